From an optimization exercise on the open Yosys and OpenROAD flow, aimed at small area, a short achievable clock period and few clock cycles; shortcuts taken in it are not production practice.
At most, simulation tests tie the RTL to the original design; equivalence was not proved.
The runs stand in the order in which they began. Some may have run side by side, so a run need not build on the results above it, and the first need not be the original design.
Some runs may be left out. An edit can pass the tests and still lose a function that they never use.
For run 1, only the layout was checked, not whether the RTL still works.
No activity file was given, so power comes from the tool's default toggle rates.

**flow/config.mk**
```make
export PLATFORM = sky130hd
export DESIGN_NAME = bbe
export DESIGN_NICKNAME = bbe
export VERILOG_FILES = /design/flow/design.v
export SDC_FILE = /design/flow/constraint.sdc
export NUM_CORES = 4
export LEC_CHECK = 0
export CAP_MARGIN = 20
export CELL_PAD_IN_SITES_DETAIL_PLACEMENT = 1
export CELL_PAD_IN_SITES_GLOBAL_PLACEMENT = 2
export CORE_MARGIN = 2
export CORE_UTILIZATION = 30
export GPL_ROUTABILITY_DRIVEN = 1
export PLACE_DENSITY = 0.45
export SLEW_MARGIN = 20
```
**flow/constraint.sdc**
```tcl
create_clock -name core_clock -period 15.0 [get_ports {clk}]
set_input_delay 3.0000 -clock core_clock [delete_from_list [all_inputs] [get_ports {clk}]]
set_output_delay 3.0000 -clock core_clock [all_outputs]
set_load 0.01 [all_outputs]
```
**flow/design.v**
```verilog
module bbe (
    input             clk,
    input             rst,         
    input             cmd_valid,   
    input      [31:0] cmd,
    input      [63:0] operand,
    output reg        rsp_valid,   
    output reg        rsp_ok,
    output     [63:0] result,
    output            fault_line,
    input      [5:0]  hrd_addr,    
    output     [7:0]  hrd_data
);
    localparam [6:0] CAP_MAX = 7'd64;
    localparam [2:0] F_ILLEGAL = 3'd1, F_MODE = 3'd2, F_OVERFLOW = 3'd3,
                     F_UNDERFLOW = 3'd4, F_DOMAIN = 3'd5, F_ALLOC = 3'd6;
    localparam [2:0] S_IDLE = 3'd0, S_CHECK = 3'd1, S_STEP = 3'd2, S_COMMIT = 3'd3;
    localparam [2:0] FD_FLAG = 3'd0, FD_SIGN = 3'd1, FD_PFX = 3'd2, FD_MAG = 3'd3, FD_PAD = 3'd4;
    reg [63:0] cache_q;
    reg [6:0]  free_q;
    reg        mode_q;        
    reg [6:0]  cap_q;
    reg [6:0]  wpos_q;
    reg [6:0]  rpos_q;
    reg [2:0]  fault_q;
    reg [31:0] fcmd_q;
    reg [63:0] result_q;
    reg [63:0] store [0:7];
    assign result     = result_q;
    assign fault_line = (fault_q != 3'd0);
    wire [63:0] hrd_word = store[hrd_addr[5:3]];
    assign hrd_data = hrd_word >> {hrd_addr[2:0], 3'b000};
    reg [2:0]  state_q;
    reg [2:0]  field_q;
    reg [31:0] cmd_q;
    reg [63:0] opnd_q;
    reg [63:0] wcache_q;
    reg [6:0]  wfree_q;
    reg [6:0]  wwpos_q;
    reg [6:0]  wrpos_q;
    reg [63:0] wres_q;
    reg [1:0]  npend_q;       
    reg [63:0] pend_data_q [0:1];
    reg [2:0]  pend_addr_q [0:1];
    reg        gflag_q;       
    reg        gsign_q;       
    reg [4:0]  gpfx_q;        
    function [63:0] mask;
        input [6:0] n;
        begin
            if (n >= 7'd64) mask = {64{1'b1}};
            else            mask = ({64'd0, 1'b1} << n) - 64'd1;
        end
    endfunction
    function [63:0] shl;       
        input [63:0] x;
        input [6:0]  n;
        begin
            if (n >= 7'd64) shl = 64'd0;
            else            shl = x << n[5:0];
        end
    endfunction
    function [63:0] shr;       
        input [63:0] x;
        input [6:0]  n;
        begin
            if (n >= 7'd64) shr = 64'd0;
            else            shr = x >> n[5:0];
        end
    endfunction
    function [63:0] byterev;   
        input [63:0] x;
        input [6:0]  n;
        begin
            case (n)
                7'd16:   byterev = {48'd0, x[7:0], x[15:8]};
                7'd32:   byterev = {32'd0, x[7:0], x[15:8], x[23:16], x[31:24]};
                7'd64:   byterev = {x[7:0], x[15:8], x[23:16], x[31:24],
                                    x[39:32], x[47:40], x[55:48], x[63:56]};
                default: byterev = {56'd0, x[7:0]};
            endcase
        end
    endfunction
    function [6:0] bitlen;     
        input [63:0] m;
        integer i;
        begin
            bitlen = 7'd0;
            for (i = 0; i < 64; i = i + 1)
                if (m[i]) bitlen = i + 1;
        end
    endfunction
    wire [7:0] op = cmd_q[7:0];
    wire is_putb  = (op == 8'h01);
    wire is_getb  = (op == 8'h02);
    wire is_putf  = (op >= 8'h10) && (op <= 8'h16);
    wire is_getf  = (op >= 8'h18) && (op <= 8'h1E);
    wire is_putv  = (op >= 8'h20) && (op <= 8'h22);
    wire is_getv  = (op >= 8'h28) && (op <= 8'h2A);
    wire is_alloc = (op == 8'h30);
    wire is_flip  = (op == 8'h31);
    wire is_comp  = (op == 8'h32);
    wire is_rdreg = (op == 8'h33);
    wire is_put = is_putb | is_putf | is_putv;
    wire is_get = is_getb | is_getf | is_getv;
    wire is_v   = is_putv | is_getv;
    reg legal;
    always @(*) begin
        if (is_putb | is_getb)             legal = (cmd_q[31:14] == 18'd0);
        else if (is_putf | is_getf)        legal = (cmd_q[31:9] == 23'd0);
        else if (is_v)                     legal = (cmd_q[31:11] == 21'd0) && (cmd_q[9:8] != 2'd3);
        else if (is_alloc | is_flip | is_comp) legal = (cmd_q[31:8] == 24'd0);
        else if (is_rdreg)                 legal = (cmd_q[31:11] == 21'd0);
        else                               legal = 1'b0;
    end
    wire [6:0] bwidth = {1'b0, cmd_q[13:8]} + 7'd1;    
    wire       bo     = cmd_q[8];
    wire [1:0] sm     = cmd_q[9:8];                    
    wire       st     = cmd_q[10];                     
    wire [2:0] idx    = cmd_q[10:8];
    reg [6:0] fwidth;
    always @(*) begin
        case (op[2:0])
            3'd0:         fwidth = 7'd8;
            3'd1, 3'd2:   fwidth = 7'd16;
            3'd3, 3'd5:   fwidth = 7'd32;
            default:      fwidth = 7'd64;
        endcase
    end
    reg [6:0] vw;
    reg [6:0] vl;
    always @(*) begin
        case (op[1:0])
            2'd0:    begin vw = 7'd16; vl = 7'd3; end
            2'd1:    begin vw = 7'd32; vl = 7'd4; end
            default: begin vw = 7'd64; vl = 7'd5; end
        endcase
    end
    reg [63:0] vval;        
    always @(*) begin
        case (op[1:0])
            2'd0:    vval = {{48{opnd_q[15]}}, opnd_q[15:0]};
            2'd1:    vval = {{32{opnd_q[31]}}, opnd_q[31:0]};
            default: vval = opnd_q;
        endcase
    end
    wire        vneg    = vval[63];
    wire [63:0] vmag    = vneg ? (~vval + 64'd1) : vval;
    wire        vdomain = vneg && (vmag == (64'd1 << (vw - 7'd1)));
    wire [6:0]  vbl     = bitlen(vmag);
    wire [6:0]  vn      = (vbl + 7'd3) >> 2;
    wire        vesc    = st ? ((vn >= 7'd8) || ({vn, 2'b00} >= (vw - 7'd4)))
                             : (vbl >= (vw - vl - 7'd1));
    reg [6:0]  uw;
    reg [63:0] uv;
    always @(*) begin
        uw = 7'd0;
        uv = 64'd0;
        if (is_putb) begin
            uw = bwidth;
            uv = opnd_q;
        end else if (is_getb) begin
            uw = bwidth;
        end else if (is_putf) begin
            uw = fwidth;
            uv = bo ? byterev(opnd_q, fwidth) : opnd_q;
        end else if (is_getf) begin
            uw = fwidth;
        end else if (is_putv) begin
            case (field_q)
                FD_FLAG: begin uw = 7'd1; uv = {63'd0, ~vesc}; end
                FD_SIGN: begin uw = (sm == 2'd2) ? 7'd1 : 7'd0; uv = {63'd0, vneg}; end
                FD_PFX: begin
                    uw = vesc ? 7'd0 : (st ? 7'd3 : vl);
                    uv = st ? {57'd0, vn} : {57'd0, vbl >> 1};
                end
                FD_MAG: begin
                    uw = vesc ? (vw - 7'd1) : (st ? {vn[4:0], 2'b00} : vbl);
                    uv = vmag;
                end
                default: begin
                    uw = (!vesc && !st && !vbl[0]) ? 7'd1 : 7'd0;
                    uv = 64'd0;
                end
            endcase
        end else if (is_getv) begin
            case (field_q)
                FD_FLAG: uw = 7'd1;
                FD_SIGN: uw = (sm == 2'd2) ? 7'd1 : 7'd0;
                FD_PFX:  uw = !gflag_q ? 7'd0 : (st ? 7'd3 : vl);
                FD_MAG:  uw = !gflag_q ? (vw - 7'd1)
                                       : (st ? {2'b00, gpfx_q[2:0], 2'b00} : {1'b0, gpfx_q, 1'b1});
                default: uw = 7'd0;
            endcase
        end
    end
    wire [6:0]  off    = 7'd64 - wfree_q;
    wire        fits   = (uw <= wfree_q);
    wire [6:0]  kbits  = wfree_q;
    wire [63:0] ux     = uv & mask(uw);
    wire [63:0] put_fit_cache = wcache_q | shl(ux, off);
    wire [63:0] put_flush     = wcache_q | shl(ux & mask(kbits), off);
    wire [63:0] put_spl_cache = shr(ux, kbits);
    wire        put_ovf       = ({1'b0, wwpos_q} + 8'd8) > {1'b0, cap_q};
    wire [63:0] get_lo        = shr(wcache_q, off) & mask(uw <= wfree_q ? uw : kbits);
    wire [63:0] refill        = store[wrpos_q[5:3]];
    wire [6:0]  short_s       = uw - kbits;
    wire [63:0] get_spl_val   = get_lo | shl(refill & mask(short_s), kbits);
    wire        get_unf       = ({1'b0, wrpos_q} + 8'd8) > {1'b0, wwpos_q};
    wire [63:0] get_val       = fits ? get_lo : get_spl_val;
    reg [63:0] getf_res;
    reg [63:0] getf_raw;
    always @(*) begin
        getf_raw = bo ? byterev(get_val, fwidth) : get_val;
        case (op[2:0])
            3'd0:    getf_res = {{56{getf_raw[7]}},  getf_raw[7:0]};
            3'd1:    getf_res = {48'd0,              getf_raw[15:0]};
            3'd2:    getf_res = {{48{getf_raw[15]}}, getf_raw[15:0]};
            3'd3:    getf_res = {{32{getf_raw[31]}}, getf_raw[31:0]};
            3'd5:    getf_res = {32'd0,              getf_raw[31:0]};
            default: getf_res = getf_raw;
        endcase
    end
    reg [63:0] getv_res;
    reg [63:0] getv_m;
    always @(*) begin
        getv_m = get_val;
        if ((sm == 2'd1) || gsign_q) getv_m = ~getv_m + 64'd1;
        case (op[1:0])
            2'd0:    getv_res = {{48{getv_m[15]}}, getv_m[15:0]};
            2'd1:    getv_res = {{32{getv_m[31]}}, getv_m[31:0]};
            default: getv_res = getv_m;
        endcase
    end
    reg [63:0] rdreg_val;
    always @(*) begin
        case (idx)
            3'd0:    rdreg_val = cache_q;
            3'd1:    rdreg_val = {57'd0, free_q};
            3'd2:    rdreg_val = {63'd0, mode_q};
            3'd3:    rdreg_val = {61'd0, fault_q};
            3'd4:    rdreg_val = {32'd0, fcmd_q};
            3'd5:    rdreg_val = {57'd0, cap_q};
            3'd6:    rdreg_val = {57'd0, wpos_q};
            default: rdreg_val = {57'd0, rpos_q};
        endcase
    end
    wire       refused   = (fault_q != 3'd0) && !((is_alloc || is_rdreg) && legal);
    wire       mode_bad  = (is_put && mode_q) || (is_get && !mode_q);
    wire       alloc_bad = is_alloc && (opnd_q > {57'd0, CAP_MAX});
    wire       flip_pend = is_flip && !mode_q && (free_q != 7'd64);
    wire       flip_ovf  = flip_pend && (({1'b0, wpos_q} + 8'd8) > {1'b0, cap_q});
    wire [63:0] alloc_cap = (opnd_q + 64'd7) & ~64'd7;
    wire last_field = !is_v || (field_q == FD_PAD);
    integer i;
    always @(posedge clk) begin
        if (rst) begin
            state_q   <= S_IDLE;
            field_q   <= FD_FLAG;
            rsp_valid <= 1'b0;
            rsp_ok    <= 1'b0;
            cache_q   <= 64'd0;
            free_q    <= 7'd64;
            mode_q    <= 1'b0;
            cap_q     <= 7'd0;
            wpos_q    <= 7'd0;
            rpos_q    <= 7'd0;
            fault_q   <= 3'd0;
            fcmd_q    <= 32'd0;
            result_q  <= 64'd0;
            npend_q   <= 2'd0;
        end else begin
            rsp_valid <= 1'b0;
            case (state_q)
                S_IDLE: begin
                    if (cmd_valid) begin
                        cmd_q    <= cmd;
                        opnd_q   <= operand;
                        wcache_q <= cache_q;
                        wfree_q  <= free_q;
                        wwpos_q  <= wpos_q;
                        wrpos_q  <= rpos_q;
                        npend_q  <= 2'd0;
                        gflag_q  <= 1'b0;
                        gsign_q  <= 1'b0;
                        gpfx_q   <= 5'd0;
                        field_q  <= FD_FLAG;
                        state_q  <= S_CHECK;
                    end
                end
                S_CHECK: begin
                    if (refused) begin
                        rsp_ok    <= 1'b0;
                        rsp_valid <= 1'b1;
                        state_q   <= S_IDLE;
                    end else if (!legal) begin
                        fault_q   <= F_ILLEGAL;
                        fcmd_q    <= cmd_q;
                        rsp_ok    <= 1'b0;
                        rsp_valid <= 1'b1;
                        state_q   <= S_IDLE;
                    end else if (mode_bad) begin
                        fault_q   <= F_MODE;
                        fcmd_q    <= cmd_q;
                        rsp_ok    <= 1'b0;
                        rsp_valid <= 1'b1;
                        state_q   <= S_IDLE;
                    end else if (is_putv && vdomain) begin
                        fault_q   <= F_DOMAIN;
                        fcmd_q    <= cmd_q;
                        rsp_ok    <= 1'b0;
                        rsp_valid <= 1'b1;
                        state_q   <= S_IDLE;
                    end else if (alloc_bad) begin
                        if (fault_q == 3'd0) begin
                            fault_q <= F_ALLOC;
                            fcmd_q  <= cmd_q;
                        end
                        rsp_ok    <= 1'b0;
                        rsp_valid <= 1'b1;
                        state_q   <= S_IDLE;
                    end else if (flip_ovf) begin
                        fault_q   <= F_OVERFLOW;
                        fcmd_q    <= cmd_q;
                        rsp_ok    <= 1'b0;
                        rsp_valid <= 1'b1;
                        state_q   <= S_IDLE;
                    end else if (is_put || is_get) begin
                        state_q <= S_STEP;
                    end else begin
                        state_q <= S_COMMIT;
                    end
                end
                S_STEP: begin
                    if (is_put) begin
                        if (fits) begin
                            wcache_q <= put_fit_cache;
                            wfree_q  <= wfree_q - uw;
                        end else if (put_ovf) begin
                            fault_q   <= F_OVERFLOW;
                            fcmd_q    <= cmd_q;
                            rsp_ok    <= 1'b0;
                            rsp_valid <= 1'b1;
                            state_q   <= S_IDLE;
                        end else begin
                            pend_data_q[npend_q[0]] <= put_flush;
                            pend_addr_q[npend_q[0]] <= wwpos_q[5:3];
                            npend_q  <= npend_q + 2'd1;
                            wwpos_q  <= wwpos_q + 7'd8;
                            wcache_q <= put_spl_cache;
                            wfree_q  <= 7'd64 - (uw - kbits);
                        end
                    end else begin
                        if (fits) begin
                            wfree_q <= wfree_q - uw;
                        end else if (get_unf) begin
                            fault_q   <= F_UNDERFLOW;
                            fcmd_q    <= cmd_q;
                            rsp_ok    <= 1'b0;
                            rsp_valid <= 1'b1;
                            state_q   <= S_IDLE;
                        end else begin
                            wcache_q <= refill;
                            wrpos_q  <= wrpos_q + 7'd8;
                            wfree_q  <= 7'd64 - short_s;
                        end
                        if (fits || !get_unf) begin
                            if (is_getb)       wres_q <= get_val;
                            else if (is_getf)  wres_q <= getf_res;
                            else if (field_q == FD_MAG) wres_q <= getv_res;
                            case (field_q)
                                FD_FLAG: gflag_q <= get_val[0];
                                FD_SIGN: gsign_q <= get_val[0];
                                FD_PFX:  gpfx_q  <= get_val[4:0];
                                default: ;
                            endcase
                        end
                    end
                    if (state_q == S_STEP && !(is_put && !fits && put_ovf)
                                          && !(is_get && !fits && get_unf)) begin
                        if (last_field) state_q <= S_COMMIT;
                        else            field_q <= field_q + 3'd1;
                    end
                end
                S_COMMIT: begin
                    rsp_ok    <= 1'b1;
                    rsp_valid <= 1'b1;
                    state_q   <= S_IDLE;
                    if (is_put || is_get) begin
                        cache_q <= wcache_q;
                        free_q  <= wfree_q;
                        wpos_q  <= wwpos_q;
                        rpos_q  <= wrpos_q;
                        if (is_get) result_q <= wres_q;
                        if (npend_q != 2'd0) store[pend_addr_q[0]] <= pend_data_q[0];
                        if (npend_q == 2'd2) store[pend_addr_q[1]] <= pend_data_q[1];
                    end else if (is_alloc) begin
                        cap_q   <= alloc_cap[6:0];
                        for (i = 0; i < 8; i = i + 1) store[i] <= 64'd0;
                        cache_q <= 64'd0;
                        free_q  <= 7'd64;
                        mode_q  <= 1'b0;
                        wpos_q  <= 7'd0;
                        rpos_q  <= 7'd0;
                        fault_q <= 3'd0;
                        fcmd_q  <= 32'd0;
                    end else if (is_flip) begin
                        if (flip_pend) begin
                            store[wpos_q[5:3]] <= cache_q;
                            wpos_q <= wpos_q + 7'd8;
                        end
                        mode_q  <= 1'b1;
                        cache_q <= 64'd0;
                        free_q  <= 7'd0;
                        rpos_q  <= 7'd0;
                    end else if (is_comp) begin
                        if (mode_q) begin
                            for (i = 0; i < 8; i = i + 1)
                                if (i < (wpos_q[6:3] - rpos_q[6:3]))
                                    store[i] <= store[i + rpos_q[6:3]];
                            wpos_q <= wpos_q - rpos_q;
                            rpos_q <= 7'd0;
                        end
                    end else if (is_rdreg) begin
                        result_q <= rdreg_val;
                    end
                end
                default: state_q <= S_IDLE;
            endcase
        end
    end
endmodule
```
**flow/run.sh**
```bash
#!/bin/bash
# synth_recipe.tcl (not shown) runs the flow's synth.tcl, then flattens the netlist and writes it again
# the make line also repeats each setting of config.mk as NAME=value (left out here)
make -C /OpenROAD-flow-scripts/flow DESIGN_CONFIG=/design/flow/config.mk WORK_HOME=/design/flow/orfs CLKGATE_MAP_FILE= SYNTH_SCRIPT=/design/flow/synth_recipe.tcl finish
```
==> results.sh, run 1 <==
export IMPL_synthDominantAreaCellType="edfxtp_1"
export IMPL_postSynth_topFlopCell="edfxtp_1"
export IMPL_delay_of_the_slowest_cell_on_the_worst_path_ps=900
export IMPL_final_nets=14600
export IMPL_cts_reportedPaths_clkPinSlew_ps=60
export IMPL_cp_num_buf_inv=11
export IMPL_dieWidth_um=633
export IMPL_synth_edf_count=898
export IMPL_post_drt_wl_per_cell_um=44.4
export IMPL_rows=230
export IMPL_clock_skew_final_ps=132
export IMPL_drc_errors=0
export IMPL_drv_max_cap_violation_count=0
export IMPL_detailroute_via_count=138000
export IMPL_timing_max_transition_violations_final=0
export IMPL_cts_htree_levels=4
export IMPL_synth_top_cell_area_share_pct=22.7
export IMPL_timing_critical_path_to_type="flip-flop"
export IMPL_asyncSetResetFlopFracSynth_pct=0
export IMPL_instances_no_fill=19800
export IMPL_rrSetupSlack_ps=450
export IMPL_aggregate_routed_wire_length_mm=879
export IMPL_io_port_bufs=179
export IMPL_worst_r2r_startpoint="opnd_q[0]"
export IMPL_ir_drop_v=0.0000934
export IMPL_drt_pre_antenna_iters=8
export IMPL_die_h_um=633
export IMPL_core_region_area_um2=393000
export IMPL_holdPathStages=2
export IMPL_min_path_type="reg -> reg"
export IMPL_min_to="fcmd_q[12]"
export IMPL_critPathKind="reg -> reg"
export IMPL_clock_insertion_delay_worst_skew_ps=970
export IMPL_combined_area_of_the_multi_input_logic_cells_um2=82800
export IMPL_postSynthAreaPerCell_um2=8.37
export IMPL_design_power_total_mw=8.68
export IMPL_syn_nets=14400
export IMPL_finalHoldViolations=0
export IMPL_effective_utilization_at_floorplan_pct=30.2
export IMPL_grt_ovfl_total=0
export IMPL_antenna_found_initial=93
export IMPL_yosys_synthesis_warning_count=2
export IMPL_maxClockFrequency_ghz=0.0687
export IMPL_final_critical_path_setup_slack_ps=451
export IMPL_crit_path_max_fanout=13
export IMPL_grt_total_usage_pct=42.3
export IMPL_slew_at_the_pin_closest_to_its_max_slew_limit_ps=1290
export IMPL_number_of_global_route_vias_before_repair=133000
export IMPL_place_worst_setup_slack_ps=475
export IMPL_slew_headroom_pct=12.9
export IMPL_mappedNetlistArea_um2=119000
export IMPL_max_clock_path_buffers=4
export IMPL_pwr_cell_area_nw_per_um2=62.9
export IMPL_full_die_area_um2=401000
export IMPL_place_detailed_hpwl_mm=642
export IMPL_final_fill_count=45700
export IMPL_grt_start_max_net_pins=153
export IMPL_clockRootBuffer="clkbuf_16"
export IMPL_area_growth_pct=16.4
export IMPL_share_of_synthesized_area_occupied_by_flip_flops_and_latches_pct=26.2
export IMPL_finalCritPeriodShare_pct=97.0
export IMPL_signal_arrival_time_at_the_worst_endpoint_ps=15170
export IMPL_floorplan_io_pins=180
export IMPL_synth_distinct_cells=136
export IMPL_critical_path_top_cell_by_count="buf_4"
export IMPL_finalCriticalPeriod_ps=14550
export IMPL_grt_setup_unrepaired="no"
export IMPL_total_leakage_power_nw=47.8
export IMPL_placedInstanceArea_um2=133000
export IMPL_finish_instance_area_um2=138000
export IMPL_crit_start="opnd_q[0]"
export IMPL_most_common_layout_cells="nand2_1, nor2_1, buf_4, o21ai_0, mux2i_1"
export IMPL_dpl_cell_count=19400
export IMPL_rr_endpoint="wres_q[59]"
export IMPL_grt_pass1_wl_mm=1180
export IMPL_synthTopCellsByArea="edfxtp_1, mux4_2, mux2i_1, nand2_1, o21ai_0"
export IMPL_post_drt_via_cell_ratio=6.98
export IMPL_syn_inst=14200
export IMPL_cts_sinks=1103
export IMPL_cts_inserted_buffers=158
export IMPL_worst_path_max_delay_cell="o31ai_1"
export IMPL_synth_ff_latch_count=1103
export IMPL_worstRegToRegCells=54
export IMPL_layout_cells_most_common="nand2_1"
export IMPL_worst_setup_path_start_kind="flip-flop"
export IMPL_cts_setup_buffers=0
export IMPL_timing_critical_path_required_ps=15620
export IMPL_outcome="finished clean"
export IMPL_hp_start="fcmd_q[12]"
export IMPL_drive_gt1_share_pct=19.1
export IMPL_cp_top_family="compound AO/OA/AOI/OAI gates"
export IMPL_place_congestion=1.04
export IMPL_initialDrtViolationCount=18300
export IMPL_antenna_violating_nets_left=0
export IMPL_seq_area_um2=31100
export IMPL_tritoncts="done"
export IMPL_finalSetupViolations=0
[sequential cells by signal, indices dropped and copies added (netlist names), 32 cells and up, named ones only]
name	count
cache_q	64
cmd_q	32
fcmd_q	32
opnd_q	64
pend_data_q	128
result_q	64
store	512
wcache_q	64
wres_q	64
[final cells by class]
class	instances	share of cell area (%)
multi-input combinational	11500	59.9
sequential	1103	22.5
timing repair buffer	1459	8.62
tap	5220	4.73
clock buffer	216	3.31
clock inverter	66	0.443
inverter	116	0.336
antenna	65	0.118
[synth_stat cells (all sizes together), types with 94 or more instances]
library cell     n
mux2           182
a211oi         449
nor3           244
mux2i          970
a22oi          193
nor2          1376
o31ai          150
xnor2           94
o22ai          555
a31oi          409
o211ai         194
inv            108
mux4           702
a21oi          800
buf            277
dfxtp          205
edfxtp         898
o21ai         1113
nand3          328
nand2         2080
clkbuf        1149
[logic make-up after synthesis]
| group | share of synthesized area, % |
|---|---|
| xor gates and xnor gates | 0.997 |
| other | 0.00316 |
| and+or+nand+nor | 16.9 |
| DFF | 26.2 |
| muxes | 23.2 |
| AOI/OAI and AO/OA | 26.8 |
| adders and majority gates | 0.911 |
| buffers and inverters | 5.01 |
[timing repair]
item	4_1_cts	5_1_grt
gates resized for setup	0	8
endpoints found under the hold margin	0	0
setup endpoints to repair	0	29
hold buffers	0	0
[tightest hold or removal path, delay by kind of cell (launching register included)]
kind,cells,cell delay [ps]
AOI/OAI and AO/OA,1,50
and+or+nand+nor,1,60
DFF,1,300
[where the power goes]
group	switching (mW)	internal [mW]	total [mW]
combinational	0.882	0.451	1.33
sequential	0.0472	3.29	3.34
clock	1.72	2.29	4.01
total	2.65	6.03	8.68
[worst max-delay path by stage]
stage | endpoint | slack, ps | cells after the start
3_3_place_gp | wres_q[54] | -370 | 60
6_report | wres_q[59] | 450 | 54
3_5_place_dp | wres_q[14] | 470 | 57
4_1_cts | wres_q[14] | 440 | 57
5_1_grt | wres_q[54] | 20 | 57
2_1_floorplan | wres_q[0] | 1060 | 45
[metal layers]
metal  track usage [%]  wire length, um
met4              31.9            79300
met2              63.5           376000
met5                 0              435
met3              10.8            85000
met1              52.1           338000
[through the flow]
stage / TNS [ps] / util (%) / hold WS (ps)
2_1_floorplan: 0 / - / 442
3_3_place_gp: -8900 / 33.7 / 449
3_5_place_dp: 0 / 33.7 / 460
4_1_cts: 0 / 35.0 / 468
5_1_grt: 0 / 35.1 / 486
6_report: 0 / 35.1 / 468
==> run 2, diff against run 1 <==
==> flow/design.v (replaced) <==
module bbe (
    input             clk,
    input             rst,         
    input             cmd_valid,   
    input      [31:0] cmd,
    input      [63:0] operand,
    output reg        rsp_valid,   
    output reg        rsp_ok,
    output     [63:0] result,
    output            fault_line,
    input      [5:0]  hrd_addr,    
    output     [7:0]  hrd_data
);
    localparam [2:0] F_ILLEGAL = 3'd1, F_MODE = 3'd2, F_OVERFLOW = 3'd3,
                     F_UNDERFLOW = 3'd4, F_DOMAIN = 3'd5, F_ALLOC = 3'd6;
    localparam [1:0] S_IDLE = 2'd0, S_PUT2 = 2'd1, S_GET2 = 2'd2, S_COMP = 2'd3;
    reg [63:0] cache_q;
    reg [6:0]  free_q;
    reg        mode_q;        
    reg [3:0]  capw_q;        
    reg [3:0]  wposw_q;       
    reg [3:0]  rposw_q;       
    reg [2:0]  fault_q;
    reg [31:0] fcmd_q;
    reg [63:0] result_q;
    reg [63:0] store [0:7];
    reg [1:0]  state_q;
    reg        x64_q;         
    reg [2:0]  cdst_q;        
    assign result     = result_q;
    assign fault_line = (fault_q != 3'd0);
    wire [63:0] hrd_word = store[hrd_addr[5:3]];
    assign hrd_data = hrd_word >> {hrd_addr[2:0], 3'b000};
    wire [2:0]  rnext2 = rposw_q[2:0] + 3'd1;
    wire [63:0] next   = store[rposw_q[2:0]];
    wire [5:0]  next2  = store[rnext2][5:0];
    function [63:0] mask;
        input [6:0] n;
        begin
            if (n >= 7'd64) mask = {64{1'b1}};
            else            mask = ({64'd0, 1'b1} << n) - 64'd1;
        end
    endfunction
    function [63:0] byterev;   
        input [63:0] x;
        input [1:0]  n;        
        begin
            case (n)
                2'd1:    byterev = {48'd0, x[7:0], x[15:8]};
                2'd2:    byterev = {32'd0, x[7:0], x[15:8], x[23:16], x[31:24]};
                2'd3:    byterev = {x[7:0], x[15:8], x[23:16], x[31:24],
                                    x[39:32], x[47:40], x[55:48], x[63:56]};
                default: byterev = {56'd0, x[7:0]};
            endcase
        end
    endfunction
    function [6:0] bitlen;     
        input [63:0] m;
        integer i;
        begin
            bitlen = 7'd0;
            for (i = 0; i < 64; i = i + 1)
                if (m[i]) bitlen = i + 1;
        end
    endfunction
    wire [7:0] op = cmd[7:0];
    wire is_putb  = (op == 8'h01);
    wire is_getb  = (op == 8'h02);
    wire is_putf  = (op[7:3] == 5'h02) && (op[2:0] != 3'd7);
    wire is_getf  = (op[7:3] == 5'h03) && (op[2:0] != 3'd7);
    wire is_putv  = (op[7:2] == 6'h08) && (op[1:0] != 2'd3);
    wire is_getv  = (op[7:2] == 6'h0A) && (op[1:0] != 2'd3);
    wire is_alloc = (op == 8'h30);
    wire is_flip  = (op == 8'h31);
    wire is_comp  = (op == 8'h32);
    wire is_rdreg = (op == 8'h33);
    wire is_put = is_putb | is_putf | is_putv;
    wire is_get = is_getb | is_getf | is_getv;
    wire is_v   = is_putv | is_getv;
    reg legal;
    always @(*) begin
        if (is_putb | is_getb)                 legal = (cmd[31:14] == 18'd0);
        else if (is_putf | is_getf)            legal = (cmd[31:9] == 23'd0);
        else if (is_v)                         legal = (cmd[31:11] == 21'd0) && (cmd[9:8] != 2'd3);
        else if (is_alloc | is_flip | is_comp) legal = (cmd[31:8] == 24'd0);
        else if (is_rdreg)                     legal = (cmd[31:11] == 21'd0);
        else                                   legal = 1'b0;
    end
    wire [6:0] bwidth = {1'b0, cmd[13:8]} + 7'd1;    
    wire       bo     = cmd[8];
    wire [1:0] sm     = cmd[9:8];                    
    wire       st     = cmd[10];                     
    wire [2:0] idx    = cmd[10:8];
    wire       sgn_f  = (sm == 2'd2);                
    reg [1:0] fsz;         
    always @(*) begin
        case (op[2:0])
            3'd0:         fsz = 2'd0;
            3'd1, 3'd2:   fsz = 2'd1;
            3'd3, 3'd5:   fsz = 2'd2;
            default:      fsz = 2'd3;
        endcase
    end
    wire [6:0] fwidth = 7'd8 << fsz;
    wire [1:0] vsz = op[1:0];
    reg  [6:0] vw;
    reg  [2:0] vl;
    always @(*) begin
        case (vsz)
            2'd0:    begin vw = 7'd16; vl = 3'd3; end
            2'd1:    begin vw = 7'd32; vl = 3'd4; end
            default: begin vw = 7'd64; vl = 3'd5; end
        endcase
    end
    reg [63:0] vval;        
    always @(*) begin
        case (vsz)
            2'd0:    vval = {{48{operand[15]}}, operand[15:0]};
            2'd1:    vval = {{32{operand[31]}}, operand[31:0]};
            default: vval = operand;
        endcase
    end
    wire        vneg    = vval[63];
    wire [63:0] vmag    = vneg ? (~vval + 64'd1) : vval;
    wire        vdomain = vneg && (vmag == (64'd1 << (vw - 7'd1)));
    wire [6:0]  vbl     = bitlen(vmag);
    wire [6:0]  vn      = (vbl + 7'd3) >> 2;
    wire        vesc    = st ? ((vn >= 7'd8) || ({vn, 2'b00} >= (vw - 7'd4)))
                             : (vbl >= (vw - {4'd0, vl} - 7'd1));
    wire [2:0]  pfx_w   = vesc ? 3'd0 : (st ? 3'd3 : vl);
    wire [4:0]  pfx_v   = st ? vn[4:0] : vbl[5:1];
    wire [2:0]  hdr_w   = 3'd1 + {2'd0, sgn_f} + pfx_w;
    wire [6:0]  hdr_v   = sgn_f ? {pfx_v, vneg, ~vesc} : {1'b0, pfx_v, ~vesc};
    wire [63:0] hdr_mf  = mask({4'd0, hdr_w});
    wire [6:0]  hdr_m   = hdr_mf[6:0];
    wire [6:0]  mag_w   = vesc ? (vw - 7'd1) : (st ? {vn[4:0], 2'b00} : (vbl | 7'd1));
    wire [64:0] putv_x  = ({1'b0, vmag} << hdr_w) | {58'd0, hdr_v & hdr_m};
    wire [6:0]  putv_t  = {4'd0, hdr_w} + mag_w;
    reg  [64:0] put_x;
    reg  [6:0]  put_t;
    always @(*) begin
        if (is_putb) begin
            put_t = bwidth;
            put_x = {1'b0, operand & mask(bwidth)};
        end else if (is_putf) begin
            put_t = fwidth;
            put_x = {1'b0, (bo ? byterev(operand, fsz) : operand) & mask(fwidth)};
        end else begin
            put_t = putv_t;
            put_x = putv_x;
        end
    end
    wire [6:0]   used   = 7'd64 - free_q;
    wire [128:0] comb   = {64'd0, cache_q} | ({64'd0, put_x} << used);
    wire [7:0]   put_d  = {1'b0, free_q} - {1'b0, put_t};    
    wire         put_k1 = put_d[7];
    wire         put_k2 = put_d[7] & ~put_d[6];
    wire         put_ovf = (put_k1 && (wposw_q + 4'd1 > capw_q)) ||
                           (put_k2 && (wposw_q + 4'd2 > capw_q));
    wire [6:0]   put_free = (put_d[7] & put_d[6]) ? {1'b0, put_d[5:0]} : put_d[6:0];
    wire [133:0] win_src = {next2, next, cache_q};
    wire [69:0]  S       = win_src >> used;
    wire         g_flag  = S[0];
    wire         g_sign  = sgn_f & S[1];
    wire [6:0]   g_hpos  = sgn_f ? 7'd2 : 7'd1;
    wire [63:0]  g_lmf   = mask({4'd0, vl});
    wire [4:0]   g_pfx   = (S >> g_hpos) & (st ? 5'h07 : g_lmf[4:0]);
    wire [6:0]   g_mpos  = g_hpos + (g_flag ? (st ? 7'd3 : {4'd0, vl}) : 7'd0);
    wire [6:0]   g_mw    = !g_flag ? (vw - 7'd1)
                                   : (st ? {2'b00, g_pfx[2:0], 2'b00} : {1'b0, g_pfx, 1'b1});
    wire [63:0]  g_mag   = (S >> g_mpos) & mask(g_mw);
    wire [63:0]  g_m     = ((sm == 2'd1) || g_sign) ? (~g_mag + 64'd1) : g_mag;
    reg  [63:0]  getv_res;
    always @(*) begin
        case (vsz)
            2'd0:    getv_res = {{48{g_m[15]}}, g_m[15:0]};
            2'd1:    getv_res = {{32{g_m[31]}}, g_m[31:0]};
            default: getv_res = g_m;
        endcase
    end
    wire [63:0]  getb_res = S[63:0] & mask(bwidth);
    wire [63:0]  getf_val = S[63:0] & mask(fwidth);
    wire [63:0]  getf_raw = bo ? byterev(getf_val, fsz) : getf_val;
    reg  [63:0]  getf_res;
    always @(*) begin
        case (op[2:0])
            3'd0:    getf_res = {{56{getf_raw[7]}},  getf_raw[7:0]};
            3'd1:    getf_res = {48'd0,              getf_raw[15:0]};
            3'd2:    getf_res = {{48{getf_raw[15]}}, getf_raw[15:0]};
            3'd3:    getf_res = {{32{getf_raw[31]}}, getf_raw[31:0]};
            3'd5:    getf_res = {32'd0,              getf_raw[31:0]};
            default: getf_res = getf_raw;
        endcase
    end
    reg [6:0]  get_t;
    reg [63:0] get_res;
    always @(*) begin
        if (is_getb) begin
            get_t   = bwidth;
            get_res = getb_res;
        end else if (is_getf) begin
            get_t   = fwidth;
            get_res = getf_res;
        end else begin
            get_t   = g_mpos + g_mw;
            get_res = getv_res;
        end
    end
    wire [7:0] get_d   = {1'b0, free_q} - {1'b0, get_t};
    wire       get_k1  = get_d[7];
    wire       get_k2  = get_d[7] & ~get_d[6];
    wire       get_unf = (get_k1 && (rposw_q + 4'd1 > wposw_q)) ||
                         (get_k2 && (rposw_q + 4'd2 > wposw_q));
    wire [6:0] get_free = (get_d[7] & get_d[6]) ? {1'b0, get_d[5:0]} : get_d[6:0];
    reg [63:0] rdreg_val;
    always @(*) begin
        case (idx)
            3'd0:    rdreg_val = cache_q;
            3'd1:    rdreg_val = {57'd0, free_q};
            3'd2:    rdreg_val = {63'd0, mode_q};
            3'd3:    rdreg_val = {61'd0, fault_q};
            3'd4:    rdreg_val = {32'd0, fcmd_q};
            3'd5:    rdreg_val = {57'd0, capw_q, 3'd0};
            3'd6:    rdreg_val = {57'd0, wposw_q, 3'd0};
            default: rdreg_val = {57'd0, rposw_q, 3'd0};
        endcase
    end
    wire refused   = (fault_q != 3'd0) && !((is_alloc || is_rdreg) && legal);
    wire mode_bad  = (is_put && mode_q) || (is_get && !mode_q);
    wire alloc_bad = is_alloc && (operand > 64'd64);
    wire flip_pend = is_flip && !mode_q && (free_q != 7'd64);
    wire flip_ovf  = flip_pend && (wposw_q + 4'd1 > capw_q);
    wire [3:0] alloc_capw = operand[6:3] + {3'd0, (operand[2:0] != 3'd0)};
    reg [2:0] fcode;       
    always @(*) begin
        if (!legal)                      fcode = F_ILLEGAL;
        else if (mode_bad)               fcode = F_MODE;
        else if (is_putv && vdomain)     fcode = F_DOMAIN;
        else if (alloc_bad)              fcode = F_ALLOC;
        else if (flip_ovf)               fcode = F_OVERFLOW;
        else if (is_put && put_ovf)      fcode = F_OVERFLOW;
        else if (is_get && get_unf)      fcode = F_UNDERFLOW;
        else                             fcode = 3'd0;
    end
    wire idle   = (state_q == S_IDLE);
    wire accept = idle && cmd_valid;
    wire exec   = accept && !refused && (fcode == 3'd0);
    wire comp_go   = exec && is_comp && mode_q && (rposw_q != 4'd0) && (rposw_q != wposw_q);
    wire comp_step = comp_go || (state_q == S_COMP);
    wire comp_last = (rposw_q + 4'd1 == wposw_q);
    reg        st_we;
    reg        st_clr;
    reg [2:0]  st_wa;
    reg [63:0] st_wd;
    always @(*) begin
        st_we  = 1'b0;
        st_clr = 1'b0;
        st_wa  = wposw_q[2:0];
        st_wd  = cache_q;
        if (comp_step) begin
            st_we = 1'b1;
            st_wa = cdst_q;
            st_wd = next;
        end else if (state_q == S_PUT2) begin
            st_we = 1'b1;
        end else if (exec) begin
            if (is_put) begin
                st_we = put_k1;
                st_wd = comb[63:0];
            end else if (is_flip) begin
                st_we = flip_pend;
            end else if (is_alloc) begin
                st_clr = 1'b1;
            end
        end
    end
    integer i;
    always @(posedge clk) begin
        for (i = 0; i < 8; i = i + 1)
            if (st_clr)
                store[i] <= 64'd0;
            else if (st_we && st_wa == i)
                store[i] <= st_wd;
    end
    always @(posedge clk) begin
        if (rst) begin
            state_q   <= S_IDLE;
            rsp_valid <= 1'b0;
            rsp_ok    <= 1'b0;
            cache_q   <= 64'd0;
            free_q    <= 7'd64;
            mode_q    <= 1'b0;
            capw_q    <= 4'd0;
            wposw_q   <= 4'd0;
            rposw_q   <= 4'd0;
            fault_q   <= 3'd0;
            fcmd_q    <= 32'd0;
            result_q  <= 64'd0;
            cdst_q    <= 3'd0;
            x64_q     <= 1'b0;
        end else begin
            rsp_valid <= 1'b0;
            case (state_q)
                S_IDLE: if (cmd_valid) begin
                    if (refused) begin
                        rsp_ok    <= 1'b0;
                        rsp_valid <= 1'b1;
                    end else if (fcode != 3'd0) begin
                        if (fault_q == 3'd0) begin
                            fault_q <= fcode;
                            fcmd_q  <= cmd;
                        end
                        rsp_ok    <= 1'b0;
                        rsp_valid <= 1'b1;
                    end else if (is_put) begin
                        cache_q <= put_k1 ? comb[127:64] : comb[63:0];
                        free_q  <= put_free;
                        x64_q   <= comb[128];
                        if (put_k1) wposw_q <= wposw_q + 4'd1;
                        if (put_k2) state_q <= S_PUT2;
                        else begin
                            rsp_ok    <= 1'b1;
                            rsp_valid <= 1'b1;
                        end
                    end else if (is_get) begin
                        result_q <= get_res;
                        free_q   <= get_free;
                        if (get_k1) begin
                            cache_q <= next;
                            rposw_q <= rposw_q + 4'd1;
                        end
                        if (get_k2) state_q <= S_GET2;
                        else begin
                            rsp_ok    <= 1'b1;
                            rsp_valid <= 1'b1;
                        end
                    end else if (is_alloc) begin
                        capw_q    <= alloc_capw;
                        cache_q   <= 64'd0;
                        free_q    <= 7'd64;
                        mode_q    <= 1'b0;
                        wposw_q   <= 4'd0;
                        rposw_q   <= 4'd0;
                        fault_q   <= 3'd0;
                        fcmd_q    <= 32'd0;
                        rsp_ok    <= 1'b1;
                        rsp_valid <= 1'b1;
                    end else if (is_flip) begin
                        if (flip_pend) wposw_q <= wposw_q + 4'd1;
                        mode_q    <= 1'b1;
                        cache_q   <= 64'd0;
                        free_q    <= 7'd0;
                        rposw_q   <= 4'd0;
                        rsp_ok    <= 1'b1;
                        rsp_valid <= 1'b1;
                    end else if (is_comp) begin
                        if (comp_go) begin
                            rposw_q <= rposw_q + 4'd1;
                            if (comp_last) begin
                                wposw_q   <= 4'd1;
                                rposw_q   <= 4'd0;
                                rsp_ok    <= 1'b1;
                                rsp_valid <= 1'b1;
                            end else begin
                                cdst_q  <= 3'd1;
                                state_q <= S_COMP;
                            end
                        end else begin
                            if (mode_q) begin
                                wposw_q <= wposw_q - rposw_q;
                                rposw_q <= 4'd0;
                            end
                            rsp_ok    <= 1'b1;
                            rsp_valid <= 1'b1;
                        end
                    end else begin   
                        result_q  <= rdreg_val;
                        rsp_ok    <= 1'b1;
                        rsp_valid <= 1'b1;
                    end
                end
                S_PUT2: begin
                    cache_q   <= {63'd0, x64_q};
                    wposw_q   <= wposw_q + 4'd1;
                    rsp_ok    <= 1'b1;
                    rsp_valid <= 1'b1;
                    state_q   <= S_IDLE;
                end
                S_GET2: begin
                    cache_q   <= next;
                    rposw_q   <= rposw_q + 4'd1;
                    rsp_ok    <= 1'b1;
                    rsp_valid <= 1'b1;
                    state_q   <= S_IDLE;
                end
                default: begin   
                    rposw_q <= rposw_q + 4'd1;
                    cdst_q  <= cdst_q + 3'd1;
                    if (comp_last) begin
                        wposw_q   <= {1'b0, cdst_q} + 4'd1;
                        rposw_q   <= 4'd0;
                        cdst_q    <= 3'd0;
                        rsp_ok    <= 1'b1;
                        rsp_valid <= 1'b1;
                        state_q   <= S_IDLE;
                    end
                end
            endcase
        end
    end
endmodule
==> results.sh, run 2 <==
export IMPL_final_fill_count=33300
export IMPL_synth_edf_count=0
export IMPL_worst_setup_path_start_kind="input port"
export IMPL_finalSetupViolations=0
export IMPL_effective_utilization_at_floorplan_pct=30.1
export IMPL_main_combinational_cell_family_by_area_after_synthesis="compound AO/OA/AOI/OAI gates"
export IMPL_synth_ff_latch_count=703
export IMPL_cts_sinks=703
export IMPL_design_power_total_mw=7.37
export IMPL_critPathKind="in -> reg"
export IMPL_power_clock_fraction_pct=33.0
export IMPL_slew_at_the_pin_closest_to_its_max_slew_limit_ps=1380
export IMPL_synth_most_common_cell="nand2_1"
export IMPL_grt_total_usage_pct=50.9
export IMPL_largest_reg_flops=512
export IMPL_place_worst_setup_slack_ps=-719
export IMPL_grt_setup_unrepaired="no"
export IMPL_cts_hold_buffers=0
export IMPL_area_growth_pct=22.5
export IMPL_pwr_cell_area_nw_per_um2=73.9
export IMPL_outcome="finished clean"
export IMPL_power_share_sequential_pct=25.6
export IMPL_clockRootBuffer="clkbuf_16"
export IMPL_internal_power_mw=4.33
export IMPL_critical_path_top_cell_by_count="buf_4"
export IMPL_synth_simple_area_share_pct=24.2
export IMPL_clock_skew_final_ps=70.5
export IMPL_yosys_synthesis_warning_count=2
export IMPL_final_nets=12600
export IMPL_synthDominantAreaCellType="dfxtp_1"
export IMPL_core_region_area_um2=271000
export IMPL_cts_htree_levels=3
export IMPL_clock_insertion_delay_worst_skew_ps=870
export IMPL_finalHoldViolations=0
export IMPL_share_of_total_power_consumed_by_net_switching_pct=41.3
export IMPL_grt_start_max_net_pins=134
export IMPL_worst_path_max_delay_cell="a211oi_1"
export IMPL_power_net_switching_mw=3.05
export IMPL_post_synth_mux_area_share_pct=12.2
export IMPL_synth_distinct_cells=131
export IMPL_synthTopCellsByArea="dfxtp_1, nand2_1, a21oi_1, o21ai_0, mux2i_1"
export IMPL_post_synth_fa_ha_maj_area_fraction_pct=1.53
export IMPL_initialDrtViolationCount=18100
export IMPL_grt_pass1_wl_mm=986
export IMPL_finalSetupTns_ps=0
export IMPL_drc_errors=0
export IMPL_combined_area_of_the_multi_input_logic_cells_um2=63100
export IMPL_finalCritPeriodShare_pct=97.7
export IMPL_post_drt_wl_per_cell_um=45.7
export IMPL_crit_path_max_fanout=18
export IMPL_combinational_share_of_power_pct=41.5
export IMPL_synth_xor_xnor_area_share_pct=1.63
export IMPL_max_clock_path_buffers=4
export IMPL_most_common_layout_cells="nand2_1, buf_4, a21oi_1, nor2_1, o21ai_0"
export IMPL_detailroute_via_count=116000
export IMPL_mappedNetlistArea_um2=81400
export IMPL_total_leakage_power_nw=36.7
export IMPL_cts_inserted_buffers=94
export IMPL_syn_nets=11900
export IMPL_drv_max_cap_violation_count=0
export IMPL_antenna_found_initial=70
export IMPL_tritoncts="done"
export IMPL_grt_ovfl_total=0
export IMPL_rows=191
export IMPL_postSynthAreaPerCell_um2=6.95
export IMPL_number_of_global_route_vias_before_repair=110000
export IMPL_timing_critical_path_required_ps=15720
export IMPL_maxClockFrequency_ghz=0.0683
export IMPL_asyncSetResetFlopFracSynth_pct=0
export IMPL_place_detailed_hpwl_mm=566
export IMPL_synth_top_cell_area_share_pct=17.3
export IMPL_drive_gt1_share_pct=19.1
export IMPL_worst_r2r_startpoint="rposw_q[1]"
export IMPL_full_die_area_um2=276000
export IMPL_final_critical_path_setup_slack_ps=349
export IMPL_layout_cells_most_common="nand2_1"
export IMPL_signal_arrival_time_at_the_worst_endpoint_ps=15370
export IMPL_die_h_um=525
export IMPL_share_of_synthesized_area_occupied_by_flip_flops_and_latches_pct=17.3
export IMPL_slew_headroom_pct=7.79
export IMPL_io_port_bufs=179
export IMPL_synth_common_cells="nand2_1, a21oi_1, nor2_1"
export IMPL_ir_drop_v=0.0000835
export IMPL_syn_inst=11700
export IMPL_crit_start="operand[0]"
export IMPL_timing_max_transition_violations_final=0
export IMPL_delay_of_the_slowest_cell_on_the_worst_path_ps=680
export IMPL_cts_reportedPaths_clkPinSlew_ps=60
export IMPL_aggregate_routed_wire_length_mm=734
export IMPL_antenna_violating_nets_left=0
export IMPL_timing_critical_path_to_type="flip-flop"
export IMPL_post_drt_via_cell_ratio=7.23
export IMPL_seq_area_um2=14100
export IMPL_drt_pre_antenna_iters=13
export IMPL_synth_compound_gate_area_share_pct=36.5
export IMPL_place_congestion=1.09
export IMPL_hp_start="result_q[6]"
export IMPL_top_register="store"
export IMPL_min_path_type="reg -> reg"
export IMPL_floorplan_io_pins=180
export IMPL_dieWidth_um=525
export IMPL_postSynth_topFlopCell="dfxtp_1"
export IMPL_finalCriticalPeriod_ps=14650
run 2: changes by cell type in the layout (fill, tap and decap cells not counted), moves of 282 or more:
cell and delta:
o22ai_1 -352, nand2_1 -530, mux2i_1 -467, a21oi_1 +282, edfxtp_1 -898, dfxtp_1 +508
a211oi_1 -285, nor2_1 -350, mux4_2 -553
run 2: area by class of cell:
| type | count | share of cell area, % |
|---|---|---|
| Multi-Input combinational cell | 9751 | 63.2 |
| Timing Repair Buffer | 1700 | 14.5 |
| Clock inverter | 32 | 0.409 |
| Tap cell | 3570 | 4.48 |
| Sequential cell | 703 | 14.1 |
| Antenna cell | 51 | 0.128 |
| Clock buffer | 138 | 2.76 |
| Inverter | 111 | 0.423 |
run 2: timing repair:
item                                    in CTS  in global routing
resized for setup                            0                 14
setup buffers                                0                  1
endpoints found under the setup margin       0                510
run 2: metal layers:
metal	vias to the layer above	global-route usage [%]	wire [um]
met3	2894	16.4	83700
li1	46100	-	-
met1	57900	60.5	272000
met5	-	0.416	414
met2	9199	72.0	292000
met4	40	47.5	85700
run 2: cells by family (layout without fill, tap and decap cells):
group,after synthesis,in the layout
buffers and inverters,1264,1981
flip-flops,703,703
multiplexers,783,783
AO/OA/AOI/OAI,4434,4434
XOR/XNOR,151,151
adder cells (fa/ha/maj),96,96
AND/OR/NAND/NOR,4287,4287
other,0,51
run 2: stage by stage:
stage / util (%) / cells / cell area, um2 / hold slack [ps]
after floorplan: - / 11700 / 81500 / 428
after global placement: 35.5 / 15800 / 96100 / 437
after detailed placement: 35.6 / 15800 / 96200 / 445
after CTS: 36.7 / 16000 / 99400 / 450
after global routing: 36.8 / 16000 / 99700 / 476
final: 36.9 / 16100 / 99800 / 451
run 2: path summary, 6_finish.rpt:
path,to,slack [ps],cells after the start
min,result_q[6],450,2
max,store[2][17],350,57
min reg2reg,result_q[6],450,2
max reg2reg,store[1][54],390,49
run 2: critical path, delay by kind of cell:
family                   cells  cell delay (ps)
AO/OA/AOI/OAI               18             4520
XOR/XNOR                     1              200
adder cells (fa/ha/maj)      6             1580
buffers and inverters       13             2530
multiplexers                 1              160
AND/OR/NAND/NOR             18             3240
run 2: power by group through the flow:
stage | Sequential (mW) | Combinational, mW | Clock [mW]
floorplan | 1.92 | 1.29 | 0
global placement | 1.93 | 2.86 | 0
detailed placement | 1.93 | 2.87 | 0
CTS | 1.89 | 2.89 | 2.44
global route | 1.89 | 3.10 | 2.51
finish | 1.89 | 3.06 | 2.43
Testbench counts for the RTL of run 2, summed over its fixed seeds: cycles 7,940.
==> run 3, diff against run 2 <==
--- a/flow/design.v
+++ b/flow/design.v
@@ -14,5 +14,5 @@
     localparam [2:0] F_ILLEGAL = 3'd1, F_MODE = 3'd2, F_OVERFLOW = 3'd3,
                      F_UNDERFLOW = 3'd4, F_DOMAIN = 3'd5, F_ALLOC = 3'd6;
-    localparam [1:0] S_IDLE = 2'd0, S_PUT2 = 2'd1, S_GET2 = 2'd2, S_COMP = 2'd3;
+    localparam [1:0] S_IDLE = 2'd0, S_PUT2 = 2'd1, S_GETV2 = 2'd2, S_COMP = 2'd3;
     reg [63:0] cache_q;
     reg [6:0]  free_q;
@@ -28,16 +28,16 @@
     reg        x64_q;         
     reg [2:0]  cdst_q;        
+    reg [5:0]  mw_q;          
+    reg        neg_q;         
     assign result     = result_q;
     assign fault_line = (fault_q != 3'd0);
     wire [63:0] hrd_word = store[hrd_addr[5:3]];
     assign hrd_data = hrd_word >> {hrd_addr[2:0], 3'b000};
-    wire [2:0]  rnext2 = rposw_q[2:0] + 3'd1;
-    wire [63:0] next   = store[rposw_q[2:0]];
-    wire [5:0]  next2  = store[rnext2][5:0];
-    function [63:0] mask;
+    wire [63:0] next = store[rposw_q[2:0]];
+    function [63:0] mask;      
         input [6:0] n;
         begin
-            if (n >= 7'd64) mask = {64{1'b1}};
-            else            mask = ({64'd0, 1'b1} << n) - 64'd1;
+            if (n[6]) mask = {64{1'b1}};
+            else      mask = ({64'd0, 1'b1} << n[5:0]) - 64'd1;
         end
     endfunction
@@ -55,11 +55,33 @@
         end
     endfunction
-    function [6:0] bitlen;     
+    function [63:0] bitrev;
+        input [63:0] x;
+        integer j;
+        begin
+            for (j = 0; j < 64; j = j + 1) bitrev[j] = x[63 - j];
+        end
+    endfunction
+    function [63:0] rotr;      
+        input [63:0] x;
+        input [5:0]  n;
+        begin
+            rotr = ({x, x} >> n);
+        end
+    endfunction
+    function [6:0] bitlen;
         input [63:0] m;
-        integer i;
+        integer j;
         begin
             bitlen = 7'd0;
-            for (i = 0; i < 64; i = i + 1)
-                if (m[i]) bitlen = i + 1;
+            for (j = 0; j < 64; j = j + 1)
+                if (m[j]) bitlen = j + 1;
+        end
+    endfunction
+    function [63:0] ge_mask;   
+        input [7:0] q;
+        begin
+            if (q[7])      ge_mask = {64{1'b1}};
+            else if (q[6]) ge_mask = 64'd0;
+            else           ge_mask = {64{1'b1}} << q[5:0];
         end
     endfunction
@@ -103,4 +125,5 @@
     end
     wire [6:0] fwidth = 7'd8 << fsz;
+    wire       fsigned = (op[2:0] == 3'd0) || (op[2:0] == 3'd2) || (op[2:0] == 3'd3);
     wire [1:0] vsz = op[1:0];
     reg  [6:0] vw;
@@ -113,4 +136,5 @@
         endcase
     end
+    wire [63:0] fm = bitrev(mask(free_q));
     reg [63:0] vval;        
     always @(*) begin
@@ -126,91 +150,100 @@
     wire [6:0]  vbl     = bitlen(vmag);
     wire [6:0]  vn      = (vbl + 7'd3) >> 2;
-    wire        vesc    = st ? ((vn >= 7'd8) || ({vn, 2'b00} >= (vw - 7'd4)))
-                             : (vbl >= (vw - {4'd0, vl} - 7'd1));
-    wire [2:0]  pfx_w   = vesc ? 3'd0 : (st ? 3'd3 : vl);
-    wire [4:0]  pfx_v   = st ? vn[4:0] : vbl[5:1];
-    wire [2:0]  hdr_w   = 3'd1 + {2'd0, sgn_f} + pfx_w;
-    wire [6:0]  hdr_v   = sgn_f ? {pfx_v, vneg, ~vesc} : {1'b0, pfx_v, ~vesc};
-    wire [63:0] hdr_mf  = mask({4'd0, hdr_w});
-    wire [6:0]  hdr_m   = hdr_mf[6:0];
-    wire [6:0]  mag_w   = vesc ? (vw - 7'd1) : (st ? {vn[4:0], 2'b00} : (vbl | 7'd1));
-    wire [64:0] putv_x  = ({1'b0, vmag} << hdr_w) | {58'd0, hdr_v & hdr_m};
-    wire [6:0]  putv_t  = {4'd0, hdr_w} + mag_w;
-    reg  [64:0] put_x;
-    reg  [6:0]  put_t;
-    always @(*) begin
-        if (is_putb) begin
-            put_t = bwidth;
-            put_x = {1'b0, operand & mask(bwidth)};
-        end else if (is_putf) begin
-            put_t = fwidth;
-            put_x = {1'b0, (bo ? byterev(operand, fsz) : operand) & mask(fwidth)};
-        end else begin
-            put_t = putv_t;
-            put_x = putv_x;
-        end
-    end
-    wire [6:0]   used   = 7'd64 - free_q;
-    wire [128:0] comb   = {64'd0, cache_q} | ({64'd0, put_x} << used);
-    wire [7:0]   put_d  = {1'b0, free_q} - {1'b0, put_t};    
-    wire         put_k1 = put_d[7];
-    wire         put_k2 = put_d[7] & ~put_d[6];
-    wire         put_ovf = (put_k1 && (wposw_q + 4'd1 > capw_q)) ||
-                           (put_k2 && (wposw_q + 4'd2 > capw_q));
-    wire [6:0]   put_free = (put_d[7] & put_d[6]) ? {1'b0, put_d[5:0]} : put_d[6:0];
-    wire [133:0] win_src = {next2, next, cache_q};
-    wire [69:0]  S       = win_src >> used;
-    wire         g_flag  = S[0];
-    wire         g_sign  = sgn_f & S[1];
-    wire [6:0]   g_hpos  = sgn_f ? 7'd2 : 7'd1;
-    wire [63:0]  g_lmf   = mask({4'd0, vl});
-    wire [4:0]   g_pfx   = (S >> g_hpos) & (st ? 5'h07 : g_lmf[4:0]);
-    wire [6:0]   g_mpos  = g_hpos + (g_flag ? (st ? 7'd3 : {4'd0, vl}) : 7'd0);
-    wire [6:0]   g_mw    = !g_flag ? (vw - 7'd1)
-                                   : (st ? {2'b00, g_pfx[2:0], 2'b00} : {1'b0, g_pfx, 1'b1});
-    wire [63:0]  g_mag   = (S >> g_mpos) & mask(g_mw);
-    wire [63:0]  g_m     = ((sm == 2'd1) || g_sign) ? (~g_mag + 64'd1) : g_mag;
-    reg  [63:0]  getv_res;
+    reg         vesc;
     always @(*) begin
-        case (vsz)
-            2'd0:    getv_res = {{48{g_m[15]}}, g_m[15:0]};
-            2'd1:    getv_res = {{32{g_m[31]}}, g_m[31:0]};
-            default: getv_res = g_m;
+        case ({st, vsz})
+            3'b000:  vesc = |vmag[63:11];
+            3'b001:  vesc = |vmag[63:26];
+            3'b010:  vesc = |vmag[63:57];
+            3'b100:  vesc = |vmag[63:8];
+            3'b101:  vesc = |vmag[63:24];
+            default: vesc = |vmag[63:28];
         endcase
     end
-    wire [63:0]  getb_res = S[63:0] & mask(bwidth);
-    wire [63:0]  getf_val = S[63:0] & mask(fwidth);
-    wire [63:0]  getf_raw = bo ? byterev(getf_val, fsz) : getf_val;
-    reg  [63:0]  getf_res;
-    always @(*) begin
-        case (op[2:0])
-            3'd0:    getf_res = {{56{getf_raw[7]}},  getf_raw[7:0]};
-            3'd1:    getf_res = {48'd0,              getf_raw[15:0]};
-            3'd2:    getf_res = {{48{getf_raw[15]}}, getf_raw[15:0]};
-            3'd3:    getf_res = {{32{getf_raw[31]}}, getf_raw[31:0]};
-            3'd5:    getf_res = {32'd0,              getf_raw[31:0]};
-            default: getf_res = getf_raw;
+    wire [4:0]  pfx_v   = st ? vn[4:0] : vbl[5:1];
+    wire [6:0]  hdr_c   = sgn_f ? {pfx_v, vneg, 1'b1} : {1'b0, pfx_v, 1'b1};
+    wire [1:0]  hdr_e   = sgn_f ? {vneg, 1'b0} : 2'b00;
+    wire [64:0] mag_a   = sgn_f ? {vmag, 1'b0} : {1'b0, vmag};
+    reg  [64:0] mag_c;
+    always @(*) begin
+        if (st)               mag_c = {mag_a[61:0], 3'b000};
+        else case (vsz)
+            2'd0:             mag_c = {mag_a[61:0], 3'b000};
+            2'd1:             mag_c = {mag_a[60:0], 4'b0000};
+            default:          mag_c = {mag_a[59:0], 5'b00000};
         endcase
     end
-    reg [6:0]  get_t;
-    reg [63:0] get_res;
-    always @(*) begin
-        if (is_getb) begin
-            get_t   = bwidth;
-            get_res = getb_res;
-        end else if (is_getf) begin
-            get_t   = fwidth;
-            get_res = getf_res;
-        end else begin
-            get_t   = g_mpos + g_mw;
-            get_res = getv_res;
-        end
+    wire [65:0] putv_x  = vesc ? {mag_a, 1'b0} | {64'd0, hdr_e}
+                               : {mag_c, 1'b0} | {59'd0, hdr_c};
+    wire [6:0]  pfx_w   = st ? 7'd3 : {4'd0, vl};
+    wire [6:0]  putv_t  = vesc ? (vw + {6'd0, sgn_f})
+                               : (7'd1 + {6'd0, sgn_f} + pfx_w +
+                                  (st ? {vn[4:0], 2'b00} : (vbl | 7'd1)));
+    wire [6:0]  pf_w    = is_putb ? bwidth : fwidth;
+    wire [63:0] pf_x    = ((is_putf & bo) ? byterev(operand, fsz) : operand) & mask(pf_w);
+    wire [63:0] put_x   = is_putv ? putv_x[63:0] : pf_x;
+    wire        put_x64 = is_putv & putv_x[64];
+    wire [6:0]  put_t   = is_putv ? putv_t : pf_w;
+    wire [63:0] prot    = rotr(put_x, free_q[5:0]);
+    wire [63:0] fm_low  = fm & ~{fm[62:0], 1'b0};           
+    wire [63:0] put_lo  = cache_q | (prot & fm);
+    wire [63:0] put_hi  = (prot & ~fm) | (put_x64 ? fm_low : 64'd0);
+    wire [7:0]  put_d   = {1'b0, free_q} - {1'b0, put_t};    
+    wire [7:0]  g_h     = {1'b0, free_q} - 8'd1 - {7'd0, sgn_f} - {5'd0, vl};
+    wire [7:0]  q_h     = g_h + {7'd0, g_h[0]} - 8'd1;      
+    wire [7:0]  g_b     = {1'b0, free_q} - 8'd4 - {7'd0, sgn_f};
+    wire [7:0]  q_b     = {g_b[7:2], 2'b00};                 
+    wire [7:0]  q_v     = st ? q_b : q_h;
+    wire        k1_vc   = q_v[7] | (|(vmag & ge_mask(q_v)));
+    wire        k1_ve   = ({1'b0, vw} + {7'd0, sgn_f}) > {1'b0, free_q};
+    wire        k1_b    = {1'b0, cmd[13:8]} >= free_q;
+    wire        k1_f    = fwidth > free_q;
+    wire        put_k1  = is_putv ? (vesc ? k1_ve : k1_vc) : is_putb ? k1_b : k1_f;
+    wire        put_k2  = is_putv & (vsz == 2'd2) & sgn_f & vesc & (free_q == 7'd0);
+    wire        room1   = (wposw_q + 4'd1 <= capw_q);
+    wire        room2   = (wposw_q + 4'd2 <= capw_q);
+    wire        put_ovf = (put_k1 & ~room1) | (put_k2 & ~room2);
+    wire [6:0]  put_free = (put_d[7] & put_d[6]) ? {1'b0, put_d[5:0]} : put_d[6:0];
+    wire [63:0] gm  = (cache_q & fm) | (next & ~fm);
+    wire [63:0] S   = bitrev(rotr(bitrev(gm), free_q[5:0]));
+    wire        getv2 = (state_q == S_GETV2);
+    wire        g_flag  = S[0];
+    wire        g_sign  = sgn_f & S[1];
+    wire [6:0]  S_h     = sgn_f ? S[8:2] : S[7:1];
+    wire [4:0]  g_lm    = (vsz == 2'd0) ? 5'h07 : (vsz == 2'd1) ? 5'h0f : 5'h1f;
+    wire [4:0]  g_pfx   = S_h[4:0] & (st ? 5'h07 : g_lm);
+    wire [2:0]  g_mpos  = 3'd1 + {2'd0, sgn_f} + (g_flag ? (st ? 3'd3 : vl) : 3'd0);
+    wire [6:0]  g_mw    = !g_flag ? (vw - 7'd1)
+                                  : (st ? {2'b00, g_pfx[2:0], 2'b00} : {1'b0, g_pfx, 1'b1});
+    wire [7:0]  gv_t    = {5'd0, g_mpos} + {1'b0, g_mw};
+    wire        gv_big  = gv_t[6] & (|gv_t[5:0]);   
+    wire [2:0]  gx_p    = (is_getv & ~getv2) ? g_mpos : 3'd0;
+    wire [6:0]  gx_w    = getv2 ? {1'b0, mw_q} : is_getb ? bwidth : is_getf ? fwidth : g_mw;
+    wire [63:0] gval    = (S >> gx_p) & mask(gx_w);
+    wire        gx_v    = getv2 | is_getv;
+    wire        gx_neg  = getv2 ? neg_q : ((sm == 2'd1) | g_sign);
+    wire [63:0] gneg    = (gx_v & gx_neg) ? (~gval + 64'd1) : gval;
+    wire [63:0] gbase   = gx_v ? gneg : ((is_getf & bo) ? byterev(gval, fsz) : gval);
+    wire [1:0]  gx_e    = getv2 ? 2'd3 : is_getv ? vsz + 2'd1 : is_getf ? fsz : 2'd3;
+    wire        gx_s    = gx_v | (is_getf & fsigned);
+    reg         gsbit;
+    always @(*) begin
+        case (gx_e)
+            2'd0:    gsbit = gbase[7];
+            2'd1:    gsbit = gbase[15];
+            2'd2:    gsbit = gbase[31];
+            default: gsbit = gbase[63];
+        endcase
     end
-    wire [7:0] get_d   = {1'b0, free_q} - {1'b0, get_t};
-    wire       get_k1  = get_d[7];
-    wire       get_k2  = get_d[7] & ~get_d[6];
-    wire       get_unf = (get_k1 && (rposw_q + 4'd1 > wposw_q)) ||
-                         (get_k2 && (rposw_q + 4'd2 > wposw_q));
-    wire [6:0] get_free = (get_d[7] & get_d[6]) ? {1'b0, get_d[5:0]} : get_d[6:0];
+    wire [63:0] gemask  = mask(7'd8 << gx_e);
+    wire [63:0] get_res = (gbase & gemask) | ((gx_s & gsbit) ? ~gemask : 64'd0);
+    wire [6:0]  get_t   = getv2 ? {1'b0, mw_q} : is_getb ? bwidth : is_getf ? fwidth : gv_t[6:0];
+    wire [6:0]  get_tc  = (is_getv & ~getv2 & gv_big) ? {4'd0, g_mpos} : get_t;
+    wire [7:0]  get_d   = {1'b0, free_q} - {1'b0, get_t};
+    wire [7:0]  get_dc  = {1'b0, free_q} - {1'b0, get_tc};
+    wire        get_unf = (get_d[7] & (rposw_q + 4'd1 > wposw_q)) |
+                          (get_d[7] & ~get_d[6] & (rposw_q + 4'd2 > wposw_q));
+    wire        get_k1  = get_dc[7];
+    wire [6:0]  get_free = get_dc[7] ? {1'b0, get_dc[5:0]} : get_dc[6:0];
     reg [63:0] rdreg_val;
     always @(*) begin
@@ -228,7 +261,7 @@
     wire refused   = (fault_q != 3'd0) && !((is_alloc || is_rdreg) && legal);
     wire mode_bad  = (is_put && mode_q) || (is_get && !mode_q);
-    wire alloc_bad = is_alloc && (operand > 64'd64);
+    wire alloc_bad = is_alloc && ((|operand[63:7]) || (operand[6] && (|operand[5:0])));
     wire flip_pend = is_flip && !mode_q && (free_q != 7'd64);
-    wire flip_ovf  = flip_pend && (wposw_q + 4'd1 > capw_q);
+    wire flip_ovf  = flip_pend && !room1;
     wire [3:0] alloc_capw = operand[6:3] + {3'd0, (operand[2:0] != 3'd0)};
     reg [2:0] fcode;       
@@ -244,41 +277,19 @@
     end
     wire idle   = (state_q == S_IDLE);
-    wire accept = idle && cmd_valid;
-    wire exec   = accept && !refused && (fcode == 3'd0);
+    wire exec   = idle && cmd_valid && !refused && (fcode == 3'd0);
     wire comp_go   = exec && is_comp && mode_q && (rposw_q != 4'd0) && (rposw_q != wposw_q);
     wire comp_step = comp_go || (state_q == S_COMP);
     wire comp_last = (rposw_q + 4'd1 == wposw_q);
-    reg        st_we;
-    reg        st_clr;
-    reg [2:0]  st_wa;
-    reg [63:0] st_wd;
-    always @(*) begin
-        st_we  = 1'b0;
-        st_clr = 1'b0;
-        st_wa  = wposw_q[2:0];
-        st_wd  = cache_q;
-        if (comp_step) begin
-            st_we = 1'b1;
-            st_wa = cdst_q;
-            st_wd = next;
-        end else if (state_q == S_PUT2) begin
-            st_we = 1'b1;
-        end else if (exec) begin
-            if (is_put) begin
-                st_we = put_k1;
-                st_wd = comb[63:0];
-            end else if (is_flip) begin
-                st_we = flip_pend;
-            end else if (is_alloc) begin
-                st_clr = 1'b1;
-            end
-        end
-    end
+    wire        st_clr = exec && is_alloc;
+    wire        st_we  = comp_step || (state_q == S_PUT2) ||
+                         (exec && ((is_put && put_k1) || flip_pend));
+    wire [2:0]  st_wa  = comp_step ? cdst_q : wposw_q[2:0];
+    wire [63:0] st_wd  = st_clr ? 64'd0 :
+                         comp_step ? next :
+                         (idle && is_put) ? put_lo : cache_q;
     integer i;
     always @(posedge clk) begin
         for (i = 0; i < 8; i = i + 1)
-            if (st_clr)
-                store[i] <= 64'd0;
-            else if (st_we && st_wa == i)
+            if (st_clr || (st_we && st_wa == i))
                 store[i] <= st_wd;
     end
@@ -299,4 +310,6 @@
             cdst_q    <= 3'd0;
             x64_q     <= 1'b0;
+            mw_q      <= 6'd0;
+            neg_q     <= 1'b0;
         end else begin
             rsp_valid <= 1'b0;
@@ -314,7 +327,7 @@
                         rsp_valid <= 1'b1;
                     end else if (is_put) begin
-                        cache_q <= put_k1 ? comb[127:64] : comb[63:0];
+                        cache_q <= put_k1 ? put_hi : put_lo;
                         free_q  <= put_free;
-                        x64_q   <= comb[128];
+                        x64_q   <= put_x64;
                         if (put_k1) wposw_q <= wposw_q + 4'd1;
                         if (put_k2) state_q <= S_PUT2;
@@ -324,5 +337,4 @@
                         end
                     end else if (is_get) begin
-                        result_q <= get_res;
                         free_q   <= get_free;
                         if (get_k1) begin
@@ -330,6 +342,10 @@
                             rposw_q <= rposw_q + 4'd1;
                         end
-                        if (get_k2) state_q <= S_GET2;
-                        else begin
+                        if (is_getv && gv_big) begin
+                            mw_q    <= g_mw[5:0];
+                            neg_q   <= gx_neg;
+                            state_q <= S_GETV2;
+                        end else begin
+                            result_q  <= get_res;
                             rsp_ok    <= 1'b1;
                             rsp_valid <= 1'b1;
@@ -387,7 +403,11 @@
                     state_q   <= S_IDLE;
                 end
-                S_GET2: begin
-                    cache_q   <= next;
-                    rposw_q   <= rposw_q + 4'd1;
+                S_GETV2: begin
+                    result_q  <= get_res;
+                    free_q    <= get_free;
+                    if (get_k1) begin
+                        cache_q <= next;
+                        rposw_q <= rposw_q + 4'd1;
+                    end
                     rsp_ok    <= 1'b1;
                     rsp_valid <= 1'b1;
--- a/flow/config.mk
+++ b/flow/config.mk
@@ -6,10 +6,12 @@
 export NUM_CORES = 4
 export LEC_CHECK = 0
+export ABC_AREA = 1
 export CAP_MARGIN = 20
 export CELL_PAD_IN_SITES_DETAIL_PLACEMENT = 1
 export CELL_PAD_IN_SITES_GLOBAL_PLACEMENT = 2
 export CORE_MARGIN = 2
-export CORE_UTILIZATION = 30
+export CORE_UTILIZATION = 45
 export GPL_ROUTABILITY_DRIVEN = 1
-export PLACE_DENSITY = 0.45
+export PLACE_DENSITY = 0.6
+export SETUP_SLACK_MARGIN = 3
 export SLEW_MARGIN = 20
==> results.sh, run 3 <==
export IMPL_slew_headroom_pct=-11.7
export IMPL_synth_top_cell_area_share_pct=21.7
export IMPL_delay_of_the_slowest_cell_on_the_worst_path_ps=460
export IMPL_post_drt_wl_per_cell_um=32.2
export IMPL_postSynthAreaPerCell_um2=6.13
export IMPL_place_congestion=1.18
export IMPL_internal_power_mw=3.60
export IMPL_critical_path_depth=67
export IMPL_aggregate_routed_wire_length_mm=438
export IMPL_effective_utilization_at_floorplan_pct=45.4
export IMPL_post_drt_via_cell_ratio=6.83
export IMPL_layout_cells_most_common="nand2_1"
export IMPL_top_layer_used="met5"
export IMPL_drv_max_cap_violation_count=1
export IMPL_final_critical_path_setup_slack_ps=3120
export IMPL_synth_most_common_cell="nand2_1"
export IMPL_min_to="mw_q[4]"
export IMPL_drt_pre_antenna_iters=13
export IMPL_synth_common_cells="nand2_1, nor2_1, inv_1"
export IMPL_total_leakage_power_nw=33.0
export IMPL_finalSetupTns_ps=0
export IMPL_asyncSetResetFlopFracSynth_pct=0
export IMPL_share_of_total_power_consumed_by_net_switching_pct=39.1
export IMPL_place_worst_setup_slack_ps=98.5
export IMPL_maxClockFrequency_ghz=0.0842
export IMPL_cts_inserted_buffers=78
export IMPL_signal_arrival_time_at_the_worst_endpoint_ps=12300
export IMPL_worst_r2r_startpoint="free_q[1]"
export IMPL_clock_insertion_delay_worst_skew_ps=730
export IMPL_syn_inst=11600
export IMPL_final_hold_slack_ps=460
export IMPL_antenna_violating_nets_left=0
export IMPL_final_fill_count=21100
export IMPL_finalCriticalPeriod_ps=11880
export IMPL_grt_start_max_net_pins=133
export IMPL_cp_top_family="simple AND/OR/NAND/NOR gates"
export IMPL_worst_setup_path_start_kind="flip-flop"
export IMPL_max_clock_path_buffers=3
export IMPL_finalSetupViolations=0
export IMPL_ir_drop_v=0.0000917
export IMPL_power_clock_fraction_pct=33.4
export IMPL_mappedNetlistArea_um2=70900
export IMPL_final_nets=11700
export IMPL_power_net_switching_mw=2.31
export IMPL_detailroute_via_count=92800
export IMPL_min_path_type="reg -> reg"
export IMPL_worst_path_max_delay_cell="a211oi_4"
export IMPL_pwr_cell_area_nw_per_um2=74.0
export IMPL_full_die_area_um2=161000
export IMPL_combinational_share_of_power_pct=29.5
export IMPL_area_growth_pct=12.6
export IMPL_slew_at_the_pin_closest_to_its_max_slew_limit_ps=1670
export IMPL_rrSetupSlack_ps=3120
export IMPL_postSynth_topFlopCell="edfxtp_1"
export IMPL_die_h_um=401
export IMPL_tritoncts="done"
export IMPL_critical_path_top_cell_by_count="nand2_1"
export IMPL_power_share_sequential_pct=37.1
export IMPL_floorplan_io_pins=180
export IMPL_grt_ovfl_total=0
export IMPL_crit_start="free_q[1]"
export IMPL_critPathKind="reg -> reg"
export IMPL_dieWidth_um=401
export IMPL_synth_ff_latch_count=710
export IMPL_wl_met3_mm=61.8
export IMPL_cts_hold_buffers=0
export IMPL_yosys_synthesis_warning_count=2
export IMPL_timing_critical_path_to_type="flip-flop"
export IMPL_crit_path_max_fanout=25
export IMPL_synthDominantAreaCellType="edfxtp_1"
export IMPL_drc_errors=0
export IMPL_synth_edf_count=512
export IMPL_most_common_layout_cells="nand2_1, nor2_1, inv_1, o21ai_0, nand3_1"
export IMPL_layout_core_utilization_pct=51.1
export IMPL_timing_max_transition_violations_final=3
export IMPL_synth_distinct_cells=84
export IMPL_detail_route_met2_wl_mm=174
export IMPL_cts_sinks=710
export IMPL_place_detailed_hpwl_mm=317
export IMPL_grt_total_usage_pct=51.7
export IMPL_holdPathStages=2
export IMPL_initialDrtViolationCount=15100
export IMPL_io_port_bufs=179
export IMPL_cp_num_buf_inv=10
export IMPL_grt_setup_unrepaired="yes"
export IMPL_top_register="store"
export IMPL_grt_pass1_wl_mm=614
export IMPL_syn_nets=11800
export IMPL_cts_htree_levels=3
export IMPL_synthTopCellsByArea="edfxtp_1, nand2_1, o21ai_0, nor2_1, inv_1"
export IMPL_hp_start="mw_q[4]"
export IMPL_finalCritPeriodShare_pct=79.2
export IMPL_rr_endpoint="store[2][59]"
export IMPL_antenna_found_initial=46
export IMPL_cts_reportedPaths_clkPinSlew_ps=70
export IMPL_timing_critical_path_required_ps=15420
export IMPL_rows=145
export IMPL_met1Wirelength_mm=157
export IMPL_clockRootBuffer="clkbuf_16"
export IMPL_clock_skew_final_ps=61.8
export IMPL_failed_layout_checks="max-capacitance violations, max-slew violations"
export IMPL_outcome="finished with violations"
export IMPL_number_of_global_route_vias_before_repair=87600
export IMPL_drive_gt1_share_pct=8.61
export IMPL_largest_reg_flops=512
export IMPL_core_region_area_um2=156000
export IMPL_share_of_synthesized_area_occupied_by_flip_flops_and_latches_pct=27.3
export IMPL_worstRegToRegCells=67
export IMPL_finalHoldViolations=0
run 3: repair_timing:
| action | 4_1_cts | 5_1_grt |
|---|---|---|
| cloned | 11 | 9 |
| setup endpoints to repair | 1174 | 1221 |
| resized for setup | 133 | 261 |
| pin swaps | 10 | 30 |
| setup buffers | 30 | 65 |
| hold endpoints to repair | 0 | 0 |
run 3: worst register-to-register path: cells and delay by family, from the launching register on:
kind | cells | cell delay (ps)
AOI/OAI and AO/OA | 15 | 2700
adders and majority gates | 5 | 1320
xor gates and xnor gates | 2 | 470
buffers and inverters | 10 | 1630
DFF | 1 | 440
and+or+nand+nor | 35 | 5060
run 3: layout make-up:
cell class / instances / area, um2 / share of cell area (%)
Antenna cell: 20 / 50.0 / 0.0627
Clock buffer: 101 / 2090 / 2.62
Clock inverter: 42 / 435 / 0.546
Inverter: 1189 / 4610 / 5.78
Multi-Input combinational cell: 8976 / 45900 / 57.5
Sequential cell: 710 / 19400 / 24.3
Tap cell: 2058 / 2570 / 3.23
Timing Repair Buffer: 498 / 4810 / 6.03
Timing Repair inverter: 1 / 8.76 / 0.0110
run 3: through the flow:
| step | cells | power [mW] | cell area [um2] |
|---|---|---|---|
| after global routing | 13600 | 6.02 | 79800 |
| after CTS | 13500 | 5.70 | 77900 |
| after detailed placement | 13300 | 3.78 | 74500 |
| after floorplan | 11600 | 3.11 | 70900 |
| final | 13600 | 5.91 | 79800 |
| after global placement | 13300 | 3.75 | 74500 |
run 3: routing by layer:
metal  vias to the layer above  track usage [%]
met2                      7319             72.4
met1                     44200             62.3
li1                      39100                -
met5                         -            0.624
met3                      2123             19.9
met4                        46             42.6
run 3: worst max path at each step:
stage	slack, ps	endpoint
floorplan	3310	store[4][0]
global placement	460	store[4][11]
detailed placement	100	store[6][31]
CTS	2930	store[0][37]
global route	2730	cache_q[41]
finish	3120	store[2][59]
run 3: cells by family (layout without fill, tap and decap cells):
kind of cell,after synthesis,in the layout,share of synthesized area [%]
multiplexers,56,56,0.791
AND/OR/NAND/NOR,5904,5914,34.9
AO/OA/AOI/OAI,2820,2821,23.8
other,0,20,0
flip-flops,710,710,27.3
buffers and inverters,1884,1831,10.3
adder cells (fa/ha/maj),125,125,2.29
XOR/XNOR,60,60,0.742
run 3: power by group through the flow:
stage / Combinational (mW) / Clock [mW] / Sequential, mW
floorplan: 0.941 / 0 / 2.17
detailed placement: 1.56 / 0 / 2.22
global route: 1.81 / 2.02 / 2.19
global placement: 1.53 / 0 / 2.22
finish: 1.74 / 1.97 / 2.19
CTS: 1.58 / 1.94 / 2.18
Testbench counts for the RTL of run 3, summed over its fixed seeds: cycles 7,977.
==> run 4, diff against run 3 <==
--- a/flow/config.mk
+++ b/flow/config.mk
@@ -14,4 +14,4 @@
 export GPL_ROUTABILITY_DRIVEN = 1
 export PLACE_DENSITY = 0.6
-export SETUP_SLACK_MARGIN = 3
+export SETUP_SLACK_MARGIN = 5
 export SLEW_MARGIN = 20
==> results.sh, run 4 <==
export IMPL_globalroute_repair_timing_worst_endpoint="store[1][15]$_DFFE_PP_/DE"
export IMPL_postSynthAreaPerCell_um2=6.13
export IMPL_firstError="[ERROR GRT-0232] Routing congestion too high. Check the congestion heatmap in the GUI."
export IMPL_synth_edf_count=512
export IMPL_synth_simple_area_share_pct=34.9
export IMPL_main_combinational_cell_family_by_area_after_synthesis="simple AND/OR/NAND/NOR gates"
export IMPL_synth_ff_latch_count=710
export IMPL_die_h_um=401
export IMPL_synth_xor_xnor_area_share_pct=0.742
export IMPL_place_congestion=1.17
export IMPL_cts_sinks=710
export IMPL_lastStage="global routing"
export IMPL_synthDominantAreaCellType="edfxtp_1"
export IMPL_effective_utilization_at_floorplan_pct=45.4
export IMPL_cts_inserted_buffers=79
export IMPL_grt_ovfl_total=42
export IMPL_synth_top_cell_area_share_pct=21.7
export IMPL_synthTopCellsByArea="edfxtp_1, nand2_1, o21ai_0, nor2_1, inv_1"
export IMPL_dieWidth_um=401
export IMPL_synth_distinct_cells=84
export IMPL_place_detailed_hpwl_mm=314
export IMPL_io_port_bufs=179
export IMPL_synth_common_cells="nand2_1, nor2_1, inv_1"
export IMPL_synth_compound_gate_area_share_pct=23.8
export IMPL_asyncSetResetFlopFracSynth_pct=0
export IMPL_post_synth_mux_area_share_pct=0.791
export IMPL_grt_start_max_net_pins=81
export IMPL_post_synth_fa_ha_maj_area_fraction_pct=2.29
export IMPL_syn_nets=11800
export IMPL_floorplan_io_pins=180
export IMPL_mappedNetlistArea_um2=70900
export IMPL_place_worst_setup_slack_ps=34.2
export IMPL_rows=145
export IMPL_share_of_synthesized_area_occupied_by_flip_flops_and_latches_pct=27.3
export IMPL_max_clock_path_buffers=3
export IMPL_postSynth_topFlopCell="edfxtp_1"
export IMPL_timing_worst_endpoint_kind="sequential cell input"
export IMPL_cts_hold_buffers=0
export IMPL_yosys_synthesis_warning_count=2
export IMPL_antenna_found_initial=114
export IMPL_cts_htree_levels=3
export IMPL_syn_inst=11600
export IMPL_clockRootBuffer="clkbuf_16"
export IMPL_synth_most_common_cell="nand2_1"
export IMPL_outcome="stopped before the end"
export IMPL_grt_total_usage_pct=76.8
-- run 4: cell counts after synthesis --
No cell type changed its count.
-- run 4: worst max path at each step --
stage	to	slack, ps	cells after the start
after CTS	store[1][8]	4730	65
after detailed placement	store[7][43]	30	55
after global placement	store[3][23]	350	55
after floorplan	store[1][0]	4730	60
-- run 4: routing by layer --
metal | overflow | GRT usage [%]
met1 | 2 | 78.6
met2 | 16 | 89.3
met3 | 5 | 66.0
met4 | 19 | 69.8
met5 | 0 | 46.6
-- run 4: logic make-up after synthesis --
kind of cell	count (synthesis)
and+or+nand+nor	5904
AOI/OAI and AO/OA	2820
buffers and inverters	1884
DFF	710
adders and majority gates	125
xor gates and xnor gates	60
muxes	56
-- run 4: repair_timing --
action | 4_1_cts
setup buffers | 361
gates cloned | 86
gates resized for setup | 1059
pin swaps | 261
endpoints found under the setup margin | 1228
-- run 4: power by group through the flow --
| stage | combinational (mW) | sequential (mW) | clock [mW] |
|---|---|---|---|
| after floorplan | 0.945 | 2.17 | 0 |
| after global placement | 1.53 | 2.22 | 0 |
| after detailed placement | 1.56 | 2.22 | 0 |
| after CTS | 1.78 | 2.18 | 2.08 |
-- run 4: metrics by stage --
stage	power, mW	util (%)	cells	area, um2
after CTS	6.04	54.9	13900	85800
after detailed placement	3.78	47.7	13300	74600
after floorplan	3.11	-	11600	71200
after global placement	3.75	47.7	13300	74500
==> run 5, diff against run 4 <==
--- a/flow/design.v
+++ b/flow/design.v
@@ -39,5 +39,25 @@
         begin
             if (n[6]) mask = {64{1'b1}};
-            else      mask = ({64'd0, 1'b1} << n[5:0]) - 64'd1;
+            else      mask = ~({64{1'b1}} << n[5:0]);
+        end
+    endfunction
+    function [63:0] pre_or;    
+        input [63:0] x;
+        reg   [63:0] p1, p2, p4, p8, p16;
+        begin
+            p1     = x  | {x[62:0],  1'b0};
+            p2     = p1 | {p1[61:0], 2'b0};
+            p4     = p2 | {p2[59:0], 4'b0};
+            p8     = p4 | {p4[55:0], 8'b0};
+            p16    = p8 | {p8[47:0], 16'b0};
+            pre_or = p16 | {p16[31:0], 32'b0};
+        end
+    endfunction
+    function [63:0] negate;    
+        input [63:0] x;
+        reg   [63:0] p;
+        begin
+            p      = pre_or(x);
+            negate = x ^ {p[62:0], 1'b0};
         end
     endfunction
@@ -69,11 +89,17 @@
         end
     endfunction
-    function [6:0] bitlen;
+    function [6:0] bitlen;     
         input [63:0] m;
-        integer j;
+        reg   [63:0] up, top;
         begin
-            bitlen = 7'd0;
-            for (j = 0; j < 64; j = j + 1)
-                if (m[j]) bitlen = j + 1;
+            up  = bitrev(pre_or(bitrev(m)));        
+            top = m & ~{1'b0, up[63:1]};
+            bitlen[0] = |(top & 64'h5555555555555555);
+            bitlen[1] = |(top & 64'h6666666666666666);
+            bitlen[2] = |(top & 64'h7878787878787878);
+            bitlen[3] = |(top & 64'h7f807f807f807f80);
+            bitlen[4] = |(top & 64'h7fff80007fff8000);
+            bitlen[5] = |(top & 64'h7fffffff80000000);
+            bitlen[6] = |(top & 64'h8000000000000000);
         end
     endfunction
@@ -146,5 +172,5 @@
     end
     wire        vneg    = vval[63];
-    wire [63:0] vmag    = vneg ? (~vval + 64'd1) : vval;
+    wire [63:0] vmag    = vneg ? negate(vval) : vval;
     wire        vdomain = vneg && (vmag == (64'd1 << (vw - 7'd1)));
     wire [6:0]  vbl     = bitlen(vmag);
@@ -176,33 +202,96 @@
     wire [65:0] putv_x  = vesc ? {mag_a, 1'b0} | {64'd0, hdr_e}
                                : {mag_c, 1'b0} | {59'd0, hdr_c};
-    wire [6:0]  pfx_w   = st ? 7'd3 : {4'd0, vl};
-    wire [6:0]  putv_t  = vesc ? (vw + {6'd0, sgn_f})
-                               : (7'd1 + {6'd0, sgn_f} + pfx_w +
-                                  (st ? {vn[4:0], 2'b00} : (vbl | 7'd1)));
     wire [6:0]  pf_w    = is_putb ? bwidth : fwidth;
     wire [63:0] pf_x    = ((is_putf & bo) ? byterev(operand, fsz) : operand) & mask(pf_w);
     wire [63:0] put_x   = is_putv ? putv_x[63:0] : pf_x;
     wire        put_x64 = is_putv & putv_x[64];
-    wire [6:0]  put_t   = is_putv ? putv_t : pf_w;
     wire [63:0] prot    = rotr(put_x, free_q[5:0]);
     wire [63:0] fm_low  = fm & ~{fm[62:0], 1'b0};           
     wire [63:0] put_lo  = cache_q | (prot & fm);
     wire [63:0] put_hi  = (prot & ~fm) | (put_x64 ? fm_low : 64'd0);
-    wire [7:0]  put_d   = {1'b0, free_q} - {1'b0, put_t};    
-    wire [7:0]  g_h     = {1'b0, free_q} - 8'd1 - {7'd0, sgn_f} - {5'd0, vl};
-    wire [7:0]  q_h     = g_h + {7'd0, g_h[0]} - 8'd1;      
-    wire [7:0]  g_b     = {1'b0, free_q} - 8'd4 - {7'd0, sgn_f};
-    wire [7:0]  q_b     = {g_b[7:2], 2'b00};                 
-    wire [7:0]  q_v     = st ? q_b : q_h;
+    wire [7:0]  F8      = {1'b0, free_q};
+    wire        f_lt8   = (free_q < 7'd8);
+    wire        f_lt16  = (free_q < 7'd16);
+    wire        f_lt17  = (free_q < 7'd17);
+    wire        f_lt32  = (free_q < 7'd32);
+    wire        f_lt33  = (free_q < 7'd33);
+    wire        f_lt64  = (free_q < 7'd64);
+    wire        f_zero  = (free_q == 7'd0);
+    wire [7:0]  qh5     = (F8 - 8'd5) | 8'd1;
+    wire [7:0]  qh6     = (F8 - 8'd6) | 8'd1;
+    wire [7:0]  qh7     = (F8 - 8'd7) | 8'd1;
+    wire [7:0]  qh8     = (F8 - 8'd8) | 8'd1;
+    wire [7:0]  qb0     = (F8 - 8'd4) & 8'hFC;
+    wire [7:0]  qb1     = (F8 - 8'd5) & 8'hFC;
+    reg  [7:0]  q_v;
+    always @(*) begin
+        if (st) q_v = sgn_f ? qb1 : qb0;
+        else case ({sgn_f, vsz})
+            3'b000:  q_v = qh5;
+            3'b001:  q_v = qh6;
+            3'b100:  q_v = qh6;
+            3'b101:  q_v = qh7;
+            3'b110:  q_v = qh8;
+            default: q_v = qh7;
+        endcase
+    end
     wire        k1_vc   = q_v[7] | (|(vmag & ge_mask(q_v)));
-    wire        k1_ve   = ({1'b0, vw} + {7'd0, sgn_f}) > {1'b0, free_q};
-    wire        k1_b    = {1'b0, cmd[13:8]} >= free_q;
-    wire        k1_f    = fwidth > free_q;
+    reg         k1_ve;
+    always @(*) begin
+        case (vsz)
+            2'd0:    k1_ve = sgn_f ? f_lt17 : f_lt16;
+            2'd1:    k1_ve = sgn_f ? f_lt33 : f_lt32;
+            default: k1_ve = sgn_f | f_lt64;
+        endcase
+    end
+    wire        k1_b    = ~fm[~cmd[13:8]];           
+    reg         k1_f;                                
+    always @(*) begin
+        case (fsz)
+            2'd0:    k1_f = f_lt8;
+            2'd1:    k1_f = f_lt16;
+            2'd2:    k1_f = f_lt32;
+            default: k1_f = f_lt64;
+        endcase
+    end
     wire        put_k1  = is_putv ? (vesc ? k1_ve : k1_vc) : is_putb ? k1_b : k1_f;
-    wire        put_k2  = is_putv & (vsz == 2'd2) & sgn_f & vesc & (free_q == 7'd0);
+    wire        put_k2  = is_putv & (vsz == 2'd2) & sgn_f & vesc & f_zero;
     wire        room1   = (wposw_q + 4'd1 <= capw_q);
     wire        room2   = (wposw_q + 4'd2 <= capw_q);
     wire        put_ovf = (put_k1 & ~room1) | (put_k2 & ~room2);
-    wire [6:0]  put_free = (put_d[7] & put_d[6]) ? {1'b0, put_d[5:0]} : put_d[6:0];
+    wire [5:0]  F6      = free_q[5:0];
+    wire [5:0]  fe4 = F6 - 6'd4, fe5 = F6 - 6'd5, fe6 = F6 - 6'd6, fe7 = F6 - 6'd7;
+    wire [5:0]  fe16 = F6 - 6'd16, fe17 = F6 - 6'd17, fe32 = F6 - 6'd32, fe33 = F6 - 6'd33;
+    wire [5:0]  fe1 = F6 - 6'd1;
+    reg  [5:0]  fe_c, fe_e;
+    always @(*) begin
+        if (st) fe_c = sgn_f ? fe5 : fe4;                       
+        else case ({sgn_f, vsz})                                
+            3'b000:  fe_c = fe4;
+            3'b001:  fe_c = fe5;
+            3'b100:  fe_c = fe5;
+            3'b101:  fe_c = fe6;
+            3'b110:  fe_c = fe7;
+            default: fe_c = fe6;
+        endcase
+        case (vsz)                                              
+            2'd0:    fe_e = sgn_f ? fe17 : fe16;
+            2'd1:    fe_e = sgn_f ? fe33 : fe32;
+            default: fe_e = sgn_f ? fe1 : F6;
+        endcase
+    end
+    wire [5:0]  pv_var  = st ? {vn[3:0], 2'b00} : (vbl[5:0] | 6'd1);
+    wire [5:0]  pv_free = vesc ? fe_e : (fe_c - pv_var);
+    wire [5:0]  pb_free = F6 + ~cmd[13:8];                     
+    reg  [5:0]  pf_free;
+    always @(*) begin
+        case (fsz)
+            2'd0:    pf_free = F6 - 6'd8;
+            2'd1:    pf_free = fe16;
+            2'd2:    pf_free = fe32;
+            default: pf_free = F6;
+        endcase
+    end
+    wire [6:0]  put_free = {1'b0, is_putv ? pv_free : is_putb ? pb_free : pf_free};
     wire [63:0] gm  = (cache_q & fm) | (next & ~fm);
     wire [63:0] S   = bitrev(rotr(bitrev(gm), free_q[5:0]));
@@ -216,6 +305,48 @@
     wire [6:0]  g_mw    = !g_flag ? (vw - 7'd1)
                                   : (st ? {2'b00, g_pfx[2:0], 2'b00} : {1'b0, g_pfx, 1'b1});
-    wire [7:0]  gv_t    = {5'd0, g_mpos} + {1'b0, g_mw};
-    wire        gv_big  = gv_t[6] & (|gv_t[5:0]);   
+    wire [6:0]  t_h30   = 7'd5 + {3'd0, S[3:1], 1'b0};
+    wire [6:0]  t_h31   = 7'd6 + {3'd0, S[4:2], 1'b0};
+    wire [6:0]  t_h40   = 7'd6 + {2'd0, S[4:1], 1'b0};
+    wire [6:0]  t_h41   = 7'd7 + {2'd0, S[5:2], 1'b0};
+    wire [6:0]  t_h50   = 7'd7 + {1'd0, S[5:1], 1'b0};
+    wire [6:0]  t_h51   = 7'd8 + {1'd0, S[6:2], 1'b0};
+    wire [6:0]  t_b0    = 7'd4 + {2'd0, S[3:1], 2'b0};
+    wire [6:0]  t_b1    = 7'd5 + {2'd0, S[4:2], 2'b0};
+    wire        k_h30 = t_h30 > free_q, k_h31 = t_h31 > free_q;
+    wire        k_h40 = t_h40 > free_q, k_h41 = t_h41 > free_q;
+    wire        k_h50 = t_h50 > free_q, k_h51 = t_h51 > free_q;
+    wire        k_b0  = t_b0 > free_q,  k_b1  = t_b1 > free_q;
+    wire        k2_h50 = f_zero & (t_h50 > 7'd64), k2_h51 = f_zero & (t_h51 > 7'd64);
+    wire        big_h50 = (t_h50 > 7'd64), big_h51 = (t_h51 > 7'd64);
+    reg  [6:0]  gv_t;
+    reg         gv_k1, gv_k2, gv_big;
+    always @(*) begin
+        gv_k2  = 1'b0;
+        gv_big = 1'b0;
+        if (!g_flag) begin
+            gv_t  = vw + {6'd0, sgn_f};
+            gv_k1 = k1_ve;
+            gv_k2 = (vsz == 2'd2) & sgn_f & f_zero;
+            gv_big = (vsz == 2'd2) & sgn_f;
+        end else if (st) begin
+            gv_t  = sgn_f ? t_b1 : t_b0;
+            gv_k1 = sgn_f ? k_b1 : k_b0;
+        end else case (vsz)
+            2'd0: begin
+                gv_t  = sgn_f ? t_h31 : t_h30;
+                gv_k1 = sgn_f ? k_h31 : k_h30;
+            end
+            2'd1: begin
+                gv_t  = sgn_f ? t_h41 : t_h40;
+                gv_k1 = sgn_f ? k_h41 : k_h40;
+            end
+            default: begin
+                gv_t   = sgn_f ? t_h51 : t_h50;
+                gv_k1  = sgn_f ? k_h51 : k_h50;
+                gv_k2  = sgn_f ? k2_h51 : k2_h50;
+                gv_big = sgn_f ? big_h51 : big_h50;
+            end
+        endcase
+    end
     wire [2:0]  gx_p    = (is_getv & ~getv2) ? g_mpos : 3'd0;
     wire [6:0]  gx_w    = getv2 ? {1'b0, mw_q} : is_getb ? bwidth : is_getf ? fwidth : g_mw;
@@ -223,5 +354,5 @@
     wire        gx_v    = getv2 | is_getv;
     wire        gx_neg  = getv2 ? neg_q : ((sm == 2'd1) | g_sign);
-    wire [63:0] gneg    = (gx_v & gx_neg) ? (~gval + 64'd1) : gval;
+    wire [63:0] gneg    = (gx_v & gx_neg) ? negate(gval) : gval;
     wire [63:0] gbase   = gx_v ? gneg : ((is_getf & bo) ? byterev(gval, fsz) : gval);
     wire [1:0]  gx_e    = getv2 ? 2'd3 : is_getv ? vsz + 2'd1 : is_getf ? fsz : 2'd3;
@@ -238,12 +369,16 @@
     wire [63:0] gemask  = mask(7'd8 << gx_e);
     wire [63:0] get_res = (gbase & gemask) | ((gx_s & gsbit) ? ~gemask : 64'd0);
-    wire [6:0]  get_t   = getv2 ? {1'b0, mw_q} : is_getb ? bwidth : is_getf ? fwidth : gv_t[6:0];
-    wire [6:0]  get_tc  = (is_getv & ~getv2 & gv_big) ? {4'd0, g_mpos} : get_t;
-    wire [7:0]  get_d   = {1'b0, free_q} - {1'b0, get_t};
-    wire [7:0]  get_dc  = {1'b0, free_q} - {1'b0, get_tc};
-    wire        get_unf = (get_d[7] & (rposw_q + 4'd1 > wposw_q)) |
-                          (get_d[7] & ~get_d[6] & (rposw_q + 4'd2 > wposw_q));
-    wire        get_k1  = get_dc[7];
-    wire [6:0]  get_free = get_dc[7] ? {1'b0, get_dc[5:0]} : get_dc[6:0];
+    wire        rroom1  = (rposw_q + 4'd1 <= wposw_q);
+    wire        rroom2  = (rposw_q + 4'd2 <= wposw_q);
+    wire        get_k1f = is_getb ? k1_b : is_getf ? k1_f : gv_k1;     
+    wire        get_k2f = is_getv & gv_k2;
+    wire        get_unf = (get_k1f & ~rroom1) | (get_k2f & ~rroom2);
+    wire        gbig    = is_getv & ~getv2 & gv_big;
+    wire        k1_mw   = {1'b0, mw_q} > free_q;
+    wire        k1_mp   = {4'd0, g_mpos} > free_q;
+    wire        get_k1  = getv2 ? k1_mw : gbig ? k1_mp : get_k1f;
+    wire [5:0]  get_t6  = getv2 ? mw_q : gbig ? {3'd0, g_mpos} :
+                          is_getb ? cmd[13:8] + 6'd1 : is_getf ? fwidth[5:0] : gv_t[5:0];
+    wire [6:0]  get_free = {1'b0, free_q[5:0] - get_t6};
     reg [63:0] rdreg_val;
     always @(*) begin
@@ -342,5 +477,5 @@
                             rposw_q <= rposw_q + 4'd1;
                         end
-                        if (is_getv && gv_big) begin
+                        if (gbig) begin
                             mw_q    <= g_mw[5:0];
                             neg_q   <= gx_neg;
--- a/flow/config.mk
+++ b/flow/config.mk
@@ -11,7 +11,7 @@
 export CELL_PAD_IN_SITES_GLOBAL_PLACEMENT = 2
 export CORE_MARGIN = 2
-export CORE_UTILIZATION = 45
+export CORE_UTILIZATION = 35
 export GPL_ROUTABILITY_DRIVEN = 1
-export PLACE_DENSITY = 0.6
+export PLACE_DENSITY = 0.5
 export SETUP_SLACK_MARGIN = 5
 export SLEW_MARGIN = 20
==> results.sh, run 5 <==
export IMPL_share_of_total_power_consumed_by_net_switching_pct=37.2
export IMPL_post_drt_wl_per_cell_um=33.7
export IMPL_power_share_sequential_pct=36.7
export IMPL_finalCritPeriodShare_pct=66.9
export IMPL_place_detailed_hpwl_mm=391
export IMPL_critical_path_top_cell_by_count="nand2_1"
export IMPL_clockRootBuffer="clkbuf_16"
export IMPL_postSynth_topFlopCell="edfxtp_1"
export IMPL_design_power_total_mw=5.81
export IMPL_tritoncts="done"
export IMPL_drv_max_cap_violation_count=0
export IMPL_signal_arrival_time_at_the_worst_endpoint_ps=10640
export IMPL_worstRegToRegCells=45
export IMPL_worst_setup_path_start_kind="input port"
export IMPL_most_common_layout_cells="nand2_1, nand3_1, inv_1, nor2_1, o21ai_0"
export IMPL_max_clock_path_buffers=3
export IMPL_drc_errors=0
export IMPL_combinational_share_of_power_pct=26.5
export IMPL_synth_top_cell_area_share_pct=20.9
export IMPL_crit_path_max_fanout=25
export IMPL_mappedNetlistArea_um2=73500
export IMPL_full_die_area_um2=214000
export IMPL_timing_critical_path_required_ps=15600
export IMPL_asyncSetResetFlopFracSynth_pct=0
export IMPL_synth_distinct_cells=73
export IMPL_slew_at_the_pin_closest_to_its_max_slew_limit_ps=1220
export IMPL_synthTopCellsByArea="edfxtp_1, nand2_1, nand3_1, o21ai_0, inv_1"
export IMPL_min_path_type="reg -> reg"
export IMPL_floorplan_io_pins=180
export IMPL_grt_pass1_wl_mm=706
export IMPL_cts_hold_buffers=0
export IMPL_finalCriticalPeriod_ps=10040
export IMPL_synth_most_common_cell="nand2_1"
export IMPL_io_port_bufs=179
export IMPL_post_drt_via_cell_ratio=6.41
export IMPL_ir_drop_v=0.0000997
export IMPL_dieWidth_um=462
export IMPL_critPathKind="in -> reg"
export IMPL_initialDrtViolationCount=14200
export IMPL_internal_power_mw=3.65
export IMPL_syn_nets=12600
export IMPL_grt_start_max_net_pins=119
export IMPL_pwr_cell_area_nw_per_um2=69.9
export IMPL_cts_reportedPaths_clkPinSlew_ps=60
export IMPL_grt_ovfl_total=0
export IMPL_worst_r2r_startpoint="rposw_q[1]"
export IMPL_share_of_synthesized_area_occupied_by_flip_flops_and_latches_pct=26.3
export IMPL_final_fill_count=27900
export IMPL_power_net_switching_mw=2.16
export IMPL_effective_utilization_at_floorplan_pct=35.2
export IMPL_largest_reg_flops=512
export IMPL_clock_insertion_delay_worst_skew_ps=770
export IMPL_delay_of_the_slowest_cell_on_the_worst_path_ps=620
export IMPL_rrSetupSlack_ps=5050
export IMPL_total_leakage_power_nw=37.2
export IMPL_instances_no_fill=15200
export IMPL_rows=168
export IMPL_grt_setup_unrepaired="yes"
export IMPL_cts_sinks=710
export IMPL_timing_max_transition_violations_final=0
export IMPL_grt_total_usage_pct=45.4
export IMPL_place_congestion=1.14
export IMPL_synth_edf_count=512
export IMPL_top_register="store"
export IMPL_postSynthAreaPerCell_um2=5.94
export IMPL_rr_endpoint="store[5][21]"
export IMPL_finalSetupTns_ps=0
export IMPL_number_of_global_route_vias_before_repair=92700
export IMPL_outcome="finished clean"
export IMPL_dpl_cell_count=14900
export IMPL_die_h_um=462
export IMPL_drive_gt1_share_pct=7.64
export IMPL_area_growth_pct=13.0
export IMPL_maxClockFrequency_ghz=0.0996
export IMPL_synthDominantAreaCellType="edfxtp_1"
export IMPL_final_nets=12500
export IMPL_worst_path_max_delay_cell="clkdlybuf4s50_1"
export IMPL_core_region_area_um2=209000
export IMPL_layout_cells_most_common="nand2_1"
export IMPL_antenna_found_initial=29
export IMPL_power_clock_fraction_pct=36.8
export IMPL_yosys_synthesis_warning_count=2
export IMPL_drt_pre_antenna_iters=6
export IMPL_detailroute_via_count=97200
export IMPL_synth_common_cells="nand2_1, nand3_1, inv_1"
export IMPL_hp_start="result_q[60]"
export IMPL_finalSetupViolations=0
export IMPL_clock_skew_final_ps=47.0
export IMPL_timing_critical_path_to_type="flip-flop"
export IMPL_cts_inserted_buffers=85
export IMPL_slew_headroom_pct=18.1
export IMPL_synth_ff_latch_count=710
export IMPL_aggregate_routed_wire_length_mm=510
export IMPL_cts_htree_levels=3
export IMPL_holdPathStages=2
export IMPL_finalHoldViolations=0
export IMPL_syn_inst=12400
export IMPL_antenna_violating_nets_left=0
export IMPL_min_to="result_q[60]"
## run 5: cell count changes after synthesis, moves of 69 or more
cell and delta:
buf_2 +89, o22ai_1 +156, o21ai_0 -140, nand3_1 +1024, o21ai_1 -69, nand2_1 +351, nor2_1 -95, inv_1 +75
clkbuf_1 -81
## run 5: what timing repair did
action / 4_1_cts / 5_1_grt
setup endpoints to repair: 1229 / 1162
pin swaps: 34 / 25
setup buffers: 36 / 42
gates cloned: 7 / 6
gates resized for setup: 217 / 149
## run 5: power by group through the flow
stage / Clock (mW) / Sequential [mW] / Combinational [mW]
2_1_floorplan: 0 / 2.17 / 0.796
3_3_place_gp: 0 / 2.17 / 1.41
3_5_place_dp: 0 / 2.17 / 1.42
4_1_cts: 2.14 / 2.13 / 1.45
5_1_grt: 2.20 / 2.14 / 1.60
6_report: 2.14 / 2.13 / 1.54
## run 5: worst max path at each step
stage                    start      endpoint  slack (ps)  depth (start not counted)
floorplan               cmd[8]   store[1][0]        5440                         39
detailed placement      cmd[0]  store[6][15]        1960                         31
global route        operand[0]  store[7][12]        4970                         44
CTS                     cmd[1]  store[5][52]        5000                         43
finish                  cmd[9]   store[7][7]        4960                         32
global placement        cmd[0]  store[6][39]        2050                         31
## run 5: critical path: cells and delay by family
| kind | cells | cell delay (ps) |
|---|---|---|
| buf+inv | 9 | 2950 |
| compound gates | 6 | 1760 |
| simple gates | 16 | 2480 |
| fa+ha+maj | 1 | 400 |
## run 5: routing by layer
layer / vias to the layer above / routed length, um / global-route usage (%)
li1: 41500 / - / -
met1: 47700 / 204000 / 59.9
met2: 6396 / 206000 / 65.0
met3: 1507 / 57800 / 10.7
met4: 26 / 42000 / 31.1
met5: - / 409 / 0
## run 5: final cells by class
cell class	instances	area (um2)	area share, %
inverter	1261	4840	5.83
clock buffer	107	2260	2.72
sequential	710	19400	23.3
timing repair inverter	2	12.5	0.0151
antenna	11	27.5	0.0331
multi-input combinational	9698	47800	57.5
tap	2805	3510	4.22
clock inverter	50	478	0.575
timing repair buffer	520	4800	5.78
## run 5: cells by family (layout without fill, tap and decap cells)
logic type	after synthesis	count (layout)	share of synthesized area [%]
xor gates and xnor gates	64	64	0.773
muxes	25	25	0.340
and+or+nand+nor	6991	6999	40.0
DFF	710	710	26.3
buffers and inverters	1984	1940	10.6
AOI/OAI and AO/OA	2467	2467	19.5
other	0	11	0
adders and majority gates	143	143	2.47
## run 5: metrics by stage
stage / area, um2 / hold WS, ps / util [%] / setup slack [ps]
after floorplan: 73500 / 435 / - / 5440
after global placement: 78200 / 442 / 37.4 / 2050
after detailed placement: 78200 / 457 / 37.4 / 1960
after CTS: 82200 / 466 / 39.3 / 5000
after global routing: 83100 / 485 / 39.7 / 4970
final: 83100 / 464 / 39.7 / 4960
Testbench counts for the RTL of run 5, summed over its fixed seeds: cycles 7,977.
==> run 6, diff against run 5 <==
--- a/flow/config.mk
+++ b/flow/config.mk
@@ -16,2 +16,3 @@
 export SETUP_SLACK_MARGIN = 5
 export SLEW_MARGIN = 20
+export TNS_END_PERCENT = 5
==> results.sh, run 6 <==
export IMPL_place_worst_setup_slack_ps=1960
export IMPL_min_to="result_q[60]"
export IMPL_io_port_bufs=179
export IMPL_tritoncts="done"
export IMPL_synth_edf_count=512
export IMPL_clockRootBuffer="clkbuf_16"
export IMPL_cts_sinks=710
export IMPL_postSynth_topFlopCell="edfxtp_1"
export IMPL_cts_inserted_buffers=85
export IMPL_met1Wirelength_mm=203
export IMPL_clock_skew_final_ps=51.2
export IMPL_crit_path_max_fanout=28
export IMPL_rows=168
export IMPL_worstRegToRegCells=46
export IMPL_syn_nets=12600
export IMPL_maxClockFrequency_ghz=0.0985
export IMPL_asyncSetResetFlopFracSynth_pct=0
export IMPL_signal_arrival_time_at_the_worst_endpoint_ps=7150
export IMPL_effective_utilization_at_floorplan_pct=35.2
export IMPL_mappedNetlistArea_um2=73500
export IMPL_critPathKind="in -> out"
export IMPL_synth_common_cells="nand2_1, nand3_1, inv_1"
export IMPL_post_drt_via_cell_ratio=6.43
export IMPL_core_region_area_um2=209000
export IMPL_drt_pre_antenna_iters=7
export IMPL_postSynthAreaPerCell_um2=5.94
export IMPL_ir_drop_v=0.0000992
export IMPL_total_leakage_power_nw=37.1
export IMPL_floorplan_io_pins=180
export IMPL_crit_start="hrd_addr[4]"
export IMPL_final_fill_count=27900
export IMPL_initialDrtViolationCount=14700
export IMPL_drv_max_cap_violation_count=0
export IMPL_place_congestion=1.14
export IMPL_synth_most_common_cell="nand2_1"
export IMPL_final_critical_path_setup_slack_ps=4850
export IMPL_max_clock_path_buffers=3
export IMPL_drc_errors=0
export IMPL_min_path_type="reg -> reg"
export IMPL_finalHoldViolations=0
export IMPL_top_register="store"
export IMPL_syn_inst=12400
export IMPL_rrSetupSlack_ps=5000
export IMPL_finalSetupViolations=0
export IMPL_layout_core_utilization_pct=39.6
export IMPL_die_h_um=462
export IMPL_wl_met3_mm=59.3
export IMPL_finalSetupTns_ps=0
export IMPL_cts_reportedPaths_clkPinSlew_ps=60
export IMPL_grt_pass1_wl_mm=705
export IMPL_yosys_synthesis_warning_count=2
export IMPL_synth_distinct_cells=73
export IMPL_top_layer_used="met5"
export IMPL_synthDominantAreaCellType="edfxtp_1"
export IMPL_holdPathStages=2
export IMPL_pwr_cell_area_nw_per_um2=70.0
export IMPL_antenna_found_initial=31
export IMPL_timing_max_transition_violations_final=0
export IMPL_dpl_cell_count=14900
export IMPL_share_of_synthesized_area_occupied_by_flip_flops_and_latches_pct=26.3
export IMPL_timing_critical_path_required_ps=12000
export IMPL_cts_hold_buffers=0
export IMPL_instances_no_fill=15200
export IMPL_layout_cells_most_common="nand2_1"
export IMPL_final_hold_slack_ps=464
export IMPL_grt_setup_unrepaired="yes"
export IMPL_full_die_area_um2=214000
export IMPL_slew_headroom_pct=19.0
export IMPL_synthTopCellsByArea="edfxtp_1, nand2_1, nand3_1, o21ai_0, inv_1"
export IMPL_outcome="finished clean"
export IMPL_dieWidth_um=462
export IMPL_worst_r2r_startpoint="free_q[6]"
export IMPL_most_common_layout_cells="nand2_1, nand3_1, inv_1, nor2_1, o21ai_0"
export IMPL_antenna_violating_nets_left=0
export IMPL_slew_at_the_pin_closest_to_its_max_slew_limit_ps=1180
export IMPL_synth_top_cell_area_share_pct=20.9
export IMPL_grt_start_max_net_pins=119
export IMPL_grt_total_usage_pct=45.3
export IMPL_timing_critical_path_to_type="output port"
export IMPL_post_drt_wl_per_cell_um=33.7
export IMPL_combined_area_of_the_multi_input_logic_cells_um2=47600
export IMPL_area_growth_pct=12.7
export IMPL_rr_endpoint="store[5][23]"
export IMPL_number_of_global_route_vias_before_repair=92500
export IMPL_grt_ovfl_total=0
export IMPL_worst_setup_path_start_kind="input port"
export IMPL_detailroute_via_count=97500
export IMPL_seq_area_um2=19400
export IMPL_cts_htree_levels=3
export IMPL_final_nets=12500
export IMPL_detail_route_met2_wl_mm=207
export IMPL_aggregate_routed_wire_length_mm=511
export IMPL_hp_start="result_q[60]"
export IMPL_finalCritPeriodShare_pct=67.7
export IMPL_place_detailed_hpwl_mm=391
export IMPL_synth_ff_latch_count=710
export IMPL_clock_insertion_delay_worst_skew_ps=770
export IMPL_finalCriticalPeriod_ps=10150
export IMPL_drive_gt1_share_pct=7.33
export IMPL_largest_reg_flops=512
run 6: cell counts after synthesis:
Identical to the previous run, type by type.
run 6: cell families (layout without fill, tap and decap cells):
family / Yosys count / count (layout) / synth area share [%]
AO/OA/AOI/OAI: 2467 / 2467 / 19.5
XOR/XNOR: 64 / 64 / 0.773
adder cells (fa/ha/maj): 143 / 143 / 2.47
buffers and inverters: 1984 / 1934 / 10.6
flip-flops: 710 / 710 / 26.3
multiplexers: 25 / 25 / 0.340
other: 0 / 11 / 0
AND/OR/NAND/NOR: 6991 / 6997 / 40.0
run 6: through the flow:
stage          cell area, um2  power [mW]
5_1_grt                 82800        5.93
4_1_cts                 81900        5.72
2_1_floorplan           73500        2.96
6_report                82800        5.80
3_5_place_dp            78200        3.60
3_3_place_gp            78200        3.59
run 6: how the worst max path moves through the flow:
stage / endpoint / depth (start not counted)
2_1_floorplan: store[1][0] / 39
3_3_place_gp: store[6][39] / 31
3_5_place_dp: store[6][15] / 31
4_1_cts: result_q[37] / 43
5_1_grt: store[7][7] / 45
6_report: hrd_data[4] / 11
run 6: worst max-delay path: stages:
cell	delay [ps]
clkdlybuf4s50_1	510
inv_1	220
nor3_2	60
buf_6	260
inv_4	290
buf_6	330
o22ai_1	160
a2111oi_1	780
o221ai_1	570
a32o_1	410
clkdlybuf4s50_1	490
run 6: routing by layer:
metal / vias to the layer above / global-route usage, %
met2: 6604 / 65.2
met1: 47900 / 59.9
met4: 22 / 30.6
met3: 1460 / 10.9
met5: - / 0
li1: 41500 / -
run 6: final cells by class:
cell class	instances	share of cell area (%)
multi-input combinational	9696	57.5
sequential	710	23.4
inverter	1261	5.83
timing repair buffer	514	5.70
tap	2805	4.24
clock buffer	107	2.73
clock inverter	50	0.577
antenna	11	0.0332
timing repair inverter	2	0.0121
run 6: where the power goes:
| part | total [mW] | switching, mW | internal, mW |
|---|---|---|---|
| combinational | 1.53 | 1.17 | 0.367 |
| sequential | 2.13 | 0.0213 | 2.11 |
| clock | 2.13 | 0.968 | 1.17 |
| total | 5.80 | 2.16 | 3.64 |
run 6: what timing repair did:
item,in CTS,in global routing
setup buffers,25,47
cloned,6,5
setup endpoints to repair,1229,1169
resized for setup,188,126
pin swaps,25,27
==> run 7, diff against run 6 <==
==> flow/flow/run.sh (new file) <==
#!/bin/bash
set -euo pipefail
bash standard.sh SETUP_SLACK_MARGIN=7 finish > standard_flow.log 2>&1
==> flow/standard.sh (new file) <==
#!/bin/bash
# synth_recipe.tcl (not shown) runs the flow's synth.tcl, then flattens the netlist and writes it again
# the make line also repeats each setting of config.mk as NAME=value (left out here)
make -C /OpenROAD-flow-scripts/flow DESIGN_CONFIG=/design/flow/config.mk WORK_HOME=/design/flow/orfs CLKGATE_MAP_FILE= SYNTH_SCRIPT=/design/flow/synth_recipe.tcl "${@:-finish}"
removed: flow/run.sh
==> results.sh, run 7 <==
export IMPL_dpl_cell_count=14900
export IMPL_largest_reg_flops=512
export IMPL_clock_skew_final_ps=113
export IMPL_worst_setup_path_start_kind="flip-flop"
export IMPL_clockRootBuffer="clkbuf_16"
export IMPL_post_drt_via_cell_ratio=6.56
export IMPL_drive_gt1_share_pct=14.4
export IMPL_drc_errors=0
export IMPL_asyncSetResetFlopFracSynth_pct=0
export IMPL_total_leakage_power_nw=40.0
export IMPL_finalHoldViolations=0
export IMPL_finalCriticalPeriod_ps=9010
export IMPL_antenna_violating_nets_left=0
export IMPL_initialDrtViolationCount=15400
export IMPL_antenna_found_initial=40
export IMPL_outcome="finished clean"
export IMPL_grt_ovfl_total=0
export IMPL_final_nets=12800
export IMPL_grt_start_max_net_pins=89
export IMPL_critical_path_top_cell_by_count="nand2_1"
export IMPL_top_register="store"
export IMPL_maxClockFrequency_ghz=0.111
export IMPL_effective_utilization_at_floorplan_pct=35.2
export IMPL_finalSetupViolations=0
export IMPL_min_path_type="reg -> reg"
export IMPL_synth_most_common_cell="nand2_1"
export IMPL_synth_distinct_cells=73
export IMPL_yosys_synthesis_warning_count=2
export IMPL_signal_arrival_time_at_the_worst_endpoint_ps=9560
export IMPL_grt_pass1_wl_mm=764
export IMPL_syn_inst=12400
export IMPL_place_detailed_hpwl_mm=391
export IMPL_io_port_bufs=179
export IMPL_slew_headroom_pct=12.0
export IMPL_grt_total_usage_pct=49.7
export IMPL_drt_pre_antenna_iters=7
export IMPL_postSynth_topFlopCell="edfxtp_1"
export IMPL_post_drt_wl_per_cell_um=36.1
export IMPL_instances_no_fill=15400
export IMPL_synth_common_cells="nand2_1, nand3_1, inv_1"
export IMPL_area_growth_pct=23.3
export IMPL_synth_edf_count=512
export IMPL_number_of_global_route_vias_before_repair=96200
export IMPL_cts_sinks=710
export IMPL_core_region_area_um2=209000
export IMPL_cts_hold_buffers=0
export IMPL_rows=168
export IMPL_pwr_cell_area_nw_per_um2=67.4
export IMPL_clock_insertion_delay_worst_skew_ps=860
export IMPL_postSynthAreaPerCell_um2=5.94
export IMPL_tritoncts="done"
export IMPL_drv_max_cap_violation_count=0
export IMPL_aggregate_routed_wire_length_mm=557
export IMPL_max_clock_path_buffers=3
export IMPL_most_common_layout_cells="nand2_1, nand3_1, inv_1, nor2_1, o21ai_0"
export IMPL_timing_critical_path_to_type="flip-flop"
export IMPL_floorplan_io_pins=180
export IMPL_crit_path_max_fanout=34
export IMPL_cts_inserted_buffers=86
export IMPL_cts_htree_levels=3
export IMPL_finalSetupTns_ps=0
export IMPL_critPathKind="reg -> reg"
export IMPL_place_congestion=1.12
export IMPL_slew_at_the_pin_closest_to_its_max_slew_limit_ps=1310
export IMPL_synth_top_cell_area_share_pct=20.9
export IMPL_delay_of_the_slowest_cell_on_the_worst_path_ps=490
export IMPL_dieWidth_um=462
export IMPL_cts_reportedPaths_clkPinSlew_ps=60
export IMPL_worst_path_max_delay_cell="buf_16"
export IMPL_share_of_synthesized_area_occupied_by_flip_flops_and_latches_pct=26.3
export IMPL_synthDominantAreaCellType="edfxtp_1"
export IMPL_final_fill_count=27200
export IMPL_layout_cells_most_common="nand2_1"
export IMPL_grt_setup_unrepaired="yes"
export IMPL_timing_max_transition_violations_final=0
export IMPL_die_h_um=462
export IMPL_detailroute_via_count=101000
export IMPL_synthTopCellsByArea="edfxtp_1, nand2_1, nand3_1, o21ai_0, inv_1"
export IMPL_syn_nets=12600
export IMPL_ir_drop_v=0.0000868
export IMPL_timing_critical_path_required_ps=15550
export IMPL_full_die_area_um2=214000
export IMPL_synth_ff_latch_count=710
export IMPL_mappedNetlistArea_um2=73500
export IMPL_finalCritPeriodShare_pct=60.1
export IMPL_final_hold_slack_ps=463
## run 7: changes by cell type in the layout (fill, tap and decap cells not counted), moves of 68 or more
| cell | change |
|---|---|
| buf_4 | +77 |
| nand3_1 | -145 |
| nor2_1 | -128 |
| nand2_1 | -193 |
| o21ai_0 | -97 |
| buf_12 | +68 |
| nand3_2 | +117 |
| o21ai_2 | +71 |
| nand2_2 | +135 |
## run 7: routing by layer
metal	GRT usage, %	part of all wire (%)	wire (um)	up-vias
li1	-	-	-	42200
met1	62.4	38	209000	49500
met2	70.6	40	222000	7390
met3	14.9	13	69800	2065
met4	39.2	10	55800	22
met5	0	0.065	362	-
## run 7: metrics by stage
step	utilization (%)	power [mW]	setup WS, ps	instance area (um2)
2_1_floorplan	-	2.97	6960	73900
4_1_cts	42.7	5.98	6510	89200
6_report	43.3	6.11	5990	90700
3_5_place_dp	37.4	3.60	2190	78100
3_3_place_gp	37.3	3.58	2460	78100
5_1_grt	43.3	6.22	5860	90600
## run 7: final timing paths
kind	start	to	slack, ps	depth (start not counted)
setup reg to reg	rposw_q[0]	store[1][55]	5990	45
hold / removal	result_q[50]	result_q[50]	460	2
hold reg to reg	result_q[50]	result_q[50]	460	2
setup / recovery	rposw_q[0]	store[1][55]	5990	45
## run 7: logic make-up after synthesis
kind of cell	synth area share (%)
simple gates	40.0
buf+inv	10.6
compound gates	19.5
flops	26.3
fa+ha+maj	2.47
xor+xnor	0.773
mux	0.340
## run 7: critical path, delay by kind of cell, from the launching register on
kind	cells	cell delay (ps)
XOR/XNOR	1	180
AO/OA/AOI/OAI	8	1570
adder cells (fa/ha/maj)	2	640
AND/OR/NAND/NOR	29	4120
flip-flops	1	370
buffers and inverters	5	1700
## run 7: area by class of cell
cell class / count / area, um2 / area share (%)
multi-input cells: 9747 / 52000 / 57.4
flip-flops and latches: 710 / 19400 / 21.4
repair buffers: 696 / 7680 / 8.47
inverters: 1261 / 5050 / 5.57
well taps: 2805 / 3510 / 3.87
clock buffers: 102 / 2240 / 2.47
clock inverters: 56 / 663 / 0.732
diodes: 28 / 70.1 / 0.0773
repair inverters: 4 / 46.3 / 0.0511
## run 7: where the power goes
group / leakage [nW] / total [mW] / internal, mW / switching (mW)
logic: 32.2 / 1.74 / 0.458 / 1.28
registers: 6.34 / 2.14 / 2.11 / 0.0250
clock network: 1.38 / 2.24 / 1.23 / 1.01
## run 7: what timing repair did
item,4_1_cts,5_1_grt
cloned,79,8
setup buffers,210,50
gates resized for setup,1311,187
pin swaps,224,101
setup endpoints to repair,1230,1230
==> run 8, diff against run 7 <==
==> flow/flow/run.sh (replaced) <==
#!/bin/bash
set -euo pipefail
bash standard.sh SETUP_SLACK_MARGIN=7 MATCH_CELL_FOOTPRINT=0 \
  "BUFFER_PORTS_ARGS=-buffer_cell sky130_fd_sc_hd__buf_4" finish > standard_flow.log 2>&1
==> results.sh, run 8 <==
export IMPL_finalSetupViolations=0
export IMPL_effective_utilization_at_floorplan_pct=35.2
export IMPL_critical_path_top_cell_by_count="nand2_1"
export IMPL_drt_pre_antenna_iters=8
export IMPL_seq_area_um2=19400
export IMPL_worst_r2r_startpoint="free_q[2]"
export IMPL_rr_endpoint="result_q[53]"
export IMPL_detailroute_via_count=99000
export IMPL_antenna_found_initial=41
export IMPL_grt_setup_unrepaired="yes"
export IMPL_signal_arrival_time_at_the_worst_endpoint_ps=10290
export IMPL_mappedNetlistArea_um2=73500
export IMPL_min_to="fcmd_q[16]"
export IMPL_syn_inst=12400
export IMPL_slew_headroom_pct=18.5
export IMPL_delay_of_the_slowest_cell_on_the_worst_path_ps=790
export IMPL_critPathKind="reg -> reg"
export IMPL_cp_top_family="simple AND/OR/NAND/NOR gates"
export IMPL_core_region_area_um2=209000
export IMPL_drv_max_cap_violation_count=0
export IMPL_synth_edf_count=512
export IMPL_antenna_violating_nets_left=0
export IMPL_postSynth_topFlopCell="edfxtp_1"
export IMPL_total_leakage_power_nw=38.7
export IMPL_outcome="finished clean"
export IMPL_clock_skew_final_ps=43.8
export IMPL_syn_nets=12600
export IMPL_post_drt_wl_per_cell_um=35.2
export IMPL_maxClockFrequency_ghz=0.104
export IMPL_finalSetupTns_ps=0
export IMPL_final_nets=12600
export IMPL_share_of_synthesized_area_occupied_by_flip_flops_and_latches_pct=26.3
export IMPL_clockRootBuffer="clkbuf_16"
export IMPL_worst_setup_path_start_kind="flip-flop"
export IMPL_floorplan_io_pins=180
export IMPL_initialDrtViolationCount=14800
export IMPL_tritoncts="done"
export IMPL_final_fill_count=27600
export IMPL_design_power_total_mw=6.01
export IMPL_cp_num_buf_inv=8
export IMPL_slew_at_the_pin_closest_to_its_max_slew_limit_ps=1210
export IMPL_asyncSetResetFlopFracSynth_pct=0
export IMPL_full_die_area_um2=214000
export IMPL_clock_insertion_delay_worst_skew_ps=780
export IMPL_synth_distinct_cells=73
export IMPL_min_path_type="reg -> reg"
export IMPL_synthDominantAreaCellType="edfxtp_1"
export IMPL_synth_ff_latch_count=710
export IMPL_finalHoldViolations=0
export IMPL_drc_errors=0
export IMPL_top_register="store"
export IMPL_max_clock_path_buffers=3
export IMPL_finalCriticalPeriod_ps=9600
export IMPL_cts_inserted_buffers=85
export IMPL_hp_start="fcmd_q[16]"
export IMPL_yosys_synthesis_warning_count=2
export IMPL_worst_path_max_delay_cell="nand2_1"
export IMPL_cts_reportedPaths_clkPinSlew_ps=60
export IMPL_dieWidth_um=462
export IMPL_timing_max_transition_violations_final=0
export IMPL_crit_path_max_fanout=58
export IMPL_grt_total_usage_pct=47.7
export IMPL_timing_critical_path_required_ps=15690
export IMPL_synth_common_cells="nand2_1, nand3_1, inv_1"
export IMPL_die_h_um=462
export IMPL_io_port_bufs=179
export IMPL_post_drt_via_cell_ratio=6.49
export IMPL_finalCritPeriodShare_pct=64.0
export IMPL_holdPathStages=2
export IMPL_cts_htree_levels=3
export IMPL_cts_sinks=710
export IMPL_rrSetupSlack_ps=5400
export IMPL_synth_top_cell_area_share_pct=20.9
export IMPL_worstRegToRegCells=43
export IMPL_aggregate_routed_wire_length_mm=537
export IMPL_rows=168
export IMPL_postSynthAreaPerCell_um2=5.94
export IMPL_cts_hold_buffers=0
export IMPL_area_growth_pct=17.7
export IMPL_place_congestion=1.14
export IMPL_timing_critical_path_to_type="flip-flop"
export IMPL_most_common_layout_cells="nand2_1, nand3_1, inv_1, nor2_1, o21ai_0"
export IMPL_grt_start_max_net_pins=103
export IMPL_largest_reg_flops=512
export IMPL_grt_pass1_wl_mm=733
export IMPL_synthTopCellsByArea="edfxtp_1, nand2_1, nand3_1, o21ai_0, inv_1"
export IMPL_layout_cells_most_common="nand2_1"
export IMPL_ir_drop_v=0.0000867
export IMPL_drive_gt1_share_pct=12.7
export IMPL_number_of_global_route_vias_before_repair=93100
export IMPL_combined_area_of_the_multi_input_logic_cells_um2=50500
export IMPL_grt_ovfl_total=0
export IMPL_place_detailed_hpwl_mm=389
export IMPL_pwr_cell_area_nw_per_um2=69.5
export IMPL_synth_most_common_cell="nand2_1"
run 8: layout make-up:
type / instances / area share, %
inverters: 1261 / 5.67
repair buffers: 569 / 6.00
clock inverters: 49 / 0.753
clock buffers: 105 / 2.63
diodes: 20 / 0.0578
multi-input cells: 9739 / 58.4
flip-flops and latches: 710 / 22.4
repair inverters: 4 / 0.0376
well taps: 2805 / 4.06
run 8: metal layers:
layer	global-route usage, %	vias up	share of wire, %
met2	67.4	6797	40
met3	13.2	1748	12
met5	0	-	0.086
met4	36.8	40	9.5
met1	61.1	48600	39
li1	-	41800	-
run 8: worst register-to-register path: cells and delay by family, from the launching register on:
kind | cells | cell delay [ps]
flops | 1 | 450
fa+ha+maj | 2 | 760
buf+inv | 8 | 1500
simple gates | 27 | 5520
compound gates | 6 | 1270
run 8: repair_timing:
item | 4_1_cts | 5_1_grt
setup buffers | 97 | 70
endpoints found under the setup margin | 1230 | 1230
resized for setup | 555 | 359
pin swaps | 92 | 92
hold endpoints to repair | 0 | 0
gates cloned | 57 | 10
run 8: kinds of logic (layout without fill, tap and decap cells):
group                      count (synthesis)  count (layout)  share of synthesized area, %
buffers and inverters                   1984            1988                          10.6
AOI/OAI and AO/OA                       2467            2468                          19.5
DFF                                      710             710                          26.3
adders and majority gates                143             143                          2.47
other                                      0              20                             0
xor gates and xnor gates                  64              64                         0.773
and+or+nand+nor                         6991            7039                          40.0
muxes                                     25              25                         0.340
run 8: metrics by stage:
step / area, um2 / worst slack [ps] / cells / hold WS, ps / util, %
finish: 86500 / 5400 / 15300 / 462 / 41.4
global route: 86500 / 5300 / 15200 / 475 / 41.4
CTS: 84400 / 5870 / 15200 / 464 / 40.4
detailed placement: 77600 / 1990 / 14900 / 452 / 37.1
global placement: 77600 / 2220 / 14900 / 442 / 37.1
floorplan: 73900 / 6950 / 12400 / 435 / -
run 8: worst max path at each step:
stage          startpoint           end  slack (ps)  cells past startpoint
2_1_floorplan      cmd[1]   store[5][0]        6950                     45
3_3_place_gp       cmd[0]  store[5][39]        2220                     36
3_5_place_dp       cmd[0]  store[2][32]        1990                     36
4_1_cts            cmd[1]  store[5][16]        5870                     43
5_1_grt         free_q[2]  result_q[52]        5300                     42
6_report        free_q[2]  result_q[53]        5400                     43
run 8: where the power goes:
group / internal [mW] / switching [mW] / leakage [nW]
Combinational: 0.393 / 1.23 / 30.9
Clock: 1.27 / 0.989 / 1.42
Sequential: 2.11 / 0.0258 / 6.34
Total: 3.77 / 2.24 / 38.7
==> run 9, diff against run 8 <==
--- a/flow/design.v
+++ b/flow/design.v
@@ -176,13 +176,26 @@
     wire [6:0]  vbl     = bitlen(vmag);
     wire [6:0]  vn      = (vbl + 7'd3) >> 2;
+    function esc_at;
+        input [63:0] v;
+        input [5:0]  k;
+        reg   [63:0] hi, lo;
+        begin
+            hi = {64{1'b1}} << k;
+            lo = ~hi;
+            if (v[63]) esc_at = ~((&(v | lo)) & (|(v & lo)));
+            else       esc_at = |(v & hi);
+        end
+    endfunction
+    wire        esc_h16 = esc_at(vval, 6'd11), esc_h32 = esc_at(vval, 6'd26), esc_h64 = esc_at(vval, 6'd57);
+    wire        esc_b16 = esc_at(vval, 6'd8),  esc_b32 = esc_at(vval, 6'd24), esc_b64 = esc_at(vval, 6'd28);
     reg         vesc;
     always @(*) begin
         case ({st, vsz})
-            3'b000:  vesc = |vmag[63:11];
-            3'b001:  vesc = |vmag[63:26];
-            3'b010:  vesc = |vmag[63:57];
-            3'b100:  vesc = |vmag[63:8];
-            3'b101:  vesc = |vmag[63:24];
-            default: vesc = |vmag[63:28];
+            3'b000:  vesc = esc_h16;
+            3'b001:  vesc = esc_h32;
+            3'b010:  vesc = esc_h64;
+            3'b100:  vesc = esc_b16;
+            3'b101:  vesc = esc_b32;
+            default: vesc = esc_b64;
         endcase
     end
@@ -203,5 +216,7 @@
                                : {mag_c, 1'b0} | {59'd0, hdr_c};
     wire [6:0]  pf_w    = is_putb ? bwidth : fwidth;
-    wire [63:0] pf_x    = ((is_putf & bo) ? byterev(operand, fsz) : operand) & mask(pf_w);
+    wire [63:0] wmask;
+    wire [63:0] brv;
+    wire [63:0] pf_x    = ((is_putf & bo) ? brv : operand) & wmask;
     wire [63:0] put_x   = is_putv ? putv_x[63:0] : pf_x;
     wire        put_x64 = is_putv & putv_x[64];
@@ -351,9 +366,11 @@
     wire [2:0]  gx_p    = (is_getv & ~getv2) ? g_mpos : 3'd0;
     wire [6:0]  gx_w    = getv2 ? {1'b0, mw_q} : is_getb ? bwidth : is_getf ? fwidth : g_mw;
-    wire [63:0] gval    = (S >> gx_p) & mask(gx_w);
+    wire [63:0] gval    = (S >> gx_p) & wmask;
+    assign      wmask   = mask(mode_q ? gx_w : pf_w);
+    assign      brv     = byterev(mode_q ? gval : operand, fsz);
     wire        gx_v    = getv2 | is_getv;
     wire        gx_neg  = getv2 ? neg_q : ((sm == 2'd1) | g_sign);
     wire [63:0] gneg    = (gx_v & gx_neg) ? negate(gval) : gval;
-    wire [63:0] gbase   = gx_v ? gneg : ((is_getf & bo) ? byterev(gval, fsz) : gval);
+    wire [63:0] gbase   = gx_v ? gneg : ((is_getf & bo) ? brv : gval);
     wire [1:0]  gx_e    = getv2 ? 2'd3 : is_getv ? vsz + 2'd1 : is_getf ? fsz : 2'd3;
     wire        gx_s    = gx_v | (is_getf & fsigned);
@@ -412,5 +429,9 @@
     end
     wire idle   = (state_q == S_IDLE);
-    wire exec   = idle && cmd_valid && !refused && (fcode == 3'd0);
+    wire accept = idle && cmd_valid;
+    wire put_go = accept && is_put && (fault_q == 3'd0) && legal && !mode_q &&
+                  !(is_putv && vdomain) && !put_ovf;
+    wire get_go = accept && is_get && (fault_q == 3'd0) && legal && mode_q && !get_unf;
+    wire exec   = accept && !is_put && !is_get && !refused && legal && !alloc_bad && !flip_ovf;
     wire comp_go   = exec && is_comp && mode_q && (rposw_q != 4'd0) && (rposw_q != wposw_q);
     wire comp_step = comp_go || (state_q == S_COMP);
@@ -418,5 +439,5 @@
     wire        st_clr = exec && is_alloc;
     wire        st_we  = comp_step || (state_q == S_PUT2) ||
-                         (exec && ((is_put && put_k1) || flip_pend));
+                         (put_go && put_k1) || (exec && flip_pend);
     wire [2:0]  st_wa  = comp_step ? cdst_q : wposw_q[2:0];
     wire [63:0] st_wd  = st_clr ? 64'd0 :
@@ -451,15 +472,5 @@
             case (state_q)
                 S_IDLE: if (cmd_valid) begin
-                    if (refused) begin
-                        rsp_ok    <= 1'b0;
-                        rsp_valid <= 1'b1;
-                    end else if (fcode != 3'd0) begin
-                        if (fault_q == 3'd0) begin
-                            fault_q <= fcode;
-                            fcmd_q  <= cmd;
-                        end
-                        rsp_ok    <= 1'b0;
-                        rsp_valid <= 1'b1;
-                    end else if (is_put) begin
+                    if (put_go) begin
                         cache_q <= put_k1 ? put_hi : put_lo;
                         free_q  <= put_free;
@@ -471,5 +482,5 @@
                             rsp_valid <= 1'b1;
                         end
-                    end else if (is_get) begin
+                    end else if (get_go) begin
                         free_q   <= get_free;
                         if (get_k1) begin
@@ -486,4 +497,14 @@
                             rsp_valid <= 1'b1;
                         end
+                    end else if (refused) begin
+                        rsp_ok    <= 1'b0;
+                        rsp_valid <= 1'b1;
+                    end else if (fcode != 3'd0) begin
+                        if (fault_q == 3'd0) begin
+                            fault_q <= fcode;
+                            fcmd_q  <= cmd;
+                        end
+                        rsp_ok    <= 1'b0;
+                        rsp_valid <= 1'b1;
                     end else if (is_alloc) begin
                         capw_q    <= alloc_capw;
==> flow/run.sh (new file) <==
#!/bin/bash
# synth_recipe.tcl (not shown) runs the flow's synth.tcl, then flattens the netlist and writes it again
# the make line also repeats each setting of config.mk as NAME=value (left out here)
make -C /OpenROAD-flow-scripts/flow DESIGN_CONFIG=/design/flow/config.mk WORK_HOME=/design/flow/orfs CLKGATE_MAP_FILE= SYNTH_SCRIPT=/design/flow/synth_recipe.tcl finish
removed: flow/flow/run.sh
removed: flow/standard.sh
==> results.sh, run 9 <==
export IMPL_synth_distinct_cells=83
export IMPL_rr_endpoint="store[4][5]"
export IMPL_grt_start_max_net_pins=87
export IMPL_core_region_area_um2=207000
export IMPL_number_of_global_route_vias_before_repair=96900
export IMPL_grt_setup_unrepaired="yes"
export IMPL_drive_gt1_share_pct=8.58
export IMPL_tritoncts="done"
export IMPL_syn_nets=12300
export IMPL_layout_core_utilization_pct=40.4
export IMPL_min_to="result_q[36]"
export IMPL_holdPathStages=2
export IMPL_timing_critical_path_required_ps=12000
export IMPL_instances_no_fill=14800
export IMPL_clockRootBuffer="clkbuf_16"
export IMPL_finalSetupTns_ps=0
export IMPL_asyncSetResetFlopFracSynth_pct=0
export IMPL_syn_inst=12100
export IMPL_clock_skew_final_ps=125
export IMPL_signal_arrival_time_at_the_worst_endpoint_ps=7360
export IMPL_place_congestion=1.11
export IMPL_combined_area_of_the_multi_input_logic_cells_um2=48800
export IMPL_finalCriticalPeriod_ps=10360
export IMPL_timing_critical_path_cells="clkdlybuf4s50_1, inv_1, nor3_2, buf_4, buf_4, nand2_1, nand2_1, a221oi_1, o2111ai_1, a21oi_1, o221ai_1, a32o_1, clkdlybuf4s50_1"
export IMPL_postSynth_topFlopCell="edfxtp_1"
export IMPL_max_clock_path_buffers=3
export IMPL_delay_of_the_slowest_cell_on_the_worst_path_ps=910
export IMPL_worst_path_max_delay_cell="o221ai_1"
export IMPL_top_register="store"
export IMPL_rrSetupSlack_ps=4670
export IMPL_outcome="finished clean"
export IMPL_yosys_synthesis_warning_count=2
export IMPL_cts_htree_levels=3
export IMPL_total_leakage_power_nw=35.3
export IMPL_synth_most_common_cell="nand2_1"
export IMPL_min_path_type="reg -> reg"
export IMPL_full_die_area_um2=211000
export IMPL_antenna_violating_nets_left=0
export IMPL_initialDrtViolationCount=15500
export IMPL_finalSetupViolations=0
export IMPL_die_h_um=460
export IMPL_critPathKind="in -> out"
export IMPL_worst_r2r_startpoint="free_q[3]"
export IMPL_synthTopCellsByArea="edfxtp_1, nand2_1, nand3_1, nor2_1, dfxtp_1"
export IMPL_hp_start="result_q[36]"
export IMPL_slew_headroom_pct=8.98
export IMPL_clock_insertion_delay_worst_skew_ps=830
export IMPL_postSynthAreaPerCell_um2=6.01
export IMPL_post_drt_via_cell_ratio=6.80
export IMPL_finalCritPeriodShare_pct=69.0
export IMPL_maxClockFrequency_ghz=0.0965
export IMPL_grt_pass1_wl_mm=786
export IMPL_area_growth_pct=14.8
export IMPL_synth_common_cells="nand2_1, nand3_1, nor2_1"
export IMPL_mappedNetlistArea_um2=72700
export IMPL_dieWidth_um=460
export IMPL_cts_inserted_buffers=82
export IMPL_rows=167
export IMPL_seq_area_um2=19400
export IMPL_timing_critical_path_to_type="output port"
export IMPL_detailroute_via_count=101000
export IMPL_crit_path_max_fanout=29
export IMPL_antenna_found_initial=61
export IMPL_layout_cells_most_common="nand2_1"
export IMPL_cts_sinks=710
export IMPL_placedInstanceArea_um2=77200
export IMPL_slew_at_the_pin_closest_to_its_max_slew_limit_ps=1370
export IMPL_worstRegToRegCells=39
export IMPL_drt_pre_antenna_iters=6
export IMPL_place_detailed_hpwl_mm=441
export IMPL_synth_ff_latch_count=710
export IMPL_final_hold_slack_ps=463
export IMPL_synth_top_cell_area_share_pct=21.2
export IMPL_timing_max_transition_violations_final=0
export IMPL_floorplan_io_pins=180
export IMPL_synth_edf_count=512
export IMPL_finalHoldViolations=0
export IMPL_drc_errors=0
export IMPL_share_of_synthesized_area_occupied_by_flip_flops_and_latches_pct=26.6
export IMPL_largest_reg_flops=512
export IMPL_final_fill_count=27000
export IMPL_crit_start="hrd_addr[5]"
export IMPL_effective_utilization_at_floorplan_pct=35.2
export IMPL_dpl_cell_count=14500
export IMPL_post_drt_wl_per_cell_um=39.3
export IMPL_pwr_cell_area_nw_per_um2=71.8
export IMPL_final_nets=12200
export IMPL_grt_ovfl_total=0
export IMPL_aggregate_routed_wire_length_mm=581
export IMPL_ir_drop_v=0.000107
export IMPL_worst_setup_path_start_kind="input port"
export IMPL_drv_max_cap_violation_count=0
export IMPL_cts_reportedPaths_clkPinSlew_ps=60
export IMPL_synthDominantAreaCellType="edfxtp_1"
export IMPL_finish_instance_area_um2=83500
export IMPL_most_common_layout_cells="nand2_1, nand3_1, nor2_1, inv_1, o21ai_0"
export IMPL_io_port_bufs=179
export IMPL_grt_total_usage_pct=52.7
## run 9: worst max path at each step
stage                   end  slack (ps)  depth (start not counted)
2_1_floorplan   store[4][0]        5560                         33
3_3_place_gp     fcmd_q[11]        1480                         34
3_5_place_dp     fault_q[2]        1300                         38
4_1_cts        store[1][16]        4800                         50
5_1_grt         hrd_data[6]        4800                         13
6_report        hrd_data[6]        4640                         13
## run 9: routing by layer
metal / vias to the layer above / track usage (%) / part of all wire [%]
met2: 7865 / 76.2 / 40
li1: 41200 / - / -
met5: - / 0.0689 / 0.079
met3: 2691 / 16.6 / 12
met1: 48900 / 61.5 / 35
met4: 50 / 49.9 / 12
## run 9: final cells by class
cell class	instances	area share, %
inverter	1024	4.77
multi-input combinational	9652	58.5
clock buffer	102	2.62
antenna	43	0.129
timing repair inverter	2	0.0150
timing repair buffer	520	5.98
sequential	710	23.2
tap	2704	4.05
clock inverter	47	0.757
## run 9: repair_timing
action | CTS | global route
pin swaps | 22 | 28
setup buffers | 43 | 51
resized for setup | 329 | 224
hold buffers | 0 | 0
gates cloned | 15 | 3
setup endpoints to repair | 1226 | 1220
## run 9: critical path: cells and delay by family
| family | cells | cell delay (ps) |
|---|---|---|
| AO/OA/AOI/OAI | 5 | 1510 |
| buffers and inverters | 5 | 2310 |
| AND/OR/NAND/NOR | 3 | 430 |
## run 9: where the power goes
group | internal (mW) | leakage (nW) | switching, mW
sequential | 2.11 | 6.31 | 0.0205
clock | 1.20 | 1.35 | 1.00
combinational | 0.369 | 27.6 | 1.29
## run 9: logic make-up (layout without fill, tap and decap cells)
| group | count (synthesis) | in the layout | synth area share (%) |
|---|---|---|---|
| compound gates | 2214 | 2214 | 17.9 |
| xor+xnor | 63 | 63 | 0.770 |
| fa+ha+maj | 140 | 140 | 2.45 |
| buf+inv | 1745 | 1695 | 9.52 |
| flops | 710 | 710 | 26.6 |
| mux | 7 | 7 | 0.0964 |
| other cells | 0 | 43 | 0 |
| simple gates | 7215 | 7228 | 42.6 |
## run 9: metrics by stage
| step | setup slack [ps] | total power [mW] |
|---|---|---|
| after floorplan | 5560 | 2.90 |
| after global placement | 1480 | 3.63 |
| after detailed placement | 1300 | 3.64 |
| after CTS | 4800 | 5.83 |
| after global routing | 4800 | 6.04 |
| final | 4640 | 5.99 |
Testbench counts for the RTL of run 9, summed over its fixed seeds: cycles 7,977.
==> run 10, diff against run 9 <==
--- a/flow/design.v
+++ b/flow/design.v
@@ -176,26 +176,13 @@
     wire [6:0]  vbl     = bitlen(vmag);
     wire [6:0]  vn      = (vbl + 7'd3) >> 2;
-    function esc_at;
-        input [63:0] v;
-        input [5:0]  k;
-        reg   [63:0] hi, lo;
-        begin
-            hi = {64{1'b1}} << k;
-            lo = ~hi;
-            if (v[63]) esc_at = ~((&(v | lo)) & (|(v & lo)));
-            else       esc_at = |(v & hi);
-        end
-    endfunction
-    wire        esc_h16 = esc_at(vval, 6'd11), esc_h32 = esc_at(vval, 6'd26), esc_h64 = esc_at(vval, 6'd57);
-    wire        esc_b16 = esc_at(vval, 6'd8),  esc_b32 = esc_at(vval, 6'd24), esc_b64 = esc_at(vval, 6'd28);
     reg         vesc;
     always @(*) begin
         case ({st, vsz})
-            3'b000:  vesc = esc_h16;
-            3'b001:  vesc = esc_h32;
-            3'b010:  vesc = esc_h64;
-            3'b100:  vesc = esc_b16;
-            3'b101:  vesc = esc_b32;
-            default: vesc = esc_b64;
+            3'b000:  vesc = |vmag[63:11];
+            3'b001:  vesc = |vmag[63:26];
+            3'b010:  vesc = |vmag[63:57];
+            3'b100:  vesc = |vmag[63:8];
+            3'b101:  vesc = |vmag[63:24];
+            default: vesc = |vmag[63:28];
         endcase
     end
@@ -429,9 +416,5 @@
     end
     wire idle   = (state_q == S_IDLE);
-    wire accept = idle && cmd_valid;
-    wire put_go = accept && is_put && (fault_q == 3'd0) && legal && !mode_q &&
-                  !(is_putv && vdomain) && !put_ovf;
-    wire get_go = accept && is_get && (fault_q == 3'd0) && legal && mode_q && !get_unf;
-    wire exec   = accept && !is_put && !is_get && !refused && legal && !alloc_bad && !flip_ovf;
+    wire exec   = idle && cmd_valid && !refused && (fcode == 3'd0);
     wire comp_go   = exec && is_comp && mode_q && (rposw_q != 4'd0) && (rposw_q != wposw_q);
     wire comp_step = comp_go || (state_q == S_COMP);
@@ -439,5 +422,5 @@
     wire        st_clr = exec && is_alloc;
     wire        st_we  = comp_step || (state_q == S_PUT2) ||
-                         (put_go && put_k1) || (exec && flip_pend);
+                         (exec && ((is_put && put_k1) || flip_pend));
     wire [2:0]  st_wa  = comp_step ? cdst_q : wposw_q[2:0];
     wire [63:0] st_wd  = st_clr ? 64'd0 :
@@ -472,5 +455,15 @@
             case (state_q)
                 S_IDLE: if (cmd_valid) begin
-                    if (put_go) begin
+                    if (refused) begin
+                        rsp_ok    <= 1'b0;
+                        rsp_valid <= 1'b1;
+                    end else if (fcode != 3'd0) begin
+                        if (fault_q == 3'd0) begin
+                            fault_q <= fcode;
+                            fcmd_q  <= cmd;
+                        end
+                        rsp_ok    <= 1'b0;
+                        rsp_valid <= 1'b1;
+                    end else if (is_put) begin
                         cache_q <= put_k1 ? put_hi : put_lo;
                         free_q  <= put_free;
@@ -482,5 +475,5 @@
                             rsp_valid <= 1'b1;
                         end
-                    end else if (get_go) begin
+                    end else if (is_get) begin
                         free_q   <= get_free;
                         if (get_k1) begin
@@ -497,14 +490,4 @@
                             rsp_valid <= 1'b1;
                         end
-                    end else if (refused) begin
-                        rsp_ok    <= 1'b0;
-                        rsp_valid <= 1'b1;
-                    end else if (fcode != 3'd0) begin
-                        if (fault_q == 3'd0) begin
-                            fault_q <= fcode;
-                            fcmd_q  <= cmd;
-                        end
-                        rsp_ok    <= 1'b0;
-                        rsp_valid <= 1'b1;
                     end else if (is_alloc) begin
                         capw_q    <= alloc_capw;
==> flow/flow/run.sh (new file) <==
#!/bin/bash
set -euo pipefail
bash standard.sh SETUP_SLACK_MARGIN=6 \
  "BUFFER_PORTS_ARGS=-buffer_cell sky130_fd_sc_hd__buf_4" finish > standard_flow.log 2>&1
==> flow/standard.sh (new file) <==
#!/bin/bash
# synth_recipe.tcl (not shown) runs the flow's synth.tcl, then flattens the netlist and writes it again
# the make line also repeats each setting of config.mk as NAME=value (left out here)
make -C /OpenROAD-flow-scripts/flow DESIGN_CONFIG=/design/flow/config.mk WORK_HOME=/design/flow/orfs CLKGATE_MAP_FILE= SYNTH_SCRIPT=/design/flow/synth_recipe.tcl "${@:-finish}"
removed: flow/run.sh
==> results.sh, run 10 <==
export IMPL_outcome="finished clean"
export IMPL_grt_ovfl_total=0
export IMPL_layout_cells_most_common="nand2_1"
export IMPL_max_clock_path_buffers=3
export IMPL_floorplan_io_pins=180
export IMPL_timing_critical_path_cells="buf_4, nor2_1, inv_1, nor2_1, buf_4, inv_4, buf_12, nor2_1, a221oi_1, nand4_1, a21oi_1, o21ai_1, o21ai_0, o22ai_2, buf_4"
export IMPL_most_common_layout_cells="nand2_1, nand3_1, nor2_1, o21ai_0, inv_1"
export IMPL_slew_at_the_pin_closest_to_its_max_slew_limit_ps=1320
export IMPL_crit_path_max_fanout=43
export IMPL_synth_top_cell_area_share_pct=21.1
export IMPL_syn_nets=12300
export IMPL_synth_most_common_cell="nand2_1"
export IMPL_io_port_bufs=179
export IMPL_largest_reg_flops=512
export IMPL_delay_of_the_slowest_cell_on_the_worst_path_ps=780
export IMPL_worst_r2r_startpoint="rposw_q[1]"
export IMPL_share_of_synthesized_area_occupied_by_flip_flops_and_latches_pct=26.6
export IMPL_area_growth_pct=22.7
export IMPL_core_region_area_um2=207000
export IMPL_drv_max_cap_violation_count=0
export IMPL_finalCriticalPeriod_ps=9620
export IMPL_number_of_global_route_vias_before_repair=95000
export IMPL_clock_skew_final_ps=49.9
export IMPL_critPathKind="in -> out"
export IMPL_post_drt_via_cell_ratio=6.76
export IMPL_effective_utilization_at_floorplan_pct=35.2
export IMPL_rows=167
export IMPL_drc_errors=0
export IMPL_cts_reportedPaths_clkPinSlew_ps=60
export IMPL_antenna_found_initial=32
export IMPL_post_synth_mux_area_share_pct=0.0963
export IMPL_placedInstanceArea_um2=76500
export IMPL_cts_sinks=710
export IMPL_top_register="store"
export IMPL_post_drt_wl_per_cell_um=38.1
export IMPL_synth_distinct_cells=77
export IMPL_maxClockFrequency_ghz=0.104
export IMPL_clockRootBuffer="clkbuf_16"
export IMPL_synth_common_cells="nand2_1, nand3_1, nor2_1"
export IMPL_synth_edf_count=512
export IMPL_full_die_area_um2=211000
export IMPL_detailroute_via_count=102000
export IMPL_synth_simple_area_share_pct=41.9
export IMPL_finalSetupViolations=0
export IMPL_synthTopCellsByArea="edfxtp_1, nand2_1, nand3_1, o21ai_0, nor2_1"
export IMPL_grt_pass1_wl_mm=762
export IMPL_worst_setup_path_start_kind="input port"
export IMPL_synth_compound_gate_area_share_pct=19.0
export IMPL_mappedNetlistArea_um2=72700
export IMPL_drive_gt1_share_pct=16.9
export IMPL_crit_start="hrd_addr[4]"
export IMPL_timing_max_transition_violations_final=0
export IMPL_final_nets=12500
export IMPL_worst_path_max_delay_cell="o21ai_1"
export IMPL_yosys_synthesis_warning_count=2
export IMPL_dieWidth_um=460
export IMPL_syn_inst=12000
export IMPL_drt_pre_antenna_iters=7
export IMPL_aggregate_routed_wire_length_mm=572
export IMPL_grt_total_usage_pct=50.8
export IMPL_grt_setup_unrepaired="yes"
export IMPL_initialDrtViolationCount=14700
export IMPL_slew_headroom_pct=11.1
export IMPL_timing_critical_path_to_type="output port"
export IMPL_clock_insertion_delay_worst_skew_ps=760
export IMPL_place_congestion=1.13
export IMPL_asyncSetResetFlopFracSynth_pct=0
export IMPL_hp_start="fcmd_q[3]"
export IMPL_ir_drop_v=0.0000888
export IMPL_cts_inserted_buffers=79
export IMPL_rrSetupSlack_ps=5440
export IMPL_synth_ff_latch_count=710
export IMPL_grt_start_max_net_pins=130
export IMPL_antenna_violating_nets_left=0
export IMPL_finalCritPeriodShare_pct=64.2
export IMPL_main_combinational_cell_family_by_area_after_synthesis="simple AND/OR/NAND/NOR gates"
export IMPL_total_leakage_power_nw=38.3
export IMPL_synth_xor_xnor_area_share_pct=0.747
export IMPL_post_synth_fa_ha_maj_area_fraction_pct=2.45
export IMPL_finalSetupTns_ps=0
export IMPL_finalHoldViolations=0
export IMPL_min_path_type="reg -> reg"
export IMPL_postSynth_topFlopCell="edfxtp_1"
export IMPL_place_detailed_hpwl_mm=413
export IMPL_postSynthAreaPerCell_um2=6.04
export IMPL_tritoncts="done"
export IMPL_timing_critical_path_required_ps=12000
export IMPL_final_fill_count=26900
export IMPL_die_h_um=460
export IMPL_cts_htree_levels=3
export IMPL_finish_instance_area_um2=89200
export IMPL_pwr_cell_area_nw_per_um2=67.8
export IMPL_signal_arrival_time_at_the_worst_endpoint_ps=6620
export IMPL_synthDominantAreaCellType="edfxtp_1"
run 10: power by group:
part	total, mW	internal, mW	switching (mW)
Clock	2.02	1.07	0.953
Combinational	1.90	0.473	1.43
Sequential	2.13	2.11	0.0213
run 10: path summary, 6_finish.rpt:
path                       end  cells past startpoint
setup / recovery   hrd_data[1]                     15
hold / removal       fcmd_q[3]                      2
setup reg to reg  store[3][15]                     45
hold reg to reg      fcmd_q[3]                      2
run 10: kinds of logic after synthesis:
kind of cell	count (synthesis)
muxes	7
and+or+nand+nor	7109
xor gates and xnor gates	62
DFF	710
buffers and inverters	1649
AOI/OAI and AO/OA	2364
adders and majority gates	140
run 10: critical path, delay by kind of cell:
kind	cells	cell delay, ps
AO/OA/AOI/OAI	5	1700
buffers and inverters	6	1260
AND/OR/NAND/NOR	4	510
run 10: final cells by class:
| type | count | area, um2 | share of cell area [%] |
|---|---|---|---|
| Tap cell | 2704 | 3380 | 3.79 |
| Multi-Input combinational cell | 9696 | 51800 | 58.0 |
| Inverter | 895 | 3640 | 4.08 |
| Timing Repair Buffer | 843 | 8390 | 9.41 |
| Clock inverter | 47 | 479 | 0.537 |
| Antenna cell | 30 | 75.1 | 0.0841 |
| Sequential cell | 710 | 19400 | 21.7 |
| Clock buffer | 99 | 2070 | 2.32 |
| Timing Repair inverter | 2 | 20.0 | 0.0224 |
run 10: repair_timing:
action / in CTS / in global routing
pin swaps: 118 / 135
setup buffers: 243 / 152
gates resized for setup: 820 / 628
cloned: 32 / 17
setup endpoints to repair: 1228 / 1229
hold buffers: 0 / 0
run 10: layer usage:
metal  vias to the layer above  GRT usage [%]  wire (um)
met5                         -              0        104
met2                      7686           74.6     234000
met3                      2535           13.4      65400
li1                      41800              -          -
met1                     49600           59.8     203000
met4                        16           47.8      69700
run 10: per-stage QoR:
step                      power [mW]  setup slack (ps)  util [%]  std cells  hold slack [ps]
after floorplan                 2.96              5800         -      12000              433
after global routing            6.13              5320      43.1      15000              476
after global placement          3.69              1320      37.0      14400              448
final                           6.05              5380      43.1      15000              464
after detailed placement        3.70              1280      37.0      14400              456
after CTS                       5.79              5750      41.0      14800              465
Testbench counts for the RTL of run 10, summed over its fixed seeds: cycles 7,977.
==> run 11, diff against run 10 <==
==> flow/flow/run.sh (replaced) <==
#!/bin/bash
set -euo pipefail
bash standard.sh SETUP_SLACK_MARGIN=7 finish > standard_flow.log 2>&1
==> results.sh, run 11 <==
export IMPL_syn_nets=12300
export IMPL_effective_utilization_at_floorplan_pct=35.2
export IMPL_synth_most_common_cell="nand2_1"
export IMPL_die_h_um=460
export IMPL_mappedNetlistArea_um2=72700
export IMPL_rows=167
export IMPL_synthDominantAreaCellType="edfxtp_1"
export IMPL_firstError="[ERROR GRT-0232] Routing congestion too high. Check the congestion heatmap in the GUI."
export IMPL_postSynthAreaPerCell_um2=6.04
export IMPL_outcome="stopped before the end"
export IMPL_syn_inst=12000
export IMPL_cts_htree_levels=3
export IMPL_synthTopCellsByArea="edfxtp_1, nand2_1, nand3_1, o21ai_0, nor2_1"
export IMPL_synth_edf_count=512
export IMPL_lastStage="global routing"
export IMPL_asyncSetResetFlopFracSynth_pct=0
export IMPL_grt_start_max_net_pins=133
export IMPL_antenna_found_initial=121
export IMPL_clockRootBuffer="clkbuf_16"
export IMPL_synth_common_cells="nand2_1, nand3_1, nor2_1"
export IMPL_postSynth_topFlopCell="edfxtp_1"
export IMPL_place_detailed_hpwl_mm=422
export IMPL_cts_inserted_buffers=79
export IMPL_place_worst_setup_slack_ps=1620
export IMPL_dieWidth_um=460
export IMPL_yosys_synthesis_warning_count=2
export IMPL_floorplan_io_pins=180
export IMPL_max_clock_path_buffers=3
export IMPL_cts_hold_buffers=0
export IMPL_grt_total_usage_pct=70.3
export IMPL_synth_top_cell_area_share_pct=21.1
export IMPL_timing_worst_endpoint_kind="primary output"
export IMPL_place_congestion=1.09
export IMPL_share_of_synthesized_area_occupied_by_flip_flops_and_latches_pct=26.6
export IMPL_globalroute_repair_timing_worst_endpoint="hrd_data[2]"
export IMPL_grt_ovfl_total=156
export IMPL_synth_ff_latch_count=710
export IMPL_cts_sinks=710
export IMPL_io_port_bufs=179
export IMPL_synth_distinct_cells=77
## run 11: power by group through the flow
stage | Clock [mW] | Combinational [mW] | Sequential, mW
detailed placement | 0 | 1.57 | 2.17
global placement | 0 | 1.56 | 2.17
CTS | 2.12 | 1.86 | 2.13
floorplan | 0 | 0.803 | 2.16
## run 11: repair_timing
action,in CTS
gates resized for setup,1417
setup endpoints to repair,1230
pin swaps,280
setup buffers,342
hold endpoints to repair,0
gates cloned,72
## run 11: worst max path at each step
stage | cells after the start | start | to | slack [ps]
after global placement | 39 | cmd[1] | store[1][27] | 1820
after detailed placement | 38 | cmd[0] | store[3][27] | 1620
after CTS | 13 | hrd_addr[5] | hrd_data[7] | 5800
after floorplan | 37 | cmd[8] | store[0][17] | 6600
## run 11: cell families after synthesis
group	synth area share, %
XOR/XNOR	0.747
buffers and inverters	9.24
flip-flops	26.6
AND/OR/NAND/NOR	41.9
AO/OA/AOI/OAI	19.0
adder cells (fa/ha/maj)	2.45
multiplexers	0.0963
## run 11: metal layers
| layer | GRT overflow | global-route usage, % |
|---|---|---|
| met1 | 10 | 74.5 |
| met2 | 76 | 86.5 |
| met3 | 3 | 52.0 |
| met4 | 67 | 62.8 |
| met5 | 0 | 32.5 |
## run 11: through the flow
step	power (mW)	hold slack, ps	util, %	cell area (um2)	std cells
detailed placement	3.74	458	37.2	77000	14400
CTS	6.11	469	43.3	89500	14900
global placement	3.73	448	37.2	77000	14400
floorplan	2.97	433	-	73200	12000

-- port drivers added, routing unchanged --
The flow's constraints put no driver on any port. The routed layouts listed below were extracted and timed again, unchanged, in two steps. Step 1 (the two cells are an assumption about what drives the block):
set clk [get_ports {clk}]
set_driving_cell -lib_cell sky130_fd_sc_hd__clkbuf_16 $clk
set_driving_cell -lib_cell sky130_fd_sc_hd__buf_2 [delete_from_list [all_inputs] $clk]
Step 2 moves the port delays by t, midway between the first and last clock arrival at a register: inputs arrive t later, outputs are due t later. That takes back most of the time a late clock gives input paths. Three values: no drivers, after step 1, after step 2; two values: the first two.
run	shift t [ns]	slack for setup (ns)	slew at the worst register clock pin (ns)	pins driven straight from the clock port
run 1	1.023	0.451 / 0.451 / 0.451	0.08 / 0.08	1
run 2	0.946	0.349 / 0.386 / -0.510	0.09 / 0.09	1
run 3	0.790	3.121 / 3.121 / 2.468	0.07 / 0.07	1
run 5	0.847	4.963 / 4.995 / 4.195	0.08 / 0.08	1
run 6	0.845	4.847 / 4.818 / 4.173	0.08 / 0.08	1
run 7	0.896	5.991 / 5.991 / 5.274	0.08 / 0.08	1
run 8	0.860	5.401 / 5.401 / 4.751	0.07 / 0.07	1
run 9	0.875	4.643 / 4.545 / 3.944	0.09 / 0.09	1
run 10	0.818	5.375 / 5.320 / 4.512	0.08 / 0.08	1
With both steps, setup timing fails in run 2, where it was met with ideal ports. For run 10, which loses most, drivers alone change the setup slack by -0.055 ns; drivers and shift together by -0.863 ns.
